What follows belongs to an exercise in optimizing a design on an open flow for small area, a short achievable clock period and few clock cycles; a production flow would make more cautious choices. Where RTL was checked, it was by simulation tests only, not by an equivalence proof against the original. The runs stand in the order in which they began. Some may have run side by side, so a run need not build on the results above it, and the first need not be the original design. Some runs may be left out. An edit can pass the tests and still lose a function that they never use. Function not checked in runs 5 to 10 and 14 to 22: the RTL went through the layout flow alone. Power is estimated from default activity; no workload was simulated.

==> design.v <==
module plenc (
    input  wire        clk,
    input  wire        rst,
    input  wire        in_valid,
    output wire        in_ready,
    input  wire [64:0] in_data,
    output wire        out_valid,
    input  wire        out_ready,
    output wire [8:0]  out_data
);
    reg [31:0] prev_lat;
    reg [31:0] prev_lng;
    reg [31:0] m_lat;       
    reg [31:0] m_lng;       
    reg        busy;        
    reg        eos;         
    reg        sel_lng;     
    wire        in_op  = in_data[64];
    wire [31:0] in_lat = in_data[63:32];
    wire [31:0] in_lng = in_data[31:0];
    wire [31:0] d_lat = in_lat - prev_lat;
    wire [31:0] d_lng = in_lng - prev_lng;
    wire [31:0] v_lat = {d_lat[30:0], 1'b0};
    wire [31:0] v_lng = {d_lng[30:0], 1'b0};
    wire [31:0] f_lat = v_lat[31] ? ~v_lat : v_lat;
    wire [31:0] f_lng = v_lng[31] ? ~v_lng : v_lng;
    wire [31:0] m_cur  = sel_lng ? m_lng : m_lat;
    wire [31:0] m_rest = m_cur >> 5;
    wire        cont   = (m_rest != 32'd0);
    wire [7:0]  wbyte  = 8'd63 + {2'b00, cont, m_cur[4:0]};
    assign in_ready  = !busy;
    assign out_valid = busy;
    assign out_data  = eos ? 9'h100 : {1'b0, wbyte};
    wire take = in_valid && in_ready;
    wire give = out_valid && out_ready;
    always @(posedge clk) begin
        if (rst) begin
            prev_lat <= 32'd0;
            prev_lng <= 32'd0;
            m_lat    <= 32'd0;
            m_lng    <= 32'd0;
            busy     <= 1'b0;
            eos      <= 1'b0;
            sel_lng  <= 1'b0;
        end else if (take) begin
            busy    <= 1'b1;
            sel_lng <= 1'b0;
            if (in_op) begin
                eos      <= 1'b1;
                prev_lat <= 32'd0;
                prev_lng <= 32'd0;
            end else begin
                eos      <= 1'b0;
                m_lat    <= f_lat;
                m_lng    <= f_lng;
                prev_lat <= in_lat;
                prev_lng <= in_lng;
            end
        end else if (give) begin
            if (eos) begin
                busy <= 1'b0;
                eos  <= 1'b0;
            end else if (cont) begin
                if (sel_lng) m_lng <= m_rest;
                else         m_lat <= m_rest;
            end else if (!sel_lng) begin
                sel_lng <= 1'b1;
            end else begin
                busy <= 1'b0;
            end
        end
    end
endmodule
module pldec (
    input  wire        clk,
    input  wire        rst,
    input  wire        in_valid,
    output wire        in_ready,
    input  wire [8:0]  in_data,
    output wire        out_valid,
    input  wire        out_ready,
    output wire [65:0] out_data
);
    localparam [1:0] K_POINT = 2'd0, K_END = 2'd1, K_ERR = 2'd2;
    localparam       KMAX = 3'd7;
    reg [31:0] lat_acc;
    reg [31:0] lng_acc;
    reg [31:0] result;
    reg [2:0]  k;
    reg        phase;        
    reg [31:0] cursor;
    reg        oq_valid;     
    reg [65:0] oq_data;      
    reg        oq_end;       
    wire        in_eos = in_data[8];
    wire [7:0]  t      = in_data[7:0] - 8'd63;    
    wire [4:0]  chunk  = t[4:0];
    wire        cont   = t[5];
    wire [31:0] shifted = (k == KMAX) ? 32'd0 : ({27'd0, chunk} << (5 * k));
    wire [31:0] r       = result | shifted;
    wire [31:0] u_src = in_eos ? result : r;
    wire [31:0] h     = {u_src[31], u_src[31:1]};
    wire [31:0] d     = u_src[0] ? ~h : h;
    wire [31:0] lat_sum = lat_acc + d;
    wire [31:0] lng_sum = lng_acc + d;
    assign in_ready  = !oq_valid;
    assign out_valid = oq_valid;
    assign out_data  = oq_data;
    wire take = in_valid && in_ready;
    wire give = out_valid && out_ready;
    always @(posedge clk) begin
        if (rst) begin
            lat_acc  <= 32'd0;
            lng_acc  <= 32'd0;
            result   <= 32'd0;
            k        <= 3'd0;
            phase    <= 1'b0;
            cursor   <= 32'd0;
            oq_valid <= 1'b0;
            oq_data  <= 66'd0;
            oq_end   <= 1'b0;
        end else if (take) begin
            if (in_eos) begin
                if (!phase && k == 3'd0) begin
                    oq_valid <= 1'b1;
                    oq_data  <= {K_END, 64'd0};
                end else if (!phase) begin
                    oq_valid <= 1'b1;
                    oq_data  <= {K_ERR, 32'd1, cursor};
                end else begin
                    oq_valid <= 1'b1;
                    oq_data  <= {K_POINT, lat_acc, lng_sum};
                    oq_end   <= 1'b1;
                end
                lat_acc <= 32'd0;
                lng_acc <= 32'd0;
                result  <= 32'd0;
                k       <= 3'd0;
                phase   <= 1'b0;
                cursor  <= 32'd0;
            end else begin
                cursor <= cursor + 32'd1;
                if (cont) begin
                    result <= r;
                    if (k != KMAX) k <= k + 3'd1;
                end else begin
                    result <= 32'd0;
                    k      <= 3'd0;
                    phase  <= !phase;
                    if (!phase) begin
                        lat_acc <= lat_sum;
                    end else begin
                        lng_acc  <= lng_sum;
                        oq_valid <= 1'b1;
                        oq_data  <= {K_POINT, lat_acc, lng_sum};
                    end
                end
            end
        end else if (give) begin
            if (oq_end) begin
                oq_data <= {K_END, 64'd0};
                oq_end  <= 1'b0;
            end else begin
                oq_valid <= 1'b0;
            end
        end
    end
endmodule
module polyline_codec (
    input  wire        clk,
    input  wire        rst,
    input  wire        enc_in_valid,
    output wire        enc_in_ready,
    input  wire [64:0] enc_in_data,
    output wire        enc_out_valid,
    input  wire        enc_out_ready,
    output wire [8:0]  enc_out_data,
    input  wire        dec_in_valid,
    output wire        dec_in_ready,
    input  wire [8:0]  dec_in_data,
    output wire        dec_out_valid,
    input  wire        dec_out_ready,
    output wire [65:0] dec_out_data
);
    plenc u_enc (
        .clk(clk), .rst(rst),
        .in_valid(enc_in_valid), .in_ready(enc_in_ready), .in_data(enc_in_data),
        .out_valid(enc_out_valid), .out_ready(enc_out_ready), .out_data(enc_out_data)
    );
    pldec u_dec (
        .clk(clk), .rst(rst),
        .in_valid(dec_in_valid), .in_ready(dec_in_ready), .in_data(dec_in_data),
        .out_valid(dec_out_valid), .out_ready(dec_out_ready), .out_data(dec_out_data)
    );
endmodule
==> run.sh <==
#!/bin/bash
# synth_recipe.tcl (not shown) runs the flow's synth.tcl, then flattens the netlist and writes it again
# the make line also repeats each setting of config.mk as NAME=value (left out here)
make -C /OpenROAD-flow-scripts/flow DESIGN_CONFIG=/design/flow/config.mk WORK_HOME=/design/flow/orfs CLKGATE_MAP_FILE= SYNTH_SCRIPT=/design/flow/synth_recipe.tcl finish
==> config.mk <==
export PLATFORM = sky130hd
export DESIGN_NAME = polyline_codec
export DESIGN_NICKNAME = polyline_codec
export VERILOG_FILES = /design/flow/design.v
export SDC_FILE = /design/flow/constraint.sdc
export NUM_CORES = 4
export LEC_CHECK = 0
export CAP_MARGIN = 20
export CORE_MARGIN = 2
export CORE_UTILIZATION = 40
export PLACE_DENSITY = 0.6
export SLEW_MARGIN = 20
==> constraint.sdc <==
create_clock -name core_clock -period 5.0 [get_ports {clk}]
set_input_delay 1.0000 -clock core_clock [delete_from_list [all_inputs] [get_ports {clk}]]
set_output_delay 1.0000 -clock core_clock [all_outputs]
set_load 0.01 [all_outputs]
==> impl_results.md, run 1 <==
* Final Util at 50.3%
* Netlist cell types at 81
* Fin Clk Skew at 0.0190 ns
* Mux share of post-synthesis cell area at 1.23%
* Max-slew violations at 0
* Final hold viol count at 0
* Post-DP HPWL at 46300 um
* Vias in the first global route at 18600
* Synth Warn # at 2
* Filler Cell Count at 4849
* Total power at 7.57 mW
* MaxCap Viol Count at 0
* Clock root buffer: clkbuf_16
* Avg Vias per Cell at 5.59
* Placed cells at 3372
* Area share of fa/ha/maj cells after synthesis at 8.54%
* PwrDens at 302 nW/um^2
* Port Buffers at 153
* Syn_area_per_cell at 8.24 um^2
* Cell area after synthesis at 20100 um^2
* Slew headroom at 34.7%
* Crit-path max FO at 4
* Synth Flop Type: dfxtp_1
* Leakage power at 9.95 nW
* Die Height at 228 um
* Synth top cells by count: dfxtp_1 (327), nor2_1 (282), a21oi_1 (208), nand2_1 (160), o21ai_0 (132)
* Synth area leader: dfxtp_1
* VDD IR max at 0.242 mV
* Period utilisation layout at 94.6%
* Sequential share of the synthesized area at 32.5%
* Synth Net Count at 2658
* Width of the die at 228 um
* Reg2Reg Capture Point: u_dec.lng_acc[31]
* Setup WS post-layout at 0.272 ns
* Clk Latency, worst-skew pair at 0.56 ns
* Min Tclk post-route at 4.73 ns
* Area share of the largest cell type after synthesis at 32.5%
* WP data arrival at 5.21 ns
* Detail Route Antenna Nets at 0
* Post-cts repair resize count at 0
* Ratio of cells with drive above 1 in the final layout at 11.4%
* Hold_ws at 0.443 ns
* HP Class: reg2reg
* Row count at 82
* Count leader, synth: dfxtp_1
* Fin Setup TNS at 0 ns
* Detailed Route Iter0 Violations at 1331
* Crit path capture type: register
* # DRC at 0
* Clk slew on worst S/H paths at 0.05 ns
* Global route overflow at 0
* H-tree Lvls at 2
* Wire per inst at 17.9 um
* Post-synth EDFFs at 0
* Placer congestion estimate at 0.921
* Main combinational cell family by area after synthesis: compound AO/OA/AOI/OAI gates
* CTS Buffer Depth at 3
* Post-route insts no fill at 3444
* Worst setup path endpoint: u_dec.lng_acc[31]
* R2r worst-path depth at 19
* Largest net degree at the start of global routing at 72
* Slew @ Worst Pin at 0.977 ns
* Drt pass-1 iters at 7
* Vias post-DR at 19300
* Clock Sinks at 327
* Final WL at 61500 um
* Starting density of the core at 40.3%
* RSZ-0062 raised after global routing: false
* GRT Resource Usage Total at 22.8%
* R2r setup slk at 0.30 ns
* Syn Inst Count at 2443
* Post-CTS Setup Bufs at 0
* Top cells by area, synth: dfxtp_1 (33%), ha_1 (8.1%), nor2_1 (5.3%)
* Finished Cell Area at 25100 um^2
* Layout area overhead at 24.8%
* Synth Register Bits at 327
* R2r startpoint: u_dec.k[0]
* CP startpoint kind: input port
* Maximum clock frequency at 211 MHz
* CP startpoint: dec_in_data[8]
* Nets at 2958
* Simple-gate share of the synthesized area at 16.8%
* IO Pins at 159
* Total CTS buffers at 41
* Die area at 52100 um^2
* Async SR Flop Fraction at 0%
* XOR/XNOR Fraction of Synth Area at 9.35%
* Setup Viol. Count Final at 0
* Core area at 49900 um^2
* Outcome: no timing/DRC/antenna violations
* TritonCTS clock tree: built
* # hold bufs at CTS at 0
* Initial antenna violation count at 3
* Pre-CTS WS at -0.419 ns
* Crit path required time at 5.48 ns
* Post-synthesis compound-gate area fraction at 26.9%
* First-pass GRT wire length at 97700 um
* CP Class: in2reg
* Post-DP Area at 23800 um^2
-- power by group --
| part | switching, mW | internal, mW |
|---|---|---|
| combinational | 1.02 | 0.810 |
| sequential | 0.0804 | 2.70 |
| clock | 1.18 | 1.79 |
-- cells in the final DEF (no fill, tap or decap), types with 8 or more instances in the layout --
master           count
a22o_1              71
o21bai_1            13
xnor2_1             90
o31a_1               8
a21oi_1            207
nor3_1              38
dfxtp_1            326
nor2b_1             28
nor3b_1             10
clkdlybuf4s50_1    152
xnor3_1              9
a211oi_1            31
mux2i_1             18
and3_1              27
a22oi_1             92
o21ai_0            132
clkbuf_1             8
nand3b_1            10
a21boi_0            11
a222oi_1            10
nand3_1             44
a32oi_1             19
a32o_1              16
nor2_1             280
nand2b_1            24
o21a_1              14
a31oi_1             29
o211ai_1            15
nand4_1             24
buf_4              219
a21o_1              50
nor4_1              19
and2_1               8
nand2_1            160
or3_1               32
inv_1              115
clkbuf_8             9
ha_1               131
clkbuf_16           41
xor2_1              98
-- state kept, by name (all words and copies together) (netlist names) --
signal,cells
u_enc.prev_lng,31
u_dec.oq_data,66
u_dec.oq_end,1
u_dec.lat_acc,32
u_enc.eos,1
u_dec.result,32
u_dec.k,3
u_dec.cursor,32
u_enc.m_lat,31
u_dec.oq_valid,1
u_enc.busy,1
u_enc.sel_lng,1
u_dec.phase,1
u_enc.prev_lat,31
u_dec.lng_acc,32
u_enc.m_lng,31
-- layer usage --
layer / track usage [%] / up-vias / wire (um)
met5: 0 / - / 13
met4: 9.42 / 2 / 2320
met1: 27.6 / 9071 / 25800
met3: 2.81 / 131 / 2910
li1: - / 9524 / -
met2: 41.0 / 533 / 30400
-- final cells by class --
class	count	area, um^2	share of cell area, %
flip-flops and latches	327	6550	26.1
repair buffers	373	3200	12.7
well taps	672	841	3.35
inverters	117	439	1.75
multi-input cells	1883	12800	50.8
clock buffers	58	1180	4.70
clock inverters	12	140	0.558
diodes	2	5.00	0.0199
-- how the worst min path moves through the flow --
| stage | startpoint | to | cells past startpoint | slack, ns |
|---|---|---|---|---|
| after floorplan | u_enc.m_lng[2] | u_enc.m_lng[2] | 2 | 0.42 |
| after global placement | u_enc.m_lng[2] | u_enc.m_lng[2] | 2 | 0.43 |
| after detailed placement | u_enc.m_lng[2] | u_enc.m_lng[2] | 2 | 0.44 |
| after CTS | u_enc.m_lng[2] | u_enc.m_lng[2] | 2 | 0.45 |
| after global routing | u_dec.oq_data[32] | u_dec.oq_data[32] | 2 | 0.47 |
| final | u_enc.m_lng[2] | u_enc.m_lng[2] | 2 | 0.44 |
-- worst max-delay path: stages --
cell,delay [ns]
clkdlybuf4s50_1,0.50
or3_1,0.45
nor3_1,0.27
buf_4,0.19
a21oi_1,0.07
xor2_1,0.15
buf_4,0.16
ha_1,0.28
a21oi_1,0.23
o2111ai_1,0.15
a221o_1,0.34
and3_1,0.19
nor3_1,0.24
buf_4,0.17
o31a_1,0.19
xnor2_1,0.09
or4_1,0.40
a31oi_1,0.13
-- kinds of logic (layout without fill, tap and decap cells) --
family,count (synthesis),count (layout)
other,1,3
muxes,24,24
and+or+nand+nor,725,725
DFF,327,327
buffers and inverters,233,560
xor gates and xnor gates,199,199
adders and majority gates,135,135
AOI/OAI and AO/OA,799,799
Testbench counts, summed over its fixed seeds: cycles 38,791.
==> run 2, diff against run 1 <==
==> design.v (replaced) <==
module plenc (
    input  wire        clk,
    input  wire        rst,
    input  wire        in_valid,
    output wire        in_ready,
    input  wire [64:0] in_data,
    output wire        out_valid,
    input  wire        out_ready,
    output wire [8:0]  out_data
);
    reg [31:0] prev_lat;
    reg [31:0] prev_lng;
    reg [31:0] va;
    reg [31:0] vb;
    reg        st_lat;      
    reg        st_lng;      
    reg        tail_v;
    reg [4:0]  tail;        
    reg [1:0]  eos_n;       
    reg        ov;
    reg        oeos;
    reg [7:0]  obyte;
    reg        ir;
    wire        in_op  = in_data[64];
    wire [31:0] in_lat = in_data[63:32];
    wire [31:0] in_lng = in_data[31:0];
    wire [31:0] d_lat = in_lat - prev_lat;
    wire [31:0] d_lng = in_lng - prev_lng;
    wire [4:0] ch_a   = va[4:0] ^ {5{va[31]}};
    wire       cont_a = |(va[31:5] ^ {27{va[31]}});
    wire [4:0] ch_b   = vb[4:0] ^ {5{vb[31]}};
    wire       cont_b = |(vb[31:5] ^ {27{vb[31]}});
    wire       cont_b2 = |(vb[31:10] ^ {22{vb[31]}});    
    function [7:0] enc_byte(input cont, input [4:0] ch);
        enc_byte = 8'd63 + {2'b00, cont, ch};
    endfunction
    wire ofree = !ov || out_ready;
    wire take  = in_valid && ir;
    wire ld_tail = ofree && tail_v;
    wire ld_eos  = ofree && !tail_v && (eos_n != 2'd0);
    wire ld_a    = ofree && !tail_v && (eos_n == 2'd0) && st_lat;
    wire ld_b    = ofree && !tail_v && (eos_n == 2'd0) && !st_lat && st_lng;
    reg        st_lat_n, st_lng_n, tail_v_n, b_last_n;
    reg [1:0]  eos_n_n;
    always @(*) begin
        st_lat_n = st_lat;
        st_lng_n = st_lng;
        tail_v_n = tail_v && !ld_tail;
        b_last_n = !cont_b;
        eos_n_n  = eos_n - {1'b0, ld_eos};
        if (ld_a && !cont_a) begin
            st_lat_n = 1'b0;
            st_lng_n = 1'b1;
        end
        if (ld_b) begin
            if (!cont_b) st_lng_n = 1'b0;
            b_last_n = !cont_b2;
        end
        if (take) begin
            if (in_op) begin
                eos_n_n  = eos_n_n + 2'd1;
                st_lng_n = 1'b0;
                if (st_lng && !ld_b) tail_v_n = 1'b1;
            end else begin
                st_lat_n = 1'b1;
                st_lng_n = 1'b0;
                if (st_lng && !ld_b) tail_v_n = 1'b1;
            end
        end
    end
    assign in_ready  = ir;
    assign out_valid = ov;
    assign out_data  = {oeos, obyte};
    always @(posedge clk) begin
        if (rst) begin
            prev_lat <= 32'd0;
            prev_lng <= 32'd0;
            st_lat   <= 1'b0;
            st_lng   <= 1'b0;
            tail_v   <= 1'b0;
            eos_n    <= 2'd0;
            ov       <= 1'b0;
            ir       <= 1'b1;
        end else begin
            st_lat <= st_lat_n;
            st_lng <= st_lng_n;
            tail_v <= tail_v_n;
            eos_n  <= eos_n_n;
            ir     <= (eos_n_n != 2'd2) && !st_lat_n && (!st_lng_n || b_last_n);
            if (ofree) ov <= 1'b0;
            if (ld_tail) begin
                ov    <= 1'b1;
                oeos  <= 1'b0;
                obyte <= enc_byte(1'b0, tail);
            end
            if (ld_eos) begin
                ov    <= 1'b1;
                oeos  <= 1'b1;
                obyte <= 8'd0;
            end
            if (ld_a) begin
                ov    <= 1'b1;
                oeos  <= 1'b0;
                obyte <= enc_byte(cont_a, ch_a);
                va    <= {{5{va[31]}}, va[31:5]};
            end
            if (ld_b) begin
                ov    <= 1'b1;
                oeos  <= 1'b0;
                obyte <= enc_byte(cont_b, ch_b);
                vb    <= {{5{vb[31]}}, vb[31:5]};
            end
            if (take) begin
                if (st_lng && !ld_b) tail <= ch_b;
                if (in_op) begin
                    prev_lat <= 32'd0;
                    prev_lng <= 32'd0;
                end else begin
                    va       <= {d_lat[30:0], 1'b0};
                    vb       <= {d_lng[30:0], 1'b0};
                    prev_lat <= in_lat;
                    prev_lng <= in_lng;
                end
            end
        end
    end
endmodule
module pldec (
    input  wire        clk,
    input  wire        rst,
    input  wire        in_valid,
    output wire        in_ready,
    input  wire [8:0]  in_data,
    output wire        out_valid,
    input  wire        out_ready,
    output wire [65:0] out_data
);
    localparam [1:0] K_POINT = 2'd0, K_END = 2'd1, K_ERR = 2'd2;
    localparam [1:0] ES_IDLE = 2'd0, ES_CLR = 2'd1, ES_LOAD = 2'd2, ES_WAIT = 2'd3;
    reg [31:0] dreg;
    reg        s;
    reg [2:0]  k;
    reg        phase;       
    reg [31:0] cursor;
    reg        pend;        
    reg        pend_lng;    
    reg        end2;        
    reg [1:0]  endc;        
    reg [1:0]  es;          
    reg [31:0] A;
    reg [31:0] B;
    reg        ov;
    reg [1:0]  kind;
    reg        ir;
    wire        in_eos = in_data[8];
    wire [5:0]  t      = in_data[5:0] + 6'd1;    
    wire [4:0]  c      = t[4:0];
    wire        cont   = t[5];
    wire [4:0]  cs     = c ^ {5{s}};
    wire take   = in_valid && ir;
    wire take_b = take && !in_eos;
    wire take_e = take && in_eos;
    wire ofree  = !ov || out_ready;
    wire do_end = ofree && (endc != 2'd0);
    wire ev_go  = ofree && (endc == 2'd0) && pend;
    wire err_clr  = (es == ES_CLR) && ofree && (endc == 2'd0) && !pend;
    wire err_ld   = (es == ES_LOAD);
    wire err_done = (es == ES_WAIT) && out_ready;
    wire [31:0] sum = A + dreg;
    wire new_ev  = (take_b && !cont) || (take_e && phase);
    wire pend_n  = new_ev || (pend && !ev_go);
    wire end2_n  = (take_e && phase) || (end2 && !ev_go);
    wire [1:0] endc_n = endc - {1'b0, do_end}
                        + {1'b0, (take_e && !phase && k == 3'd0) || (ev_go && end2)};
    wire ov_n    = (ov && !ofree) || do_end || (ev_go && pend_lng) || err_ld
                   || (es == ES_WAIT && !out_ready);
    reg [1:0] es_n;
    always @(*) begin
        es_n = es;
        if (take_e && !phase && k != 3'd0) es_n = ES_CLR;
        if (err_clr)  es_n = ES_LOAD;
        if (err_ld)   es_n = ES_WAIT;
        if (err_done) es_n = ES_IDLE;
    end
    assign in_ready  = ir;
    assign out_valid = ov;
    assign out_data  = {kind, A, B};
    always @(posedge clk) begin
        if (rst) begin
            k      <= 3'd0;
            phase  <= 1'b0;
            cursor <= 32'd0;
            pend   <= 1'b0;
            end2   <= 1'b0;
            endc   <= 2'd0;
            es     <= ES_IDLE;
            A      <= 32'd0;
            B      <= 32'd0;
            ov     <= 1'b0;
            ir     <= 1'b1;
        end else begin
            pend <= pend_n;
            end2 <= end2_n;
            endc <= endc_n;
            es   <= es_n;
            ov   <= ov_n;
            ir   <= (es_n == ES_IDLE) && !end2_n && (endc_n != 2'd2)
                    && !(pend_n && (ov_n || endc_n != 2'd0));
            if (ev_go || err_ld) begin
                A <= B;
                B <= sum;
            end
            if (err_ld) begin
                A    <= 32'd1;
                kind <= K_ERR;
            end
            if (ev_go && pend_lng) kind <= K_POINT;
            if (do_end || err_clr || err_done) begin
                A <= 32'd0;
                B <= 32'd0;
            end
            if (do_end) kind <= K_END;
            if (take_b) begin
                cursor <= cursor + 32'd1;
                if (k == 3'd0) begin
                    s    <= c[0];
                    dreg <= {{28{c[0]}}, c[4:1] ^ {4{c[0]}}};
                end
                if (k == 3'd1) dreg[8:4]   <= cs;
                if (k == 3'd2) dreg[13:9]  <= cs;
                if (k == 3'd3) dreg[18:14] <= cs;
                if (k == 3'd4) dreg[23:19] <= cs;
                if (k == 3'd5) dreg[28:24] <= cs;
                if (k == 3'd6) dreg[31:29] <= {cs[1], cs[1], cs[0]};
                if (cont) begin
                    if (k != 3'd7) k <= k + 3'd1;
                end else begin
                    k        <= 3'd0;
                    phase    <= !phase;
                    pend_lng <= phase;
                end
            end
            if (take_e) begin
                k      <= 3'd0;
                phase  <= 1'b0;
                cursor <= 32'd0;
                if (phase) begin
                    pend_lng <= 1'b1;
                    if (k == 3'd0) dreg <= 32'd0;
                end else if (k != 3'd0) begin
                    dreg <= cursor;
                end
            end
        end
    end
endmodule
module polyline_codec (
    input  wire        clk,
    input  wire        rst,
    input  wire        enc_in_valid,
    output wire        enc_in_ready,
    input  wire [64:0] enc_in_data,
    output wire        enc_out_valid,
    input  wire        enc_out_ready,
    output wire [8:0]  enc_out_data,
    input  wire        dec_in_valid,
    output wire        dec_in_ready,
    input  wire [8:0]  dec_in_data,
    output wire        dec_out_valid,
    input  wire        dec_out_ready,
    output wire [65:0] dec_out_data
);
    plenc u_enc (
        .clk(clk), .rst(rst),
        .in_valid(enc_in_valid), .in_ready(enc_in_ready), .in_data(enc_in_data),
        .out_valid(enc_out_valid), .out_ready(enc_out_ready), .out_data(enc_out_data)
    );
    pldec u_dec (
        .clk(clk), .rst(rst),
        .in_valid(dec_in_valid), .in_ready(dec_in_ready), .in_data(dec_in_data),
        .out_valid(dec_out_valid), .out_ready(dec_out_ready), .out_data(dec_out_data)
    );
endmodule
==> impl_results.md, run 2 <==
* Vias post-DR at 14800
* R2r worst-path depth at 12
* CP Class: in2reg
* GRT Resource Usage Total at 20.0%
* CP startpoint kind: input port
* Placer congestion estimate at 0.932
* Synth Register Bits at 290
* CTS Buffer Depth at 3
* RSZ-0062 raised after global routing: false
* Comb power frac at 25.4%
* IO Pins at 159
* Largest net degree at the start of global routing at 64
* PwrDens at 366 nW/um^2
* Crit-path max FO at 4
* Maximum clock frequency at 244 MHz
* Top sig layer: met4
* Die area at 45100 um^2
* Clock Sinks at 290
* Avg Vias per Cell at 5.43
* Slew headroom at 37.4%
* Met3 wire length at 2640 um
* Most Frequent Cell on Critical Path: a21o_1
* Clock power share at 34.8%
* # hold bufs at CTS at 0
* Crit path capture type: register
* Cell area after synthesis at 17400 um^2
* Slew @ Worst Pin at 0.937 ns
* Synth Net Count at 2173
* R2r startpoint: u_dec.dreg[0]
* Area share of the largest cell type after synthesis at 20.4%
* Final hold viol count at 0
* CP peak stage delay at 0.52 ns
* Syn_area_per_cell at 8.76 um^2
* Final WL at 45100 um
* Total CTS buffers at 36
* VDD IR max at 0.232 mV
* H-tree Lvls at 2
* Sequential share of the synthesized area at 39.9%
* Met1 Wirelength at 20200 um
* Wire per inst at 16.5 um
* Clk slew on worst S/H paths at 0.06 ns
* First-pass GRT wire length at 73100 um
* Clock root buffer: clkbuf_16
* Detail Route Antenna Nets at 0
* Nets at 2306
* Netlist cell types at 72
* Fin Clk Skew at 0.0272 ns
* Slowest cell on crit path: clkdlybuf4s50_1
* Max-slew violations at 0
* Top cells by area, synth: dfxtp_1 (20%), edfxtp_1 (20%), ha_1 (7.6%)
* Min Tclk post-route at 4.10 ns
* Port Buffers at 153
* Period utilisation layout at 82.1%
* Detailed Route Iter0 Violations at 869
* Synth top cells by count: nand2_1 (261), a21oi_1 (182), dfxtp_1 (177), nor2_1 (133), o21ai_0 (123)
* Fin Setup TNS at 0 ns
* WP data arrival at 4.40 ns
* Synth Warn # at 2
* Setup Viol. Count Final at 0
* Post-CTS Setup Bufs at 0
* Commonest non-fill, non-tap cells in the layout: nand2_1 (258), a21oi_1 (181), dfxtp_1 (177), clkdlybuf4s50_1 (153), nor2_1 (132)
* Drt pass-1 iters at 6
* Ratio of cells with drive above 1 in the final layout at 5.64%
* Pre-CTS WS at 0.363 ns
* HP Class: reg2reg
* Post-synth EDFFs at 113
* Layout area overhead at 19.6%
* Count leader, synth: nand2_1
* Reg2Reg Capture Point: u_dec.B[28]
* Async SR Flop Fraction at 0%
* Vias in the first global route at 14200
* TritonCTS clock tree: built
* Post-cts repair resize count at 0
* Crit path required time at 5.30 ns
* Setup WS post-layout at 0.896 ns
* Clk Latency, worst-skew pair at 0.56 ns
* Initial antenna violation count at 1
* Int Pwr at 5.21 mW
* Syn Inst Count at 1985
* Post-DP HPWL at 32800 um
* Synth Flop Type: dfxtp_1
* Width of the die at 212 um
* R2r setup slk at 1.51 ns
* Starting density of the core at 40.4%
* Filler Cell Count at 4163
* Core area at 43000 um^2
* Global route overflow at 0
* # DRC at 0
* Met2 WL at 21100 um
* Row count at 76
* Commonest non-fill, non-tap cell in the layout: nand2_1
* Die Height at 212 um
* Sequential power share at 39.8%
* CP startpoint: enc_in_data[0]
* Net Switching at 2.39 mW
* Outcome: no timing/DRC/antenna violations
* Synth area leader: dfxtp_1
* Leakage power at 7.92 nW
* MaxCap Viol Count at 0
* Worst setup path endpoint: u_enc.vb[31]
* CP Cell Sequence: clkdlybuf4s50_1 -> inv_1 -> ha_1 -> fa_1 -> nand2b_1 -> a21o_1 -> a211oi_1 -> o211ai_1 -> o21ai_1 -> nor2_1 -> o31ai_1 -> a21o_1 -> a21oi_1 -> xnor2_1
* Sw Ratio at 31.5%
[run 2: cell types whose count changed in the layout (fill, tap and decap cells not counted), sizes merged, moves of 15 or more]
cell,previous run,this run
buf,221,27
a32o,16,0
or3,32,17
nor2,282,133
edfxtp,0,113
a32oi,19,1
a21oi,208,184
nand2,160,261
mux2i,18,48
xor2,99,72
dfxtp,327,177
xnor2,91,65
ha,131,105
a22oi,92,4
[run 2: power by group through the flow]
stage | registers [mW] | logic, mW | clock network, mW
global route | 3.06 | 2.17 | 2.81
floorplan | 3.01 | 1.34 | 0
global placement | 3.06 | 1.91 | 0
CTS | 3.03 | 1.95 | 2.73
finish | 3.03 | 1.93 | 2.65
detailed placement | 3.07 | 1.93 | 0
[run 2: cell families (layout without fill, tap and decap cells)]
group,Yosys count,count (layout),share of synthesized area [%]
adder cells (fa/ha/maj),108,108,7.90
buffers and inverters,190,351,4.15
other,1,2,0.0216
flip-flops,290,290,39.9
multiplexers,52,52,3.02
XOR/XNOR,137,137,6.90
AND/OR/NAND/NOR,617,617,16.2
AO/OA/AOI/OAI,590,590,21.9
[run 2: critical path, delay by kind of cell]
| kind | cells | cell delay (ns) |
|---|---|---|
| AO/OA/AOI/OAI | 7 | 1.75 |
| adder cells (fa/ha/maj) | 2 | 0.65 |
| buffers and inverters | 2 | 0.58 |
| AND/OR/NAND/NOR | 2 | 0.29 |
| XOR/XNOR | 1 | 0.13 |
[run 2: area by class of cell]
class                   instances  area [um^2]  area share, %
flip-flops and latches        290         6940           33.4
well taps                     585          732           3.52
clock inverters                18          163          0.782
diodes                          1         2.50         0.0120
repair buffers                180         1750           8.40
clock buffers                  48         1050           5.05
multi-input cells            1505         9770           47.0
inverters                     105          397           1.91
[run 2: how the worst min path moves through the flow]
stage	to	cells past startpoint	start
final	u_dec.B[10]	2	u_dec.B[10]
after global routing	u_enc.prev_lng[21]	1	u_enc.prev_lng[21]
after CTS	u_dec.B[10]	2	u_dec.B[10]
after detailed placement	u_enc.prev_lng[18]	1	u_enc.prev_lng[18]
after global placement	u_enc.prev_lat[18]	1	u_enc.prev_lat[18]
after floorplan	u_enc.prev_lat[10]	1	u_enc.prev_lat[10]
[run 2: per-stage QoR]
stage | power, mW | cell area [um^2] | instances | hold slack, ns | utilization, %
after floorplan | 4.35 | 17400 | 1985 | 0.442 | -
after global placement | 4.97 | 19600 | 2665 | 0.456 | 45.5
after detailed placement | 5.00 | 19600 | 2665 | 0.455 | 45.5
after CTS | 7.71 | 20800 | 2731 | 0.469 | 48.4
after global routing | 8.04 | 20800 | 2732 | 0.482 | 48.4
final | 7.61 | 20800 | 2732 | 0.468 | 48.4
[run 2: per-layer routing]
metal | track usage [%] | vias to the layer above
li1 | - | 7431
met4 | 6.37 | 0
met3 | 4.40 | 78
met1 | 25.2 | 6969
met2 | 33.9 | 350
met5 | 0 | -
Testbench counts for the RTL of run 2, summed over its fixed seeds: cycles 33,038.
==> run 3, diff against run 2 <==
--- a/config.mk
+++ b/config.mk
@@ -11,2 +11,3 @@
 export PLACE_DENSITY = 0.6
+export SETUP_SLACK_MARGIN = 1.5
 export SLEW_MARGIN = 20
==> impl_results.md, run 3 <==
* Slew @ Worst Pin at 0.847 ns
* Die Height at 212 um
* R2r setup slk at 1.63 ns
* Clk Latency, worst-skew pair at 0.55 ns
* Post-DP Area at 19600 um^2
* Crit path capture type: register
* Synth top cells by count: nand2_1 (261), a21oi_1 (182), dfxtp_1 (177), nor2_1 (133), o21ai_0 (123)
* Synth Flop Type: dfxtp_1
* CP bufs+invs at 3
* Clock root buffer: clkbuf_16
* Final hold viol count at 0
* Crit-path max FO at 5
* CTS Buffer Depth at 3
* WP data arrival at 3.66 ns
* HP Class: reg2reg
* Netlist cell types at 72
* Count leader, synth: nand2_1
* Layout area overhead at 21.7%
* Row count at 76
* CP startpoint kind: input port
* Vias post-DR at 14800
* Max-slew violations at 0
* Clk slew on worst S/H paths at 0.06 ns
* GRT Resource Usage Total at 19.9%
* Port Buffers at 153
* Syn Inst Count at 1985
* Drt pass-1 iters at 5
* CP Class: in2reg
* Fin Setup TNS at 0 ns
* Synth Register Bits at 290
* Syn_area_per_cell at 8.76 um^2
* Min Tclk post-route at 3.39 ns
* Hold_ws at 0.469 ns
* Synth area leader: dfxtp_1
* RSZ-0062 raised after global routing: false
* CP peak stage delay at 0.53 ns
* Post-DP HPWL at 32000 um
* Area share of the largest cell type after synthesis at 20.4%
* H-tree Lvls at 2
* VDD IR max at 0.257 mV
* Sequential share of the synthesized area at 39.9%
* N_diodes at 0
* Outcome: no timing/DRC/antenna violations
* # DRC at 0
* Synth Net Count at 2173
* Worst path top cell family by delay: compound AO/OA/AOI/OAI gates
* TritonCTS clock tree: built
* Period utilisation layout at 67.9%
* Initial antenna violation count at 1
* Detail Route Antenna Nets at 0
* Final WL at 44900 um
* Async SR Flop Fraction at 0%
* Cell area after synthesis at 17400 um^2
* Vias in the first global route at 14200
* Pre-CTS WS at 0.485 ns
* Largest net degree at the start of global routing at 98
* Finished Cell Area at 21100 um^2
* Slowest cell on crit path: clkdlybuf4s50_1
* Post-synth EDFFs at 113
* Slew headroom at 43.5%
* Starting density of the core at 40.4%
* Detailed Route Iter0 Violations at 1041
* IO Pins at 159
* CP Cell Sequence: clkdlybuf4s50_1 -> ha_4 -> a21o_1 -> a211o_1 -> o22a_1 -> o31ai_2 -> buf_4 -> and4_4 -> o21ai_4 -> o31ai_4 -> buf_4 -> o41ai_4 -> xnor2_1 -> a21oi_1
* Filler Cell Count at 4065
* Placer congestion estimate at 0.924
* Setup WS post-layout at 1.61 ns
* Commonest non-fill, non-tap cell in the layout: nand2_1
* Fin Clk Skew at 0.0236 ns
* Ratio of cells with drive above 1 in the final layout at 7.78%
* Core area at 43000 um^2
* Die area at 45100 um^2
* Commonest non-fill, non-tap cells in the layout: nand2_1 (258), a21oi_1 (178), dfxtp_1 (177), clkdlybuf4s50_1 (143), nor2_1 (131)
* Global route overflow at 0
* Leakage power at 8.03 nW
* Maximum clock frequency at 295 MHz
* PwrDens at 358 nW/um^2
* Footprint of the multi-input gates at 10100 um^2
* Total CTS buffers at 36
* Width of the die at 212 um
* Most Frequent Cell on Critical Path: buf_4
* # hold bufs at CTS at 0
* FF+latch area at 6940 um^2
* MaxCap Viol Count at 0
* First-pass GRT wire length at 73000 um
* Synth Warn # at 2
* Crit path required time at 5.27 ns
* Top cells by area, synth: dfxtp_1 (20%), edfxtp_1 (20%), ha_1 (7.6%)
* Wire per inst at 16.4 um
* Clock Sinks at 290
* Setup Viol. Count Final at 0
* Avg Vias per Cell at 5.41
* Nets at 2319
[run 3: what timing repair did]
| item | 4_1_cts | 5_1_grt |
|---|---|---|
| endpoints found under the setup margin | 25 | 45 |
| gates resized for setup | 17 | 43 |
| hold endpoints to repair | 0 | 0 |
| pin swaps | 15 | 27 |
| setup buffers | 7 | 9 |
[run 3: worst paths after layout]
path	end	startpoint	cells past startpoint
max	u_enc.va[30]	enc_in_data[40]	14
min	u_dec.B[27]	u_dec.B[27]	2
max reg2reg	u_dec.B[28]	u_dec.dreg[0]	12
min reg2reg	u_dec.B[27]	u_dec.B[27]	2
[run 3: cells by family after synthesis]
group,share of synthesized area [%]
AOI/OAI and AO/OA,21.9
xor gates and xnor gates,6.90
adders and majority gates,7.90
buffers and inverters,4.15
DFF,39.9
muxes,3.02
other,0.0216
and+or+nand+nor,16.2
[run 3: worst min-delay path: cells and delay by family (launching register included)]
family / cells / cell delay (ns)
compound gates: 1 / 0.05
flops: 1 / 0.32
simple gates: 1 / 0.06
[run 3: layout make-up]
type | instances | share of cell area [%]
Clock buffer | 47 | 4.80
Clock inverter | 19 | 0.604
Inverter | 105 | 1.88
Multi-Input combinational cell | 1505 | 47.7
Sequential cell | 290 | 32.8
Tap cell | 585 | 3.46
Timing Repair Buffer | 193 | 8.75
[run 3: routing by layer]
| layer | vias up | routed length (um) | GRT usage, % |
|---|---|---|---|
| li1 | 7460 | - | - |
| met1 | 7009 | 20500 | 25.5 |
| met2 | 304 | 21200 | 33.9 |
| met3 | 69 | 2260 | 3.66 |
| met4 | 0 | 947 | 5.93 |
| met5 | - | 0 | 0 |
[run 3: metrics by stage]
step / utilization [%] / cells / power, mW
after global routing: 49.2 / 2744 / 8.00
after global placement: 45.5 / 2662 / 4.96
after detailed placement: 45.5 / 2662 / 4.99
after floorplan: - / 1985 / 4.36
after CTS: 48.5 / 2735 / 7.59
final: 49.2 / 2744 / 7.57
[run 3: report_power, final]
part	switching (mW)	leakage (nW)	internal [mW]
clock network	1.04	0.561	1.48
logic	1.14	4.94	0.872
registers	0.231	2.53	2.80
total	2.42	8.03	5.15
==> run 4, diff against run 3 <==
--- a/config.mk
+++ b/config.mk
@@ -11,3 +11,3 @@
 export PLACE_DENSITY = 0.6
-export SETUP_SLACK_MARGIN = 1.5
+export SETUP_SLACK_MARGIN = 2.5
 export SLEW_MARGIN = 20
==> impl_results.md, run 4 <==
* Commonest non-fill, non-tap cells in the layout: nand2_1 (253), dfxtp_1 (173), a21oi_1 (153), nor2_1 (116), edfxtp_1 (113)
* TritonCTS clock tree: built
* Synth Net Count at 2173
* Sequential share of the synthesized area at 39.9%
* Finished Cell Area at 23100 um^2
* Crit path capture type: register
* H-tree Lvls at 2
* Cell area after synthesis at 17400 um^2
* WP data arrival at 3.50 ns
* Vias in the first global route at 14700
* Detailed Route Iter0 Violations at 1021
* Detail Route Antenna Nets at 0
* Slew headroom at 49.8%
* IO Pins at 159
* GRT Resource Usage Total at 20.8%
* Maximum clock frequency at 327 MHz
* First-pass GRT wire length at 76000 um
* VDD IR max at 0.244 mV
* Width of the die at 212 um
* CP startpoint kind: register
* Clock Sinks at 290
* Die area at 45100 um^2
* Hold_ws at 0.468 ns
* Top cells by area, synth: dfxtp_1 (20%), edfxtp_1 (20%), ha_1 (7.6%)
* Commonest non-fill, non-tap cell in the layout: nand2_1
* HP Class: reg2reg
* Int Pwr at 5.43 mW
* Post-DP HPWL at 32800 um
* Crit path required time at 5.45 ns
* Count leader, synth: nand2_1
* Synth Register Bits at 290
* Max-slew violations at 0
* Min Tclk post-route at 3.06 ns
* Synth top cells by count: nand2_1 (261), a21oi_1 (182), dfxtp_1 (177), nor2_1 (133), o21ai_0 (123)
* R2r setup slk at 1.94 ns
* Syn_area_per_cell at 8.76 um^2
* # hold bufs at CTS at 0
* Wire per inst at 16.9 um
* Synth Flop Type: dfxtp_1
* Top sig layer: met4
* PwrDens at 347 nW/um^2
* Setup Viol. Count Final at 0
* Syn Inst Count at 1985
* Clk slew on worst S/H paths at 0.06 ns
* Slew @ Worst Pin at 0.747 ns
* Total power at 8.01 mW
* Global route overflow at 0
* Fin Setup TNS at 0 ns
* Vias post-DR at 15400
* Outcome: no timing/DRC/antenna violations
* RSZ-0062 raised after global routing: true
* Crit-path max FO at 2
* Sw Ratio at 32.2%
* CP Class: reg2reg
* Die Height at 212 um
* Post-DP Area at 19900 um^2
* Placer congestion estimate at 0.925
* Final hold viol count at 0
* Starting density of the core at 40.4%
* Net Switching at 2.58 mW
* Met2 WL at 23900 um
* Nets at 2418
* Post-route insts no fill at 2844
* # DRC at 0
* Row count at 76
* N_diodes at 0
* Port Buffers at 153
* Clock root buffer: clkbuf_16
* Layout area overhead at 32.9%
* MaxCap Viol Count at 0
* Total CTS buffers at 37
* Met3 wire length at 2080 um
* Avg Vias per Cell at 5.41
* Area share of the largest cell type after synthesis at 20.4%
* Comb power frac at 29.5%
* CTS Buffer Depth at 3
* Met1 Wirelength at 20900 um
* Clk Latency, worst-skew pair at 0.56 ns
* Fin Clk Skew at 0.0234 ns
* Initial antenna violation count at 0
* Post-synth EDFFs at 113
* Leakage power at 9.22 nW
* Core area at 43000 um^2
* Period utilisation layout at 61.1%
* Placed cells at 2663
* Synth Warn # at 2
* Sequential power share at 37.8%
* Drt pass-1 iters at 5
* Async SR Flop Fraction at 0%
* Synth area leader: dfxtp_1
* Largest net degree at the start of global routing at 53
* Netlist cell types at 72
* Final WL at 48100 um
* Clock power share at 32.7%
* Ratio of cells with drive above 1 in the final layout at 18.8%
## run 4: kinds of logic (layout without fill, tap and decap cells)
group           after synthesis  in the layout  synth area share, %
flops                       290            290                 39.9
mux                          52             52                 3.02
other cells                   1              1               0.0216
fa+ha+maj                   108            108                 7.90
buf+inv                     190            462                 4.15
xor+xnor                    137            137                 6.90
simple gates                617            619                 16.2
compound gates              590            590                 21.9
## run 4: worst paths after layout
check                      from                  to  cells past startpoint
min          u_enc.prev_lat[24]  u_enc.prev_lat[24]                      1
max reg2reg       u_dec.dreg[0]         u_dec.B[28]                     12
max               u_dec.dreg[0]         u_dec.B[28]                     12
min reg2reg  u_enc.prev_lat[24]  u_enc.prev_lat[24]                      1
## run 4: layer usage
metal | up-vias | GRT usage [%]
li1 | 7657 | -
met3 | 78 | 3.35
met5 | - | 0
met2 | 333 | 36.7
met4 | 0 | 7.16
met1 | 7323 | 25.7
## run 4: layout make-up
| type | instances | area (um^2) |
|---|---|---|
| Inverter | 105 | 418 |
| Tap cell | 585 | 732 |
| Multi-Input combinational cell | 1507 | 11200 |
| Clock buffer | 53 | 1080 |
| Timing Repair Buffer | 289 | 2660 |
| Clock inverter | 15 | 103 |
| Fill cell | 3962 | 19900 |
| Sequential cell | 290 | 6940 |
## run 4: per-stage QoR
stage                     util (%)  worst slack [ns]
after floorplan                  -              1.60
after global placement        46.2             0.597
after detailed placement      46.2             0.585
after global routing          53.7              1.84
after CTS                     51.6              1.90
final                         53.7              1.94
## run 4: critical path, cell delays in order, from the launching register on
cell	delay, ns
edfxtp_1	0.44
ha_4	0.20
fa_2	0.34
a21o_1	0.19
a21oi_4	0.15
o21ai_2	0.09
a41oi_2	0.21
o211ai_1	0.16
a31o_2	0.31
a221o_1	0.35
a31oi_1	0.18
xor2_1	0.25
o21ai_1	0.08
## run 4: timing repair
| item | 4_1_cts | 5_1_grt |
|---|---|---|
| cloned | 3 | 0 |
| setup buffers | 63 | 47 |
| resized for setup | 304 | 127 |
| pin swaps | 124 | 104 |
| endpoints found under the setup margin | 358 | 184 |
## run 4: power groups by stage
stage	logic, mW	registers [mW]	clock network (mW)
6_report	2.37	3.03	2.62
5_1_grt	2.61	3.06	2.78
4_1_cts	2.22	3.02	2.68
3_5_place_dp	1.99	3.07	0
3_3_place_gp	1.96	3.06	0
2_1_floorplan	1.40	3.01	0
==> run 5, diff against run 4 <==
--- a/design.v
+++ b/design.v
@@ -10,2 +10,21 @@
 );
+    function [31:0] fast_add(input [31:0] a, input [31:0] b, input cin);
+        reg [31:0] p, g, pp, gg;
+        integer l, i, j;
+        begin
+            p  = a ^ b;
+            g  = a & b;
+            gg = g;
+            pp = p;
+            gg[0] = g[0] | (p[0] & cin);
+            for (l = 0; l < 5; l = l + 1)
+                for (i = 0; i < 32; i = i + 1)
+                    if ((i >> l) & 1) begin
+                        j = ((i >> (l + 1)) << (l + 1)) + (1 << l) - 1;
+                        gg[i] = gg[i] | (pp[i] & gg[j]);
+                        pp[i] = pp[i] & pp[j];
+                    end
+            fast_add = p ^ {gg[30:0], cin};
+        end
+    endfunction
     reg [31:0] prev_lat;
@@ -26,4 +45,4 @@
     wire [31:0] in_lng = in_data[31:0];
-    wire [31:0] d_lat = in_lat - prev_lat;
-    wire [31:0] d_lng = in_lng - prev_lng;
+    wire [31:0] d_lat = fast_add(in_lat, ~prev_lat, 1'b1);
+    wire [31:0] d_lng = fast_add(in_lng, ~prev_lng, 1'b1);
     wire [4:0] ch_a   = va[4:0] ^ {5{va[31]}};
@@ -137,2 +156,21 @@
 );
+    function [31:0] fast_add(input [31:0] a, input [31:0] b, input cin);
+        reg [31:0] p, g, pp, gg;
+        integer l, i, j;
+        begin
+            p  = a ^ b;
+            g  = a & b;
+            gg = g;
+            pp = p;
+            gg[0] = g[0] | (p[0] & cin);
+            for (l = 0; l < 5; l = l + 1)
+                for (i = 0; i < 32; i = i + 1)
+                    if ((i >> l) & 1) begin
+                        j = ((i >> (l + 1)) << (l + 1)) + (1 << l) - 1;
+                        gg[i] = gg[i] | (pp[i] & gg[j]);
+                        pp[i] = pp[i] & pp[j];
+                    end
+            fast_add = p ^ {gg[30:0], cin};
+        end
+    endfunction
     localparam [1:0] K_POINT = 2'd0, K_END = 2'd1, K_ERR = 2'd2;
@@ -168,3 +206,3 @@
     wire err_done = (es == ES_WAIT) && out_ready;
-    wire [31:0] sum = A + dreg;
+    wire [31:0] sum = fast_add(A, dreg, 1'b0);
     wire new_ev  = (take_b && !cont) || (take_e && phase);
@@ -223,3 +261,3 @@
             if (take_b) begin
-                cursor <= cursor + 32'd1;
+                cursor <= fast_add(cursor, 32'd0, 1'b1);
                 if (k == 3'd0) begin
==> impl_results.md, run 5 <==
* Die area at 43300 um^2
* Cell area after synthesis at 16700 um^2
* Crit path depth at 11
* Crit path capture type: register
* Wire per inst at 17.8 um
* Slew @ Worst Pin at 1.12 ns
* H-tree Lvls at 2
* Leakage power at 9.16 nW
* IO Pins at 159
* Global route overflow at 0
* HP Class: reg2reg
* Final Util at 55.1%
* Maximum clock frequency at 312 MHz
* Synth area leader: dfxtp_1
* Vias post-DR at 14600
* # DRC at 0
* Top sig layer: met4
* Nets at 2309
* GRT Resource Usage Total at 21.2%
* Synth top cells by count: nand2_1 (289), dfxtp_1 (177), a21oi_1 (148), nor2_1 (125), edfxtp_1 (113)
* Width of the die at 208 um
* Placer congestion estimate at 0.877
* Most Frequent Cell on Critical Path: a21o_1
* Area share of the largest cell type after synthesis at 21.3%
* CP bufs+invs at 1
* Footprint of the multi-input gates at 10700 um^2
* Total CTS buffers at 35
* N_diodes at 0
* Count leader, synth: nand2_1
* VDD IR max at 0.225 mV
* Met2 WL at 23200 um
* Sequential share of the synthesized area at 41.6%
* Avg Vias per Cell at 5.49
* Setup Viol. Count Final at 0
* Setup WS post-layout at 1.79 ns
* Row count at 74
* Port Buffers at 153
* TritonCTS clock tree: built
* Clk slew on worst S/H paths at 0.06 ns
* RSZ-0062 raised after global routing: true
* Largest net degree at the start of global routing at 65
* Synth Flop Type: dfxtp_1
* Detail Route Antenna Nets at 0
* Post-DP HPWL at 30400 um
* Post-DP Area at 19100 um^2
* Post-synth EDFFs at 113
* Finished Cell Area at 22600 um^2
* Top cells by area, synth: dfxtp_1 (21%), edfxtp_1 (20%), ha_1 (8.0%)
* Initial antenna violation count at 0
* PwrDens at 342 nW/um^2
* Met3 wire length at 1910 um
* Total power at 7.72 mW
* CP Cell Sequence: buf_8 -> ha_4 -> a21o_1 -> a21o_1 -> a21o_1 -> a221o_1 -> or4b_4 -> a31oi_4 -> nor2b_1 -> or3_1 -> a31o_1
* Outcome: no timing/DRC/antenna violations
* Netlist cell types at 66
* # hold bufs at CTS at 0
* Crit path required time at 5.30 ns
* CTS Buffer Depth at 3
* Synth Warn # at 2
* Max-slew violations at 0
* Crit-path max FO at 3
* Starting density of the core at 40.7%
* Syn Inst Count at 1861
* Slew headroom at 25.3%
* Clock Sinks at 290
* WP data arrival at 3.51 ns
* First-pass GRT wire length at 75100 um
* Final hold viol count at 0
* Async SR Flop Fraction at 0%
* Drt pass-1 iters at 5
* Met1 Wirelength at 20500 um
* Final WL at 47400 um
* Ratio of cells with drive above 1 in the final layout at 22.1%
* Vias in the first global route at 14400
* MaxCap Viol Count at 0
* Synth Register Bits at 290
* Clock root buffer: clkbuf_16
* Min Tclk post-route at 3.21 ns
* Slowest cell on crit path: or4b_4
* Clk Latency, worst-skew pair at 0.55 ns
* Pre-CTS WS at 0.558 ns
* Synth Net Count at 2062
* Fin Setup TNS at 0 ns
* Hold path depth at 2
* Commonest non-fill, non-tap cell in the layout: nand2_1
* CP Class: in2reg
* Period utilisation layout at 64.2%
* Detailed Route Iter0 Violations at 960
* R2r worst-path depth at 11
* Core area at 41000 um^2
* Syn_area_per_cell at 8.96 um^2
* Layout area overhead at 35.4%
* CP startpoint kind: input port
* Filler Cell Count at 3621
* Worst path top cell family by delay: compound AO/OA/AOI/OAI gates
* Die Height at 208 um
* FF+latch area at 6950 um^2
* CP peak stage delay at 0.59 ns
* Fin Clk Skew at 0.0187 ns
* Commonest non-fill, non-tap cells in the layout: nand2_1 (269), dfxtp_1 (167), edfxtp_1 (113), nor2_1 (109), a21oi_1 (108)
run 5: worst paths after layout:
path | slack [ns] | from | end
setup / recovery | 1.79 | enc_in_data[17] | u_enc.vb[29]
hold / removal | 0.47 | u_dec.B[16] | u_dec.A[16]
setup reg to reg | 1.92 | u_enc.prev_lng[17] | u_enc.vb[29]
hold reg to reg | 0.47 | u_dec.B[16] | u_dec.A[16]
run 5: stage by stage:
| step | cells | hold WS (ns) |
|---|---|---|
| final | 2666 | 0.470 |
| after global routing | 2666 | 0.485 |
| after CTS | 2621 | 0.470 |
| after detailed placement | 2485 | 0.454 |
| after global placement | 2485 | 0.455 |
| after floorplan | 1861 | 0.442 |
run 5: logic make-up after synthesis:
| group | Yosys count | synth area share, % |
|---|---|---|
| and+or+nand+nor | 612 | 16.5 |
| AOI/OAI and AO/OA | 497 | 19.5 |
| DFF | 290 | 41.6 |
| buffers and inverters | 187 | 4.25 |
| adders and majority gates | 121 | 9.75 |
| xor gates and xnor gates | 121 | 6.36 |
| muxes | 32 | 1.98 |
| other | 1 | 0.0225 |
run 5: final cells by class:
cell class	count	area share [%]
multi-input combinational	1393	47.6
sequential	290	30.8
timing repair buffer	283	12.1
clock buffer	47	4.31
tap	532	2.95
inverter	105	1.85
clock inverter	16	0.510
run 5: per-layer routing:
metal | vias to the layer above | global-route usage [%]
met5 | - | 0
met4 | 0 | 8.73
met3 | 108 | 2.66
met2 | 365 | 37.3
met1 | 6976 | 26.1
li1 | 7185 | -
run 5: where the power goes:
group / internal, mW / leakage (nW) / switching (mW)
Sequential: 2.78 / 2.53 / 0.228
Clock: 1.42 / 0.537 / 1.05
Combinational: 1.01 / 6.09 / 1.23
run 5: tightest hold or removal path, cell delays in order, from the launching register on:
cell and delay, ns:
dfxtp_1 0.32, nand2_1 0.06, a21oi_1 0.05
run 5: what timing repair did:
| item | in CTS | in global routing |
|---|---|---|
| resized for setup | 324 | 133 |
| endpoints found under the setup margin | 372 | 210 |
| setup buffers | 67 | 41 |
| cloned | 6 | 4 |
| pin swaps | 131 | 76 |
==> run 6, diff against run 5 <==
--- a/config.mk
+++ b/config.mk
@@ -11,3 +11,3 @@
 export PLACE_DENSITY = 0.6
-export SETUP_SLACK_MARGIN = 2.5
+export SETUP_SLACK_MARGIN = 3.0
 export SLEW_MARGIN = 20
==> impl_results.md, run 6 <==
* Post-DP Area at 19400 um^2
* Commonest non-fill, non-tap cells in the layout: nand2_1 (255), buf_4 (142), buf_6 (138), edfxtp_1 (113), dfxtp_1 (106)
* Synth Flop Type: dfxtp_1
* GRT Resource Usage Total at 22.1%
* RSZ-0062 raised after global routing: true
* Maximum clock frequency at 321 MHz
* Setup Viol. Count Final at 0
* Async SR Flop Fraction at 0%
* Post-synth EDFFs at 113
* Leakage power at 9.81 nW
* Slew @ Worst Pin at 0.761 ns
* Vias in the first global route at 14900
* Global route overflow at 0
* # DRC at 0
* Synth Register Bits at 290
* Clk Latency, worst-skew pair at 0.54 ns
* Net Switching at 2.57 mW
* Post-route insts no fill at 2774
* Crit path capture type: register
* Initial antenna violation count at 1
* Placed cells at 2482
* Finished Cell Area at 24700 um^2
* Crit-path max FO at 6
* Avg Vias per Cell at 5.48
* Fin Setup TNS at 0 ns
* Area share of the largest cell type after synthesis at 21.3%
* Period utilisation layout at 62.4%
* WP data arrival at 3.42 ns
* Count leader, synth: nand2_1
* Ratio of cells with drive above 1 in the final layout at 37.3%
* Detail Route Antenna Nets at 0
* Max-slew violations at 0
* Starting density of the core at 40.7%
* Int Pwr at 5.52 mW
* FF+latch area at 7060 um^2
* Largest net degree at the start of global routing at 61
* Fin Clk Skew at 0.0180 ns
* HP Class: reg2reg
* Drt pass-1 iters at 5
* Vias post-DR at 15200
* Syn_area_per_cell at 8.96 um^2
* Core area at 41000 um^2
* Layout area overhead at 47.9%
* H-tree Lvls at 2
* Min Tclk post-route at 3.12 ns
* Clock Sinks at 290
* Post-DP HPWL at 30200 um
* Total power at 8.09 mW
* Row count at 74
* Final Util at 60.1%
* Sequential share of the synthesized area at 41.6%
* First-pass GRT wire length at 78000 um
* Width of the die at 208 um
* Clock root buffer: clkbuf_16
* Final WL at 50200 um
* Final hold viol count at 0
* Comb power frac at 30.8%
* PwrDens at 328 nW/um^2
* Pre-CTS WS at 0.568 ns
* Synth Net Count at 2062
* CTS Buffer Depth at 3
* Clock power share at 31.8%
* Syn Inst Count at 1861
* Cell area after synthesis at 16700 um^2
* CP startpoint kind: input port
* Nets at 2416
* Die area at 43300 um^2
* Detailed Route Iter0 Violations at 908
* Filler Cell Count at 3343
* IO Pins at 159
* Placer congestion estimate at 0.865
* Commonest non-fill, non-tap cell in the layout: nand2_1
* Synth Warn # at 2
* Synth area leader: dfxtp_1
* Wire per inst at 18.1 um
* Setup WS post-layout at 1.88 ns
* Slew headroom at 49.2%
* Footprint of the multi-input gates at 11300 um^2
* Port Buffers at 153
* Hold_ws at 0.474 ns
* VDD IR max at 0.225 mV
* Top cells by area, synth: dfxtp_1 (21%), edfxtp_1 (20%), ha_1 (8.0%)
* Total CTS buffers at 36
* TritonCTS clock tree: built
* Clk slew on worst S/H paths at 0.06 ns
* Die Height at 208 um
* Crit path required time at 5.30 ns
* Outcome: no timing/DRC/antenna violations
* Sw Ratio at 31.8%
* MaxCap Viol Count at 0
* CP Class: in2reg
* Synth top cells by count: nand2_1 (289), dfxtp_1 (177), a21oi_1 (148), nor2_1 (125), edfxtp_1 (113)
* Netlist cell types at 66
* Sequential power share at 37.4%
==> run 6: cell counts after synthesis <==
No cell type changed its count.
==> run 6: layer usage <==
| metal | global-route usage (%) | share of wire [%] | wire length, um |
|---|---|---|---|
| met3 | 3.35 | 4.3 | 2170 |
| met5 | 0 | 0 | 0 |
| met2 | 38.6 | 49 | 24800 |
| met4 | 8.21 | 3.0 | 1520 |
| met1 | 27.5 | 43 | 21800 |
==> run 6: layout make-up <==
class,instances,share of cell area [%]
multi-input cells,1391,45.9
flip-flops and latches,290,28.6
repair buffers,391,16.5
clock buffers,55,4.11
well taps,532,2.70
inverters,105,1.72
clock inverters,9,0.472
diodes,1,0.0101
==> run 6: final timing paths <==
path	from	to	slack [ns]	cells after the start
worst min register to register	u_enc.prev_lat[18]	u_enc.prev_lat[18]	0.47	1
worst max register to register	u_enc.prev_lng[16]	u_enc.vb[29]	2.08	11
worst max-delay path	enc_in_data[19]	u_enc.vb[29]	1.88	11
worst min-delay path	u_enc.prev_lat[18]	u_enc.prev_lat[18]	0.47	1
==> run 6: power groups by stage <==
stage | clock network, mW | logic (mW) | registers, mW
detailed placement | 0 | 1.87 | 3.06
floorplan | 0 | 1.41 | 2.99
CTS | 2.62 | 2.25 | 3.01
global placement | 0 | 1.84 | 3.05
finish | 2.57 | 2.49 | 3.03
global route | 2.72 | 2.71 | 3.05
==> run 6: kinds of logic after synthesis <==
logic type	Yosys count	share of synthesized area [%]
and+or+nand+nor	612	16.5
buffers and inverters	187	4.25
xor gates and xnor gates	121	6.36
muxes	32	1.98
other	1	0.0225
AOI/OAI and AO/OA	497	19.5
adders and majority gates	121	9.75
DFF	290	41.6
==> run 6: timing repair <==
item,in CTS,in global routing
cloned,14,7
pin swaps,176,117
resized for setup,852,173
setup buffers,148,58
endpoints found under the hold margin,0,0
endpoints found under the setup margin,434,344
hold buffers,0,0
==> run 6: critical path: stages <==
cell and delay (ns):
dlygate4sd2_1 0.27, ha_4 0.27, and4_4 0.22, nor2b_2 0.18, inv_2 0.07, o22ai_2 0.09, or4b_4 0.58, a31oi_4 0.16
nor2b_1 0.06, or3_1 0.30, a31o_1 0.21
==> run 7, diff against run 6 <==
--- a/design.v
+++ b/design.v
@@ -191,5 +191,8 @@
     reg [1:0]  kind;
-    reg        ir;
-    wire        in_eos = in_data[8];
-    wire [5:0]  t      = in_data[5:0] + 6'd1;    
+    reg        sk_v;
+    reg [6:0]  sk;
+    wire [6:0]  src    = sk_v ? sk : {in_data[8], in_data[5:0]};
+    wire        src_v  = sk_v || in_valid;
+    wire        in_eos = src[6];
+    wire [5:0]  t      = src[5:0] + 6'd1;    
     wire [4:0]  c      = t[4:0];
@@ -197,5 +200,2 @@
     wire [4:0]  cs     = c ^ {5{s}};
-    wire take   = in_valid && ir;
-    wire take_b = take && !in_eos;
-    wire take_e = take && in_eos;
     wire ofree  = !ov || out_ready;
@@ -203,2 +203,6 @@
     wire ev_go  = ofree && (endc == 2'd0) && pend;
+    wire blocked = (pend && !ev_go) || end2 || (es != ES_IDLE) || (endc == 2'd3);
+    wire take   = src_v && !blocked;
+    wire take_b = take && !in_eos;
+    wire take_e = take && in_eos;
     wire err_clr  = (es == ES_CLR) && ofree && (endc == 2'd0) && !pend;
@@ -222,3 +226,3 @@
     end
-    assign in_ready  = ir;
+    assign in_ready  = !sk_v;
     assign out_valid = ov;
@@ -237,3 +241,3 @@
             ov     <= 1'b0;
-            ir     <= 1'b1;
+            sk_v   <= 1'b0;
         end else begin
@@ -244,4 +248,4 @@
             ov   <= ov_n;
-            ir   <= (es_n == ES_IDLE) && !end2_n && (endc_n != 2'd2)
-                    && !(pend_n && (ov_n || endc_n != 2'd0));
+            sk_v <= src_v && !take;
+            if (!sk_v) sk <= {in_data[8], in_data[5:0]};
             if (ev_go || err_ld) begin
--- a/config.mk
+++ b/config.mk
@@ -11,3 +11,3 @@
 export PLACE_DENSITY = 0.6
-export SETUP_SLACK_MARGIN = 3.0
+export SETUP_SLACK_MARGIN = 1.5
 export SLEW_MARGIN = 20
==> impl_results.md, run 7 <==
* Outcome: no timing/DRC/antenna violations
* Crit path capture type: register
* Synth Register Bits at 297
* Top cells by area, synth: edfxtp_1 (21%), dfxtp_1 (21%), ha_1 (7.8%)
* Final hold viol count at 0
* Placer congestion estimate at 0.858
* Core area at 41900 um^2
* Synth Net Count at 2129
* Clock root buffer: clkbuf_16
* MaxCap Viol Count at 0
* First-pass GRT wire length at 70700 um
* Min Tclk post-route at 3.39 ns
* Layout area overhead at 21.0%
* Clk Latency, worst-skew pair at 0.55 ns
* Synth Warn # at 2
* CTS Buffer Depth at 3
* Clk slew on worst S/H paths at 0.06 ns
* Detailed Route Iter0 Violations at 935
* Async SR Flop Fraction at 0%
* Clock Sinks at 297
* Synth area leader: edfxtp_1
* Maximum clock frequency at 295 MHz
* Row count at 75
* Avg Vias per Cell at 5.38
* Starting density of the core at 40.5%
* Ratio of cells with drive above 1 in the final layout at 6.61%
* Vias in the first global route at 13600
* Count leader, synth: nand2_1
* Total power at 7.76 mW
* # hold bufs at CTS at 0
* Hold_ws at 0.468 ns
* Pre-CTS WS at 0.581 ns
* Fin Clk Skew at 0.0182 ns
* Syn_area_per_cell at 8.79 um^2
* Final WL at 43700 um
* Crit-path max FO at 4
* TritonCTS clock tree: built
* Fin Setup TNS at 0 ns
* Setup WS post-layout at 1.61 ns
* WP data arrival at 3.67 ns
* RSZ-0062 raised after global routing: true
* PwrDens at 378 nW/um^2
* Cell area after synthesis at 16900 um^2
* Sequential share of the synthesized area at 42.2%
* Period utilisation layout at 67.8%
* GRT Resource Usage Total at 19.7%
* Initial antenna violation count at 1
* Netlist cell types at 68
* Global route overflow at 0
* Nets at 2262
* Die area at 44000 um^2
* Commonest non-fill, non-tap cells in the layout: nand2_1 (331), dfxtp_1 (177), nor2_1 (159), a21oi_1 (154), clkdlybuf4s50_1 (151)
* Post-synth EDFFs at 120
* Total CTS buffers at 37
* H-tree Lvls at 2
* Wire per inst at 16.6 um
* # DRC at 0
* Slew headroom at 32.3%
* Setup Viol. Count Final at 0
* Area share of the largest cell type after synthesis at 21.3%
* Slew @ Worst Pin at 1.01 ns
* Vias post-DR at 14100
* Die Height at 210 um
* Max-slew violations at 0
* Crit path required time at 5.27 ns
* Final Util at 49.0%
* Port Buffers at 153
* IO Pins at 159
* Largest net degree at the start of global routing at 85
* Commonest non-fill, non-tap cell in the layout: nand2_1
* HP Class: reg2reg
* Detail Route Antenna Nets at 0
* Drt pass-1 iters at 6
* CP startpoint kind: input port
* Syn Inst Count at 1928
* Synth Flop Type: dfxtp_1
* VDD IR max at 0.252 mV
* Synth top cells by count: nand2_1 (332), dfxtp_1 (177), nor2_1 (163), a21oi_1 (160), edfxtp_1 (120)
* CP Class: in2reg
* Leakage power at 7.78 nW
* Post-DP HPWL at 30800 um
* Width of the die at 210 um
-- run 7: timing repair --
| item | 4_1_cts | 5_1_grt |
|---|---|---|
| gates resized for setup | 11 | 31 |
| setup buffers | 1 | 5 |
| pin swaps | 2 | 15 |
| gates cloned | 0 | 0 |
| endpoints found under the setup margin | 22 | 37 |
-- run 7: logic make-up after synthesis --
kind of cell | share of synthesized area, %
xor+xnor | 6.98
simple gates | 17.1
compound gates | 18.5
fa+ha+maj | 9.60
other cells | 0.0221
mux | 1.05
buf+inv | 4.64
flops | 42.2
-- run 7: final cells by class --
type	count	area [um^2]
fill	3993	21300
multi-input combinational	1428	9250
sequential	297	7150
timing repair buffer	181	1770
clock buffer	62	1180
tap	539	674
inverter	116	439
clock inverter	5	36.3
antenna	1	2.50
-- run 7: where the power goes --
group          internal [mW]  total, mW  leakage [nW]  switching, mW
Clock                   1.61       2.68         0.602           1.07
Combinational          0.814       1.95          4.58           1.13
Sequential              2.88       3.13          2.60          0.251
-- run 7: final timing paths --
| kind | startpoint | to | slack, ns | cells past startpoint |
|---|---|---|---|---|
| max | enc_in_data[32] | u_enc.va[17] | 1.61 | 13 |
| min reg2reg | u_dec.B[23] | u_dec.A[23] | 0.47 | 2 |
| min | u_dec.B[23] | u_dec.A[23] | 0.47 | 2 |
| max reg2reg | u_dec.dreg[0] | u_dec.B[28] | 1.72 | 10 |
-- run 7: routing by layer --
layer | vias up | share of wire (%) | global-route usage (%)
li1 | 7066 | - | -
met1 | 6704 | 45 | 25.2
met2 | 305 | 47 | 34.0
met3 | 65 | 4.7 | 3.28
met4 | 0 | 2.6 | 6.21
met5 | - | 0 | 0
-- run 7: worst max-delay path, stage by stage --
cell             delay [ns]
clkdlybuf4s50_1        0.48
inv_1                  0.05
ha_1                   0.20
fa_1                   0.40
nor2b_2                0.20
o31ai_4                0.08
o211ai_1               0.19
buf_4                  0.17
a221oi_2               0.09
nor2_1                 0.15
fa_1                   0.46
nor2_1                 0.15
a31oi_1                0.05
-- run 7: per-stage QoR --
step | area [um^2] | std cells
after floorplan | 17000 | 1928
after global placement | 19000 | 2555
after detailed placement | 19000 | 2555
after CTS | 20300 | 2623
after global routing | 20500 | 2628
final | 20500 | 2629
==> run 8, diff against run 7 <==
--- a/config.mk
+++ b/config.mk
@@ -10,2 +10,3 @@
 export CORE_UTILIZATION = 40
+export CTS_BUF_LIST = sky130_fd_sc_hd__clkbuf_4
 export PLACE_DENSITY = 0.6
==> impl_results.md, run 8 <==
* Fin Setup TNS at 0 ns
* Synth Register Bits at 297
* Layout area overhead at 19.5%
* TritonCTS clock tree: built
* Core area at 41900 um^2
* Detail Route Antenna Nets at 0
* R2r worst-path depth at 10
* CTS Buffer Depth at 3
* Max-slew violations at 0
* Starting density of the core at 40.5%
* Worst setup path endpoint: u_enc.va[18]
* Row count at 75
* Met2 Usage GRT at 34.2%
* Clock Sinks at 297
* Total CTS buffers at 87
* Pre-CTS WS at 0.581 ns
* Setup WS post-layout at 1.68 ns
* Commonest non-fill, non-tap cell in the layout: nand2_1
* GRT Resource Usage Total at 19.8%
* # hold bufs at CTS at 0
* M1 GR Usage at 24.5%
* CP startpoint: enc_in_data[34]
* MaxCap Viol Count at 0
* Top cells by area, synth: edfxtp_1 (21%), dfxtp_1 (21%), ha_1 (7.8%)
* WP data arrival at 3.80 ns
* Avg Vias per Cell at 5.32
* FF+latch area at 7150 um^2
* Async SR Flop Fraction at 0%
* Synth Net Count at 2129
* Final WL at 43800 um
* Slew headroom at 33.6%
* Post-route insts no fill at 2724
* Outcome: no timing/DRC/antenna violations
* Total power at 7.35 mW
* Finished Cell Area at 20200 um^2
* Sequential share of the synthesized area at 42.2%
* Clock root buffer: clkbuf_4
* Vias post-DR at 14500
* Initial antenna violation count at 4
* Crit-path max FO at 4
* Filler Cell Count at 4064
* Clk Latency, worst-skew pair at 0.76 ns
* H-tree Lvls at 3
* Nets at 2309
* Global route overflow at 0
* Crit path required time at 5.48 ns
* Area share of the largest cell type after synthesis at 21.3%
* VDD IR max at 0.165 mV
* Ratio of cells with drive above 1 in the final layout at 9.13%
* Cell area after synthesis at 16900 um^2
* Setup Viol. Count Final at 0
* PwrDens at 363 nW/um^2
* Netlist cell types at 68
* Synth Warn # at 2
* Period utilisation layout at 66.4%
* IO Pins at 159
* First-pass GRT wire length at 71200 um
* Min Tclk post-route at 3.32 ns
* Detailed Route Iter0 Violations at 897
* Placed cells at 2555
* Port Buffers at 153
* # DRC at 0
* Clk slew on worst S/H paths at 0.07 ns
* Final Util at 48.4%
* Placer congestion estimate at 0.858
* CP startpoint kind: input port
* Maximum clock frequency at 301 MHz
* RSZ-0062 raised after global routing: false
* Leakage power at 7.80 nW
* Die Height at 210 um
* Drt pass-1 iters at 5
* Hold_ws at 0.457 ns
* Syn_area_per_cell at 8.79 um^2
* Commonest non-fill, non-tap cells in the layout: nand2_1 (331), dfxtp_1 (177), nor2_1 (159), a21oi_1 (156), clkdlybuf4s50_1 (153)
* Synth Flop Type: dfxtp_1
* Post-DP HPWL at 30800 um
* Crit path capture type: register
* Fin Clk Skew at 0.0339 ns
* GRT met3 Usage at 4.50%
* CP Class: in2reg
* Slew @ Worst Pin at 0.994 ns
* Die area at 44000 um^2
* R2r setup slk at 1.72 ns
* Footprint of the multi-input gates at 9130 um^2
* Final hold viol count at 0
* Gr busiest metal: met2
* Syn Inst Count at 1928
* Largest net degree at the start of global routing at 85
* R2r startpoint: u_dec.dreg[0]
* Post-DP Area at 19000 um^2
* Vias in the first global route at 14100
* Post-synth EDFFs at 120
* Wire per inst at 16.1 um
* Width of the die at 210 um
* Synth top cells by count: nand2_1 (332), dfxtp_1 (177), nor2_1 (163), a21oi_1 (160), edfxtp_1 (120)
* HP Class: reg2reg
* Reg2Reg Capture Point: u_dec.B[28]
* Synth area leader: edfxtp_1
* Count leader, synth: nand2_1
## run 8: changes by cell type in the layout (fill, tap and decap cells not counted), moves of 4 or more
cell and delta:
clkbuf_4 +133, clkbuf_16 -39, clkinv_1 +24, clkbuf_8 -12, clkbuf_1 -11, diode_2 +4
## run 8: worst min-delay path by stage
stage / depth (start not counted) / start / endpoint
6_report: 2 / u_dec.B[25] / u_dec.A[25]
5_1_grt: 2 / u_dec.B[19] / u_dec.A[19]
4_1_cts: 2 / u_dec.B[25] / u_dec.A[25]
3_5_place_dp: 1 / u_enc.prev_lat[3] / u_enc.prev_lat[3]
3_3_place_gp: 1 / u_enc.prev_lat[28] / u_enc.prev_lat[28]
2_1_floorplan: 1 / u_enc.prev_lat[10] / u_enc.prev_lat[10]
## run 8: per-layer routing
metal | up-vias | share of wire [%]
li1 | 7223 | -
met1 | 6847 | 45
met2 | 344 | 48
met3 | 80 | 5.5
met4 | 0 | 2.2
met5 | - | 0
## run 8: power breakdown
part / switching [mW] / internal (mW)
combinational: 1.12 / 0.800
sequential: 0.248 / 2.88
clock: 1.09 / 1.21
## run 8: cells by family after synthesis
kind of cell	count (synthesis)	synth area share [%]
buffers and inverters	203	4.64
AOI/OAI and AO/OA	488	18.5
other	1	0.0221
adders and majority gates	121	9.60
xor gates and xnor gates	135	6.98
DFF	297	42.2
muxes	17	1.05
and+or+nand+nor	666	17.1
## run 8: worst max-delay path, stage by stage
cell             delay, ns
clkdlybuf4s50_1       0.55
ha_1                  0.25
nor2b_1               0.15
o31ai_2               0.27
o211ai_1              0.12
buf_4                 0.16
a221oi_1              0.46
nor2_1                0.12
fa_1                  0.40
xor2_1                0.18
nor2_1                0.09
a31oi_1               0.05
## run 8: area by class of cell
type | instances | area share [%]
multi-input combinational | 1428 | 45.1
timing repair buffer | 178 | 8.61
tap | 539 | 3.33
antenna | 5 | 0.0618
inverter | 116 | 2.17
clock inverter | 28 | 0.525
sequential | 297 | 35.3
clock buffer | 133 | 4.93
## run 8: repair_timing
action,in CTS,in global routing
pin swaps,0,4
resized for setup,5,10
setup endpoints to repair,6,21
setup buffers,0,3
==> run 9, diff against run 8 <==
==> flow/run.sh (new file) <==
#!/bin/bash
# The standard layout, with every port buffered by a buf_1 instead of the
# buffer buffer_ports picks by default. Each tool's full output is in
# orfs/logs/; make's own output is in make.log.
set -euo pipefail
export BUFFER_PORTS_ARGS="-buffer_cell sky130_fd_sc_hd__buf_1"
bash standard.sh > make.log 2>&1
==> standard.sh (new file) <==
#!/bin/bash
# synth_recipe.tcl (not shown) runs the flow's synth.tcl, then flattens the netlist and writes it again
# the make line also repeats each setting of config.mk as NAME=value (left out here)
make -C /OpenROAD-flow-scripts/flow DESIGN_CONFIG=/design/flow/config.mk WORK_HOME=/design/flow/orfs CLKGATE_MAP_FILE= SYNTH_SCRIPT=/design/flow/synth_recipe.tcl "${@:-finish}"
removed: run.sh
==> impl_results.md, run 9 <==
* CP Class: reg2reg
* Top sig layer: met4
* Largest net degree at the start of global routing at 60
* Clock root buffer: clkbuf_4
* Outcome: no timing/DRC/antenna violations
* HP Class: in2reg
* VDD IR max at 0.205 mV
* Starting density of the core at 40.5%
* CTS Buffer Depth at 3
* TritonCTS clock tree: built
* Post-cts repair resize count at 2
* Commonest non-fill, non-tap cell in the layout: nand2_1
* Clock power share at 32.3%
* CP startpoint kind: register
* Final WL at 43900 um
* Width of the die at 210 um
* Crit path capture type: register
* Slew headroom at 38.5%
* Synth Net Count at 2129
* Maximum clock frequency at 305 MHz
* # DRC at 0
* PwrDens at 379 nW/um^2
* Post-synth EDFFs at 120
* WP data arrival at 3.91 ns
* Detailed Route Iter0 Violations at 1017
* Crit path required time at 5.63 ns
* Cell area after synthesis at 16900 um^2
* Layout area overhead at 13.8%
* # hold bufs at CTS at 0
* Initial antenna violation count at 3
* Final hold viol count at 0
* Core area at 41900 um^2
* Post-CTS Setup Bufs at 0
* Netlist cell types at 68
* Nets at 2307
* Max-slew violations at 0
* First-pass GRT wire length at 71400 um
* Vias in the first global route at 14100
* Port Buffers at 153
* Int Pwr at 4.83 mW
* Synth Flop Type: dfxtp_1
* Slew @ Worst Pin at 0.910 ns
* Row count at 75
* Syn Inst Count at 1928
* Sequential share of the synthesized area at 42.2%
* Leakage power at 7.43 nW
* Synth Register Bits at 297
* Vias post-DR at 14500
* Avg Vias per Cell at 5.32
* Area share of the largest cell type after synthesis at 21.3%
* Sw Ratio at 33.8%
* Fin Clk Skew at 0.0412 ns
* Period utilisation layout at 65.5%
* Min Tclk post-route at 3.28 ns
* Synth area leader: edfxtp_1
* Detail Route Antenna Nets at 0
* H-tree Lvls at 3
* IO Pins at 159
* Die Height at 210 um
* Met1 Wirelength at 19200 um
* Count leader, synth: nand2_1
* Met3 wire length at 2750 um
* GRT Resource Usage Total at 20.0%
* Comb power frac at 24.9%
* MaxCap Viol Count at 0
* RSZ-0062 raised after global routing: false
* Drt pass-1 iters at 6
* Clock Sinks at 297
* Global route overflow at 0
* Crit-path max FO at 25
* Fin Setup TNS at 0 ns
* Syn_area_per_cell at 8.79 um^2
* Post-DP HPWL at 31100 um
* Placer congestion estimate at 0.840
* Met2 WL at 20700 um
* Synth Warn # at 2
* Synth top cells by count: nand2_1 (332), dfxtp_1 (177), nor2_1 (163), a21oi_1 (160), edfxtp_1 (120)
* Setup Viol. Count Final at 0
* Net Switching at 2.47 mW
* Sequential power share at 42.8%
* Clk Latency, worst-skew pair at 0.80 ns
* Async SR Flop Fraction at 0%
* Top cells by area, synth: edfxtp_1 (21%), dfxtp_1 (21%), ha_1 (7.8%)
* Ratio of cells with drive above 1 in the final layout at 9.05%
* Clk slew on worst S/H paths at 0.06 ns
* Commonest non-fill, non-tap cells in the layout: nand2_1 (331), dfxtp_1 (177), nor2_1 (160), a21oi_1 (159), buf_1 (153)
* Wire per inst at 16.1 um
* Total power at 7.30 mW
* Total CTS buffers at 87
* Die area at 44000 um^2
-- run 9: cell counts after synthesis --
Identical to the previous run, type by type.
-- run 9: cells by family (layout without fill, tap and decap cells) --
group	after synthesis	in the layout	synth area share [%]
AND/OR/NAND/NOR	666	666	17.1
AO/OA/AOI/OAI	488	488	18.5
flip-flops	297	297	42.2
buffers and inverters	203	452	4.64
XOR/XNOR	135	135	6.98
adder cells (fa/ha/maj)	121	121	9.60
multiplexers	17	17	1.05
other	1	8	0.0221
-- run 9: per-layer routing --
layer	global-route usage [%]	vias to the layer above
li1	-	7220
met1	24.7	6768
met2	33.3	402
met3	5.13	93
met4	7.97	0
met5	0	-
-- run 9: through the flow --
| stage | util, % | instances | hold slack [ns] | setup slack [ns] | cell area (um^2) |
|---|---|---|---|---|---|
| 2_1_floorplan | - | 1928 | 0.442 | 1.51 | 17000 |
| 3_3_place_gp | 43.2 | 2555 | 0.455 | 0.988 | 18100 |
| 3_5_place_dp | 43.2 | 2555 | 0.454 | 0.918 | 18100 |
| 4_1_cts | 45.9 | 2715 | 0.368 | 1.59 | 19200 |
| 5_1_grt | 46.1 | 2721 | 0.374 | 1.52 | 19300 |
| 6_report | 46.1 | 2723 | 0.466 | 1.72 | 19300 |
-- run 9: power by group through the flow --
| stage | logic [mW] | registers [mW] | clock network [mW] |
|---|---|---|---|
| after floorplan | 1.34 | 3.10 | 0 |
| after global placement | 1.77 | 3.16 | 0 |
| after detailed placement | 1.80 | 3.17 | 0 |
| after CTS | 1.82 | 3.12 | 2.44 |
| after global routing | 2.06 | 3.16 | 2.58 |
| final | 1.82 | 3.12 | 2.36 |
-- run 9: area by class of cell --
cell class / count / area [um^2]
well taps: 539 / 674
fillers: 4160 / 22600
flip-flops and latches: 297 / 7150
clock buffers: 139 / 1040
inverters: 116 / 439
diodes: 7 / 17.5
repair buffers: 176 / 779
multi-input cells: 1428 / 9100
clock inverters: 21 / 81.3
-- run 9: critical path, cell delays in order (launching register included) --
cell	delay [ns]
dfxtp_1	0.60
mux2_4	0.37
or4b_1	0.52
buf_4	0.24
or4_4	0.60
nor3_4	0.25
and3_4	0.23
nand4_1	0.11
xor2_1	0.17
nor2_2	0.04
-- run 9: final timing paths --
check | startpoint | endpoint | slack [ns] | cells past startpoint
max reg2reg | u_dec.sk_v | u_dec.cursor[31] | 1.72 | 9
max | u_dec.sk_v | u_dec.cursor[31] | 1.72 | 9
min reg2reg | u_dec.B[24] | u_dec.B[24] | 0.47 | 2
min | enc_in_data[0] | u_enc.prev_lng[0] | 0.47 | 2
==> run 10, diff against run 9 <==
--- a/config.mk
+++ b/config.mk
@@ -12,3 +12,3 @@
 export PLACE_DENSITY = 0.6
-export SETUP_SLACK_MARGIN = 1.5
+export SETUP_SLACK_MARGIN = 2.0
 export SLEW_MARGIN = 20
==> impl_results.md, run 10 <==
* PwrDens at 376 nW/um^2
* Commonest non-fill, non-tap cell in the layout: nand2_1
* Wire per inst at 16.1 um
* CTS Buffer Depth at 3
* Sequential share of the synthesized area at 42.2%
* RSZ-0062 raised after global routing: true
* Synth Register Bits at 297
* Global route overflow at 0
* Initial antenna violation count at 4
* Synth Warn # at 2
* Row count at 75
* Clk slew on worst S/H paths at 0.07 ns
* Sequential power share at 42.4%
* Commonest non-fill, non-tap cells in the layout: nand2_1 (330), dfxtp_1 (174), nor2_1 (160), buf_1 (152), a21oi_1 (148)
* Comb power frac at 25.5%
* Met2 Usage GRT at 32.2%
* VDD IR max at 0.189 mV
* Clock root buffer: clkbuf_4
* Outcome: no timing/DRC/antenna violations
* Cell area after synthesis at 16900 um^2
* Post-DP Area at 18300 um^2
* Detail Route Antenna Nets at 0
* Post-synth EDFFs at 120
* Syn Inst Count at 1928
* CP startpoint kind: register
* Hold Crit Start: u_dec.B[26]
* Largest net degree at the start of global routing at 59
* Die area at 44000 um^2
* Netlist cell types at 68
* Total power at 7.39 mW
* Total CTS buffers at 87
* Maximum clock frequency at 338 MHz
* Slew headroom at 32.9%
* Crit-path max FO at 4
* Final WL at 44000 um
* Fin Clk Skew at 0.0657 ns
* CP startpoint: u_dec.dreg[0]
* Finished Cell Area at 19700 um^2
* Period utilisation layout at 59.2%
* MaxCap Viol Count at 0
* Synth top cells by count: nand2_1 (332), dfxtp_1 (177), nor2_1 (163), a21oi_1 (160), edfxtp_1 (120)
* H-tree Lvls at 3
* Async SR Flop Fraction at 0%
* Sw Ratio at 33.9%
* Max-slew violations at 0
* Die Height at 210 um
* Area share of the largest cell type after synthesis at 21.3%
* Post-DP HPWL at 31000 um
* Crit path capture type: register
* Final hold viol count at 0
* IO Pins at 159
* Int Pwr at 4.89 mW
* Layout area overhead at 16.0%
* WP data arrival at 3.61 ns
* Starting density of the core at 40.5%
* Vias post-DR at 14600
* Ratio of cells with drive above 1 in the final layout at 11.6%
* Crit path required time at 5.65 ns
* GRT met3 Usage at 4.89%
* Placer congestion estimate at 0.847
* Slew @ Worst Pin at 1.00 ns
* Clock power share at 32.1%
* Core area at 41900 um^2
* Detailed Route Iter0 Violations at 928
* M1 GR Usage at 24.8%
* Net Switching at 2.50 mW
* Final Util at 47.0%
* First-pass GRT wire length at 70600 um
* Count leader, synth: nand2_1
* HP Class: reg2reg
* Synth area leader: edfxtp_1
* Clock Sinks at 297
* Fin Setup TNS at 0 ns
* Hold_ws at 0.447 ns
* Nets at 2321
* Min Tclk post-route at 2.96 ns
* Width of the die at 210 um
* Port Buffers at 153
* GRT Resource Usage Total at 19.7%
* # DRC at 0
* Drt pass-1 iters at 5
* Avg Vias per Cell at 5.33
* Synth Flop Type: dfxtp_1
* Syn_area_per_cell at 8.79 um^2
* Gr busiest metal: met2
* Vias in the first global route at 14000
* CP Class: reg2reg
* R2r startpoint: u_dec.dreg[0]
* Clk Latency, worst-skew pair at 0.81 ns
* Top cells by area, synth: edfxtp_1 (21%), dfxtp_1 (21%), ha_1 (7.8%)
* TritonCTS clock tree: built
* Setup Viol. Count Final at 0
* Synth Net Count at 2129
* Leakage power at 7.50 nW
[run 10: changes by cell type in the layout (fill, tap and decap cells not counted), moves of 5 or more]
| cell | delta |
|---|---|
| clkbuf_4 | -5 |
| fa_1 | -6 |
| o21ai_1 | +8 |
| diode_2 | -5 |
| fa_2 | +6 |
| o31ai_1 | -6 |
| a21oi_1 | -11 |
| ha_1 | -5 |
| buf_4 | +12 |
| o21ai_0 | -12 |
| a21oi_2 | +11 |
[run 10: what timing repair did]
item / CTS / global route
cloned: 0 / 1
hold buffers: 0 / 0
setup endpoints to repair: 36 / 34
setup buffers: 7 / 6
pin swaps: 5 / 10
resized for setup: 13 / 17
[run 10: stage by stage]
stage	setup slack, ns	cells
after CTS	2.00	2720
after detailed placement	1.17	2556
after floorplan	1.53	1928
after global placement	1.20	2555
after global routing	1.91	2729
final	2.04	2729
[run 10: worst max-delay path: stages, from the launching register on]
cell	delay [ns]
edfxtp_1	0.44
ha_2	0.21
fa_2	0.39
a211oi_4	0.27
o211a_1	0.25
o31ai_4	0.12
a31oi_4	0.28
nand2_2	0.11
a31o_2	0.27
a21oi_1	0.17
xnor2_1	0.09
a22o_1	0.19
[run 10: final timing paths]
path | end | slack (ns) | cells past startpoint
max | u_dec.B[26] | 2.04 | 11
max reg2reg | u_dec.B[26] | 2.04 | 11
min | u_dec.A[26] | 0.45 | 2
min reg2reg | u_dec.A[26] | 0.45 | 2
[run 10: cell families after synthesis]
| family | share of synthesized area [%] |
|---|---|
| AOI/OAI and AO/OA | 18.5 |
| muxes | 1.05 |
| adders and majority gates | 9.60 |
| and+or+nand+nor | 17.1 |
| DFF | 42.2 |
| xor gates and xnor gates | 6.98 |
| buffers and inverters | 4.64 |
| other | 0.0221 |
[run 10: cell type report]
class | instances | area, um^2
fill | 4176 | 22200
multi-input combinational | 1428 | 9350
sequential | 297 | 7150
clock buffer | 134 | 1010
timing repair buffer | 190 | 893
tap | 539 | 674
inverter | 116 | 464
clock inverter | 23 | 114
antenna | 2 | 5.00
[run 10: power by group through the flow]
stage	sequential, mW	clock (mW)	combinational (mW)
after CTS	3.13	2.46	1.86
after global placement	3.17	0	1.80
final	3.13	2.37	1.89
after floorplan	3.10	0	1.38
after global routing	3.16	2.59	2.12
after detailed placement	3.18	0	1.83
[run 10: routing by layer]
metal | part of all wire, % | up-vias
li1 | - | 7232
met3 | 5.9 | 91
met1 | 45 | 6867
met5 | 0.050 | -
met2 | 46 | 365
met4 | 3.0 | 4
==> run 11, diff against run 10 <==
--- a/design.v
+++ b/design.v
@@ -182,2 +182,4 @@
     reg [31:0] cursor;
+    reg        inc_q;       
+    reg        clr_q;       
     reg        pend;        
@@ -234,2 +236,4 @@
             cursor <= 32'd0;
+            inc_q  <= 1'b0;
+            clr_q  <= 1'b0;
             pend   <= 1'b0;
@@ -264,4 +268,7 @@
             if (do_end) kind <= K_END;
+            cursor <= clr_q ? 32'd0 : fast_add(cursor, 32'd0, inc_q);
+            inc_q  <= take_b;
+            clr_q  <= (take_e && (phase || k == 3'd0)) || err_clr;
+            if (err_clr) dreg <= cursor;
             if (take_b) begin
-                cursor <= fast_add(cursor, 32'd0, 1'b1);
                 if (k == 3'd0) begin
@@ -287,3 +294,2 @@
                 phase  <= 1'b0;
-                cursor <= 32'd0;
                 if (phase) begin
@@ -291,4 +297,2 @@
                     if (k == 3'd0) dreg <= 32'd0;
-                end else if (k != 3'd0) begin
-                    dreg <= cursor;
                 end
--- a/config.mk
+++ b/config.mk
@@ -12,3 +12,3 @@
 export PLACE_DENSITY = 0.6
-export SETUP_SLACK_MARGIN = 2.0
+export SETUP_SLACK_MARGIN = 2.5
 export SLEW_MARGIN = 20
==> impl_results.md, run 11 <==
* Placer congestion estimate at 0.900
* Maximum clock frequency at 355 MHz
* Slowest cell on crit path: fa_2
* Vias in the first global route at 14800
* R2r worst-path depth at 12
* Largest net degree at the start of global routing at 64
* Port Buffers at 153
* Final Util at 50.2%
* Count leader, synth: nand2_1
* Wire per inst at 16.2 um
* Top cells by area, synth: edfxtp_1 (21%), dfxtp_1 (21%), ha_1 (7.8%)
* GRT Resource Usage Total at 20.1%
* Commonest non-fill, non-tap cells in the layout: nand2_1 (303), dfxtp_1 (156), buf_1 (148), clkbuf_4 (137), nor2_1 (131)
* Vias post-DR at 14800
* Setup Viol. Count Final at 0
* Post-synthesis compound-gate area fraction at 18.6%
* Finished Cell Area at 21200 um^2
* Cell area after synthesis at 17200 um^2
* Simple-gate share of the synthesized area at 17.2%
* CP bufs+invs at 3
* Width of the die at 211 um
* Slew headroom at 31.5%
* Clock root buffer: clkbuf_4
* Syn_area_per_cell at 9.00 um^2
* Starting density of the core at 40.7%
* Commonest non-fill, non-tap cell in the layout: nand2_1
* Row count at 75
* Crit-path max FO at 2
* IO Pins at 159
* First-pass GRT wire length at 73100 um
* Final hold viol count at 0
* Total power at 7.75 mW
* XOR/XNOR Fraction of Synth Area at 6.38%
* Main combinational cell family by area after synthesis: compound AO/OA/AOI/OAI gates
* Total CTS buffers at 88
* Pre-CTS WS at 1.08 ns
* Nets at 2348
* Slew @ Worst Pin at 1.03 ns
* R2r startpoint: u_enc.prev_lat[0]
* Synth top cells by count: nand2_1 (313), dfxtp_1 (179), nor2_1 (140), a21oi_1 (125), edfxtp_1 (120)
* CP Class: in2reg
* Hold Crit Start: enc_in_data[33]
* CP startpoint kind: input port
* # hold bufs at CTS at 0
* RSZ-0062 raised after global routing: true
* # DRC at 0
* CP peak stage delay at 0.43 ns
* Async SR Flop Fraction at 0%
* TritonCTS clock tree: built
* CP Cell Sequence: buf_2 -> inv_12 -> ha_4 -> fa_2 -> nor2b_4 -> o21ai_2 -> a21boi_2 -> o32ai_4 -> o21a_4 -> o21a_1 -> inv_2 -> fa_2 -> nor2_2 -> a31oi_1
* Layout area overhead at 23.3%
* Ratio of cells with drive above 1 in the final layout at 21.7%
* Synth Warn # at 2
* Synth Flop Type: dfxtp_1
* Avg Vias per Cell at 5.37
* Core area at 42100 um^2
* Detailed Route Iter0 Violations at 900
* Leakage power at 8.14 nW
* Crit path capture type: register
* Post-DP HPWL at 30600 um
* Clock Sinks at 299
* Area share of fa/ha/maj cells after synthesis at 9.56%
* Reg2Reg Capture Point: u_enc.va[17]
* Netlist cell types at 86
* Post-synth EDFFs at 120
* H-tree Lvls at 3
* MaxCap Viol Count at 0
* Crit path required time at 5.49 ns
* Setup WS post-layout at 2.19 ns
* Worst path top cell family by delay: adder cells
* Detail Route Antenna Nets at 0
* Hold path depth at 2
* Synth area leader: edfxtp_1
* Synth Net Count at 2107
* Die Height at 211 um
* Most Frequent Cell on Critical Path: fa_2
* Fin Clk Skew at 0.0571 ns
* Global route overflow at 0
* Initial antenna violation count at 3
* Die area at 44600 um^2
* HP Class: in2reg
* Drt pass-1 iters at 5
* CTS Buffer Depth at 3
* VDD IR max at 0.185 mV
* Clk Latency, worst-skew pair at 0.79 ns
* Final WL at 44800 um
* Outcome: no timing/DRC/antenna violations
* Fin Setup TNS at 0 ns
* Endpoint, Worst Hold: u_enc.prev_lat[1]
* Min Tclk post-route at 2.81 ns
* Post-DP Area at 18600 um^2
* Area share of the largest cell type after synthesis at 21.0%
* Max-slew violations at 0
* R2r setup slk at 2.26 ns
* WP data arrival at 3.31 ns
* Mux share of post-synthesis cell area at 1.79%
* Period utilisation layout at 56.3%
* PwrDens at 366 nW/um^2
* Synth Register Bits at 299
* Syn Inst Count at 1905
* Sequential share of the synthesized area at 41.9%
* Clk slew on worst S/H paths at 0.06 ns
==> run 11: worst max-delay path by stage <==
stage,startpoint,endpoint,slack (ns),depth (start not counted)
after floorplan,rst,u_dec.s,1.63,4
after CTS,u_enc.prev_lat[0],u_enc.va[17],2.20,12
after global placement,enc_in_data[32],u_enc.va[17],1.11,14
final,enc_in_data[32],u_enc.va[17],2.19,14
after detailed placement,enc_in_data[32],u_enc.va[17],1.08,14
after global routing,u_enc.prev_lat[0],u_enc.va[17],2.16,12
==> run 11: per-stage QoR <==
stage               hold slack (ns)  cells
floorplan                     0.438   1905
global placement              0.454   2526
detailed placement            0.455   2526
CTS                           0.351   2721
global route                  0.380   2756
finish                        0.453   2757
==> run 11: what timing repair did <==
action | in CTS | in global routing
setup buffers | 37 | 31
resized for setup | 96 | 104
cloned | 0 | 1
pin swaps | 68 | 82
hold endpoints to repair | 0 | 0
setup endpoints to repair | 139 | 145
==> run 11: cell type report <==
type / instances / area [um^2]
antenna: 4 / 10.0
timing repair buffer: 239 / 1320
clock buffer: 137 / 1030
clock inverter: 21 / 136
tap: 539 / 674
inverter: 109 / 433
multi-input combinational: 1409 / 10300
fill: 4011 / 21000
sequential: 299 / 7220
==> run 11: where the power goes <==
part / leakage [nW] / internal, mW / total (mW) / switching, mW
Clock: 0.699 / 1.34 / 2.46 / 1.11
Sequential: 2.62 / 2.90 / 3.14 / 0.236
Combinational: 4.82 / 0.896 / 2.15 / 1.26
Total: 8.14 / 5.14 / 7.75 / 2.61
==> run 11: cell families after synthesis <==
family	count (synthesis)
and+or+nand+nor	659
xor gates and xnor gates	125
other	1
DFF	299
AOI/OAI and AO/OA	473
muxes	29
adders and majority gates	122
buffers and inverters	197
==> run 11: layer usage <==
metal	share of wire [%]	GRT usage (%)
met2	48	34.4
met4	3.1	8.62
met3	4.6	5.07
met5	0.025	0
met1	44	24.0
Testbench counts for the RTL of run 11, summed over its fixed seeds: cycles 31,934.
==> run 12, diff against run 11 <==
==> flow/run.sh (replaced) <==
#!/bin/bash
# The standard layout, with every port buffered by a buf_1 (instead of the
# buffer buffer_ports picks by default) and a clock tree built without dummy
# loads. Each tool's full output is in orfs/logs/; make's output in make.log.
set -euo pipefail
export BUFFER_PORTS_ARGS="-buffer_cell sky130_fd_sc_hd__buf_1"
export CTS_ARGS="-sink_clustering_enable -repair_clock_nets -buf_list sky130_fd_sc_hd__clkbuf_8 -sink_clustering_size 12 -sink_clustering_max_diameter 40 -dont_use_dummy_load"
bash standard.sh > make.log 2>&1
--- a/config.mk
+++ b/config.mk
@@ -10,5 +10,7 @@
 export CORE_UTILIZATION = 40
-export CTS_BUF_LIST = sky130_fd_sc_hd__clkbuf_4
+export CTS_BUF_LIST = sky130_fd_sc_hd__clkbuf_8
+export CTS_CLUSTER_DIAMETER = 40
+export CTS_CLUSTER_SIZE = 12
 export PLACE_DENSITY = 0.6
-export SETUP_SLACK_MARGIN = 2.5
+export SETUP_SLACK_MARGIN = 2.0
 export SLEW_MARGIN = 20
==> impl_results.md, run 12 <==
* Area share of the largest cell type after synthesis at 21.0%
* Slew headroom at 27.4%
* Simple-gate share of the synthesized area at 17.2%
* Slowest cell on crit path: fa_2
* Starting density of the core at 40.7%
* Post-DP Area at 18500 um^2
* Synth top cells by count: nand2_1 (313), dfxtp_1 (179), nor2_1 (140), a21oi_1 (125), edfxtp_1 (120)
* Initial antenna violation count at 1
* Syn_area_per_cell at 9.00 um^2
* Max-slew violations at 0
* Filler Cell Count at 4157
* Post-route insts no fill at 2588
* Largest net degree at the start of global routing at 100
* Period utilisation layout at 60.5%
* GRT Resource Usage Total at 19.3%
* R2r worst-path depth at 12
* R2r setup slk at 2.15 ns
* Commonest non-fill, non-tap cells in the layout: nand2_1 (310), dfxtp_1 (178), buf_1 (150), nor2_1 (138), edfxtp_1 (120)
* RSZ-0062 raised after global routing: true
* Post-synth EDFFs at 120
* Sequential power share at 45.4%
* Crit path capture type: register
* N_diodes at 0
* Syn Inst Count at 1905
* HP Class: reg2reg
* Core area at 42100 um^2
* Int Pwr at 4.60 mW
* Top cells by area, synth: edfxtp_1 (21%), dfxtp_1 (21%), ha_1 (7.8%)
* Ratio of cells with drive above 1 in the final layout at 9.18%
* CP peak stage delay at 0.41 ns
* Die Height at 211 um
* CP Cell Sequence: buf_4 -> inv_12 -> ha_4 -> fa_2 -> nor2b_1 -> o21ai_2 -> a21boi_2 -> o32ai_4 -> o21a_4 -> o21a_4 -> inv_2 -> fa_2 -> nor2_1 -> a31oi_1
* Min Tclk post-route at 3.03 ns
* Vias post-DR at 14300
* TritonCTS clock tree: built
* PwrDens at 358 nW/um^2
* Clk Latency, worst-skew pair at 0.65 ns
* Commonest non-fill, non-tap cell in the layout: nand2_1
* Maximum clock frequency at 331 MHz
* Nets at 2253
* CP startpoint: enc_in_data[32]
* Die area at 44600 um^2
* Row count at 75
* Slew @ Worst Pin at 1.09 ns
* Layout area overhead at 12.8%
* Sequential share of the synthesized area at 41.9%
* Crit-path max FO at 4
* Clock power share at 27.4%
* Synth area leader: edfxtp_1
* Synth Net Count at 2107
* Count leader, synth: nand2_1
* Async SR Flop Fraction at 0%
* Placed cells at 2528
* CP startpoint kind: input port
* Mux share of post-synthesis cell area at 1.79%
* First-pass GRT wire length at 70000 um
* Netlist cell types at 86
* Main combinational cell family by area after synthesis: compound AO/OA/AOI/OAI gates
* Global route overflow at 0
* Total CTS buffers at 55
* MaxCap Viol Count at 0
* WP data arrival at 3.32 ns
* CTS Buffer Depth at 3
* Fin Clk Skew at 0.0658 ns
* R2r startpoint: u_enc.prev_lat[0]
* Area share of fa/ha/maj cells after synthesis at 9.56%
* Final hold viol count at 0
* CP Class: in2reg
* Cell area after synthesis at 17200 um^2
* Synth Warn # at 2
* Crit path required time at 5.30 ns
* XOR/XNOR Fraction of Synth Area at 6.38%
* Setup Viol. Count Final at 0
* Placer congestion estimate at 0.854
* Avg Vias per Cell at 5.51
* VDD IR max at 0.167 mV
* Net Switching at 2.33 mW
* Sw Ratio at 33.6%
* Clk slew on worst S/H paths at 0.08 ns
* Wire per inst at 16.6 um
* Post-DP HPWL at 30700 um
* Synth Register Bits at 299
* Clock Sinks at 299
* H-tree Lvls at 2
* Worst setup path endpoint: u_enc.va[17]
* Reg2Reg Capture Point: u_enc.va[17]
* Total power at 6.93 mW
* Finished Cell Area at 19400 um^2
* # DRC at 0
* Fin Setup TNS at 0 ns
* Comb power frac at 27.3%
* Final WL at 43000 um
* Leakage power at 7.33 nW
* Detailed Route Iter0 Violations at 974
* Clock root buffer: clkbuf_8
* Width of the die at 211 um
* IO Pins at 159
* Synth Flop Type: dfxtp_1
* Post-synthesis compound-gate area fraction at 18.6%
* Drt pass-1 iters at 7
* Port Buffers at 153
* Vias in the first global route at 13900
* Detail Route Antenna Nets at 0
* Outcome: no timing/DRC/antenna violations
-- run 12: cell counts after synthesis --
Identical to the previous run, type by type.
-- run 12: cell type report --
class                      count  area [um^2]  area share [%]
multi-input combinational   1409         9540            49.3
sequential                   299         7190            37.1
timing repair buffer         177          761            3.93
clock buffer                  55          757            3.91
tap                          539          674            3.48
inverter                     109          433            2.24
-- run 12: power by group through the flow --
stage | clock network, mW | registers, mW | logic [mW]
after floorplan | 0 | 3.12 | 1.42
after global placement | 0 | 3.18 | 1.84
after detailed placement | 0 | 3.19 | 1.88
after CTS | 1.97 | 3.14 | 1.89
after global routing | 2.06 | 3.18 | 2.13
final | 1.90 | 3.15 | 1.89
-- run 12: per-layer routing --
| layer | vias up | global-route usage [%] | part of all wire [%] |
|---|---|---|---|
| met3 | 75 | 3.82 | 5.3 |
| met5 | - | 0 | 0.037 |
| met2 | 356 | 33.1 | 48 |
| met1 | 6799 | 24.1 | 44 |
| met4 | 2 | 6.39 | 2.3 |
| li1 | 7039 | - | - |
-- run 12: metrics by stage --
stage / util [%] / setup slack, ns / hold slack [ns]
4_1_cts: 45.8 / 1.93 / 0.461
3_5_place_dp: 43.9 / 1.08 / 0.455
5_1_grt: 45.9 / 1.88 / 0.481
2_1_floorplan: - / 1.63 / 0.438
6_report: 45.9 / 1.97 / 0.467
3_3_place_gp: 43.9 / 1.09 / 0.456
-- run 12: what timing repair did --
item                                    4_1_cts  5_1_grt
endpoints found under the hold margin         0        0
setup buffers                                 3        2
hold buffers                                  0        0
gates resized for setup                       9        8
gates cloned                                  0        0
endpoints found under the setup margin       17       40
pin swaps                                     3        5
-- run 12: critical path: cells and delay by family --
kind / cells / cell delay [ns]
and+or+nand+nor: 2 / 0.25
buffers and inverters: 3 / 0.23
adders and majority gates: 3 / 0.94
AOI/OAI and AO/OA: 6 / 0.89
-- run 12: cell families (layout without fill, tap and decap cells) --
logic type / count (synthesis) / after routing
fa+ha+maj: 122 / 122
other cells: 1 / 1
xor+xnor: 125 / 125
buf+inv: 197 / 341
flops: 299 / 299
mux: 29 / 29
compound gates: 473 / 473
simple gates: 659 / 659
-- run 12: how the worst min path moves through the flow --
stage,from,endpoint,cells after the start
global placement,u_enc.prev_lng[24],u_enc.prev_lng[24],1
global route,u_dec.B[23],u_dec.A[23],2
floorplan,u_dec.cursor[31],u_dec.cursor[31],2
CTS,u_dec.B[23],u_dec.A[23],2
finish,u_dec.B[27],u_dec.A[27],2
detailed placement,u_enc.prev_lng[14],u_enc.prev_lng[14],1
==> run 13, diff against run 12 <==
--- a/flow/run.sh
+++ b/flow/run.sh
@@ -6,3 +6,3 @@
 export BUFFER_PORTS_ARGS="-buffer_cell sky130_fd_sc_hd__buf_1"
-export CTS_ARGS="-sink_clustering_enable -repair_clock_nets -buf_list sky130_fd_sc_hd__clkbuf_8 -sink_clustering_size 12 -sink_clustering_max_diameter 40 -dont_use_dummy_load"
+export CTS_ARGS="-sink_clustering_enable -repair_clock_nets -buf_list sky130_fd_sc_hd__clkbuf_4 -sink_clustering_size 8 -sink_clustering_max_diameter 35 -dont_use_dummy_load"
 bash standard.sh > make.log 2>&1
--- a/config.mk
+++ b/config.mk
@@ -10,5 +10,5 @@
 export CORE_UTILIZATION = 40
-export CTS_BUF_LIST = sky130_fd_sc_hd__clkbuf_8
-export CTS_CLUSTER_DIAMETER = 40
-export CTS_CLUSTER_SIZE = 12
+export CTS_BUF_LIST = sky130_fd_sc_hd__clkbuf_4
+export CTS_CLUSTER_DIAMETER = 35
+export CTS_CLUSTER_SIZE = 8
 export PLACE_DENSITY = 0.6
==> impl_results.md, run 13 <==
* Wire per inst at 16.4 um
* Total CTS buffers at 72
* CP startpoint: enc_in_data[32]
* Width of the die at 211 um
* Fin Setup TNS at 0 ns
* Avg Vias per Cell at 5.51
* Slew @ Worst Pin at 1.00 ns
* Syn_area_per_cell at 9.00 um^2
* CP peak stage delay at 0.42 ns
* Crit path required time at 5.48 ns
* Synth Register Bits at 299
* Clk Latency, worst-skew pair at 0.78 ns
* Final WL at 42800 um
* Area share of the largest cell type after synthesis at 21.0%
* Clock root buffer: clkbuf_4
* Outcome: no timing/DRC/antenna violations
* Post-DP Area at 18500 um^2
* Synth area leader: edfxtp_1
* FF+latch area at 7190 um^2
* CP startpoint kind: input port
* Commonest non-fill, non-tap cells in the layout: nand2_1 (310), dfxtp_1 (177), buf_1 (152), nor2_1 (138), edfxtp_1 (120)
* Synth top cells by count: nand2_1 (313), dfxtp_1 (179), nor2_1 (140), a21oi_1 (125), edfxtp_1 (120)
* CTS Buffer Depth at 3
* Setup Viol. Count Final at 0
* MaxCap Viol Count at 0
* Finished Cell Area at 19200 um^2
* Syn Inst Count at 1905
* GRT Resource Usage Total at 19.4%
* Sequential share of the synthesized area at 41.9%
* Slew headroom at 33.2%
* Post-DP HPWL at 30700 um
* Initial antenna violation count at 3
* CP Class: in2reg
* HP Class: reg2reg
* Post-synth EDFFs at 120
* Synth Warn # at 2
* Largest net degree at the start of global routing at 100
* Vias in the first global route at 14100
* TritonCTS clock tree: built
* Crit path depth at 14
* Synth Net Count at 2107
* Min Tclk post-route at 2.93 ns
* GRT met3 Usage at 4.68%
* Starting density of the core at 40.7%
* Worst path top cell family by delay: adder cells
* # hold bufs at CTS at 0
* First-pass GRT wire length at 70300 um
* Global route overflow at 0
* VDD IR max at 0.163 mV
* R2r setup slk at 2.14 ns
* Drt pass-1 iters at 5
* Footprint of the multi-input gates at 9530 um^2
* Async SR Flop Fraction at 0%
* Die Height at 211 um
* Layout area overhead at 11.7%
* PwrDens at 344 nW/um^2
* Clock Sinks at 299
* # DRC at 0
* Worst setup path endpoint: u_enc.va[17]
* Total power at 6.59 mW
* Filler Cell Count at 4214
* M1 GR Usage at 23.8%
* Post-route insts no fill at 2609
* Ratio of cells with drive above 1 in the final layout at 9.87%
* CP Cell Sequence: clkbuf_4 -> inv_12 -> ha_4 -> fa_2 -> nor2b_2 -> o21ai_2 -> a21boi_2 -> o32ai_4 -> o21a_4 -> o21a_1 -> inv_2 -> fa_2 -> nor2_1 -> a31oi_1
* Gr busiest metal: met2
* R2r startpoint: u_dec.dreg[0]
* Die area at 44600 um^2
* Vias post-DR at 14400
* Top cells by area, synth: edfxtp_1 (21%), dfxtp_1 (21%), ha_1 (7.8%)
* Fin Clk Skew at 0.0772 ns
* Netlist cell types at 86
* Leakage power at 7.27 nW
* Most Frequent Cell on Critical Path: fa_2
* Detail Route Antenna Nets at 0
* Reg2Reg Capture Point: u_dec.B[31]
* Cell area after synthesis at 17200 um^2
* Crit path capture type: register
* Max-slew violations at 0
* Placer congestion estimate at 0.854
* Row count at 75
* Count leader, synth: nand2_1
* Nets at 2270
* Synth Flop Type: dfxtp_1
* Port Buffers at 153
* Final hold viol count at 0
* R2r worst-path depth at 11
* Period utilisation layout at 58.7%
* Placed cells at 2528
* Crit-path max FO at 5
* Core area at 42100 um^2
* Commonest non-fill, non-tap cell in the layout: nand2_1
* Clk slew on worst S/H paths at 0.06 ns
* Maximum clock frequency at 341 MHz
* Met2 Usage GRT at 33.2%
* WP data arrival at 3.41 ns
* Detailed Route Iter0 Violations at 827
* CP bufs+invs at 3
* RSZ-0062 raised after global routing: true
* H-tree Lvls at 3
* Slowest cell on crit path: fa_2
* IO Pins at 159
## run 13: kinds of logic after synthesis
group / synth area share, %
buffers and inverters: 4.57
AOI/OAI and AO/OA: 18.6
and+or+nand+nor: 17.2
xor gates and xnor gates: 6.38
adders and majority gates: 9.56
DFF: 41.9
other: 0.0219
muxes: 1.79
## run 13: final cells by class
type / count / share of cell area, %
multi-input combinational: 1409 / 49.8
sequential: 299 / 37.5
timing repair buffer: 177 / 4.06
tap: 539 / 3.52
clock buffer: 72 / 2.82
inverter: 109 / 2.26
antenna: 4 / 0.0523
## run 13: worst reg2reg max path: stages (launching register included)
cell      delay [ns]
edfxtp_1        0.46
ha_1            0.24
fa_2            0.40
a21o_1          0.19
nand4_1         0.13
a21oi_2         0.11
o21a_2          0.27
o311ai_4        0.28
o21ai_2         0.14
a211oi_2        0.23
xnor2_1         0.10
a211oi_2        0.21
## run 13: power breakdown
part           internal (mW)  switching, mW  total [mW]
logic                  0.745           1.14        1.89
registers               2.90          0.241        3.14
clock network          0.654          0.908        1.56
total                   4.30           2.29        6.59
## run 13: metal layers
| layer | part of all wire [%] | wire length [um] |
|---|---|---|
| met5 | 0.037 | 16 |
| met4 | 2.4 | 1040 |
| met3 | 5.5 | 2330 |
| met2 | 48 | 20500 |
| met1 | 44 | 18900 |
## run 13: how the worst min path moves through the flow
stage | from | endpoint | slack, ns | depth (start not counted)
global placement | u_enc.prev_lng[24] | u_enc.prev_lng[24] | 0.46 | 1
detailed placement | u_enc.prev_lng[14] | u_enc.prev_lng[14] | 0.46 | 1
CTS | enc_in_data[59] | u_enc.prev_lat[27] | 0.41 | 2
floorplan | u_dec.cursor[31] | u_dec.cursor[31] | 0.44 | 2
finish | u_dec.B[14] | u_dec.A[14] | 0.46 | 2
global route | enc_in_data[58] | u_enc.prev_lat[26] | 0.41 | 2
## run 13: repair_timing
action,4_1_cts,5_1_grt
setup endpoints to repair,18,36
pin swaps,1,5
setup buffers,1,3
resized for setup,6,9
hold endpoints to repair,0,0
## run 13: per-stage QoR
step	worst slack, ns	utilization [%]	hold WS (ns)
global route	1.99	45.5	0.414
finish	2.07	45.5	0.463
CTS	2.00	45.2	0.406
global placement	1.09	43.9	0.456
floorplan	1.63	-	0.438
detailed placement	1.08	43.9	0.455
==> run 14, diff against run 13 <==
--- a/design.v
+++ b/design.v
@@ -29,4 +29,4 @@
     endfunction
-    reg [31:0] prev_lat;
-    reg [31:0] prev_lng;
+    reg [31:0] nprev_lat;   
+    reg [31:0] nprev_lng;   
     reg [31:0] va;
@@ -45,4 +45,4 @@
     wire [31:0] in_lng = in_data[31:0];
-    wire [31:0] d_lat = fast_add(in_lat, ~prev_lat, 1'b1);
-    wire [31:0] d_lng = fast_add(in_lng, ~prev_lng, 1'b1);
+    wire [31:0] d_lat = fast_add(in_lat, nprev_lat, 1'b1);
+    wire [31:0] d_lng = fast_add(in_lng, nprev_lng, 1'b1);
     wire [4:0] ch_a   = va[4:0] ^ {5{va[31]}};
@@ -94,4 +94,4 @@
         if (rst) begin
-            prev_lat <= 32'd0;
-            prev_lng <= 32'd0;
+            nprev_lat <= 32'hFFFFFFFF;
+            nprev_lng <= 32'hFFFFFFFF;
             st_lat   <= 1'b0;
@@ -134,4 +134,4 @@
                 if (in_op) begin
-                    prev_lat <= 32'd0;
-                    prev_lng <= 32'd0;
+                    nprev_lat <= 32'hFFFFFFFF;
+                    nprev_lng <= 32'hFFFFFFFF;
                 end else begin
@@ -139,4 +139,4 @@
                     vb       <= {d_lng[30:0], 1'b0};
-                    prev_lat <= in_lat;
-                    prev_lng <= in_lng;
+                    nprev_lat <= ~in_lat;
+                    nprev_lng <= ~in_lng;
                 end
@@ -177,3 +177,3 @@
     localparam [1:0] ES_IDLE = 2'd0, ES_CLR = 2'd1, ES_LOAD = 2'd2, ES_WAIT = 2'd3;
-    reg [31:0] dreg;
+    reg [31:0] dp;          
     reg        s;
@@ -194,2 +194,3 @@
     reg        sk_v;
+    reg        ir;          
     reg [6:0]  sk;
@@ -212,3 +213,36 @@
     wire err_done = (es == ES_WAIT) && out_ready;
-    wire [31:0] sum = fast_add(A, dreg, 1'b0);
+    function [31:0] pg_add(input [31:0] p, input [31:0] g);
+        reg [31:0] pp, gg;
+        integer l, i, j;
+        begin
+            gg = g;
+            pp = p;
+            for (l = 0; l < 5; l = l + 1)
+                for (i = 0; i < 32; i = i + 1)
+                    if ((i >> l) & 1) begin
+                        j = ((i >> (l + 1)) << (l + 1)) + (1 << l) - 1;
+                        gg[i] = gg[i] | (pp[i] & gg[j]);
+                        pp[i] = pp[i] & pp[j];
+                    end
+            pg_add = p ^ {gg[30:0], 1'b0};
+        end
+    endfunction
+    wire [31:0] sum = pg_add(dp, A & ~dp);
+    wire [31:0] aeff = (endc != 2'd0) ? 32'd0 : (ev_go ? B : A);
+    wire [31:0] dv0 = {{28{c[0]}}, c[4:1] ^ {4{c[0]}}};    
+    wire [31:0] dvk = {cs[1], cs[1], cs[0], cs, cs, cs, cs, cs, 4'd0};
+    reg  [31:0] dwe;
+    always @(*) begin
+        case (k)
+            3'd0:    dwe = 32'hFFFFFFFF;
+            3'd1:    dwe = 32'h000001F0;
+            3'd2:    dwe = 32'h00003E00;
+            3'd3:    dwe = 32'h0007C000;
+            3'd4:    dwe = 32'h00F80000;
+            3'd5:    dwe = 32'h1F000000;
+            3'd6:    dwe = 32'hE0000000;
+            default: dwe = 32'h00000000;
+        endcase
+    end
+    wire [31:0] dv = (k == 3'd0) ? dv0 : dvk;
     wire new_ev  = (take_b && !cont) || (take_e && phase);
@@ -228,3 +262,3 @@
     end
-    assign in_ready  = !sk_v;
+    assign in_ready  = ir;
     assign out_valid = ov;
@@ -246,2 +280,3 @@
             sk_v   <= 1'b0;
+            ir     <= 1'b1;
         end else begin
@@ -253,2 +288,3 @@
             sk_v <= src_v && !take;
+            ir   <= !(src_v && !take);
             if (!sk_v) sk <= {in_data[8], in_data[5:0]};
@@ -271,14 +307,8 @@
             clr_q  <= (take_e && (phase || k == 3'd0)) || err_clr;
-            if (err_clr) dreg <= cursor;
+            if (err_clr) begin
+                dp <= cursor;
+            end
             if (take_b) begin
-                if (k == 3'd0) begin
-                    s    <= c[0];
-                    dreg <= {{28{c[0]}}, c[4:1] ^ {4{c[0]}}};
-                end
-                if (k == 3'd1) dreg[8:4]   <= cs;
-                if (k == 3'd2) dreg[13:9]  <= cs;
-                if (k == 3'd3) dreg[18:14] <= cs;
-                if (k == 3'd4) dreg[23:19] <= cs;
-                if (k == 3'd5) dreg[28:24] <= cs;
-                if (k == 3'd6) dreg[31:29] <= {cs[1], cs[1], cs[0]};
+                if (k == 3'd0) s <= c[0];
+                dp <= (dp & ~dwe) | ((aeff ^ dv) & dwe);
                 if (cont) begin
@@ -296,3 +326,5 @@
                     pend_lng <= 1'b1;
-                    if (k == 3'd0) dreg <= 32'd0;
+                    if (k == 3'd0) begin
+                        dp <= aeff;
+                    end
                 end
==> impl_results.md, run 14 <==
* Slew headroom at 34.4%
* Post-DP HPWL at 32800 um
* Syn_area_per_cell at 8.64 um^2
* Vias post-DR at 15200
* Reg2Reg Capture Point: u_enc.vb[27]
* R2r startpoint: u_enc.nprev_lng[0]
* Synth area leader: dfxtp_1
* IO Pins at 159
* Clk slew on worst S/H paths at 0.08 ns
* Area share of the largest cell type after synthesis at 20.8%
* Netlist cell types at 83
* Crit path required time at 5.53 ns
* Count leader, synth: nand2_1
* Ratio of cells with drive above 1 in the final layout at 9.90%
* Worst path top cell family by delay: compound AO/OA/AOI/OAI gates
* Drt pass-1 iters at 6
* Nets at 2341
* VDD IR max at 0.163 mV
* Crit path capture type: register
* MaxCap Viol Count at 0
* Wire per inst at 16.7 um
* Post-DP Area at 18700 um^2
* Vias in the first global route at 14600
* Clock Sinks at 300
* CTS Buffer Depth at 3
* Fin Clk Skew at 0.0580 ns
* Detailed Route Iter0 Violations at 1022
* Synth Net Count at 2174
* Leakage power at 7.23 nW
* Commonest non-fill, non-tap cells in the layout: nand2_1 (276), a21oi_1 (225), nor2_1 (204), dfxtp_1 (179), buf_1 (152)
* Placer congestion estimate at 0.855
* Sequential share of the synthesized area at 41.6%
* Crit path depth at 14
* TritonCTS clock tree: built
* Layout area overhead at 12.2%
* Syn Inst Count at 2006
* Core area at 42900 um^2
* Row count at 76
* Endpoint, Worst Hold: u_enc.nprev_lng[7]
* Clk Latency, worst-skew pair at 0.79 ns
* Total CTS buffers at 75
* Synth Flop Type: dfxtp_1
* Total power at 6.86 mW
* Die Height at 212 um
* Synth Register Bits at 300
* First-pass GRT wire length at 74300 um
* Post-synth EDFFs at 120
* Fin Setup TNS at 0 ns
* Avg Vias per Cell at 5.49
* Final Util at 45.4%
* CP bufs+invs at 3
* CP Class: in2reg
* Period utilisation layout at 59.8%
* Slowest cell on crit path: fa_2
* CP peak stage delay at 0.33 ns
* Slew @ Worst Pin at 0.979 ns
* RSZ-0062 raised after global routing: true
* Final hold viol count at 0
* Hold path depth at 2
* HP Class: in2reg
* Max-slew violations at 0
* Finished Cell Area at 19500 um^2
* Async SR Flop Fraction at 0%
* Detail Route Antenna Nets at 0
* Port Buffers at 153
* CP Cell Sequence: buf_2 -> inv_12 -> ha_4 -> inv_2 -> fa_2 -> a21o_1 -> a221oi_4 -> a221o_1 -> a21oi_4 -> nor2_4 -> o31ai_4 -> o21a_1 -> or3_1 -> a31o_2
* WP data arrival at 3.53 ns
* PwrDens at 353 nW/um^2
* Commonest non-fill, non-tap cell in the layout: nand2_1
* GRT Resource Usage Total at 20.6%
* R2r setup slk at 2.04 ns
* Post-route insts no fill at 2762
* Starting density of the core at 40.4%
* Maximum clock frequency at 334 MHz
* # DRC at 0
* Die area at 45000 um^2
* H-tree Lvls at 3
* CP startpoint kind: input port
* Hold Crit Start: enc_in_data[7]
* Final WL at 46200 um
* Width of the die at 212 um
* R2r worst-path depth at 13
* # hold bufs at CTS at 0
* Top cells by area, synth: dfxtp_1 (21%), edfxtp_1 (21%), a21oi_1 (6.7%)
* Outcome: no timing/DRC/antenna violations
* Clock root buffer: clkbuf_4
* Placed cells at 2670
* Initial antenna violation count at 2
* Synth top cells by count: nand2_1 (282), a21oi_1 (232), nor2_1 (214), dfxtp_1 (180), edfxtp_1 (120)
* Synth Warn # at 2
* Largest net degree at the start of global routing at 77
* Global route overflow at 0
* Min Tclk post-route at 2.99 ns
* Setup Viol. Count Final at 0
* Cell area after synthesis at 17300 um^2
* Crit-path max FO at 4
[run 14: cell count changes after synthesis, moves of 14 or more]
cell	before	now
a31oi_1	46	29
and3_1	10	42
a22o_1	63	0
mux2_2	4	18
nor2_1	140	214
a21oi_1	125	232
nand2_1	313	282
o21ai_0	65	108
inv_1	108	60
ha_1	107	78
[run 14: timing repair]
item / in CTS / in global routing
endpoints found under the setup margin: 64 / 47
setup buffers: 7 / 3
gates resized for setup: 14 / 21
cloned: 0 / 0
pin swaps: 9 / 4
[run 14: worst max-delay path by stage]
stage | slack, ns | from | end
after CTS | 2.01 | u_dec.endc[1] | u_dec.dp[18]
after global routing | 1.91 | u_dec.endc[1] | u_dec.dp[6]
after detailed placement | 0.97 | enc_in_data[0] | u_enc.vb[27]
after global placement | 0.96 | enc_in_data[0] | u_enc.vb[27]
after floorplan | 1.43 | enc_in_data[0] | u_enc.vb[27]
final | 2.01 | enc_in_data[0] | u_enc.vb[27]
[run 14: per-layer routing]
layer	wire (um)	global-route usage (%)
met1	20100	25.1
met2	21800	34.9
met3	2540	4.51
met4	1780	8.69
met5	0	0
[run 14: where the power goes]
part           total, mW  internal [mW]  switching (mW)
logic               2.05          0.794            1.26
registers           3.21           2.91           0.296
clock network       1.60          0.679           0.923
total               6.86           4.38            2.48
[run 14: worst register-to-register path, cell delays in order (launching register included)]
cell and delay [ns]:
dfxtp_2 0.33, inv_2 0.05, ha_4 0.11, inv_2 0.03, fa_2 0.33, a21o_1 0.20, a221oi_4 0.31, a221o_1 0.30
a21oi_4 0.10, nor2_4 0.14, o31ai_4 0.08, o21a_1 0.18, or3_1 0.30, a31o_2 0.24
[run 14: cell type report]
cell class | instances | area (um^2)
tap | 585 | 732
multi-input combinational | 1544 | 9790
sequential | 300 | 7210
clock buffer | 75 | 563
fill | 4315 | 23400
inverter | 61 | 258
antenna | 6 | 15.0
timing repair buffer | 191 | 897
[run 14: kinds of logic (layout without fill, tap and decap cells)]
family / Yosys count / in the layout / share of synthesized area [%]
AO/OA/AOI/OAI: 549 / 549 / 19.6
XOR/XNOR: 136 / 136 / 6.87
adder cells (fa/ha/maj): 88 / 88 / 6.78
buffers and inverters: 162 / 327 / 3.67
flip-flops: 300 / 300 / 41.6
multiplexers: 44 / 44 / 2.69
other: 1 / 7 / 0.0216
AND/OR/NAND/NOR: 726 / 726 / 18.8
[run 14: per-stage QoR]
stage | setup WS, ns | hold slack (ns)
after floorplan | 1.43 | 0.460
after global placement | 0.962 | 0.457
after detailed placement | 0.967 | 0.468
after CTS | 2.01 | 0.332
after global routing | 1.91 | 0.360
final | 2.01 | 0.400
==> run 15, diff against run 14 <==
--- a/design.v
+++ b/design.v
@@ -177,3 +177,3 @@
     localparam [1:0] ES_IDLE = 2'd0, ES_CLR = 2'd1, ES_LOAD = 2'd2, ES_WAIT = 2'd3;
-    reg [31:0] dp;          
+    reg [31:0] dreg;
     reg        s;
@@ -194,3 +194,2 @@
     reg        sk_v;
-    reg        ir;          
     reg [6:0]  sk;
@@ -213,36 +212,3 @@
     wire err_done = (es == ES_WAIT) && out_ready;
-    function [31:0] pg_add(input [31:0] p, input [31:0] g);
-        reg [31:0] pp, gg;
-        integer l, i, j;
-        begin
-            gg = g;
-            pp = p;
-            for (l = 0; l < 5; l = l + 1)
-                for (i = 0; i < 32; i = i + 1)
-                    if ((i >> l) & 1) begin
-                        j = ((i >> (l + 1)) << (l + 1)) + (1 << l) - 1;
-                        gg[i] = gg[i] | (pp[i] & gg[j]);
-                        pp[i] = pp[i] & pp[j];
-                    end
-            pg_add = p ^ {gg[30:0], 1'b0};
-        end
-    endfunction
-    wire [31:0] sum = pg_add(dp, A & ~dp);
-    wire [31:0] aeff = (endc != 2'd0) ? 32'd0 : (ev_go ? B : A);
-    wire [31:0] dv0 = {{28{c[0]}}, c[4:1] ^ {4{c[0]}}};    
-    wire [31:0] dvk = {cs[1], cs[1], cs[0], cs, cs, cs, cs, cs, 4'd0};
-    reg  [31:0] dwe;
-    always @(*) begin
-        case (k)
-            3'd0:    dwe = 32'hFFFFFFFF;
-            3'd1:    dwe = 32'h000001F0;
-            3'd2:    dwe = 32'h00003E00;
-            3'd3:    dwe = 32'h0007C000;
-            3'd4:    dwe = 32'h00F80000;
-            3'd5:    dwe = 32'h1F000000;
-            3'd6:    dwe = 32'hE0000000;
-            default: dwe = 32'h00000000;
-        endcase
-    end
-    wire [31:0] dv = (k == 3'd0) ? dv0 : dvk;
+    wire [31:0] sum = fast_add(A, dreg, 1'b0);
     wire new_ev  = (take_b && !cont) || (take_e && phase);
@@ -262,3 +228,3 @@
     end
-    assign in_ready  = ir;
+    assign in_ready  = !sk_v;
     assign out_valid = ov;
@@ -280,3 +246,2 @@
             sk_v   <= 1'b0;
-            ir     <= 1'b1;
         end else begin
@@ -288,3 +253,2 @@
             sk_v <= src_v && !take;
-            ir   <= !(src_v && !take);
             if (!sk_v) sk <= {in_data[8], in_data[5:0]};
@@ -307,8 +271,14 @@
             clr_q  <= (take_e && (phase || k == 3'd0)) || err_clr;
-            if (err_clr) begin
-                dp <= cursor;
-            end
+            if (err_clr) dreg <= cursor;
             if (take_b) begin
-                if (k == 3'd0) s <= c[0];
-                dp <= (dp & ~dwe) | ((aeff ^ dv) & dwe);
+                if (k == 3'd0) begin
+                    s    <= c[0];
+                    dreg <= {{28{c[0]}}, c[4:1] ^ {4{c[0]}}};
+                end
+                if (k == 3'd1) dreg[8:4]   <= cs;
+                if (k == 3'd2) dreg[13:9]  <= cs;
+                if (k == 3'd3) dreg[18:14] <= cs;
+                if (k == 3'd4) dreg[23:19] <= cs;
+                if (k == 3'd5) dreg[28:24] <= cs;
+                if (k == 3'd6) dreg[31:29] <= {cs[1], cs[1], cs[0]};
                 if (cont) begin
@@ -326,5 +296,3 @@
                     pend_lng <= 1'b1;
-                    if (k == 3'd0) begin
-                        dp <= aeff;
-                    end
+                    if (k == 3'd0) dreg <= 32'd0;
                 end
==> impl_results.md, run 15 <==
* Met1 Wirelength at 18300 um
* Nets at 2247
* Die Height at 210 um
* Detail Route Antenna Nets at 0
* Drt pass-1 iters at 5
* Fin Clk Skew at 0.0836 ns
* CP Class: in2reg
* Filler Cell Count at 4125
* Clock power share at 22.5%
* Port Buffers at 153
* Die area at 44300 um^2
* Initial antenna violation count at 3
* Synth Warn # at 2
* R2r worst-path depth at 13
* Global route overflow at 0
* Row count at 75
* Vias in the first global route at 13600
* Slew headroom at 40.4%
* H-tree Lvls at 3
* Detailed Route Iter0 Violations at 884
* Area share of the largest cell type after synthesis at 21.2%
* Placer congestion estimate at 0.901
* Pre-CTS WS at 1.05 ns
* Cell area after synthesis at 17000 um^2
* Post-DP Area at 18200 um^2
* Vias post-DR at 14000
* # DRC at 0
* Avg Vias per Cell at 5.41
* Hold_ws at 0.435 ns
* Setup Viol. Count Final at 0
* Setup WS post-layout at 1.98 ns
* Clock Sinks at 299
* Sequential power share at 48.1%
* HP Class: in2reg
* Top sig layer: met5
* Crit path required time at 5.47 ns
* VDD IR max at 0.230 mV
* Finished Cell Area at 19000 um^2
* Outcome: no timing/DRC/antenna violations
* Slowest cell on crit path: a211o_1
* Int Pwr at 4.28 mW
* Width of the die at 210 um
* Leakage power at 7.34 nW
* Ratio of cells with drive above 1 in the final layout at 9.40%
* CP startpoint: enc_in_data[32]
* Core area at 41900 um^2
* Clock root buffer: clkbuf_4
* Slew @ Worst Pin at 0.895 ns
* Wire per inst at 16.0 um
* Comb power frac at 29.4%
* R2r setup slk at 2.06 ns
* Post-DP HPWL at 30300 um
* WP data arrival at 3.49 ns
* CP Cell Sequence: buf_4 -> inv_12 -> ha_4 -> inv_2 -> fa_2 -> a211o_1 -> a21o_1 -> a21o_1 -> a21o_1 -> a21o_1 -> fa_2 -> xor2_2 -> nand2_1 -> o21ai_1
* Synth area leader: edfxtp_1
* Net Switching at 2.29 mW
* Met2 WL at 19700 um
* Largest net degree at the start of global routing at 64
* CTS Buffer Depth at 3
* Syn Inst Count at 1877
* First-pass GRT wire length at 67500 um
* Sequential share of the synthesized area at 42.2%
* Crit-path max FO at 3
* TritonCTS clock tree: built
* Max-slew violations at 0
* GRT Resource Usage Total at 18.6%
* Synth top cells by count: nand2_1 (259), a21oi_1 (183), nor2_1 (182), dfxtp_1 (179), edfxtp_1 (120)
* Worst setup path endpoint: u_enc.va[10]
* Count leader, synth: nand2_1
* Post-synth EDFFs at 120
* IO Pins at 159
* Top cells by area, synth: edfxtp_1 (21%), dfxtp_1 (21%), ha_1 (7.9%)
* Most Frequent Cell on Critical Path: a21o_1
* Min Tclk post-route at 3.02 ns
* CP peak stage delay at 0.37 ns
* MaxCap Viol Count at 0
* Clk Latency, worst-skew pair at 0.78 ns
* Final hold viol count at 0
* # hold bufs at CTS at 0
* Final WL at 41300 um
* Sw Ratio at 34.8%
* Clk slew on worst S/H paths at 0.09 ns
* PwrDens at 346 nW/um^2
* Maximum clock frequency at 331 MHz
* Crit path capture type: register
* R2r startpoint: u_enc.nprev_lat[0]
* Period utilisation layout at 60.4%
* Syn_area_per_cell at 9.08 um^2
* Placed cells at 2503
* Fin Setup TNS at 0 ns
* RSZ-0062 raised after global routing: true
* Async SR Flop Fraction at 0%
* Reg2Reg Capture Point: u_enc.va[10]
* Commonest non-fill, non-tap cells in the layout: nand2_1 (255), a21oi_1 (178), nor2_1 (178), dfxtp_1 (177), buf_1 (151)
* Total CTS buffers at 67
* Synth Flop Type: dfxtp_1
* Post-route insts no fill at 2587
* Synth Register Bits at 299
* Commonest non-fill, non-tap cell in the layout: nand2_1
* Met3 wire length at 1870 um
* Synth Net Count at 2079
* CP startpoint kind: input port
* Netlist cell types at 81
* Layout area overhead at 11.6%
* Starting density of the core at 40.6%
## run 15: how the worst min path moves through the flow
stage | slack, ns | depth (start not counted) | end | from
after CTS | 0.35 | 2 | u_enc.nprev_lat[17] | enc_in_data[49]
final | 0.43 | 2 | u_enc.nprev_lat[17] | enc_in_data[49]
after global placement | 0.46 | 2 | u_dec.cursor[31] | u_dec.cursor[31]
after floorplan | 0.45 | 2 | u_dec.cursor[31] | u_dec.cursor[31]
after global routing | 0.36 | 2 | u_enc.nprev_lat[17] | enc_in_data[49]
after detailed placement | 0.46 | 2 | u_dec.A[29] | u_dec.B[29]
## run 15: timing repair
item	4_1_cts	5_1_grt
pin swaps	9	27
gates resized for setup	10	27
setup buffers	2	10
setup endpoints to repair	24	48
## run 15: final cells by class
cell class	instances	area [um^2]	share of cell area [%]
flip-flops and latches	299	7190	37.8
clock buffers	67	503	2.65
well taps	539	674	3.55
inverters	59	250	1.32
multi-input cells	1438	9590	50.4
diodes	5	12.5	0.0658
repair buffers	180	795	4.18
## run 15: power groups by stage
stage	Clock (mW)	Combinational [mW]	Sequential, mW
3_5_place_dp	0	1.87	3.22
4_1_cts	1.55	1.89	3.16
3_3_place_gp	0	1.83	3.21
5_1_grt	1.64	2.17	3.20
6_report	1.48	1.93	3.16
2_1_floorplan	0	1.42	3.14
## run 15: worst max-delay path: cells and delay by family
kind / cells / cell delay, ns
xor gates and xnor gates: 1 / 0.16
and+or+nand+nor: 1 / 0.07
adders and majority gates: 3 / 0.84
buffers and inverters: 3 / 0.23
AOI/OAI and AO/OA: 6 / 1.17
## run 15: kinds of logic after synthesis
kind of cell             count (synthesis)  synth area share, %
AND/OR/NAND/NOR                        656                 17.4
adder cells (fa/ha/maj)                122                 9.62
buffers and inverters                  140                 3.19
multiplexers                            75                 4.55
other                                    1               0.0220
XOR/XNOR                               119                 6.12
flip-flops                             299                 42.2
AO/OA/AOI/OAI                          465                 16.9
## run 15: per-layer routing
layer | track usage (%) | vias up
met4 | 7.43 | 2
met3 | 3.95 | 104
met1 | 22.8 | 6470
li1 | - | 7066
met2 | 31.9 | 344
met5 | 0 | -
## run 15: per-stage QoR
step	total power, mW	util [%]
floorplan	4.56	-
global placement	5.04	43.5
detailed placement	5.09	43.5
CTS	6.61	44.8
global route	7.02	45.3
finish	6.57	45.3
==> run 16, diff against run 15 <==
--- a/config.mk
+++ b/config.mk
@@ -9,3 +9,3 @@
 export CORE_MARGIN = 2
-export CORE_UTILIZATION = 40
+export CORE_UTILIZATION = 60
 export CTS_BUF_LIST = sky130_fd_sc_hd__clkbuf_4
@@ -13,3 +13,3 @@
 export CTS_CLUSTER_SIZE = 8
-export PLACE_DENSITY = 0.6
+export PLACE_DENSITY = 0.75
 export SETUP_SLACK_MARGIN = 2.0
==> impl_results.md, run 16 <==
* Outcome: no timing/DRC/antenna violations
* Die area at 29800 um^2
* Setup WS post-layout at 2.01 ns
* Layout area overhead at 9.92%
* Detailed Route Iter0 Violations at 702
* Setup Viol. Count Final at 0
* Leakage power at 7.30 nW
* Syn_area_per_cell at 9.08 um^2
* Syn Inst Count at 1877
* Width of the die at 173 um
* Total CTS buffers at 54
* First-pass GRT wire length at 64500 um
* CP peak stage delay at 0.35 ns
* Synth Warn # at 2
* Nets at 2239
* Pre-CTS WS at 1.08 ns
* Worst path top cell family by delay: compound AO/OA/AOI/OAI gates
* WP data arrival at 3.41 ns
* Global route overflow at 0
* Avg Vias per Cell at 5.86
* Netlist cell types at 81
* HP Class: reg2reg
* CP bufs+invs at 3
* Filler Cell Count at 2355
* Commonest non-fill, non-tap cells in the layout: nand2_1 (256), a21oi_1 (179), nor2_1 (179), dfxtp_1 (179), buf_1 (151)
* Maximum clock frequency at 334 MHz
* PwrDens at 342 nW/um^2
* GRT Resource Usage Total at 25.8%
* Post-route insts no fill at 2414
* Hold_ws at 0.453 ns
* CP Cell Sequence: buf_12 -> inv_12 -> ha_4 -> inv_2 -> fa_2 -> a211o_1 -> a211oi_4 -> nor2_4 -> o2111a_1 -> o21ai_2 -> a21oi_2 -> or3_1 -> a31o_1
* Post-DP Area at 18100 um^2
* Clk slew on worst S/H paths at 0.08 ns
* Drt pass-1 iters at 6
* Vias in the first global route at 13600
* CTS Buffer Depth at 3
* Slew headroom at 33.1%
* Min Tclk post-route at 2.99 ns
* Wire per inst at 16.3 um
* # DRC at 0
* Clock root buffer: clkbuf_4
* CP Class: in2reg
* Post-DP HPWL at 28600 um
* Slowest cell on crit path: or3_1
* Finished Cell Area at 18700 um^2
* Starting density of the core at 61.1%
* Count leader, synth: nand2_1
* Period utilisation layout at 59.8%
* Largest net degree at the start of global routing at 64
* RSZ-0062 raised after global routing: true
* Placer congestion estimate at 0.865
* Top cells by area, synth: edfxtp_1 (21%), dfxtp_1 (21%), ha_1 (7.9%)
* Fin Clk Skew at 0.0944 ns
* IO Pins at 159
* Synth top cells by count: nand2_1 (259), a21oi_1 (183), nor2_1 (182), dfxtp_1 (179), edfxtp_1 (120)
* Synth Register Bits at 299
* Final Util at 67.2%
* Commonest non-fill, non-tap cell in the layout: nand2_1
* VDD IR max at 0.218 mV
* Ratio of cells with drive above 1 in the final layout at 8.55%
* Clk Latency, worst-skew pair at 0.72 ns
* TritonCTS clock tree: built
* Max-slew violations at 0
* Vias post-DR at 14100
* Total power at 6.40 mW
* Fin Setup TNS at 0 ns
* MaxCap Viol Count at 0
* Final WL at 39400 um
* Port Buffers at 153
* Synth Flop Type: dfxtp_1
* Sequential share of the synthesized area at 42.2%
* Core area at 27900 um^2
* Clock Sinks at 299
* Cell area after synthesis at 17000 um^2
* H-tree Lvls at 2
* Crit path capture type: register
* Area share of the largest cell type after synthesis at 21.2%
* Detail Route Antenna Nets at 0
* Crit-path max FO at 4
* Die Height at 173 um
* Placed cells at 2346
* Post-synth EDFFs at 120
* CP startpoint kind: input port
* Final hold viol count at 0
* Initial antenna violation count at 2
* Slew @ Worst Pin at 1.00 ns
* Crit path required time at 5.42 ns
* Synth Net Count at 2079
* Row count at 61
* Async SR Flop Fraction at 0%
* Synth area leader: edfxtp_1
==> run 16: path summary, 6_finish.rpt <==
check	start	end	slack (ns)	cells after the start
worst max-delay path	enc_in_data[32]	u_enc.va[20]	2.01	13
worst min-delay path	u_dec.B[17]	u_dec.A[17]	0.45	2
worst max register to register	u_enc.nprev_lat[0]	u_enc.va[20]	2.06	12
worst min register to register	u_dec.B[17]	u_dec.A[17]	0.45	2
==> run 16: final cells by class <==
class	instances	area, um^2	share of cell area (%)
Multi-Input combinational cell	1438	9550	51.0
Sequential cell	299	7190	38.4
Timing Repair Buffer	185	855	4.56
Tap cell	378	473	2.53
Clock buffer	54	405	2.16
Inverter	59	250	1.34
Antenna cell	1	2.50	0.0134
==> run 16: what timing repair did <==
item | CTS | global route
pin swaps | 9 | 16
resized for setup | 10 | 24
endpoints found under the setup margin | 17 | 21
cloned | 0 | 0
hold buffers | 0 | 0
setup buffers | 4 | 9
==> run 16: cells by family after synthesis <==
| family | after synthesis | synth area share [%] |
|---|---|---|
| and+or+nand+nor | 656 | 17.4 |
| AOI/OAI and AO/OA | 465 | 16.9 |
| DFF | 299 | 42.2 |
| buffers and inverters | 140 | 3.19 |
| adders and majority gates | 122 | 9.62 |
| xor gates and xnor gates | 119 | 6.12 |
| muxes | 75 | 4.55 |
| other | 1 | 0.0220 |
==> run 16: where the power goes <==
part	internal (mW)	total, mW	leakage [nW]	switching [mW]
sequential	2.91	3.18	2.62	0.262
combinational	0.760	1.92	4.43	1.16
clock	0.490	1.30	0.248	0.809
==> run 16: tightest hold or removal path: stages (launching register included) <==
cell and delay [ns]:
dfxtp_1 0.32, nand2_1 0.06, a21oi_1 0.05
==> run 16: routing by layer <==
metal  vias to the layer above  track usage, %  wire, um
li1                       7048               -         -
met2                       354            46.6     19900
met4                         2            10.3      1250
met3                        99            4.20      1770
met1                      6638            30.5     16500
met5                         -               0        15
==> run 17, diff against run 16 <==
--- a/design.v
+++ b/design.v
@@ -29,10 +29,12 @@
     endfunction
-    reg [31:0] nprev_lat;   
-    reg [31:0] nprev_lng;   
+    function [7:0] enc_byte(input cont, input [4:0] ch);
+        enc_byte = 8'd63 + {2'b00, cont, ch};
+    endfunction
+    reg [31:0] nr1;         
+    reg [31:0] nr2;         
+    reg        phase;       
     reg [31:0] va;
+    reg        va_v;
     reg [31:0] vb;
-    reg        st_lat;      
-    reg        st_lng;      
-    reg        tail_v;
-    reg [4:0]  tail;        
+    reg        vb_v;
     reg [1:0]  eos_n;       
@@ -45,46 +47,20 @@
     wire [31:0] in_lng = in_data[31:0];
-    wire [31:0] d_lat = fast_add(in_lat, nprev_lat, 1'b1);
-    wire [31:0] d_lng = fast_add(in_lng, nprev_lng, 1'b1);
+    wire [31:0] x  = phase ? in_lng : in_lat;
+    wire [31:0] d  = fast_add(x, nr1, 1'b1);
+    wire [31:0] cv = {d[30:0], 1'b0};
     wire [4:0] ch_a   = va[4:0] ^ {5{va[31]}};
     wire       cont_a = |(va[31:5] ^ {27{va[31]}});
-    wire [4:0] ch_b   = vb[4:0] ^ {5{vb[31]}};
-    wire       cont_b = |(vb[31:5] ^ {27{vb[31]}});
-    wire       cont_b2 = |(vb[31:10] ^ {22{vb[31]}});    
-    function [7:0] enc_byte(input cont, input [4:0] ch);
-        enc_byte = 8'd63 + {2'b00, cont, ch};
-    endfunction
-    wire ofree = !ov || out_ready;
-    wire take  = in_valid && ir;
-    wire ld_tail = ofree && tail_v;
-    wire ld_eos  = ofree && !tail_v && (eos_n != 2'd0);
-    wire ld_a    = ofree && !tail_v && (eos_n == 2'd0) && st_lat;
-    wire ld_b    = ofree && !tail_v && (eos_n == 2'd0) && !st_lat && st_lng;
-    reg        st_lat_n, st_lng_n, tail_v_n, b_last_n;
-    reg [1:0]  eos_n_n;
-    always @(*) begin
-        st_lat_n = st_lat;
-        st_lng_n = st_lng;
-        tail_v_n = tail_v && !ld_tail;
-        b_last_n = !cont_b;
-        eos_n_n  = eos_n - {1'b0, ld_eos};
-        if (ld_a && !cont_a) begin
-            st_lat_n = 1'b0;
-            st_lng_n = 1'b1;
-        end
-        if (ld_b) begin
-            if (!cont_b) st_lng_n = 1'b0;
-            b_last_n = !cont_b2;
-        end
-        if (take) begin
-            if (in_op) begin
-                eos_n_n  = eos_n_n + 2'd1;
-                st_lng_n = 1'b0;
-                if (st_lng && !ld_b) tail_v_n = 1'b1;
-            end else begin
-                st_lat_n = 1'b1;
-                st_lng_n = 1'b0;
-                if (st_lng && !ld_b) tail_v_n = 1'b1;
-            end
-        end
-    end
+    wire ofree   = !ov || out_ready;
+    wire ld_a    = ofree && va_v;
+    wire ld_eos  = ofree && !va_v && !vb_v && (eos_n != 2'd0);
+    wire fin     = ld_a && !cont_a;             
+    wire va_free = !va_v || fin;
+    wire take    = in_valid && ir;
+    wire eos_ok  = (eos_n == 2'd0) || (eos_n == 2'd1 && ld_eos);
+    wire prelat  = !phase && in_valid && !in_op && eos_ok && (va_free || !vb_v);
+    wire conv    = prelat || (take && !in_op);
+    wire va_v_n  = (va_v && !fin) || vb_v || conv;
+    wire vb_v_n  = va_free ? (vb_v && conv) : (vb_v || conv);
+    wire phase_n = take ? 1'b0 : (phase || prelat);
+    wire [1:0] eos_n_n = eos_n - {1'b0, ld_eos} + {1'b0, take && in_op};
     assign in_ready  = ir;
@@ -94,22 +70,18 @@
         if (rst) begin
-            nprev_lat <= 32'hFFFFFFFF;
-            nprev_lng <= 32'hFFFFFFFF;
-            st_lat   <= 1'b0;
-            st_lng   <= 1'b0;
-            tail_v   <= 1'b0;
-            eos_n    <= 2'd0;
-            ov       <= 1'b0;
-            ir       <= 1'b1;
+            nr1   <= 32'hFFFFFFFF;
+            nr2   <= 32'hFFFFFFFF;
+            phase <= 1'b0;
+            va_v  <= 1'b0;
+            vb_v  <= 1'b0;
+            eos_n <= 2'd0;
+            ov    <= 1'b0;
+            ir    <= 1'b0;
         end else begin
-            st_lat <= st_lat_n;
-            st_lng <= st_lng_n;
-            tail_v <= tail_v_n;
-            eos_n  <= eos_n_n;
-            ir     <= (eos_n_n != 2'd2) && !st_lat_n && (!st_lng_n || b_last_n);
+            phase <= phase_n;
+            va_v  <= va_v_n;
+            vb_v  <= vb_v_n;
+            eos_n <= eos_n_n;
+            ir    <= !take && in_valid
+                     && (phase_n ? !vb_v_n : (in_op && eos_n_n != 2'd2));
             if (ofree) ov <= 1'b0;
-            if (ld_tail) begin
-                ov    <= 1'b1;
-                oeos  <= 1'b0;
-                obyte <= enc_byte(1'b0, tail);
-            end
             if (ld_eos) begin
@@ -123,21 +95,16 @@
                 obyte <= enc_byte(cont_a, ch_a);
-                va    <= {{5{va[31]}}, va[31:5]};
-            end
-            if (ld_b) begin
-                ov    <= 1'b1;
-                oeos  <= 1'b0;
-                obyte <= enc_byte(cont_b, ch_b);
-                vb    <= {{5{vb[31]}}, vb[31:5]};
             end
-            if (take) begin
-                if (st_lng && !ld_b) tail <= ch_b;
-                if (in_op) begin
-                    nprev_lat <= 32'hFFFFFFFF;
-                    nprev_lng <= 32'hFFFFFFFF;
-                end else begin
-                    va       <= {d_lat[30:0], 1'b0};
-                    vb       <= {d_lng[30:0], 1'b0};
-                    nprev_lat <= ~in_lat;
-                    nprev_lng <= ~in_lng;
-                end
+            if (ld_a && cont_a) va <= {{5{va[31]}}, va[31:5]};
+            if (va_free) begin
+                if (vb_v)      va <= vb;
+                else if (conv) va <= cv;
+            end
+            if (conv && (vb_v || !va_free)) vb <= cv;
+            if (conv) begin
+                nr1 <= nr2;
+                nr2 <= ~x;
+            end
+            if (take && in_op) begin
+                nr1 <= 32'hFFFFFFFF;
+                nr2 <= 32'hFFFFFFFF;
             end
--- a/config.mk
+++ b/config.mk
@@ -9,3 +9,3 @@
 export CORE_MARGIN = 2
-export CORE_UTILIZATION = 60
+export CORE_UTILIZATION = 40
 export CTS_BUF_LIST = sky130_fd_sc_hd__clkbuf_4
@@ -13,3 +13,3 @@
 export CTS_CLUSTER_SIZE = 8
-export PLACE_DENSITY = 0.75
+export PLACE_DENSITY = 0.6
 export SETUP_SLACK_MARGIN = 2.0
==> impl_results.md, run 17 <==
* Synth Net Count at 1877
* H-tree Lvls at 2
* Synth Flop Type: dfxtp_1
* Int Pwr at 4.51 mW
* Fin Setup TNS at 0 ns
* First-pass GRT wire length at 63900 um
* Leakage power at 6.81 nW
* Reg2Reg Capture Point: u_enc.va[31]
* Crit path capture type: register
* Clock Sinks at 293
* Clock root buffer: clkbuf_4
* Net Switching at 2.57 mW
* Post-synth EDFFs at 114
* Max-slew violations at 0
* Port Buffers at 153
* VDD IR max at 0.271 mV
* Global route overflow at 0
* Synth Warn # at 2
* Syn_area_per_cell at 9.03 um^2
* Row count at 71
* Clock power share at 19.6%
* WP data arrival at 4.08 ns
* Synth area leader: dfxtp_1
* Netlist cell types at 68
* R2r worst-path depth at 14
* Slew @ Worst Pin at 0.933 ns
* Commonest non-fill, non-tap cell in the layout: nand2_1
* Detailed Route Iter0 Violations at 694
* Detail Route Antenna Nets at 0
* Width of the die at 201 um
* Clk slew on worst S/H paths at 0.09 ns
* Min Tclk post-route at 3.57 ns
* Synth top cells by count: nand2_1 (309), dfxtp_1 (179), a21oi_1 (162), nor2_1 (162), edfxtp_1 (114)
* HP Class: reg2reg
* Layout area overhead at 15.8%
* TritonCTS clock tree: built
* Endpoint, Worst Hold: u_enc.nr1[19]
* Count leader, synth: nand2_1
* CP startpoint kind: register
* Commonest non-fill, non-tap cells in the layout: nand2_1 (304), dfxtp_1 (176), nor2_1 (156), buf_1 (152), a21oi_1 (143)
* Nets at 2056
* R2r startpoint: u_enc.phase
* Async SR Flop Fraction at 0%
* Post-route insts no fill at 2401
* RSZ-0062 raised after global routing: true
* Slew headroom at 37.8%
* PwrDens at 396 nW/um^2
* Setup Viol. Count Final at 0
* Post-DP HPWL at 27300 um
* Final hold viol count at 0
* Top cells by area, synth: dfxtp_1 (23%), edfxtp_1 (22%), nand2_1 (7.5%)
* Total power at 7.08 mW
* Outcome: no timing/DRC/antenna violations
* Synth Register Bits at 293
* Die Height at 201 um
* Syn Inst Count at 1710
* Area share of the largest cell type after synthesis at 23.2%
* Sequential share of the synthesized area at 45.4%
* Avg Vias per Cell at 5.39
* Die area at 40200 um^2
* Setup WS post-layout at 1.43 ns
* Total CTS buffers at 60
* CP Class: reg2reg
* R2r setup slk at 1.43 ns
* Wire per inst at 16.7 um
* # DRC at 0
* Starting density of the core at 40.8%
* Clk Latency, worst-skew pair at 0.81 ns
* Placer congestion estimate at 0.824
* Fin Clk Skew at 0.0695 ns
* Core area at 37800 um^2
* Ratio of cells with drive above 1 in the final layout at 15.1%
* Largest net degree at the start of global routing at 63
* Sw Ratio at 36.2%
* CTS Buffer Depth at 3
* Final WL at 40100 um
* Comb power frac at 35.4%
* Maximum clock frequency at 280 MHz
* Vias post-DR at 12900
* MaxCap Viol Count at 0
* Crit-path max FO at 4
* Hold path depth at 2
* Cell area after synthesis at 15400 um^2
* GRT Resource Usage Total at 19.3%
* Crit path required time at 5.51 ns
* Vias in the first global route at 12300
* Placed cells at 2299
* Drt pass-1 iters at 5
* Pre-CTS WS at 0.691 ns
* Period utilisation layout at 71.4%
* IO Pins at 159
* Initial antenna violation count at 2
* Sequential power share at 45.0%
* Hold Crit Start: u_enc.nr2[19]
run 17: cell count changes in the layout (fill, tap and decap cells not counted), moves of 26 or more:
cell	before	now
ha_1	105	67
nand2_1	256	304
a21oi_1	179	143
o21ai_0	75	40
o211ai_1	9	35
mux2i_1	57	22
run 17: per-stage QoR:
step                      hold slack (ns)  area, um^2  util, %
after CTS                           0.401       17600     46.4
after global placement              0.447       16500     43.6
after floorplan                     0.436       15500        -
final                               0.449       17900     47.3
after global routing                0.440       17900     47.3
after detailed placement            0.453       16500     43.6
run 17: kinds of logic (layout without fill, tap and decap cells):
logic type      Yosys count  after routing  synth area share [%]
mux                      66             66                  4.63
xor+xnor                 93             93                  5.27
flops                   293            293                  45.4
simple gates            656            656                  18.6
fa+ha+maj                87             87                  7.53
compound gates          373            374                  14.9
buf+inv                 141            317                  3.74
other cells               1              4                0.0243
run 17: final cells by class:
| class | instances | area, um^2 |
|---|---|---|
| fillers | 3684 | 20000 |
| multi-input cells | 1277 | 8500 |
| flip-flops and latches | 293 | 7010 |
| repair buffers | 213 | 1100 |
| well taps | 511 | 639 |
| clock buffers | 60 | 450 |
| inverters | 44 | 173 |
| diodes | 3 | 7.51 |
run 17: how the worst max path moves through the flow:
stage                         startpoint           end  slack, ns
after floorplan           enc_in_data[0]  u_enc.va[31]       1.27
after global placement    enc_in_data[0]  u_enc.va[31]       0.75
after detailed placement  enc_in_data[0]  u_enc.va[31]       0.69
after CTS                    u_enc.phase  u_enc.va[31]       1.40
after global routing         u_enc.phase  u_enc.va[31]       1.34
final                        u_enc.phase  u_enc.va[31]       1.43
run 17: timing repair:
action,CTS,global route
hold buffers,0,0
pin swaps,60,37
setup endpoints to repair,143,132
setup buffers,26,11
cloned,1,1
gates resized for setup,77,47
run 17: critical path: stages, from the launching register on:
cell and delay, ns:
dfxtp_4 0.44, mux2i_4 0.29, ha_2 0.21, inv_2 0.04
fa_2 0.34, a211oi_2 0.24, o21a_2 0.19, nor3_4 0.05
o21a_1 0.21, a21oi_2 0.20, o221ai_2 0.14, a41o_1 0.22
o31a_1 0.33, xor2_2 0.18, a22o_1 0.19
run 17: metal layers:
layer / vias to the layer above / global-route usage, % / part of all wire (%)
met1: 6144 / 26.7 / 47
li1: 6382 / - / -
met4: 0 / 7.25 / 2.8
met3: 71 / 3.54 / 5.6
met5: - / 0 / 0
met2: 346 / 30.1 / 45
run 17: power by group through the flow:
stage                     Combinational, mW  Clock (mW)  Sequential (mW)
after floorplan                        1.68           0             3.14
after global placement                 2.13           0             3.22
after detailed placement               2.17           0             3.23
after CTS                              2.39        1.45             3.18
after global routing                   2.77        1.55             3.22
final                                  2.50        1.39             3.19
==> run 18, diff against run 17 <==
--- a/config.mk
+++ b/config.mk
@@ -14,3 +14,3 @@
 export PLACE_DENSITY = 0.6
-export SETUP_SLACK_MARGIN = 2.0
+export SETUP_SLACK_MARGIN = 1.7
 export SLEW_MARGIN = 20
==> impl_results.md, run 18 <==
* Clock root buffer: clkbuf_4
* Top cells by area, synth: dfxtp_1 (23%), edfxtp_1 (22%), nand2_1 (7.5%)
* Final hold viol count at 0
* Post-synth EDFFs at 114
* Netlist cell types at 68
* Cell area after synthesis at 15400 um^2
* Drt pass-1 iters at 5
* Synth Net Count at 1877
* Maximum clock frequency at 284 MHz
* Sequential share of the synthesized area at 45.4%
* Commonest non-fill, non-tap cell in the layout: nand2_1
* TritonCTS clock tree: built
* GRT Resource Usage Total at 19.5%
* Commonest non-fill, non-tap cells in the layout: nand2_1 (306), dfxtp_1 (177), nor2_1 (159), buf_1 (152), a21oi_1 (150)
* Met2 WL at 17900 um
* Syn_area_per_cell at 9.03 um^2
* MaxCap Viol Count at 0
* Period utilisation layout at 70.3%
* CP Class: reg2reg
* Max-slew violations at 0
* Synth Warn # at 2
* Detail Route Antenna Nets at 0
* Hold_ws at 0.449 ns
* Initial antenna violation count at 1
* Outcome: no timing/DRC/antenna violations
* IO Pins at 159
* H-tree Lvls at 2
* Wire per inst at 16.4 um
* Width of the die at 201 um
* Crit-path max FO at 7
* RSZ-0062 raised after global routing: true
* Sequential power share at 45.3%
* HP Class: in2reg
* Fin Clk Skew at 0.0880 ns
* Port Buffers at 153
* Min Tclk post-route at 3.52 ns
* Met3 wire length at 2240 um
* Comb power frac at 35.0%
* Nets at 2058
* Top sig layer: met4
* # hold bufs at CTS at 0
* Pre-CTS WS at 0.682 ns
* Clk Latency, worst-skew pair at 0.80 ns
* Clock power share at 19.7%
* # DRC at 0
* Area share of the largest cell type after synthesis at 23.2%
* CTS Buffer Depth at 3
* Clock Sinks at 293
* Core area at 37800 um^2
* Clk slew on worst S/H paths at 0.08 ns
* Synth Flop Type: dfxtp_1
* Syn Inst Count at 1710
* Largest net degree at the start of global routing at 63
* Slew @ Worst Pin at 0.997 ns
* Setup WS post-layout at 1.48 ns
* Ratio of cells with drive above 1 in the final layout at 13.8%
* Int Pwr at 4.49 mW
* Vias in the first global route at 12400
* Placer congestion estimate at 0.825
* Synth Register Bits at 293
* Crit path required time at 5.50 ns
* Die area at 40200 um^2
* Met1 Wirelength at 18400 um
* Global route overflow at 0
* Post-DP Area at 16500 um^2
* Slew headroom at 33.4%
* Total CTS buffers at 59
* Async SR Flop Fraction at 0%
* Row count at 71
* Crit path capture type: register
* Synth area leader: dfxtp_1
* Leakage power at 6.77 nW
* CP startpoint kind: register
* Avg Vias per Cell at 5.33
* Die Height at 201 um
* Sw Ratio at 35.9%
* Finished Cell Area at 17700 um^2
* Count leader, synth: nand2_1
* WP data arrival at 4.02 ns
* Post-DP HPWL at 27500 um
* Setup Viol. Count Final at 0
* Net Switching at 2.52 mW
* Fin Setup TNS at 0 ns
* Vias post-DR at 12800
* Final WL at 39500 um
* First-pass GRT wire length at 64700 um
* Starting density of the core at 40.8%
* PwrDens at 395 nW/um^2
* Detailed Route Iter0 Violations at 684
* Synth top cells by count: nand2_1 (309), dfxtp_1 (179), a21oi_1 (162), nor2_1 (162), edfxtp_1 (114)
* Final Util at 46.9%
* VDD IR max at 0.196 mV
* Layout area overhead at 14.8%
[run 18: changes by cell type in the layout (fill, tap and decap cells not counted), moves of 3 or more]
cell     before  now
nor2_4        5    1
o21ai_0      40   46
buf_4        51   57
a21oi_2      20   13
a21oi_1     143  150
o21ai_1       7    2
nor2_1      156  159
xnor2_2      16   12
xnor2_1      43   47
[run 18: repair_timing]
item                       4_1_cts  5_1_grt
gates resized for setup         44       40
setup buffers                   31        8
setup endpoints to repair       61       46
pin swaps                       28       27
gates cloned                     1        0
[run 18: worst paths after layout]
check / startpoint / to / slack [ns] / cells past startpoint
worst min register to register: u_enc.nr2[28] / u_enc.nr1[28] / 0.46 / 2
worst max-delay path: u_enc.phase / u_enc.va[31] / 1.48 / 14
worst max register to register: u_enc.phase / u_enc.va[31] / 1.48 / 14
worst min-delay path: dec_in_valid / u_dec.sk_v / 0.45 / 3
[run 18: worst max-delay path: stages, from the launching register on]
cell	delay (ns)
dfxtp_4	0.44
mux2i_4	0.29
ha_1	0.18
inv_1	0.05
fa_2	0.36
a211oi_4	0.24
o21a_2	0.19
nor3_4	0.05
o21a_1	0.21
a21oi_2	0.19
o221ai_2	0.14
a41o_1	0.25
o31a_1	0.27
xor2_1	0.21
a22o_1	0.21
[run 18: power by group through the flow]
stage	Combinational (mW)	Clock, mW	Sequential, mW
2_1_floorplan	1.68	0	3.14
3_3_place_gp	2.13	0	3.21
3_5_place_dp	2.18	0	3.22
4_1_cts	2.34	1.43	3.17
5_1_grt	2.74	1.53	3.22
6_report	2.45	1.38	3.17
[run 18: final cells by class]
cell class                 count  area (um^2)
timing repair buffer         217         1120
clock buffer                  59          443
multi-input combinational   1276         8350
tap                          511          639
fill                        3732        20100
inverter                      44          165
sequential                   293         7010
antenna                        1         2.50
[run 18: per-stage QoR]
stage	cells	total power, mW
floorplan	1710	4.82
global placement	2300	5.33
detailed placement	2301	5.40
CTS	2392	6.95
global route	2401	7.49
finish	2401	7.00
[run 18: layer usage]
layer / GRT usage [%] / up-vias
li1: - / 6360
met1: 27.0 / 6037
met2: 31.1 / 337
met3: 3.62 / 62
met4: 5.82 / 0
met5: 0 / -
[run 18: cells by family (layout without fill, tap and decap cells)]
family / after synthesis / count (layout) / synth area share [%]
compound gates: 373 / 373 / 14.9
simple gates: 656 / 656 / 18.6
other cells: 1 / 2 / 0.0243
xor+xnor: 93 / 93 / 5.27
mux: 66 / 66 / 4.63
flops: 293 / 293 / 45.4
buf+inv: 141 / 320 / 3.74
fa+ha+maj: 87 / 87 / 7.53
==> run 19, diff against run 18 <==
--- a/design.v
+++ b/design.v
@@ -35,2 +35,3 @@
     reg        phase;       
+    reg [3:0]  xsel;        
     reg [31:0] va;
@@ -47,3 +48,4 @@
     wire [31:0] in_lng = in_data[31:0];
-    wire [31:0] x  = phase ? in_lng : in_lat;
+    wire [31:0] xs = {{8{xsel[3]}}, {8{xsel[2]}}, {8{xsel[1]}}, {8{xsel[0]}}};
+    wire [31:0] x  = (xs & in_lng) | (~xs & in_lat);
     wire [31:0] d  = fast_add(x, nr1, 1'b1);
@@ -73,2 +75,3 @@
             phase <= 1'b0;
+            xsel  <= 4'd0;
             va_v  <= 1'b0;
@@ -80,2 +83,3 @@
             phase <= phase_n;
+            xsel  <= {4{phase_n}};
             va_v  <= va_v_n;
@@ -96,7 +100,5 @@
             end
-            if (ld_a && cont_a) va <= {{5{va[31]}}, va[31:5]};
-            if (va_free) begin
-                if (vb_v)      va <= vb;
-                else if (conv) va <= cv;
-            end
+            if (ld_a && cont_a)      va <= {{5{va[31]}}, va[31:5]};
+            if (va_free && vb_v)     va <= vb;
+            if (va_free && !vb_v && conv) va <= cv;
             if (conv && (vb_v || !va_free)) vb <= cv;
--- a/config.mk
+++ b/config.mk
@@ -14,3 +14,3 @@
 export PLACE_DENSITY = 0.6
-export SETUP_SLACK_MARGIN = 1.7
+export SETUP_SLACK_MARGIN = 2.0
 export SLEW_MARGIN = 20
==> impl_results.md, run 19 <==
* Width of the die at 199 um
* Setup Viol. Count Final at 0
* Area share of the largest cell type after synthesis at 23.6%
* Final WL at 38100 um
* # DRC at 0
* Slew @ Worst Pin at 1.06 ns
* Synth Warn # at 2
* Period utilisation layout at 69.2%
* Port Buffers at 153
* WP data arrival at 3.93 ns
* Total power at 6.93 mW
* Synth Net Count at 1815
* RSZ-0062 raised after global routing: true
* Crit-path max FO at 8
* Layout area overhead at 16.5%
* Count leader, synth: nand2_1
* Crit path capture type: register
* Vias in the first global route at 11500
* H-tree Lvls at 3
* Die area at 39500 um^2
* Wire per inst at 16.2 um
* Max-slew violations at 0
* Async SR Flop Fraction at 0%
* Largest net degree at the start of global routing at 90
* Min Tclk post-route at 3.46 ns
* Detailed Route Iter0 Violations at 708
* Syn Inst Count at 1648
* Commonest non-fill, non-tap cell in the layout: nand2_1
* CP Class: reg2reg
* HP Class: reg2reg
* Synth top cells by count: nand2_1 (338), dfxtp_1 (179), nor2_1 (124), a21oi_1 (116), edfxtp_1 (114)
* R2r worst-path depth at 12
* TritonCTS clock tree: built
* First-pass GRT wire length at 60200 um
* Hold path depth at 2
* Commonest non-fill, non-tap cells in the layout: nand2_1 (335), dfxtp_1 (177), buf_1 (152), edfxtp_1 (114), nor2_1 (111)
* Post-DP HPWL at 26500 um
* Final Util at 47.1%
* VDD IR max at 0.173 mV
* GRT Resource Usage Total at 19.2%
* Detail Route Antenna Nets at 0
* Cell area after synthesis at 15200 um^2
* Placer congestion estimate at 0.812
* IO Pins at 159
* Row count at 71
* Nets at 2008
* Netlist cell types at 66
* # hold bufs at CTS at 0
* Hold_ws at 0.424 ns
* Clk slew on worst S/H paths at 0.08 ns
* Leakage power at 6.89 nW
* CTS Buffer Depth at 3
* Final hold viol count at 0
* Sequential share of the synthesized area at 46.2%
* Slew headroom at 29.6%
* Vias post-DR at 12400
* Ratio of cells with drive above 1 in the final layout at 14.7%
* MaxCap Viol Count at 0
* Post-synth EDFFs at 114
* Global route overflow at 0
* Clk Latency, worst-skew pair at 0.75 ns
* Fin Clk Skew at 0.0929 ns
* Synth area leader: dfxtp_1
* Core area at 37500 um^2
* Synth Flop Type: dfxtp_1
* Starting density of the core at 40.4%
* Clock root buffer: clkbuf_4
* Maximum clock frequency at 289 MHz
* PwrDens at 392 nW/um^2
* Top cells by area, synth: dfxtp_1 (24%), edfxtp_1 (23%), nand2_1 (8.4%)
* Total CTS buffers at 68
* Initial antenna violation count at 5
* Synth Register Bits at 293
* Outcome: no timing/DRC/antenna violations
* Die Height at 199 um
* Syn_area_per_cell at 9.20 um^2
* Fin Setup TNS at 0 ns
* Avg Vias per Cell at 5.26
* Clock Sinks at 293
* Drt pass-1 iters at 5
* Crit path required time at 5.47 ns
* CP startpoint kind: register
run 19: per-layer routing:
metal	GRT usage, %	share of wire (%)	vias to the layer above
li1	-	-	6177
met1	27.6	48	5766
met2	28.4	43	364
met3	4.32	6.7	74
met4	6.72	2.1	4
met5	0	0.066	-
run 19: what timing repair did:
| item | 4_1_cts | 5_1_grt |
|---|---|---|
| setup buffers | 21 | 15 |
| gates cloned | 1 | 0 |
| pin swaps | 21 | 39 |
| resized for setup | 35 | 67 |
| hold endpoints to repair | 0 | 0 |
| setup endpoints to repair | 176 | 193 |
run 19: worst max-delay path: stages, from the launching register on:
cell	delay (ns)
dfxtp_4	0.45
buf_12	0.17
mux2_2	0.36
ha_1	0.39
a21oi_1	0.09
o21ai_0	0.37
a22oi_2	0.26
a21oi_2	0.23
and3b_2	0.25
nor2_4	0.15
a31oi_4	0.11
xnor2_2	0.15
a22o_1	0.21
run 19: report_power, final:
group,leakage (nW),internal [mW],switching (mW)
sequential,2.52,2.89,0.221
clock,0.313,0.619,0.861
combinational,4.06,0.988,1.35
run 19: cell type report:
cell class,count,area (um^2)
Fill cell,3691,19800
Multi-Input combinational cell,1227,8260
Sequential cell,293,7010
Timing Repair Buffer,208,1070
Tap cell,511,639
Clock buffer,68,510
Inverter,43,161
Antenna cell,4,10.0
run 19: logic make-up (layout without fill, tap and decap cells):
family | Yosys count | in the layout | synth area share, %
other | 1 | 5 | 0.0247
XOR/XNOR | 92 | 92 | 5.32
AO/OA/AOI/OAI | 333 | 333 | 13.8
adder cells (fa/ha/maj) | 87 | 87 | 7.68
flip-flops | 293 | 293 | 46.2
multiplexers | 64 | 64 | 4.49
AND/OR/NAND/NOR | 649 | 650 | 19.0
buffers and inverters | 129 | 319 | 3.49
run 19: metrics by stage:
step / cells / instance area [um^2] / worst slack, ns
3_3_place_gp: 2245 / 16300 / 1.13
3_5_place_dp: 2245 / 16300 / 1.05
6_report: 2354 / 17700 / 1.54
5_1_grt: 2354 / 17700 / 1.46
4_1_cts: 2335 / 17200 / 1.70
2_1_floorplan: 1648 / 15300 / 1.54
run 19: path summary, 6_finish.rpt:
check                              startpoint           end  slack (ns)
worst min register to register   u_enc.nr2[8]  u_enc.nr1[8]        0.42
worst max-delay path            u_enc.xsel[0]  u_enc.va[31]        1.54
worst max register to register  u_enc.xsel[0]  u_enc.va[31]        1.54
worst min-delay path             u_enc.nr2[8]  u_enc.nr1[8]        0.42
==> run 20, diff against run 19 <==
--- a/config.mk
+++ b/config.mk
@@ -14,3 +14,3 @@
 export PLACE_DENSITY = 0.6
-export SETUP_SLACK_MARGIN = 2.0
+export SETUP_SLACK_MARGIN = 2.4
 export SLEW_MARGIN = 20
==> impl_results.md, run 20 <==
* Fin Setup TNS at 0 ns
* Initial antenna violation count at 2
* Setup WS post-layout at 1.61 ns
* Slew headroom at 49.9%
* Async SR Flop Fraction at 0%
* Setup Viol. Count Final at 0
* Layout area overhead at 25.9%
* H-tree Lvls at 2
* First-pass GRT wire length at 62500 um
* Crit path required time at 5.56 ns
* Die Height at 199 um
* CTS Buffer Depth at 3
* Sequential share of the synthesized area at 46.2%
* Placed cells at 2244
* Ratio of cells with drive above 1 in the final layout at 21.5%
* Commonest non-fill, non-tap cells in the layout: nand2_1 (333), dfxtp_1 (176), buf_1 (152), edfxtp_1 (114), nor2_1 (108)
* R2r worst-path depth at 15
* Nets at 2064
* Avg Vias per Cell at 5.36
* GRT Resource Usage Total at 19.8%
* Port Buffers at 153
* Width of the die at 199 um
* Vias post-DR at 12900
* Detailed Route Iter0 Violations at 745
* RSZ-0062 raised after global routing: true
* WP data arrival at 3.95 ns
* Finished Cell Area at 19100 um^2
* Post-DP Area at 16400 um^2
* Filler Cell Count at 3474
* Crit-path max FO at 3
* Clock Sinks at 293
* Post-route insts no fill at 2409
* CP startpoint kind: register
* Global route overflow at 0
* Netlist cell types at 66
* Clk slew on worst S/H paths at 0.09 ns
* # DRC at 0
* Core area at 37500 um^2
* Post-synth EDFFs at 114
* Starting density of the core at 40.4%
* Cell area after synthesis at 15200 um^2
* Period utilisation layout at 67.8%
* Area share of the largest cell type after synthesis at 23.6%
* Clk Latency, worst-skew pair at 0.82 ns
* Clock root buffer: clkbuf_4
* IO Pins at 159
* Crit path capture type: register
* VDD IR max at 0.214 mV
* Syn Inst Count at 1648
* Commonest non-fill, non-tap cell in the layout: nand2_1
* Synth top cells by count: nand2_1 (338), dfxtp_1 (179), nor2_1 (124), a21oi_1 (116), edfxtp_1 (114)
* Placer congestion estimate at 0.821
* Pre-CTS WS at 1.10 ns
* Synth Net Count at 1815
* Hold path depth at 2
* Die area at 39500 um^2
* Syn_area_per_cell at 9.20 um^2
* Count leader, synth: nand2_1
* Maximum clock frequency at 295 MHz
* Post-DP HPWL at 26700 um
* Leakage power at 7.42 nW
* Final hold viol count at 0
* CP Class: reg2reg
* # hold bufs at CTS at 0
* MaxCap Viol Count at 0
* Row count at 71
* Synth Warn # at 2
* Synth area leader: dfxtp_1
* Min Tclk post-route at 3.39 ns
* Outcome: no timing/DRC/antenna violations
* Detail Route Antenna Nets at 0
* Final WL at 41700 um
* Total CTS buffers at 60
* Synth Flop Type: dfxtp_1
* Vias in the first global route at 11900
* PwrDens at 384 nW/um^2
* Drt pass-1 iters at 5
* Slew @ Worst Pin at 0.752 ns
* Max-slew violations at 0
* Largest net degree at the start of global routing at 58
* Synth Register Bits at 293
* TritonCTS clock tree: built
* Fin Clk Skew at 0.0924 ns
* Top cells by area, synth: dfxtp_1 (24%), edfxtp_1 (23%), nand2_1 (8.4%)
* HP Class: reg2reg
* Wire per inst at 17.3 um
==> run 20: cell counts after synthesis <==
Identical to the previous run, type by type.
==> run 20: final timing paths <==
check,slack [ns],endpoint,from
max,1.61,u_enc.va[16],u_enc.xsel[0]
min,0.43,u_dec.A[6],u_dec.B[6]
max reg2reg,1.61,u_enc.va[16],u_enc.xsel[0]
min reg2reg,0.43,u_dec.A[6],u_dec.B[6]
==> run 20: stage by stage <==
step                      hold slack (ns)  utilization, %  total power, mW
after detailed placement            0.454            43.8             5.21
after CTS                           0.400            47.4             6.90
final                               0.430            50.9             7.33
after floorplan                     0.440               -             4.64
after global placement              0.446            43.8             5.15
after global routing                0.458            50.9             7.78
==> run 20: report_power, final <==
group	leakage, nW	switching [mW]	total, mW	internal, mW
clock	0.276	0.851	1.39	0.541
combinational	4.62	1.55	2.81	1.26
sequential	2.53	0.237	3.13	2.89
==> run 20: area by class of cell <==
cell class                 instances  area (um^2)  share of cell area [%]
inverter                          43          161                   0.846
antenna                            3         7.51                  0.0393
multi-input combinational       1227         8960                    46.9
tap                              511          639                    3.35
timing repair buffer             272         1860                    9.72
clock buffer                      60          450                    2.36
sequential                       293         7020                    36.8
==> run 20: timing repair <==
item,in CTS,in global routing
setup endpoints to repair,286,215
setup buffers,45,45
gates resized for setup,113,152
endpoints found under the hold margin,0,0
pin swaps,43,102
gates cloned,2,10
==> run 20: logic make-up after synthesis <==
group / after synthesis / synth area share (%)
adders and majority gates: 87 / 7.68
DFF: 293 / 46.2
and+or+nand+nor: 649 / 19.0
buffers and inverters: 129 / 3.49
xor gates and xnor gates: 92 / 5.32
AOI/OAI and AO/OA: 333 / 13.8
muxes: 64 / 4.49
other: 1 / 0.0247
==> run 20: per-layer routing <==
metal	global-route usage, %	vias to the layer above	routed length, um
met3	4.04	55	2750
met1	28.2	6170	19500
met2	30.7	380	18900
met4	5.09	0	595
met5	0	-	0
li1	-	6298	-
==> run 20: critical path, cell delays in order (launching register included) <==
cell	delay (ns)
dfxtp_4	0.39
buf_12	0.13
mux2i_4	0.27
ha_2	0.21
inv_2	0.03
fa_2	0.36
a211oi_2	0.25
o21ai_2	0.09
o21a_1	0.21
o21a_2	0.23
buf_4	0.14
o21a_4	0.23
o21a_4	0.21
nor2_2	0.13
xnor2_2	0.11
a21o_1	0.16
==> run 21, diff against run 20 <==
==> design.v: back to that of run 15 <==
--- a/config.mk
+++ b/config.mk
@@ -13,4 +13,5 @@
 export CTS_CLUSTER_SIZE = 8
+export GPL_TIMING_DRIVEN = 1
 export PLACE_DENSITY = 0.6
-export SETUP_SLACK_MARGIN = 2.4
+export SETUP_SLACK_MARGIN = 2.0
 export SLEW_MARGIN = 20
==> impl_results.md, run 21 <==
* MaxCap Viol Count at 0
* Slew @ Worst Pin at 0.895 ns
* Final Util at 45.3%
* Wire per inst at 16.0 um
* Ratio of cells with drive above 1 in the final layout at 9.40%
* Vias post-DR at 14000
* Slew headroom at 40.4%
* Period utilisation layout at 60.4%
* Nets at 2247
* Maximum clock frequency at 331 MHz
* Crit path required time at 5.47 ns
* Netlist cell types at 81
* VDD IR max at 0.230 mV
* IO Pins at 159
* Top cells by area, synth: edfxtp_1 (21%), dfxtp_1 (21%), ha_1 (7.9%)
* GRT Resource Usage Total at 18.6%
* Min Tclk post-route at 3.02 ns
* CP startpoint kind: input port
* Port Buffers at 153
* Synth Net Count at 2079
* Clk slew on worst S/H paths at 0.09 ns
* Fin Clk Skew at 0.0836 ns
* CTS Buffer Depth at 3
* Post-route insts no fill at 2587
* Finished Cell Area at 19000 um^2
* Post-synth EDFFs at 120
* Hold_ws at 0.435 ns
* CP peak stage delay at 0.37 ns
* Clk Latency, worst-skew pair at 0.78 ns
* Core area at 41900 um^2
* Layout area overhead at 11.6%
* Global route overflow at 0
* CP Cell Sequence: buf_4 -> inv_12 -> ha_4 -> inv_2 -> fa_2 -> a211o_1 -> a21o_1 -> a21o_1 -> a21o_1 -> a21o_1 -> fa_2 -> xor2_2 -> nand2_1 -> o21ai_1
* Cell area after synthesis at 17000 um^2
* Syn Inst Count at 1877
* TritonCTS clock tree: built
* Area share of the largest cell type after synthesis at 21.2%
* PwrDens at 346 nW/um^2
* Clock Sinks at 299
* Post-DP Area at 18200 um^2
* Vias in the first global route at 13600
* Sequential share of the synthesized area at 42.2%
* HP Class: in2reg
* Synth Register Bits at 299
* RSZ-0062 raised after global routing: true
* First-pass GRT wire length at 67500 um
* Initial antenna violation count at 3
* Setup Viol. Count Final at 0
* Worst path top cell family by delay: compound AO/OA/AOI/OAI gates
* Most Frequent Cell on Critical Path: a21o_1
* # DRC at 0
* Post-DP HPWL at 30300 um
* Width of the die at 210 um
* Leakage power at 7.34 nW
* Max-slew violations at 0
* Fin Setup TNS at 0 ns
* Placed cells at 2503
* Clock root buffer: clkbuf_4
* Die area at 44300 um^2
* Drt pass-1 iters at 5
* Placer congestion estimate at 0.901
* # hold bufs at CTS at 0
* Final WL at 41300 um
* Die Height at 210 um
* Crit-path max FO at 3
* Final hold viol count at 0
* Synth area leader: edfxtp_1
* Crit path capture type: register
* Async SR Flop Fraction at 0%
* Synth Warn # at 2
* CP bufs+invs at 3
* Detailed Route Iter0 Violations at 884
* Avg Vias per Cell at 5.41
* Detail Route Antenna Nets at 0
* Synth top cells by count: nand2_1 (259), a21oi_1 (183), nor2_1 (182), dfxtp_1 (179), edfxtp_1 (120)
* Commonest non-fill, non-tap cell in the layout: nand2_1
* H-tree Lvls at 3
* Row count at 75
* Synth Flop Type: dfxtp_1
* Outcome: no timing/DRC/antenna violations
* WP data arrival at 3.49 ns
* Largest net degree at the start of global routing at 64
* Starting density of the core at 40.6%
* Commonest non-fill, non-tap cells in the layout: nand2_1 (255), a21oi_1 (178), nor2_1 (178), dfxtp_1 (177), buf_1 (151)
* Count leader, synth: nand2_1
* Slowest cell on crit path: a211o_1
* Total CTS buffers at 67
* CP Class: in2reg
* Syn_area_per_cell at 9.08 um^2
==> run 21: cell types whose count changed after synthesis, sizes merged, moves of 26 or more <==
cell / previous run / this run
a21oi: 116 / 186
nand2: 339 / 259
ha: 77 / 107
o21ai: 53 / 97
nor2: 124 / 184
mux2i: 32 / 58
==> run 21: stage by stage <==
| step | setup slack, ns | power, mW |
|---|---|---|
| after CTS | 1.99 | 6.61 |
| after floorplan | 1.60 | 4.56 |
| after global placement | 1.07 | 5.04 |
| final | 1.98 | 6.57 |
| after detailed placement | 1.05 | 5.09 |
| after global routing | 1.93 | 7.02 |
==> run 21: cell families (layout without fill, tap and decap cells) <==
kind of cell	count (synthesis)	after routing	synth area share (%)
AO/OA/AOI/OAI	465	465	16.9
XOR/XNOR	119	119	6.12
adder cells (fa/ha/maj)	122	122	9.62
buffers and inverters	140	306	3.19
flip-flops	299	299	42.2
multiplexers	75	75	4.55
other	1	6	0.0220
AND/OR/NAND/NOR	656	656	17.4
==> run 21: repair_timing <==
action / in CTS / in global routing
resized for setup: 10 / 27
cloned: 0 / 0
setup buffers: 2 / 10
hold endpoints to repair: 0 / 0
endpoints found under the setup margin: 24 / 48
pin swaps: 9 / 27
==> run 21: per-layer routing <==
layer | GRT usage [%] | up-vias | wire, um
li1 | - | 7066 | -
met1 | 22.8 | 6470 | 18300
met2 | 31.9 | 344 | 19700
met3 | 3.95 | 104 | 1870
met4 | 7.43 | 2 | 1370
met5 | 0 | - | 13
==> run 21: cell type report <==
class | count | area (um^2)
inverters | 59 | 250
repair buffers | 180 | 795
multi-input cells | 1438 | 9590
fillers | 4125 | 22900
diodes | 5 | 12.5
well taps | 539 | 674
clock buffers | 67 | 503
flip-flops and latches | 299 | 7190
==> run 21: final timing paths <==
| path | from | endpoint | slack [ns] | depth (start not counted) |
|---|---|---|---|---|
| setup / recovery | enc_in_data[32] | u_enc.va[10] | 1.98 | 14 |
| hold reg to reg | u_dec.B[12] | u_dec.A[12] | 0.44 | 2 |
| hold / removal | enc_in_data[49] | u_enc.nprev_lat[17] | 0.43 | 2 |
| setup reg to reg | u_enc.nprev_lat[0] | u_enc.va[10] | 2.06 | 13 |
==> run 21: where the power goes <==
part	switching, mW	internal (mW)
logic	1.17	0.756
clock network	0.869	0.610
registers	0.247	2.92
==> run 21: worst register-to-register path, cell delays in order (launching register included) <==
cell,delay [ns]
dfxtp_2,0.32
inv_2,0.06
ha_4,0.12
inv_2,0.03
fa_2,0.35
a211o_1,0.37
a21o_1,0.20
a21o_1,0.17
a21o_1,0.20
a21o_1,0.18
fa_2,0.37
xor2_2,0.16
nand2_1,0.07
o21ai_1,0.05
==> run 22, diff against run 21 <==
--- a/config.mk
+++ b/config.mk
@@ -13,5 +13,4 @@
 export CTS_CLUSTER_SIZE = 8
-export GPL_TIMING_DRIVEN = 1
 export PLACE_DENSITY = 0.6
-export SETUP_SLACK_MARGIN = 2.0
+export SETUP_SLACK_MARGIN = 2.2
 export SLEW_MARGIN = 20
==> impl_results.md, run 22 <==
* Commonest non-fill, non-tap cells in the layout: nand2_1 (255), nor2_1 (178), dfxtp_1 (176), a21oi_1 (175), buf_1 (151)
* Clk Latency, worst-skew pair at 0.79 ns
* Comb power frac at 29.8%
* Synth top cells by count: nand2_1 (259), a21oi_1 (183), nor2_1 (182), dfxtp_1 (179), edfxtp_1 (120)
* Detailed Route Iter0 Violations at 1014
* Placer congestion estimate at 0.891
* Final hold viol count at 0
* Post-route insts no fill at 2606
* H-tree Lvls at 3
* Sw Ratio at 34.9%
* Drt pass-1 iters at 6
* Synth Warn # at 2
* TritonCTS clock tree: built
* PwrDens at 343 nW/um^2
* Wire per inst at 15.7 um
* Die area at 44300 um^2
* Async SR Flop Fraction at 0%
* Period utilisation layout at 57.9%
* Outcome: no timing/DRC/antenna violations
* WP data arrival at 3.36 ns
* RSZ-0062 raised after global routing: true
* Sequential power share at 47.8%
* Post-synth EDFFs at 120
* Global route overflow at 0
* Top cells by area, synth: edfxtp_1 (21%), dfxtp_1 (21%), ha_1 (7.9%)
* Post-DP HPWL at 29800 um
* Syn_area_per_cell at 9.08 um^2
* Largest net degree at the start of global routing at 67
* Area share of the largest cell type after synthesis at 21.2%
* Netlist cell types at 81
* HP Class: in2reg
* GRT Resource Usage Total at 18.5%
* Int Pwr at 4.31 mW
* First-pass GRT wire length at 66800 um
* Leakage power at 7.45 nW
* Total CTS buffers at 66
* Port Buffers at 153
* Count leader, synth: nand2_1
* Core area at 41900 um^2
* Cell area after synthesis at 17000 um^2
* CP peak stage delay at 0.35 ns
* Synth Register Bits at 299
* MaxCap Viol Count at 0
* IO Pins at 159
* Maximum clock frequency at 346 MHz
* Avg Vias per Cell at 5.39
* Synth Flop Type: dfxtp_1
* CP Cell Sequence: buf_4 -> inv_12 -> ha_4 -> inv_2 -> fa_2 -> a211o_1 -> a21o_1 -> a21o_1 -> a21o_1 -> a21o_1 -> fa_2 -> xor2_2 -> nand2_1 -> o21ai_1
* # DRC at 0
* Starting density of the core at 40.6%
* Syn Inst Count at 1877
* Clock Sinks at 299
* Crit path required time at 5.47 ns
* Vias post-DR at 14000
* Crit-path max FO at 2
* Width of the die at 210 um
* Setup Viol. Count Final at 0
* CP startpoint kind: input port
* Slew @ Worst Pin at 1.08 ns
* Max-slew violations at 0
* Net Switching at 2.31 mW
* CP Class: in2reg
* Crit path capture type: register
* Clock root buffer: clkbuf_4
* Final WL at 41000 um
* Placed cells at 2502
* Slowest cell on crit path: a211o_1
* Fin Setup TNS at 0 ns
* Min Tclk post-route at 2.89 ns
* Initial antenna violation count at 2
* Layout area overhead at 13.1%
* Sequential share of the synthesized area at 42.2%
* Hold_ws at 0.459 ns
* Vias in the first global route at 13400
* Synth area leader: edfxtp_1
* CTS Buffer Depth at 3
* Nets at 2267
* Clock power share at 22.3%
* VDD IR max at 0.195 mV
* Row count at 75
* Detail Route Antenna Nets at 0
* Commonest non-fill, non-tap cell in the layout: nand2_1
* Clk slew on worst S/H paths at 0.08 ns
* Die Height at 210 um
* Synth Net Count at 2079
* Slew headroom at 27.7%
* Fin Clk Skew at 0.0775 ns
* Ratio of cells with drive above 1 in the final layout at 11.2%
* Most Frequent Cell on Critical Path: a21o_1
==> run 22: path summary, 6_finish.rpt <==
| check | startpoint | to | slack [ns] | cells after the start |
|---|---|---|---|---|
| setup reg to reg | u_dec.dreg[0] | u_dec.B[31] | 2.14 | 10 |
| hold reg to reg | u_dec.B[20] | u_dec.A[20] | 0.46 | 2 |
| setup / recovery | enc_in_data[32] | u_enc.va[10] | 2.11 | 14 |
| hold / removal | enc_in_data[9] | u_enc.nprev_lng[9] | 0.46 | 2 |
==> run 22: cells by family (layout without fill, tap and decap cells) <==
group / count (synthesis) / count (layout) / share of synthesized area (%)
AOI/OAI and AO/OA: 465 / 465 / 16.9
xor gates and xnor gates: 119 / 119 / 6.12
adders and majority gates: 122 / 122 / 9.62
buffers and inverters: 140 / 326 / 3.19
DFF: 299 / 299 / 42.2
muxes: 75 / 75 / 4.55
other: 1 / 5 / 0.0220
and+or+nand+nor: 656 / 656 / 17.4
==> run 22: metrics by stage <==
stage               area, um^2  power (mW)  utilization, %  worst slack (ns)
global route             19300        7.08            45.9              2.05
finish                   19300        6.62            45.9              2.11
detailed placement       18200        5.08            43.5              1.06
floorplan                17200        4.57               -              1.60
CTS                      19000        6.64            45.2              2.14
global placement         18200        5.04            43.5              1.07
==> run 22: critical path: cells and delay by family <==
| family | cells | cell delay (ns) |
|---|---|---|
| AO/OA/AOI/OAI | 6 | 1.10 |
| adder cells (fa/ha/maj) | 3 | 0.80 |
| buffers and inverters | 3 | 0.22 |
| XOR/XNOR | 1 | 0.16 |
| AND/OR/NAND/NOR | 1 | 0.08 |
==> run 22: cell type report <==
class | instances | area (um^2)
Antenna cell | 4 | 10.0
Sequential cell | 299 | 7190
Multi-Input combinational cell | 1438 | 9700
Inverter | 59 | 250
Clock buffer | 66 | 495
Timing Repair Buffer | 201 | 955
Tap cell | 539 | 674
Fill cell | 4157 | 22700
==> run 22: routing by layer <==
layer	part of all wire, %	GRT usage, %	vias up
li1	-	-	7106
met1	45	23.1	6501
met2	47	31.3	336
met3	4.2	3.90	102
met4	3.3	7.02	0
met5	0	0	-
==> run 22: power groups by stage <==
| stage | sequential (mW) | combinational (mW) | clock, mW |
|---|---|---|---|
| final | 3.16 | 1.98 | 1.48 |
| after global routing | 3.21 | 2.22 | 1.65 |
| after CTS | 3.17 | 1.92 | 1.56 |
| after detailed placement | 3.22 | 1.87 | 0 |
| after global placement | 3.21 | 1.83 | 0 |
| after floorplan | 3.14 | 1.42 | 0 |
==> run 22: timing repair <==
action | in CTS | in global routing
endpoints found under the setup margin | 40 | 121
hold buffers | 0 | 0
resized for setup | 24 | 40
pin swaps | 30 | 30
hold endpoints to repair | 0 | 0
setup buffers | 16 | 18
==> run 23, diff against run 22 <==
--- a/design.v
+++ b/design.v
@@ -45,4 +45,6 @@
     wire [31:0] in_lng = in_data[31:0];
-    wire [31:0] d_lat = fast_add(in_lat, nprev_lat, 1'b1);
-    wire [31:0] d_lng = fast_add(in_lng, nprev_lng, 1'b1);
+    wire [31:0] p_lat = in_lat ^ nprev_lat;
+    wire [31:0] p_lng = in_lng ^ nprev_lng;
+    wire [31:0] c_lat = carries(in_lat, nprev_lat, 1'b1);
+    wire [31:0] c_lng = carries(in_lng, nprev_lng, 1'b1);
     wire [4:0] ch_a   = va[4:0] ^ {5{va[31]}};
@@ -52,2 +54,21 @@
     wire       cont_b2 = |(vb[31:10] ^ {22{vb[31]}});    
+    function [31:0] carries(input [31:0] a, input [31:0] b, input cin);
+        reg [31:0] p, g, pp, gg;
+        integer l, i, j;
+        begin
+            p  = a ^ b;
+            g  = a & b;
+            gg = g;
+            pp = p;
+            gg[0] = g[0] | (p[0] & cin);
+            for (l = 0; l < 5; l = l + 1)
+                for (i = 0; i < 32; i = i + 1)
+                    if ((i >> l) & 1) begin
+                        j = ((i >> (l + 1)) << (l + 1)) + (1 << l) - 1;
+                        gg[i] = gg[i] | (pp[i] & gg[j]);
+                        pp[i] = pp[i] & pp[j];
+                    end
+            carries = {gg[30:0], cin};
+        end
+    endfunction
     function [7:0] enc_byte(input cont, input [4:0] ch);
@@ -57,2 +78,13 @@
     wire take  = in_valid && ir;
+    wire tp    = take && !in_op;
+    wire [31:0] va_h  = ld_a ? {{5{va[31]}}, va[31:5]} : va;
+    wire [31:0] vb_h  = ld_b ? {{5{vb[31]}}, vb[31:5]} : vb;
+    wire [31:0] va_c0 = tp ? {p_lat[30:0], 1'b0}  : va_h;
+    wire [31:0] va_c1 = tp ? {~p_lat[30:0], 1'b0} : va_h;
+    wire [31:0] vb_c0 = tp ? {p_lng[30:0], 1'b0}  : vb_h;
+    wire [31:0] vb_c1 = tp ? {~p_lng[30:0], 1'b0} : vb_h;
+    wire [31:0] cs_lat = {c_lat[30:0], 1'b0};
+    wire [31:0] cs_lng = {c_lng[30:0], 1'b0};
+    wire [31:0] va_s  = (cs_lat & va_c1) | (~cs_lat & va_c0);
+    wire [31:0] vb_s  = (cs_lng & vb_c1) | (~cs_lng & vb_c0);
     wire ld_tail = ofree && tail_v;
@@ -123,3 +155,2 @@
                 obyte <= enc_byte(cont_a, ch_a);
-                va    <= {{5{va[31]}}, va[31:5]};
             end
@@ -129,4 +160,11 @@
                 obyte <= enc_byte(cont_b, ch_b);
-                vb    <= {{5{vb[31]}}, vb[31:5]};
             end
+            if (ld_a) va <= {{5{va[31]}}, va[31:5]};
+            if (ld_b) vb <= {{5{vb[31]}}, vb[31:5]};
+            if (tp) begin
+                va <= {p_lat[30] ^ c_lat[30], 29'd0, ~p_lat[0], 1'b0};
+                vb <= {p_lng[30] ^ c_lng[30], 29'd0, ~p_lng[0], 1'b0};
+            end
+            va[30:2] <= va_s[30:2];
+            vb[30:2] <= vb_s[30:2];
             if (take) begin
@@ -137,4 +175,2 @@
                 end else begin
-                    va       <= {d_lat[30:0], 1'b0};
-                    vb       <= {d_lng[30:0], 1'b0};
                     nprev_lat <= ~in_lat;
@@ -198,3 +234,3 @@
     wire        in_eos = src[6];
-    wire [5:0]  t      = src[5:0] + 6'd1;    
+    wire [5:0]  t      = src[5:0] ^ {&src[4:0], &src[3:0], &src[2:0], &src[1:0], src[0], 1'b1};
     wire [4:0]  c      = t[4:0];
@@ -212,3 +248,27 @@
     wire err_done = (es == ES_WAIT) && out_ready;
-    wire [31:0] sum = fast_add(A, dreg, 1'b0);
+    function [31:0] carries(input [31:0] a, input [31:0] b);
+        reg [31:0] p, g, pp, gg;
+        integer l, i, j;
+        begin
+            p  = a ^ b;
+            g  = a & b;
+            gg = g;
+            pp = p;
+            for (l = 0; l < 5; l = l + 1)
+                for (i = 0; i < 32; i = i + 1)
+                    if ((i >> l) & 1) begin
+                        j = ((i >> (l + 1)) << (l + 1)) + (1 << l) - 1;
+                        gg[i] = gg[i] | (pp[i] & gg[j]);
+                        pp[i] = pp[i] & pp[j];
+                    end
+            carries = {gg[30:0], 1'b0};
+        end
+    endfunction
+    wire [31:0] psum = A ^ dreg;
+    wire [31:0] csum = carries(A, dreg);
+    wire        b_ld  = ev_go || err_ld;
+    wire        b_clr = do_end || err_clr || err_done;
+    wire [31:0] b_c0  = b_clr ? 32'd0 : (b_ld ? psum  : B);
+    wire [31:0] b_c1  = b_clr ? 32'd0 : (b_ld ? ~psum : B);
+    wire [31:0] b_n   = (csum & b_c1) | (~csum & b_c0);
     wire new_ev  = (take_b && !cont) || (take_e && phase);
@@ -254,6 +314,4 @@
             if (!sk_v) sk <= {in_data[8], in_data[5:0]};
-            if (ev_go || err_ld) begin
-                A <= B;
-                B <= sum;
-            end
+            B <= b_n;
+            if (ev_go || err_ld) A <= B;
             if (err_ld) begin
@@ -263,6 +321,3 @@
             if (ev_go && pend_lng) kind <= K_POINT;
-            if (do_end || err_clr || err_done) begin
-                A <= 32'd0;
-                B <= 32'd0;
-            end
+            if (do_end || err_clr || err_done) A <= 32'd0;
             if (do_end) kind <= K_END;
--- a/config.mk
+++ b/config.mk
@@ -14,3 +14,3 @@
 export PLACE_DENSITY = 0.6
-export SETUP_SLACK_MARGIN = 2.2
+export SETUP_SLACK_MARGIN = 2.0
 export SLEW_MARGIN = 20
==> impl_results.md, run 23 <==
* Vias post-DR at 14100
* Drt pass-1 iters at 5
* Crit path capture type: register
* Total power at 6.80 mW
* Placer congestion estimate at 0.844
* CP Cell Sequence: clkbuf_2 -> ha_4 -> nor2b_4 -> o21ai_4 -> a31o_4 -> a21oi_4 -> or2_4 -> a221o_2 -> a221o_1 -> buf_4 -> xnor2_2 -> a21oi_1
* WP data arrival at 3.38 ns
* Simple-gate share of the synthesized area at 19.1%
* Syn_area_per_cell at 8.72 um^2
* Synth top cells by count: nand2_1 (301), a21oi_1 (222), nor2_1 (204), dfxtp_1 (179), edfxtp_1 (120)
* # DRC at 0
* Post-synthesis compound-gate area fraction at 17.2%
* Cell area after synthesis at 16700 um^2
* Post-synth EDFFs at 120
* Clk slew on worst S/H paths at 0.08 ns
* Synth area leader: edfxtp_1
* Setup Viol. Count Final at 0
* RSZ-0062 raised after global routing: false
* Crit-path max FO at 4
* HP Class: reg2reg
* Top cells by area, synth: edfxtp_1 (22%), dfxtp_1 (22%), ha_1 (8.4%)
* Layout area overhead at 12.6%
* Synth Net Count at 2102
* Total CTS buffers at 70
* Area share of fa/ha/maj cells after synthesis at 8.41%
* Avg Vias per Cell at 5.40
* CTS Buffer Depth at 3
* Maximum clock frequency at 341 MHz
* Slew headroom at 27.9%
* CP Class: in2reg
* Min Tclk post-route at 2.93 ns
* Worst path top cell family by delay: compound AO/OA/AOI/OAI gates
* Area share of the largest cell type after synthesis at 21.6%
* PwrDens at 362 nW/um^2
* Width of the die at 208 um
* Detail Route Antenna Nets at 0
* Wire per inst at 16.1 um
* VDD IR max at 0.187 mV
* # hold bufs at CTS at 0
* R2r worst-path depth at 11
* Syn Inst Count at 1910
* Main combinational cell family by area after synthesis: simple AND/OR/NAND/NOR gates
* Clock root buffer: clkbuf_4
* Commonest non-fill, non-tap cell in the layout: nand2_1
* Sequential share of the synthesized area at 43.1%
* Ratio of cells with drive above 1 in the final layout at 8.85%
* Initial antenna violation count at 3
* Die area at 43300 um^2
* Core area at 41000 um^2
* Clk Latency, worst-skew pair at 0.76 ns
* Slowest cell on crit path: a221o_1
* Global route overflow at 0
* Final hold viol count at 0
* Row count at 74
* Post-DP HPWL at 30100 um
* GRT Resource Usage Total at 19.0%
* Synth Flop Type: dfxtp_1
* Nets at 2272
* First-pass GRT wire length at 67200 um
* Starting density of the core at 40.6%
* Vias in the first global route at 13400
* XOR/XNOR Fraction of Synth Area at 6.99%
* Leakage power at 6.99 nW
* Count leader, synth: nand2_1
* Fin Setup TNS at 0 ns
* Mux share of post-synthesis cell area at 2.02%
* Final WL at 42100 um
* Crit path required time at 5.45 ns
* Die Height at 208 um
* Largest net degree at the start of global routing at 70
* Clock Sinks at 299
* MaxCap Viol Count at 0
* Synth Warn # at 2
* Crit path depth at 12
* H-tree Lvls at 3
* Period utilisation layout at 58.7%
* CP peak stage delay at 0.39 ns
* Hold path depth at 2
* Detailed Route Iter0 Violations at 843
* Netlist cell types at 67
* CP startpoint kind: input port
* Async SR Flop Fraction at 0%
* TritonCTS clock tree: built
* Slew @ Worst Pin at 1.08 ns
* Max-slew violations at 0
* Outcome: no timing/DRC/antenna violations
* IO Pins at 159
* CP bufs+invs at 2
* Synth Register Bits at 299
* Port Buffers at 153
* Fin Clk Skew at 0.0808 ns
* Commonest non-fill, non-tap cells in the layout: nand2_1 (300), a21oi_1 (216), nor2_1 (201), dfxtp_1 (176), buf_1 (150)
-- run 23: stage by stage --
| stage | instances | worst slack [ns] | hold slack, ns | utilization [%] | instance area, um^2 |
|---|---|---|---|---|---|
| floorplan | 1910 | 1.58 | 0.436 | - | 16900 |
| global placement | 2527 | 1.16 | 0.448 | 43.8 | 18000 |
| detailed placement | 2527 | 1.14 | 0.461 | 43.8 | 18000 |
| CTS | 2597 | 2.03 | 0.341 | 45.2 | 18500 |
| global route | 2611 | 2.00 | 0.372 | 45.7 | 18800 |
| finish | 2612 | 2.07 | 0.428 | 45.7 | 18800 |
-- run 23: layout make-up --
cell class | instances | area (um^2)
repair buffers | 184 | 836
clock buffers | 70 | 526
diodes | 2 | 5.00
flip-flops and latches | 299 | 7190
inverters | 49 | 188
well taps | 532 | 666
multi-input cells | 1476 | 9350
fillers | 4102 | 22300
-- run 23: timing repair --
action / 4_1_cts / 5_1_grt
setup buffers: 0 / 13
pin swaps: 2 / 6
setup endpoints to repair: 19 / 44
resized for setup: 5 / 25
hold endpoints to repair: 0 / 0
-- run 23: where the power goes --
part | total [mW] | switching (mW) | internal (mW)
Combinational | 2.07 | 1.26 | 0.818
Clock | 1.53 | 0.889 | 0.637
Sequential | 3.20 | 0.255 | 2.94
Total | 6.80 | 2.40 | 4.40
-- run 23: final timing paths --
check	start	to	slack [ns]
max	enc_in_data[33]	u_enc.va[29]	2.07
min	u_dec.B[14]	u_dec.A[14]	0.43
max reg2reg	u_enc.nprev_lat[1]	u_enc.va[29]	2.12
min reg2reg	u_dec.B[14]	u_dec.A[14]	0.43
-- run 23: kinds of logic (layout without fill, tap and decap cells) --
group / Yosys count / count (layout)
mux: 33 / 33
fa+ha+maj: 112 / 112
compound gates: 476 / 476
simple gates: 721 / 721
buf+inv: 135 / 303
other cells: 1 / 3
flops: 299 / 299
xor+xnor: 133 / 133
-- run 23: worst reg2reg max path: stages, from the launching register on --
cell and delay [ns]:
dfxtp_2 0.34, ha_4 0.24, nor2b_4 0.13, o21ai_4 0.18, a31o_4 0.22, a21oi_4 0.07
or2_4 0.29, a221o_2 0.39, a221o_1 0.39, buf_4 0.17, xnor2_2 0.14, a21oi_1 0.07
-- run 23: per-layer routing --
layer  part of all wire [%]  global-route usage (%)  up-vias
li1                       -                       -     7140
met3                    5.1                    4.26       71
met2                     48                    32.8      284
met5                  0.036                       0        -
met1                     44                    23.0     6611
met4                    2.3                    7.02        2
Testbench counts for the RTL of run 23, summed over its fixed seeds: cycles 31,934.
==> run 24, diff against run 23 <==
--- a/config.mk
+++ b/config.mk
@@ -14,3 +14,3 @@
 export PLACE_DENSITY = 0.6
-export SETUP_SLACK_MARGIN = 2.0
+export SETUP_SLACK_MARGIN = 2.3
 export SLEW_MARGIN = 20
==> impl_results.md, run 24 <==
* Outcome: no timing/DRC/antenna violations
* Drt pass-1 iters at 7
* GRT Resource Usage Total at 19.6%
* Layout area overhead at 16.1%
* Leakage power at 7.13 nW
* Synth Warn # at 2
* Final hold viol count at 0
* CP peak stage delay at 0.41 ns
* Top cells by area, synth: edfxtp_1 (22%), dfxtp_1 (22%), ha_1 (8.4%)
* Netlist cell types at 67
* Clock root buffer: clkbuf_4
* Wire per inst at 16.5 um
* IO Pins at 159
* Setup WS post-layout at 2.24 ns
* Footprint of the multi-input gates at 9840 um^2
* Slowest cell on crit path: a221o_1
* CP startpoint kind: input port
* PwrDens at 362 nW/um^2
* HP Class: in2reg
* Setup Viol. Count Final at 0
* R2r worst-path depth at 11
* RSZ-0062 raised after global routing: true
* WP data arrival at 3.28 ns
* Clk Latency, worst-skew pair at 0.78 ns
* Placer congestion estimate at 0.856
* Async SR Flop Fraction at 0%
* Maximum clock frequency at 363 MHz
* Period utilisation layout at 55.1%
* Slew headroom at 39.5%
* Detailed Route Iter0 Violations at 814
* Clk slew on worst S/H paths at 0.09 ns
* Syn Inst Count at 1910
* Core area at 41000 um^2
* Detail Route Antenna Nets at 0
* Cell area after synthesis at 16700 um^2
* Global route overflow at 0
* CP bufs+invs at 2
* Width of the die at 208 um
* CP Cell Sequence: clkbuf_2 -> ha_4 -> nor2b_4 -> o21ai_4 -> a31o_4 -> a21oi_4 -> or2_4 -> a221o_2 -> a221o_1 -> buf_4 -> mux2i_1 -> nor2_1
* Nets at 2287
* Synth Flop Type: dfxtp_1
* H-tree Lvls at 3
* Slew @ Worst Pin at 0.905 ns
* Worst path top cell family by delay: compound AO/OA/AOI/OAI gates
* Endpoint, Worst Hold: u_enc.nprev_lat[1]
* Avg Vias per Cell at 5.47
* Initial antenna violation count at 4
* # hold bufs at CTS at 0
* Die Height at 208 um
* Vias in the first global route at 13800
* Post-synth EDFFs at 120
* Fin Setup TNS at 0 ns
* Die area at 43300 um^2
* MaxCap Viol Count at 0
* Min Tclk post-route at 2.76 ns
* Post-DP HPWL at 30200 um
* Hold path depth at 2
* Sequential share of the synthesized area at 43.1%
* Max-slew violations at 0
* First-pass GRT wire length at 69800 um
* Row count at 74
* Syn_area_per_cell at 8.72 um^2
* # DRC at 0
* Largest net degree at the start of global routing at 67
* Crit-path max FO at 4
* Ratio of cells with drive above 1 in the final layout at 12.8%
* Final WL at 43200 um
* Final Util at 47.2%
* FF+latch area at 7200 um^2
* Port Buffers at 153
* Filler Cell Count at 4068
* Count leader, synth: nand2_1
* Clock Sinks at 299
* TritonCTS clock tree: built
* Fin Clk Skew at 0.0702 ns
* Commonest non-fill, non-tap cells in the layout: nand2_1 (298), a21oi_1 (201), nor2_1 (198), dfxtp_1 (171), buf_1 (148)
* Total CTS buffers at 74
* VDD IR max at 0.179 mV
* Starting density of the core at 40.6%
* Crit path capture type: register
* Hold Crit Start: enc_in_data[33]
* R2r setup slk at 2.26 ns
* Synth Net Count at 2102
* CTS Buffer Depth at 3
* Synth top cells by count: nand2_1 (301), a21oi_1 (222), nor2_1 (204), dfxtp_1 (179), edfxtp_1 (120)
* Pre-CTS WS at 1.14 ns
* Synth area leader: edfxtp_1
* Synth Register Bits at 299
* Crit path required time at 5.52 ns
* R2r startpoint: u_enc.nprev_lat[1]
* Reg2Reg Capture Point: u_enc.va[30]
* Commonest non-fill, non-tap cell in the layout: nand2_1
* Vias post-DR at 14400
* Area share of the largest cell type after synthesis at 21.6%
* CP Class: in2reg
-- run 24: cell counts after synthesis --
No cell type changed its count.
-- run 24: how the worst max path moves through the flow --
| stage | startpoint | to | slack, ns | cells past startpoint |
|---|---|---|---|---|
| after floorplan | rst | u_enc.nprev_lat[10] | 1.58 | 6 |
| after CTS | u_enc.nprev_lat[1] | u_enc.va[30] | 2.27 | 11 |
| after detailed placement | enc_in_data[33] | u_enc.va[31] | 1.14 | 11 |
| after global placement | enc_in_data[33] | u_enc.va[31] | 1.16 | 11 |
| after global routing | u_enc.nprev_lat[1] | u_enc.va[30] | 2.13 | 11 |
| final | enc_in_data[33] | u_enc.va[30] | 2.24 | 12 |
-- run 24: where the power goes --
| part | internal, mW | switching (mW) | leakage [nW] |
|---|---|---|---|
| Clock | 0.670 | 0.937 | 0.340 |
| Sequential | 2.94 | 0.265 | 2.61 |
| Combinational | 0.882 | 1.30 | 4.19 |
-- run 24: layout make-up --
| class | count | share of cell area [%] |
|---|---|---|
| tap | 532 | 3.44 |
| antenna | 2 | 0.0259 |
| multi-input combinational | 1477 | 50.9 |
| inverter | 49 | 0.970 |
| sequential | 299 | 37.2 |
| clock buffer | 74 | 2.87 |
| timing repair buffer | 194 | 4.61 |
-- run 24: stage by stage --
stage          std cells  power [mW]  hold WS (ns)  area [um^2]
2_1_floorplan       1910        4.78         0.436        17300
3_3_place_gp        2525        5.30         0.443        18300
3_5_place_dp        2525        5.35         0.455        18300
4_1_cts             2612        7.03         0.351        19000
5_1_grt             2626        7.47         0.396        19300
6_report            2627        7.00         0.426        19300
-- run 24: cell families (layout without fill, tap and decap cells) --
| family | Yosys count | count (layout) | synth area share [%] |
|---|---|---|---|
| adder cells (fa/ha/maj) | 112 | 112 | 8.41 |
| other | 1 | 3 | 0.0225 |
| AND/OR/NAND/NOR | 721 | 722 | 19.1 |
| flip-flops | 299 | 299 | 43.1 |
| multiplexers | 33 | 33 | 2.02 |
| XOR/XNOR | 133 | 133 | 6.99 |
| buffers and inverters | 135 | 317 | 3.11 |
| AO/OA/AOI/OAI | 476 | 476 | 17.2 |
-- run 24: repair_timing --
item,in CTS,in global routing
cloned,0,1
pin swaps,12,32
endpoints found under the setup margin,67,61
setup buffers,13,12
resized for setup,22,49
-- run 24: layer usage --
metal | track usage, % | share of wire [%] | vias up
li1 | - | - | 7180
met1 | 24.0 | 44 | 6753
met2 | 33.3 | 47 | 331
met3 | 5.07 | 5.6 | 89
met4 | 7.07 | 2.6 | 4
met5 | 0 | 0.053 | -
==> run 25, diff against run 24 <==
--- a/config.mk
+++ b/config.mk
@@ -14,3 +14,3 @@
 export PLACE_DENSITY = 0.6
-export SETUP_SLACK_MARGIN = 2.3
+export SETUP_SLACK_MARGIN = 2.6
 export SLEW_MARGIN = 20
==> impl_results.md, run 25 <==
* GRT Resource Usage Total at 19.8%
* Sequential share of the synthesized area at 43.1%
* Die Height at 208 um
* CP Class: in2reg
* Post-DP HPWL at 30000 um
* RSZ-0062 raised after global routing: true
* Final hold viol count at 0
* Cell area after synthesis at 16700 um^2
* Hold Crit Start: enc_in_data[11]
* Area share of the largest cell type after synthesis at 21.6%
* Period utilisation layout at 56.1%
* Synth Flop Type: dfxtp_1
* Vias post-DR at 14600
* Final WL at 43900 um
* Filler Cell Count at 3859
* Met3 wire length at 2120 um
* Detail Route Antenna Nets at 0
* Commonest non-fill, non-tap cell in the layout: nand2_1
* R2r worst-path depth at 11
* Wire per inst at 16.4 um
* Clk slew on worst S/H paths at 0.06 ns
* Crit path capture type: register
* Met1 Wirelength at 19000 um
* Min Tclk post-route at 2.81 ns
* Drt pass-1 iters at 5
* Maximum clock frequency at 356 MHz
* Crit path required time at 5.51 ns
* Slew headroom at 39.0%
* Clk Latency, worst-skew pair at 0.77 ns
* Post-synth EDFFs at 120
* Reg2Reg Capture Point: u_enc.va[30]
* Row count at 74
* Core area at 41000 um^2
* Syn_area_per_cell at 8.72 um^2
* Setup WS post-layout at 2.19 ns
* Slowest cell on crit path: a221o_1
* FF+latch area at 7240 um^2
* Netlist cell types at 67
* CP startpoint kind: input port
* Synth Register Bits at 299
* TritonCTS clock tree: built
* Footprint of the multi-input gates at 10500 um^2
* Vias in the first global route at 14100
* Synth Warn # at 2
* R2r setup slk at 2.23 ns
* Width of the die at 208 um
* CTS Buffer Depth at 3
* Nets at 2338
* PwrDens at 351 nW/um^2
* Synth top cells by count: nand2_1 (301), a21oi_1 (222), nor2_1 (204), dfxtp_1 (179), edfxtp_1 (120)
* Setup Viol. Count Final at 0
* HP Class: in2reg
* Total CTS buffers at 71
* # DRC at 0
* Count leader, synth: nand2_1
* VDD IR max at 0.162 mV
* Top sig layer: met4
* Initial antenna violation count at 3
* Largest net degree at the start of global routing at 68
* Synth Net Count at 2102
* # hold bufs at CTS at 0
* Fin Setup TNS at 0 ns
* Finished Cell Area at 20600 um^2
* Clock Sinks at 299
* Clock root buffer: clkbuf_4
* WP data arrival at 3.32 ns
* Slew @ Worst Pin at 0.914 ns
* Synth area leader: edfxtp_1
* Post-DP Area at 18500 um^2
* Port Buffers at 153
* Max-slew violations at 0
* Syn Inst Count at 1910
* Avg Vias per Cell at 5.45
* CP bufs+invs at 2
* Hold path depth at 2
* Outcome: no timing/DRC/antenna violations
* Leakage power at 7.66 nW
* Placer congestion estimate at 0.886
* Detailed Route Iter0 Violations at 893
* CP Cell Sequence: buf_1 -> ha_4 -> nor2b_4 -> o21ai_4 -> a31o_4 -> a21oi_4 -> or2_4 -> a221o_2 -> a221o_1 -> buf_4 -> mux2i_1 -> nor2_1
* Pre-CTS WS at 1.10 ns
* MaxCap Viol Count at 0
* Commonest non-fill, non-tap cells in the layout: nand2_1 (297), nor2_1 (191), a21oi_1 (183), dfxtp_1 (140), edfxtp_1 (120)
* Async SR Flop Fraction at 0%
* Global route overflow at 0
* Die area at 43300 um^2
* Ratio of cells with drive above 1 in the final layout at 21.9%
* H-tree Lvls at 3
* Crit-path max FO at 4
* IO Pins at 159
* Fin Clk Skew at 0.0601 ns
* R2r startpoint: u_enc.nprev_lat[13]
* Layout area overhead at 23.3%
* Endpoint, Worst Hold: u_enc.nprev_lng[11]
* Starting density of the core at 40.6%
* First-pass GRT wire length at 70500 um
* Top cells by area, synth: edfxtp_1 (22%), dfxtp_1 (22%), ha_1 (8.4%)
* Worst path top cell family by delay: compound AO/OA/AOI/OAI gates
* Met2 WL at 21300 um
* CP peak stage delay at 0.40 ns
## run 25: power breakdown
group / total (mW) / internal [mW] / switching (mW)
combinational: 2.45 / 1.05 / 1.40
clock: 1.56 / 0.645 / 0.912
sequential: 3.21 / 2.95 / 0.267
## run 25: logic make-up (layout without fill, tap and decap cells)
kind of cell,after synthesis,count (layout),synth area share (%)
and+or+nand+nor,721,723,19.1
AOI/OAI and AO/OA,476,476,17.2
DFF,299,299,43.1
buffers and inverters,135,367,3.11
xor gates and xnor gates,133,133,6.99
adders and majority gates,112,112,8.41
muxes,33,33,2.02
other,1,4,0.0225
## run 25: layout make-up
class | count | area share, %
repair buffers | 247 | 6.92
diodes | 3 | 0.0365
inverters | 49 | 0.913
well taps | 532 | 3.24
clock buffers | 71 | 2.59
multi-input cells | 1478 | 51.1
flip-flops and latches | 299 | 35.2
## run 25: what timing repair did
| item | CTS | global route |
|---|---|---|
| setup buffers | 50 | 27 |
| setup endpoints to repair | 230 | 157 |
| cloned | 2 | 0 |
| pin swaps | 65 | 49 |
| resized for setup | 126 | 109 |
## run 25: how the worst max path moves through the flow
stage | start | end | slack, ns | depth (start not counted)
2_1_floorplan | rst | u_enc.nprev_lat[10] | 1.58 | 6
6_report | enc_in_data[33] | u_enc.va[30] | 2.19 | 12
4_1_cts | u_enc.nprev_lat[13] | u_enc.va[30] | 2.27 | 11
3_3_place_gp | enc_in_data[33] | u_enc.va[31] | 1.16 | 11
3_5_place_dp | enc_in_data[33] | u_enc.va[31] | 1.10 | 11
5_1_grt | u_enc.nprev_lat[13] | u_enc.va[30] | 2.10 | 11
## run 25: stage by stage
stage                     std cells  utilization, %  total power [mW]  hold WS (ns)
after global placement         2526            45.1              5.37         0.448
after detailed placement       2526            45.1              5.42         0.461
after CTS                      2649            48.7              7.18         0.328
final                          2679            50.1              7.22         0.421
after floorplan                1910               -              4.87         0.436
after global routing           2679            50.1              7.70         0.358
## run 25: layer usage
metal	GRT usage (%)	up-vias
li1	-	7291
met1	23.5	6846
met2	34.4	343
met3	4.89	110
met4	7.67	0
met5	0	-
==> run 26, diff against run 25 <==
--- a/design.v
+++ b/design.v
@@ -230,2 +230,3 @@
     reg        sk_v;
+    reg        ir;          
     reg [6:0]  sk;
@@ -288,3 +289,3 @@
     end
-    assign in_ready  = !sk_v;
+    assign in_ready  = ir;
     assign out_valid = ov;
@@ -306,2 +307,3 @@
             sk_v   <= 1'b0;
+            ir     <= 1'b1;
         end else begin
@@ -313,2 +315,3 @@
             sk_v <= src_v && !take;
+            ir   <= !(src_v && !take);
             if (!sk_v) sk <= {in_data[8], in_data[5:0]};
--- a/config.mk
+++ b/config.mk
@@ -14,3 +14,3 @@
 export PLACE_DENSITY = 0.6
-export SETUP_SLACK_MARGIN = 2.6
+export SETUP_SLACK_MARGIN = 2.4
 export SLEW_MARGIN = 20
==> impl_results.md, run 26 <==
* Area share of the largest cell type after synthesis at 21.7%
* Hold Crit Start: enc_in_data[1]
* CP startpoint kind: input port
* Cell area after synthesis at 16600 um^2
* Total CTS buffers at 69
* # hold bufs at CTS at 0
* First-pass GRT wire length at 67100 um
* Avg Vias per Cell at 5.40
* Crit path capture type: register
* Clk Latency, worst-skew pair at 0.75 ns
* Clock Sinks at 300
* Ratio of cells with drive above 1 in the final layout at 15.3%
* Die Height at 208 um
* Vias in the first global route at 13500
* Detail Route Antenna Nets at 0
* Fin Setup TNS at 0 ns
* Crit path required time at 5.46 ns
* Outcome: no timing/DRC/antenna violations
* Synth top cells by count: nand2_1 (261), a21oi_1 (216), nor2_1 (201), dfxtp_1 (180), edfxtp_1 (120)
* Port Buffers at 153
* Leakage power at 7.44 nW
* Post-DP HPWL at 28800 um
* Total power at 6.95 mW
* HP Class: in2reg
* Finished Cell Area at 19500 um^2
* TritonCTS clock tree: built
* Synth Warn # at 2
* Syn_area_per_cell at 9.04 um^2
* R2r worst-path depth at 11
* Commonest non-fill, non-tap cells in the layout: nand2_1 (257), nor2_1 (194), a21oi_1 (188), dfxtp_1 (172), buf_1 (145)
* Nets at 2242
* Layout area overhead at 17.6%
* Count leader, synth: nand2_1
* CP Class: in2reg
* Synth Register Bits at 300
* Detailed Route Iter0 Violations at 739
* Drt pass-1 iters at 5
* Post-DP Area at 18100 um^2
* Max-slew violations at 0
* FF+latch area at 7220 um^2
* VDD IR max at 0.170 mV
* Reg2Reg Capture Point: u_dec.B[23]
* Worst path top cell family by delay: compound AO/OA/AOI/OAI gates
* Syn Inst Count at 1838
* # DRC at 0
* Post-synth EDFFs at 120
* Clk slew on worst S/H paths at 0.06 ns
* Row count at 74
* Top cells by area, synth: dfxtp_1 (22%), edfxtp_1 (22%), ha_1 (8.4%)
* Synth Net Count at 2030
* Sequential share of the synthesized area at 43.4%
* Die area at 43200 um^2
* Core area at 40900 um^2
* Hold path depth at 2
* Crit path depth at 13
* Wire per inst at 16.1 um
* Period utilisation layout at 55.0%
* Slew headroom at 30.7%
* Slowest cell on crit path: o2111a_2
* Crit-path max FO at 3
* WP data arrival at 3.21 ns
* Setup Viol. Count Final at 0
* R2r setup slk at 2.25 ns
* IO Pins at 159
* Synth Flop Type: dfxtp_1
* RSZ-0062 raised after global routing: true
* Final hold viol count at 0
* Clock root buffer: clkbuf_4
* Maximum clock frequency at 364 MHz
* GRT Resource Usage Total at 18.6%
* Final WL at 41600 um
* CP bufs+invs at 2
* Footprint of the multi-input gates at 9800 um^2
* Width of the die at 208 um
* Largest net degree at the start of global routing at 88
* Commonest non-fill, non-tap cell in the layout: nand2_1
* Async SR Flop Fraction at 0%
* Netlist cell types at 75
* Starting density of the core at 40.6%
* R2r startpoint: u_dec.dreg[1]
* MaxCap Viol Count at 0
* PwrDens at 356 nW/um^2
* CP peak stage delay at 0.28 ns
* CTS Buffer Depth at 3
* Fin Clk Skew at 0.0815 ns
* Initial antenna violation count at 2
* Global route overflow at 0
* Min Tclk post-route at 2.75 ns
* Slew @ Worst Pin at 1.04 ns
* Filler Cell Count at 4004
* Endpoint, Worst Hold: u_enc.nprev_lng[1]
* Synth area leader: dfxtp_1
* Placer congestion estimate at 0.829
* Vias post-DR at 13900
* H-tree Lvls at 3
* CP Cell Sequence: buf_8 -> ha_4 -> nor2b_4 -> o2111a_2 -> nor4b_4 -> o21bai_4 -> a31oi_4 -> buf_6 -> o211a_4 -> o21ai_2 -> a31oi_2 -> o21bai_1 -> xnor2_1
[run 26: timing repair]
| action | 4_1_cts | 5_1_grt |
|---|---|---|
| setup endpoints to repair | 70 | 96 |
| setup buffers | 27 | 25 |
| pin swaps | 38 | 61 |
| gates cloned | 0 | 1 |
| resized for setup | 33 | 72 |
[run 26: layout make-up]
type	count	area share, %
timing repair buffer	224	6.06
tap	532	3.41
inverter	38	0.749
antenna	2	0.0256
sequential	300	36.9
clock buffer	69	2.65
multi-input combinational	1417	50.2
[run 26: how the worst max path moves through the flow]
stage                          endpoint             from
floorplan           u_enc.nprev_lat[23]              rst
global placement           u_enc.va[31]  enc_in_data[33]
detailed placement         u_enc.va[31]  enc_in_data[33]
CTS                         u_dec.B[23]    u_dec.dreg[4]
global route                u_dec.B[23]    u_dec.dreg[1]
finish                     u_enc.va[31]  enc_in_data[33]
[run 26: where the power goes]
part           switching (mW)  internal, mW
combinational            1.28         0.928
sequential              0.273          2.95
clock                   0.890         0.628
[run 26: worst reg2reg max path: stages, from the launching register on]
cell and delay, ns:
edfxtp_1 0.45, ha_4 0.26, a211oi_2 0.20, nor2_2 0.10, a2111oi_4 0.43, nor4_4 0.08
or2_1 0.26, a31o_1 0.24, a21bo_1 0.21, a21oi_2 0.15, xnor2_1 0.07, a22o_1 0.19
[run 26: kinds of logic (layout without fill, tap and decap cells)]
| kind of cell | after synthesis | after routing | synth area share (%) |
|---|---|---|---|
| buf+inv | 122 | 331 | 2.97 |
| compound gates | 464 | 464 | 17.0 |
| other cells | 1 | 3 | 0.0226 |
| flops | 300 | 300 | 43.4 |
| simple gates | 644 | 645 | 17.5 |
| fa+ha+maj | 112 | 112 | 8.43 |
| xor+xnor | 146 | 146 | 7.70 |
| mux | 49 | 49 | 3.00 |
[run 26: per-stage QoR]
stage               utilization (%)  hold slack [ns]  std cells  worst slack, ns
floorplan                         -            0.447       1838             1.57
global placement               44.3            0.456       2458             1.28
detailed placement             44.3            0.465       2458             1.23
CTS                            46.4            0.393       2554             2.22
global route                   47.7            0.422       2582             2.14
finish                         47.7            0.462       2582             2.25
[run 26: layer usage]
layer	share of wire [%]	vias up	GRT usage, %	wire, um
li1	-	6987	-	-
met1	45	6563	23.3	18600
met2	48	308	31.8	20100
met3	4.6	77	3.92	1910
met4	2.3	2	6.51	968
met5	0.031	-	0	13
Testbench counts for the RTL of run 26, summed over its fixed seeds: cycles 31,934.
==> run 27, diff against run 26 <==
--- a/config.mk
+++ b/config.mk
@@ -14,3 +14,3 @@
 export PLACE_DENSITY = 0.6
-export SETUP_SLACK_MARGIN = 2.4
+export SETUP_SLACK_MARGIN = 2.2
 export SLEW_MARGIN = 20
==> impl_results.md, run 27 <==
* Clock root buffer: clkbuf_4
* Async SR Flop Fraction at 0%
* Min Tclk post-route at 2.86 ns
* Synth Register Bits at 300
* Initial antenna violation count at 2
* Most Frequent Cell on Critical Path: o21bai_1
* Clock Sinks at 300
* Setup Viol. Count Final at 0
* CP bufs+invs at 2
* Core area at 40900 um^2
* Count leader, synth: nand2_1
* Die Height at 208 um
* Clk slew on worst S/H paths at 0.08 ns
* Clk Latency, worst-skew pair at 0.75 ns
* MaxCap Viol Count at 0
* CTS Buffer Depth at 3
* PwrDens at 359 nW/um^2
* Leakage power at 7.22 nW
* Ratio of cells with drive above 1 in the final layout at 11.7%
* Crit path capture type: register
* Post-synth EDFFs at 120
* H-tree Lvls at 3
* CP Cell Sequence: clkbuf_2 -> ha_4 -> nor2b_4 -> o2111a_2 -> nor4b_4 -> o21bai_4 -> a31oi_4 -> buf_4 -> o21bai_1 -> a21oi_2 -> o21bai_1 -> xnor2_1 -> o21ai_1
* Synth Net Count at 2030
* Global route overflow at 0
* Slew @ Worst Pin at 1.01 ns
* Post-DP HPWL at 28800 um
* Layout area overhead at 14.2%
* Maximum clock frequency at 350 MHz
* CP peak stage delay at 0.33 ns
* Vias in the first global route at 13500
* Cell area after synthesis at 16600 um^2
* Synth top cells by count: nand2_1 (261), a21oi_1 (216), nor2_1 (201), dfxtp_1 (180), edfxtp_1 (120)
* Synth Flop Type: dfxtp_1
* Die area at 43200 um^2
* Wire per inst at 16.1 um
* Crit-path max FO at 3
* Period utilisation layout at 57.2%
* FF+latch area at 7210 um^2
* CP startpoint kind: input port
* Vias post-DR at 13900
* Top cells by area, synth: dfxtp_1 (22%), edfxtp_1 (22%), ha_1 (8.4%)
* # DRC at 0
* Footprint of the multi-input gates at 9480 um^2
* Nets at 2217
* Netlist cell types at 75
* HP Class: reg2reg
* Slew headroom at 32.9%
* Commonest non-fill, non-tap cells in the layout: nand2_1 (258), nor2_1 (196), a21oi_1 (196), dfxtp_1 (178), buf_1 (151)
* Max-slew violations at 0
* Final hold viol count at 0
* Sequential share of the synthesized area at 43.4%
* Slowest cell on crit path: nor4b_4
* GRT Resource Usage Total at 18.7%
* Syn Inst Count at 1838
* Placer congestion estimate at 0.818
* Fin Clk Skew at 0.0781 ns
* CP Class: in2reg
* Final WL at 41100 um
* Starting density of the core at 40.6%
* Synth area leader: dfxtp_1
* VDD IR max at 0.182 mV
* Crit path required time at 5.43 ns
* IO Pins at 159
* TritonCTS clock tree: built
* RSZ-0062 raised after global routing: true
* Width of the die at 208 um
* Drt pass-1 iters at 5
* Hold_ws at 0.453 ns
* Area share of the largest cell type after synthesis at 21.7%
* Synth Warn # at 2
* Row count at 74
* Worst path top cell family by delay: compound AO/OA/AOI/OAI gates
* Avg Vias per Cell at 5.42
* Filler Cell Count at 4049
* Fin Setup TNS at 0 ns
* Syn_area_per_cell at 9.04 um^2
* Total CTS buffers at 67
* Outcome: no timing/DRC/antenna violations
* First-pass GRT wire length at 66900 um
* # hold bufs at CTS at 0
* Largest net degree at the start of global routing at 88
* Final Util at 46.3%
* Port Buffers at 153
* WP data arrival at 3.28 ns
* Detailed Route Iter0 Violations at 854
* Detail Route Antenna Nets at 0
* Commonest non-fill, non-tap cell in the layout: nand2_1
==> run 27: where the power goes <==
part	total [mW]	leakage, nW	internal (mW)	switching (mW)
clock	1.50	0.308	0.610	0.893
combinational	2.08	4.29	0.844	1.24
sequential	3.22	2.62	2.95	0.273
==> run 27: final timing paths <==
path | from | end | slack [ns] | cells past startpoint
max | enc_in_data[33] | u_enc.va[20] | 2.14 | 13
min | u_dec.B[8] | u_dec.A[8] | 0.45 | 2
max reg2reg | u_enc.nprev_lat[1] | u_enc.va[20] | 2.20 | 12
min reg2reg | u_dec.B[8] | u_dec.A[8] | 0.45 | 2
==> run 27: area by class of cell <==
cell class	instances	area share (%)
multi-input cells	1417	50.0
diodes	3	0.0396
repair buffers	201	5.03
clock buffers	67	2.65
well taps	532	3.51
inverters	38	0.772
flip-flops and latches	300	38.0
==> run 27: stage by stage <==
| stage | setup slack [ns] | total power [mW] | instances | instance area [um^2] |
|---|---|---|---|---|
| after floorplan | 1.57 | 4.71 | 1838 | 16900 |
| after global placement | 1.29 | 5.20 | 2454 | 17900 |
| after detailed placement | 1.22 | 5.24 | 2454 | 17900 |
| after CTS | 2.21 | 6.83 | 2533 | 18600 |
| after global routing | 2.02 | 7.28 | 2558 | 19000 |
| final | 2.14 | 6.81 | 2558 | 19000 |
==> run 27: cell families after synthesis <==
family	count (synthesis)	share of synthesized area, %
multiplexers	49	3.00
AND/OR/NAND/NOR	644	17.5
AO/OA/AOI/OAI	464	17.0
XOR/XNOR	146	7.70
flip-flops	300	43.4
buffers and inverters	122	2.97
adder cells (fa/ha/maj)	112	8.43
other	1	0.0226
==> run 27: tightest hold or removal path, stage by stage (launching register included) <==
cell	delay, ns
dfxtp_1	0.33
nand2_1	0.06
a21oi_1	0.05
==> run 27: routing by layer <==
metal / wire length (um) / global-route usage, % / up-vias
met4: 928 / 6.14 / 0
met3: 2000 / 4.30 / 70
li1: - / - / 6938
met1: 18600 / 23.4 / 6563
met5: 0 / 0 / -
met2: 19600 / 31.9 / 297
==> run 27: what timing repair did <==
| action | in CTS | in global routing |
|---|---|---|
| setup buffers | 11 | 22 |
| pin swaps | 12 | 29 |
| gates cloned | 1 | 0 |
| endpoints found under the setup margin | 61 | 81 |
| resized for setup | 18 | 38 |
==> run 28, diff against run 27 <==
--- a/flow/run.sh
+++ b/flow/run.sh
@@ -6,3 +6,3 @@
 export BUFFER_PORTS_ARGS="-buffer_cell sky130_fd_sc_hd__buf_1"
-export CTS_ARGS="-sink_clustering_enable -repair_clock_nets -buf_list sky130_fd_sc_hd__clkbuf_4 -sink_clustering_size 8 -sink_clustering_max_diameter 35 -dont_use_dummy_load"
+export CTS_ARGS="-sink_clustering_enable -repair_clock_nets -buf_list sky130_fd_sc_hd__clkbuf_8 -sink_clustering_size 10 -sink_clustering_max_diameter 40 -dont_use_dummy_load"
 bash standard.sh > make.log 2>&1
--- a/config.mk
+++ b/config.mk
@@ -10,7 +10,7 @@
 export CORE_UTILIZATION = 40
-export CTS_BUF_LIST = sky130_fd_sc_hd__clkbuf_4
-export CTS_CLUSTER_DIAMETER = 35
-export CTS_CLUSTER_SIZE = 8
+export CTS_BUF_LIST = sky130_fd_sc_hd__clkbuf_8
+export CTS_CLUSTER_DIAMETER = 40
+export CTS_CLUSTER_SIZE = 10
 export PLACE_DENSITY = 0.6
-export SETUP_SLACK_MARGIN = 2.2
+export SETUP_SLACK_MARGIN = 2.4
 export SLEW_MARGIN = 20
==> impl_results.md, run 28 <==
* Slew headroom at 18.4%
* Top sig layer: met4
* Sequential share of the synthesized area at 43.4%
* VDD IR max at 0.260 mV
* Clock power share at 26.0%
* Die Height at 208 um
* Post-DP HPWL at 28800 um
* Met3 wire length at 1980 um
* Sw Ratio at 33.8%
* Synth Warn # at 2
* Clock Sinks at 300
* IO Pins at 159
* Cell area after synthesis at 16600 um^2
* Footprint of the multi-input gates at 9890 um^2
* Synth Flop Type: dfxtp_1
* Reg2Reg Capture Point: u_dec.B[23]
* CP Cell Sequence: buf_8 -> ha_4 -> nor2b_4 -> o2111a_2 -> nor4b_4 -> o21bai_4 -> a31oi_4 -> o211a_4 -> o21ai_2 -> a31oi_2 -> o21bai_1 -> xnor2_1
* Width of the die at 208 um
* Synth Net Count at 2030
* Detailed Route Iter0 Violations at 701
* N_diodes at 0
* # DRC at 0
* Async SR Flop Fraction at 0%
* # hold bufs at CTS at 0
* Clk Latency, worst-skew pair at 0.65 ns
* R2r setup slk at 2.14 ns
* Ratio of cells with drive above 1 in the final layout at 16.0%
* Core area at 40900 um^2
* TritonCTS clock tree: built
* Worst path top cell family by delay: compound AO/OA/AOI/OAI gates
* Outcome: no timing/DRC/antenna violations
* CP startpoint kind: input port
* Max-slew violations at 0
* GRT Resource Usage Total at 18.7%
* Final WL at 42100 um
* First-pass GRT wire length at 67500 um
* Filler Cell Count at 3916
* Netlist cell types at 75
* Area share of the largest cell type after synthesis at 21.7%
* Int Pwr at 4.90 mW
* Detail Route Antenna Nets at 0
* WP data arrival at 3.24 ns
* Placed cells at 2458
* CP Class: in2reg
* Port Buffers at 153
* Met1 Wirelength at 18700 um
* Commonest non-fill, non-tap cells in the layout: nand2_1 (255), nor2_1 (192), a21oi_1 (185), dfxtp_1 (177), buf_1 (141)
* Drt pass-1 iters at 5
* Slew @ Worst Pin at 1.22 ns
* Crit path capture type: register
* Commonest non-fill, non-tap cell in the layout: nand2_1
* Slowest cell on crit path: a31oi_4
* PwrDens at 370 nW/um^2
* Maximum clock frequency at 348 MHz
* Global route overflow at 0
* HP Class: reg2reg
* Endpoint, Worst Hold: u_dec.A[7]
* Top cells by area, synth: dfxtp_1 (22%), edfxtp_1 (22%), ha_1 (8.4%)
* Crit path required time at 5.37 ns
* Syn_area_per_cell at 9.04 um^2
* Avg Vias per Cell at 5.40
* Met2 WL at 20400 um
* Comb power frac at 30.4%
* Final hold viol count at 0
* Synth Register Bits at 300
* Starting density of the core at 40.6%
* Leakage power at 7.64 nW
* CTS Buffer Depth at 3
* FF+latch area at 7210 um^2
* Largest net degree at the start of global routing at 88
* R2r startpoint: u_dec.dreg[4]
* Placer congestion estimate at 0.829
* Min Tclk post-route at 2.87 ns
* H-tree Lvls at 2
* Net Switching at 2.50 mW
* Period utilisation layout at 57.4%
* Vias post-DR at 14000
* Crit-path max FO at 5
* CP peak stage delay at 0.32 ns
* Post-synth EDFFs at 120
* Sequential power share at 43.6%
* Wire per inst at 16.3 um
* Row count at 74
* Count leader, synth: nand2_1
* RSZ-0062 raised after global routing: true
* Syn Inst Count at 1838
* Fin Clk Skew at 0.0930 ns
* CP bufs+invs at 1
* Nets at 2244
* Hold Crit Start: u_dec.B[7]
* Hold path depth at 2
* Setup Viol. Count Final at 0
* Synth area leader: dfxtp_1
* Clk slew on worst S/H paths at 0.07 ns
* R2r worst-path depth at 11
* Post-route insts no fill at 2582
* Vias in the first global route at 13500
* Initial antenna violation count at 0
* MaxCap Viol Count at 0
* Synth top cells by count: nand2_1 (261), a21oi_1 (216), nor2_1 (201), dfxtp_1 (180), edfxtp_1 (120)
* Clock root buffer: clkbuf_8
* Fin Setup TNS at 0 ns
* Total CTS buffers at 57
* Die area at 43200 um^2
* Layout area overhead at 20.6%
==> run 28: timing repair <==
item | CTS | global route
pin swaps | 62 | 55
setup buffers | 39 | 26
gates cloned | 0 | 2
resized for setup | 66 | 67
setup endpoints to repair | 79 | 122
endpoints found under the hold margin | 0 | 0
==> run 28: worst max-delay path by stage <==
stage	startpoint	endpoint	cells past startpoint	slack (ns)
2_1_floorplan	rst	u_enc.nprev_lat[23]	6	1.57
3_5_place_dp	enc_in_data[33]	u_enc.va[31]	12	1.23
4_1_cts	enc_in_data[33]	u_enc.va[31]	12	2.16
6_report	enc_in_data[33]	u_enc.va[31]	12	2.13
3_3_place_gp	enc_in_data[33]	u_enc.va[31]	12	1.28
5_1_grt	u_dec.dreg[4]	u_dec.B[23]	11	2.04
==> run 28: area by class of cell <==
type	count	share of cell area, %
multi-input combinational	1418	49.4
sequential	300	36.0
timing repair buffer	237	6.64
clock buffer	57	3.92
tap	532	3.32
inverter	38	0.731
==> run 28: worst register-to-register path: stages, from the launching register on <==
cell	delay, ns
edfxtp_1	0.45
ha_4	0.28
a211oi_2	0.21
nor2_2	0.08
a2111oi_4	0.46
nor4_4	0.08
or2_1	0.26
a31o_1	0.25
a21bo_1	0.21
a21oi_2	0.15
xnor2_1	0.07
a22o_1	0.19
==> run 28: power groups by stage <==
stage | sequential (mW) | clock [mW] | combinational (mW)
floorplan | 3.19 | 0 | 1.57
global placement | 3.25 | 0 | 2.00
detailed placement | 3.26 | 0 | 2.05
CTS | 3.22 | 2.00 | 2.16
global route | 3.26 | 2.11 | 2.52
finish | 3.23 | 1.93 | 2.25
==> run 28: cell families after synthesis <==
kind of cell / after synthesis / synth area share [%]
and+or+nand+nor: 644 / 17.5
DFF: 300 / 43.4
AOI/OAI and AO/OA: 464 / 17.0
buffers and inverters: 122 / 2.97
adders and majority gates: 112 / 8.43
xor gates and xnor gates: 146 / 7.70
muxes: 49 / 3.00
other: 1 / 0.0226
==> run 28: through the flow <==
stage	worst slack, ns	power (mW)	utilization (%)	cell area (um^2)	hold WS, ns
6_report	2.13	7.40	48.9	20000	0.449
3_5_place_dp	1.23	5.31	44.3	18100	0.465
2_1_floorplan	1.57	4.76	-	17100	0.447
4_1_cts	2.16	7.38	47.7	19500	0.449
5_1_grt	2.04	7.89	48.9	20000	0.478
3_3_place_gp	1.28	5.26	44.3	18100	0.456
==> run 28: per-layer routing <==
layer	up-vias	GRT usage (%)
li1	6983	-
met1	6564	23.6
met2	318	32.3
met3	89	3.19
met4	0	6.38
met5	-	0
==> run 29, diff against run 28 <==
--- a/flow/run.sh
+++ b/flow/run.sh
@@ -6,3 +6,3 @@
 export BUFFER_PORTS_ARGS="-buffer_cell sky130_fd_sc_hd__buf_1"
-export CTS_ARGS="-sink_clustering_enable -repair_clock_nets -buf_list sky130_fd_sc_hd__clkbuf_8 -sink_clustering_size 10 -sink_clustering_max_diameter 40 -dont_use_dummy_load"
+export CTS_ARGS="-sink_clustering_enable -repair_clock_nets -buf_list sky130_fd_sc_hd__clkbuf_4 -sink_clustering_size 8 -sink_clustering_max_diameter 35 -dont_use_dummy_load"
 bash standard.sh > make.log 2>&1
--- a/config.mk
+++ b/config.mk
@@ -9,7 +9,7 @@
 export CORE_MARGIN = 2
-export CORE_UTILIZATION = 40
-export CTS_BUF_LIST = sky130_fd_sc_hd__clkbuf_8
-export CTS_CLUSTER_DIAMETER = 40
-export CTS_CLUSTER_SIZE = 10
-export PLACE_DENSITY = 0.6
+export CORE_UTILIZATION = 55
+export CTS_BUF_LIST = sky130_fd_sc_hd__clkbuf_4
+export CTS_CLUSTER_DIAMETER = 35
+export CTS_CLUSTER_SIZE = 8
+export PLACE_DENSITY = 0.7
 export SETUP_SLACK_MARGIN = 2.4
==> impl_results.md, run 29 <==
* Outcome: no timing/DRC/antenna violations
* R2r worst-path depth at 10
* Post-DP HPWL at 26700 um
* Placer congestion estimate at 0.885
* IO Pins at 159
* Synth Warn # at 2
* Nets at 2232
* CP startpoint: u_dec.dreg[6]
* VDD IR max at 0.186 mV
* Met2 WL at 18700 um
* Clock power share at 20.7%
* Core area at 29700 um^2
* Async SR Flop Fraction at 0%
* HP Class: reg2reg
* Commonest non-fill, non-tap cell in the layout: nand2_1
* Crit path capture type: register
* PwrDens at 353 nW/um^2
* Die area at 31600 um^2
* Post-synth EDFFs at 120
* Crit path required time at 5.62 ns
* Max-slew violations at 0
* Vias in the first global route at 13200
* H-tree Lvls at 2
* Synth Flop Type: dfxtp_1
* Leakage power at 7.38 nW
* Cell area after synthesis at 16600 um^2
* Sequential share of the synthesized area at 43.4%
* Drt pass-1 iters at 5
* Synth Register Bits at 300
* # hold bufs at CTS at 0
* Synth Net Count at 2030
* Comb power frac at 32.0%
* Top cells by area, synth: dfxtp_1 (22%), edfxtp_1 (22%), ha_1 (8.4%)
* Total CTS buffers at 61
* First-pass GRT wire length at 62700 um
* Worst setup path endpoint: u_dec.B[23]
* Synth top cells by count: nand2_1 (261), a21oi_1 (216), nor2_1 (201), dfxtp_1 (180), edfxtp_1 (120)
* Die Height at 178 um
* # DRC at 0
* Area share of the largest cell type after synthesis at 21.7%
* Layout area overhead at 15.6%
* Int Pwr at 4.40 mW
* Synth area leader: dfxtp_1
* R2r startpoint: u_dec.dreg[6]
* Clock root buffer: clkbuf_4
* CP startpoint kind: register
* Detail Route Antenna Nets at 0
* Starting density of the core at 55.9%
* WP data arrival at 3.36 ns
* Sw Ratio at 35.0%
* Count leader, synth: nand2_1
* Reg2Reg Capture Point: u_dec.B[23]
* Final WL at 38600 um
* Fin Setup TNS at 0 ns
* Slew headroom at 32.3%
* Wire per inst at 15.9 um
* Clk slew on worst S/H paths at 0.08 ns
* Initial antenna violation count at 2
* Final hold viol count at 0
* Commonest non-fill, non-tap cells in the layout: nand2_1 (257), nor2_1 (194), a21oi_1 (188), dfxtp_1 (170), buf_1 (144)
* Netlist cell types at 75
* Crit-path max FO at 3
* Ratio of cells with drive above 1 in the final layout at 14.8%
* Min Tclk post-route at 2.74 ns
* RSZ-0062 raised after global routing: true
* Syn_area_per_cell at 9.04 um^2
* Avg Vias per Cell at 5.70
* Top sig layer: met4
* CP Class: reg2reg
* GRT Resource Usage Total at 24.0%
* Largest net degree at the start of global routing at 88
* Port Buffers at 153
* Row count at 63
* Slew @ Worst Pin at 1.01 ns
* Vias post-DR at 13800
* Clk Latency, worst-skew pair at 0.75 ns
* Met3 wire length at 1880 um
* Clock Sinks at 300
* R2r setup slk at 2.26 ns
* Fin Clk Skew at 0.0543 ns
* Setup Viol. Count Final at 0
* Detailed Route Iter0 Violations at 763
* Width of the die at 178 um
* Global route overflow at 0
* Met1 Wirelength at 17000 um
* Sequential power share at 47.4%
* TritonCTS clock tree: built
* CTS Buffer Depth at 3
* Hold_ws at 0.448 ns
* Period utilisation layout at 54.7%
* Syn Inst Count at 1838
* MaxCap Viol Count at 0
* Maximum clock frequency at 365 MHz
* Net Switching at 2.37 mW
==> run 29: power by group through the flow <==
stage	logic, mW	registers (mW)	clock network (mW)
final	2.16	3.21	1.40
after global routing	2.41	3.25	1.55
after CTS	2.08	3.20	1.45
after detailed placement	2.01	3.26	0
after global placement	1.97	3.25	0
after floorplan	1.57	3.19	0
==> run 29: timing repair <==
action | CTS | global route
setup buffers | 27 | 26
pin swaps | 34 | 48
setup endpoints to repair | 76 | 48
cloned | 1 | 0
resized for setup | 29 | 65
==> run 29: cells by family (layout without fill, tap and decap cells) <==
logic type	after synthesis	after routing	share of synthesized area (%)
flops	300	300	43.4
compound gates	464	464	17.0
mux	49	49	3.00
other cells	1	3	0.0226
buf+inv	122	321	2.97
fa+ha+maj	112	112	8.43
simple gates	644	645	17.5
xor+xnor	146	146	7.70
==> run 29: how the worst min path moves through the flow <==
stage	start	to	cells after the start
final	u_dec.B[13]	u_dec.A[13]	2
after global routing	enc_in_data[10]	u_enc.nprev_lng[10]	2
after CTS	enc_in_data[60]	u_enc.nprev_lat[28]	2
after detailed placement	u_dec.B[13]	u_dec.B[13]	2
after global placement	u_dec.B[1]	u_dec.A[1]	2
after floorplan	u_dec.end2	u_dec.end2	2
==> run 29: stage by stage <==
stage / setup WS [ns] / power, mW / util [%] / instance area (um^2) / instances
3_5_place_dp: 1.27 / 5.27 / 60.3 / 17900 / 2313
4_1_cts: 2.26 / 6.73 / 63.0 / 18700 / 2402
2_1_floorplan: 1.57 / 4.76 / - / 17100 / 1838
5_1_grt: 2.13 / 7.21 / 64.6 / 19200 / 2430
3_3_place_gp: 1.32 / 5.21 / 60.3 / 17900 / 2313
6_report: 2.26 / 6.77 / 64.6 / 19200 / 2430
==> run 29: final cells by class <==
class	count	area, um^2
Multi-Input combinational cell	1417	9730
Clock buffer	61	458
Fill cell	2535	10500
Tap cell	390	488
Sequential cell	300	7220
Antenna cell	2	5.00
Timing Repair Buffer	222	1150
Inverter	38	146
==> run 29: layer usage <==
| metal | global-route usage (%) | up-vias |
|---|---|---|
| li1 | - | 6951 |
| met1 | 30.1 | 6447 |
| met2 | 41.5 | 353 |
| met3 | 3.90 | 88 |
| met4 | 8.88 | 0 |
| met5 | 0 | - |
==> run 29: worst max-delay path, stage by stage, from the launching register on <==
cell and delay (ns):
edfxtp_1 0.39, ha_1 0.32, and3_2 0.26, a2111oi_4 0.46
nor4_4 0.08, or2_1 0.24, a31o_1 0.25, a21bo_1 0.21
a21oi_2 0.16, xnor2_1 0.08, a22o_1 0.19
==> run 30, diff against run 29 <==
--- a/config.mk
+++ b/config.mk
@@ -9,3 +9,3 @@
 export CORE_MARGIN = 2
-export CORE_UTILIZATION = 55
+export CORE_UTILIZATION = 70
 export CTS_BUF_LIST = sky130_fd_sc_hd__clkbuf_4
@@ -13,4 +13,4 @@
 export CTS_CLUSTER_SIZE = 8
-export PLACE_DENSITY = 0.7
-export SETUP_SLACK_MARGIN = 2.4
+export PLACE_DENSITY = 0.8
+export SETUP_SLACK_MARGIN = 2.5
 export SLEW_MARGIN = 20
==> impl_results.md, run 30 <==
* Outcome: no timing/DRC/antenna violations
* R2r startpoint: u_dec.dreg[1]
* Crit path required time at 5.56 ns
* Crit path capture type: register
* Clk Latency, worst-skew pair at 0.70 ns
* PwrDens at 349 nW/um^2
* Top cells by area, synth: dfxtp_1 (22%), edfxtp_1 (22%), ha_1 (8.4%)
* Core area at 23400 um^2
* Slew headroom at 24.2%
* Starting density of the core at 71.0%
* CTS Buffer Depth at 3
* Post-DP HPWL at 27500 um
* Drt pass-1 iters at 6
* Period utilisation layout at 58.7%
* # DRC at 0
* Async SR Flop Fraction at 0%
* Min Tclk post-route at 2.94 ns
* Ratio of cells with drive above 1 in the final layout at 18.8%
* Final WL at 43100 um
* Detailed Route Iter0 Violations at 1372
* RSZ-0062 raised after global routing: true
* CP startpoint: u_dec.dreg[1]
* VDD IR max at 0.260 mV
* Area share of the largest cell type after synthesis at 21.7%
* Total CTS buffers at 51
* Cell area after synthesis at 16600 um^2
* Int Pwr at 4.45 mW
* Final Util at 85.1%
* Synth Flop Type: dfxtp_1
* Leakage power at 7.70 nW
* Hold Crit Start: u_dec.B[1]
* Final hold viol count at 0
* Placer congestion estimate at 0.879
* Count leader, synth: nand2_1
* Netlist cell types at 75
* Synth top cells by count: nand2_1 (261), a21oi_1 (216), nor2_1 (201), dfxtp_1 (180), edfxtp_1 (120)
* CP peak stage delay at 0.44 ns
* Commonest non-fill, non-tap cells in the layout: nand2_1 (253), nor2_1 (193), a21oi_1 (178), dfxtp_1 (174), buf_1 (137)
* CP Cell Sequence: ha_4 -> a211oi_4 -> nor2_4 -> a2111oi_4 -> nor4_4 -> or2_1 -> a31o_1 -> a21bo_1 -> a21oi_2 -> xnor2_1 -> a22o_1
* Sequential power share at 46.4%
* Clock power share at 18.4%
* Initial antenna violation count at 1
* Avg Vias per Cell at 6.22
* Clock Sinks at 300
* Die area at 25000 um^2
* Vias in the first global route at 13800
* Slew @ Worst Pin at 1.13 ns
* GRT Resource Usage Total at 32.1%
* Clock root buffer: clkbuf_4
* Clk slew on worst S/H paths at 0.08 ns
* Setup Viol. Count Final at 0
* Sequential share of the synthesized area at 43.4%
* Layout area overhead at 19.9%
* Hold_ws at 0.464 ns
* Vias post-DR at 14900
* CP Class: reg2reg
* Maximum clock frequency at 341 MHz
* Post-synth EDFFs at 120
* Row count at 56
* Syn Inst Count at 1838
* Die Height at 158 um
* CP bufs+invs at 0
* MaxCap Viol Count at 0
* Fin Setup TNS at 0 ns
* IO Pins at 159
* Synth area leader: dfxtp_1
* Width of the die at 158 um
* TritonCTS clock tree: built
* Synth Register Bits at 300
* WP data arrival at 3.49 ns
* Synth Warn # at 2
* First-pass GRT wire length at 65500 um
* H-tree Lvls at 2
* Comb power frac at 35.1%
* Worst path top cell family by delay: compound AO/OA/AOI/OAI gates
* Detail Route Antenna Nets at 0
* Port Buffers at 153
* CP startpoint kind: register
* Wire per inst at 18.0 um
* Sw Ratio at 36.0%
* Nets at 2267
* Syn_area_per_cell at 9.04 um^2
* Max-slew violations at 0
* Crit-path max FO at 4
* Fin Clk Skew at 0.0998 ns
* Net Switching at 2.50 mW
* Synth Net Count at 2030
* Global route overflow at 0
* HP Class: reg2reg
* Commonest non-fill, non-tap cell in the layout: nand2_1
* Slowest cell on crit path: edfxtp_1
* Largest net degree at the start of global routing at 88
[run 30: final timing paths]
kind / to / slack [ns] / cells after the start
hold reg to reg: u_dec.A[1] / 0.46 / 2
setup / recovery: u_dec.B[23] / 2.06 / 11
setup reg to reg: u_dec.B[23] / 2.06 / 11
hold / removal: u_dec.A[1] / 0.46 / 2
[run 30: repair_timing]
action,in CTS,in global routing
resized for setup,97,78
gates cloned,1,0
setup buffers,53,44
pin swaps,82,63
hold buffers,0,0
endpoints found under the setup margin,98,101
[run 30: area by class of cell]
| type | count | area, um^2 |
|---|---|---|
| Fill cell | 1340 | 3480 |
| Inverter | 38 | 146 |
| Sequential cell | 300 | 7220 |
| Tap cell | 319 | 399 |
| Multi-Input combinational cell | 1417 | 10200 |
| Timing Repair Buffer | 267 | 1610 |
| Clock buffer | 51 | 383 |
| Antenna cell | 1 | 2.50 |
[run 30: worst min-delay path, delay by kind of cell (launching register included)]
| family | cells | cell delay [ns] |
|---|---|---|
| compound gates | 1 | 0.05 |
| flops | 1 | 0.32 |
| simple gates | 1 | 0.05 |
[run 30: routing by layer]
layer | wire length, um | part of all wire (%) | GRT usage (%) | up-vias
met5 | 0 | 0 | 0 | -
met4 | 1930 | 4.5 | 14.0 | 0
met3 | 2370 | 5.5 | 4.35 | 167
met2 | 21800 | 51 | 57.9 | 612
met1 | 17000 | 39 | 38.2 | 7062
li1 | - | - | - | 7042
[run 30: cells by family (layout without fill, tap and decap cells)]
kind of cell    count (synthesis)  count (layout)  share of synthesized area [%]
compound gates                464             464                           17.0
other cells                     1               2                         0.0226
xor+xnor                      146             146                           7.70
buf+inv                       122             356                           2.97
mux                            49              49                           3.00
simple gates                  644             645                           17.5
flops                         300             300                           43.4
fa+ha+maj                     112             112                           8.43
[run 30: stage by stage]
step | instance area [um^2] | instances | setup WS (ns) | power (mW)
2_1_floorplan | 17300 | 1838 | 1.57 | 4.81
3_3_place_gp | 18000 | 2242 | 1.33 | 5.24
3_5_place_dp | 18000 | 2243 | 1.22 | 5.33
4_1_cts | 19200 | 2348 | 2.20 | 6.71
5_1_grt | 19900 | 2393 | 2.00 | 7.31
6_report | 19900 | 2393 | 2.06 | 6.96
[run 30: power groups by stage]
stage	Clock, mW	Combinational, mW	Sequential (mW)
6_report	1.28	2.44	3.23
5_1_grt	1.40	2.66	3.26
4_1_cts	1.30	2.21	3.21
3_5_place_dp	0	2.07	3.26
3_3_place_gp	0	1.99	3.25
2_1_floorplan	0	1.62	3.19
==> run 31, diff against run 30 <==
--- a/config.mk
+++ b/config.mk
@@ -9,3 +9,3 @@
 export CORE_MARGIN = 2
-export CORE_UTILIZATION = 70
+export CORE_UTILIZATION = 50
 export CTS_BUF_LIST = sky130_fd_sc_hd__clkbuf_4
@@ -13,4 +13,4 @@
 export CTS_CLUSTER_SIZE = 8
-export PLACE_DENSITY = 0.8
-export SETUP_SLACK_MARGIN = 2.5
+export PLACE_DENSITY = 0.65
+export SETUP_SLACK_MARGIN = 2.4
 export SLEW_MARGIN = 20
==> impl_results.md, run 31 <==
* Outcome: no timing/DRC/antenna violations
* Clock Sinks at 300
* Post-synthesis compound-gate area fraction at 17.0%
* Area share of fa/ha/maj cells after synthesis at 8.44%
* First-pass GRT wire length at 65100 um
* Synth Warn # at 2
* Slew @ Worst Pin at 0.899 ns
* Core area at 32600 um^2
* Period utilisation layout at 55.1%
* WP data arrival at 3.39 ns
* Commonest non-fill, non-tap cell in the layout: nand2_1
* VDD IR max at 0.155 mV
* Detail Route Antenna Nets at 0
* Footprint of the multi-input gates at 9900 um^2
* XOR/XNOR Fraction of Synth Area at 7.70%
* Async SR Flop Fraction at 0%
* Port Buffers at 153
* H-tree Lvls at 2
* Avg Vias per Cell at 5.58
* Vias in the first global route at 13500
* Global route overflow at 0
* Ratio of cells with drive above 1 in the final layout at 15.2%
* Row count at 66
* Synth Flop Type: dfxtp_1
* Netlist cell types at 75
* Filler Cell Count at 2960
* HP Class: in2reg
* Crit path required time at 5.64 ns
* Nets at 2238
* Vias post-DR at 13900
* Maximum clock frequency at 363 MHz
* TritonCTS clock tree: built
* PwrDens at 351 nW/um^2
* Placer congestion estimate at 0.862
* Pre-CTS WS at 1.32 ns
* Simple-gate share of the synthesized area at 17.5%
* Post-DP HPWL at 27700 um
* Clk slew on worst S/H paths at 0.08 ns
* Final WL at 40400 um
* # DRC at 0
* Count leader, synth: nand2_1
* Synth top cells by count: nand2_1 (261), a21oi_1 (216), nor2_1 (201), dfxtp_1 (180), edfxtp_1 (120)
* CTS Buffer Depth at 3
* Commonest non-fill, non-tap cells in the layout: nand2_1 (257), nor2_1 (194), a21oi_1 (189), dfxtp_1 (171), buf_1 (151)
* Slew headroom at 40.1%
* Die area at 34700 um^2
* CP Class: reg2reg
* Wire per inst at 16.2 um
* Width of the die at 186 um
* Final hold viol count at 0
* RSZ-0062 raised after global routing: true
* Drt pass-1 iters at 6
* Syn Inst Count at 1838
* Die Height at 186 um
* FF+latch area at 7220 um^2
* Setup WS post-layout at 2.24 ns
* Post-synth EDFFs at 120
* Clk Latency, worst-skew pair at 0.78 ns
* IO Pins at 159
* MaxCap Viol Count at 0
* Min Tclk post-route at 2.76 ns
* Sequential share of the synthesized area at 43.4%
* Cell area after synthesis at 16600 um^2
* Syn_area_per_cell at 9.04 um^2
* Max-slew violations at 0
* Setup Viol. Count Final at 0
* Synth Net Count at 2030
* Total CTS buffers at 61
* Synth Register Bits at 300
* Synth area leader: dfxtp_1
* Main combinational cell family by area after synthesis: simple AND/OR/NAND/NOR gates
* Fin Setup TNS at 0 ns
* Clock root buffer: clkbuf_4
* Starting density of the core at 50.9%
* CP startpoint kind: register
* Crit path capture type: register
* Leakage power at 7.39 nW
* Fin Clk Skew at 0.0505 ns
* Area share of the largest cell type after synthesis at 21.7%
* Crit-path max FO at 4
* Mux share of post-synthesis cell area at 3.00%
* Detailed Route Iter0 Violations at 594
* Layout area overhead at 17.1%
* Initial antenna violation count at 1
* Top cells by area, synth: dfxtp_1 (22%), edfxtp_1 (22%), ha_1 (8.4%)
* Largest net degree at the start of global routing at 88
* GRT Resource Usage Total at 23.0%
-- run 31: cell counts after synthesis --
Identical to the previous run, type by type.
-- run 31: final cells by class --
| cell class | count | share of cell area, % |
|---|---|---|
| Multi-Input combinational cell | 1417 | 50.9 |
| Sequential cell | 300 | 37.1 |
| Timing Repair Buffer | 228 | 6.03 |
| Tap cell | 442 | 2.84 |
| Clock buffer | 61 | 2.35 |
| Inverter | 38 | 0.753 |
| Antenna cell | 1 | 0.0129 |
-- run 31: stage by stage --
step | power, mW | area (um^2) | hold WS [ns] | cells | utilization (%)
floorplan | 4.76 | 17100 | 0.447 | 1838 | -
global placement | 5.23 | 18000 | 0.452 | 2366 | 55.1
detailed placement | 5.29 | 18000 | 0.458 | 2366 | 55.1
CTS | 6.77 | 18800 | 0.345 | 2455 | 57.7
global route | 7.28 | 19400 | 0.398 | 2487 | 59.6
finish | 6.83 | 19400 | 0.416 | 2487 | 59.6
-- run 31: power by group --
group	internal, mW	switching (mW)	total [mW]
clock network	0.550	0.863	1.41
registers	2.95	0.276	3.23
logic	0.922	1.27	2.19
-- run 31: metal layers --
metal / vias up / wire, um / GRT usage (%)
met4: 0 / 1190 / 9.04
met3: 86 / 1870 / 3.41
met2: 332 / 19900 / 41.0
li1: 6964 / - / -
met1: 6498 / 17400 / 27.8
met5: - / 0 / 0
-- run 31: critical path, stage by stage (launching register included) --
cell and delay (ns):
edfxtp_1 0.43, ha_4 0.32, o21ai_0 0.10, nor2_2 0.23
a2111oi_4 0.08, nor4_4 0.22, buf_4 0.18, o21ai_4 0.06
a211o_1 0.34, a21oi_4 0.22, a21o_1 0.21, mux2i_1 0.20
nor3_1 0.06
-- run 31: final timing paths --
path                                startpoint            endpoint  slack [ns]  cells after the start
worst min register to register     u_dec.B[14]         u_dec.A[14]        0.43                      2
worst min-delay path            enc_in_data[6]  u_enc.nprev_lng[6]        0.42                      2
worst max register to register   u_dec.dreg[5]         u_dec.B[31]        2.24                     12
worst max-delay path             u_dec.dreg[5]         u_dec.B[31]        2.24                     12
-- run 31: what timing repair did --
| action | in CTS | in global routing |
|---|---|---|
| pin swaps | 35 | 58 |
| endpoints found under the setup margin | 70 | 153 |
| resized for setup | 34 | 66 |
| cloned | 1 | 0 |
| hold buffers | 0 | 0 |
| setup buffers | 27 | 31 |
| hold endpoints to repair | 0 | 0 |
-- run 31: cell families after synthesis --
kind of cell,after synthesis
compound gates,464
xor+xnor,146
fa+ha+maj,112
buf+inv,122
flops,300
mux,49
other cells,1
simple gates,644
==> run 32, diff against run 31 <==
--- a/config.mk
+++ b/config.mk
@@ -9,3 +9,3 @@
 export CORE_MARGIN = 2
-export CORE_UTILIZATION = 50
+export CORE_UTILIZATION = 60
 export CTS_BUF_LIST = sky130_fd_sc_hd__clkbuf_4
@@ -13,3 +13,3 @@
 export CTS_CLUSTER_SIZE = 8
-export PLACE_DENSITY = 0.65
+export PLACE_DENSITY = 0.72
 export SETUP_SLACK_MARGIN = 2.4
==> impl_results.md, run 32 <==
* Initial antenna violation count at 1
* Die Height at 170 um
* Maximum clock frequency at 367 MHz
* Crit path depth at 13
* Final hold viol count at 0
* GRT Resource Usage Total at 26.4%
* Final Util at 71.3%
* Synth Warn # at 2
* Core area at 27100 um^2
* VDD IR max at 0.249 mV
* Slew @ Worst Pin at 0.935 ns
* Die area at 29000 um^2
* Met3 wire length at 1750 um
* Row count at 60
* Detailed Route Iter0 Violations at 925
* Met2 WL at 19700 um
* Largest net degree at the start of global routing at 88
* Final WL at 39500 um
* Clk slew on worst S/H paths at 0.08 ns
* Syn Inst Count at 1838
* First-pass GRT wire length at 63200 um
* Post-synth EDFFs at 120
* Commonest non-fill, non-tap cell in the layout: nand2_1
* TritonCTS clock tree: built
* Most Frequent Cell on Critical Path: a21o_1
* Synth Net Count at 2030
* Hold path depth at 2
* HP Class: in2reg
* Placer congestion estimate at 0.862
* Fin Setup TNS at 0 ns
* Crit path required time at 5.41 ns
* Layout area overhead at 16.3%
* Clock root buffer: clkbuf_4
* Max-slew violations at 0
* Detail Route Antenna Nets at 0
* CP startpoint kind: input port
* Async SR Flop Fraction at 0%
* R2r startpoint: u_dec.dreg[1]
* Clk Latency, worst-skew pair at 0.72 ns
* Cell area after synthesis at 16600 um^2
* CP Class: in2reg
* Count leader, synth: nand2_1
* Top sig layer: met4
* Port Buffers at 153
* Slowest cell on crit path: o31ai_4
* Clock Sinks at 300
* Ratio of cells with drive above 1 in the final layout at 15.0%
* Wire per inst at 16.4 um
* Period utilisation layout at 54.6%
* Vias post-DR at 14000
* Synth top cells by count: nand2_1 (261), a21oi_1 (216), nor2_1 (201), dfxtp_1 (180), edfxtp_1 (120)
* IO Pins at 159
* # DRC at 0
* Vias in the first global route at 13400
* Hold Crit Start: enc_in_data[33]
* CTS Buffer Depth at 3
* RSZ-0062 raised after global routing: true
* CP Cell Sequence: clkbuf_2 -> inv_1 -> ha_2 -> nor2b_4 -> o31ai_4 -> a211oi_4 -> o21ai_2 -> a21o_1 -> a21oi_2 -> a21o_1 -> a31oi_2 -> xor2_1 -> a21oi_1
* Crit-path max FO at 3
* Met1 Wirelength at 16800 um
* Width of the die at 170 um
* H-tree Lvls at 2
* Area share of the largest cell type after synthesis at 21.7%
* Syn_area_per_cell at 9.04 um^2
* Sequential share of the synthesized area at 43.4%
* WP data arrival at 3.14 ns
* Crit path capture type: register
* Synth area leader: dfxtp_1
* PwrDens at 351 nW/um^2
* R2r worst-path depth at 11
* Outcome: no timing/DRC/antenna violations
* CP bufs+invs at 2
* Worst path top cell family by delay: compound AO/OA/AOI/OAI gates
* Reg2Reg Capture Point: u_dec.B[23]
* Fin Clk Skew at 0.0507 ns
* Drt pass-1 iters at 7
* Avg Vias per Cell at 5.84
* Commonest non-fill, non-tap cells in the layout: nand2_1 (255), nor2_1 (193), a21oi_1 (189), dfxtp_1 (173), buf_1 (146)
* MaxCap Viol Count at 0
* Global route overflow at 0
* Total CTS buffers at 55
* Min Tclk post-route at 2.73 ns
* Setup Viol. Count Final at 0
* Endpoint, Worst Hold: u_enc.nprev_lat[1]
* Synth Flop Type: dfxtp_1
* Starting density of the core at 61.3%
* Top cells by area, synth: dfxtp_1 (22%), edfxtp_1 (22%), ha_1 (8.4%)
* Slew headroom at 37.7%
* Netlist cell types at 75
* Post-DP HPWL at 27000 um
* R2r setup slk at 2.28 ns
* Leakage power at 7.35 nW
* Synth Register Bits at 300
* CP peak stage delay at 0.30 ns
* Filler Cell Count at 2155
* Hold_ws at 0.452 ns
* Nets at 2225
-- run 32: cell types whose count changed in the layout (fill, tap and decap cells not counted), moves of 4 or more --
cell / previous run / this run
buf_1: 151 / 146
buf_4: 66 / 60
clkbuf_4: 61 / 55
o21ai_1: 11 / 15
-- run 32: routing by layer --
| layer | global-route usage (%) | up-vias |
|---|---|---|
| met5 | 0 | - |
| met4 | 10.8 | 0 |
| met3 | 3.44 | 97 |
| met2 | 46.5 | 396 |
| met1 | 32.8 | 6604 |
| li1 | - | 6945 |
-- run 32: what timing repair did --
| action | in CTS | in global routing |
|---|---|---|
| setup endpoints to repair | 76 | 56 |
| gates resized for setup | 32 | 91 |
| setup buffers | 18 | 33 |
| gates cloned | 1 | 0 |
| pin swaps | 35 | 67 |
| hold buffers | 0 | 0 |
-- run 32: kinds of logic after synthesis --
family                   after synthesis  share of synthesized area (%)
AND/OR/NAND/NOR                      644                           17.5
AO/OA/AOI/OAI                        464                           17.0
flip-flops                           300                           43.4
XOR/XNOR                             146                           7.70
buffers and inverters                122                           2.97
adder cells (fa/ha/maj)              112                           8.43
multiplexers                          49                           3.00
other                                  1                         0.0226
-- run 32: layout make-up --
type                            instances  area (um^2)  share of cell area, %
Inverter                               38          146                  0.758
Multi-Input combinational cell       1417         9920                   51.3
Timing Repair Buffer                  221         1160                   6.01
Sequential cell                       300         7220                   37.3
Antenna cell                            1         2.50                 0.0130
Clock buffer                           55          413                   2.14
Tap cell                              372          465                   2.41
-- run 32: worst max path at each step --
| stage | startpoint | end |
|---|---|---|
| 3_5_place_dp | enc_in_data[33] | u_enc.va[30] |
| 2_1_floorplan | rst | u_enc.nprev_lat[23] |
| 4_1_cts | u_dec.dreg[1] | u_dec.B[23] |
| 3_3_place_gp | enc_in_data[33] | u_enc.va[30] |
| 6_report | enc_in_data[0] | u_enc.vb[27] |
| 5_1_grt | enc_in_data[0] | u_enc.vb[27] |
-- run 32: through the flow --
step | std cells | setup slack, ns | area (um^2) | power (mW)
after global routing | 2404 | 2.17 | 19300 | 7.18
after global placement | 2295 | 1.34 | 17900 | 5.21
after CTS | 2369 | 2.25 | 18600 | 6.65
final | 2404 | 2.27 | 19300 | 6.78
after detailed placement | 2295 | 1.32 | 17900 | 5.28
after floorplan | 1838 | 1.57 | 17100 | 4.76
-- run 32: power by group --
group	internal (mW)	switching, mW	leakage (nW)
Combinational	0.933	1.28	4.48
Sequential	2.95	0.277	2.62
Clock	0.499	0.835	0.253

[static timing again, ports no longer ideal]
Ports are ideal in the flow. The routed layouts listed here were re-timed in OpenROAD.
Step 1, drivers: a clkbuf_16 drives clk and a buf_2 each remaining input, both assumed.
Step 2 also shifts input and output timing later by t, the mid clock arrival at the registers, as if the neighbouring blocks saw the same clock.
Three values: no drivers, after step 1, after step 2; two values: the first two.
run	shift t [ns]	setup slack, ns	worst register clock-pin slew, ns
run 1	0.611	0.272 / 0.295 / -0.315	0.06 / 0.06
run 2	0.590	0.896 / 0.912 / 0.322	0.07 / 0.07
run 3	0.595	1.608 / 1.632 / 1.042	0.06 / 0.06
run 4	0.604	1.945 / 1.945 / 1.341	0.06 / 0.06
run 5	0.597	1.792 / 1.798 / 1.202	0.06 / 0.06
run 6	0.591	1.882 / 1.915 / 1.324	0.06 / 0.06
run 7	0.591	1.608 / 1.613 / 1.022	0.06 / 0.06
run 8	0.797	1.681 / 1.664 / 0.867	0.07 / 0.07
run 9	0.825	1.723 / 1.723 / 1.004	0.07 / 0.07
run 10	0.823	2.039 / 2.039 / 1.254	0.08 / 0.08
run 11	0.818	2.187 / 2.217 / 1.399	0.07 / 0.07
run 12	0.669	1.974 / 2.004 / 1.334	0.08 / 0.08
run 13	0.787	2.065 / 2.096 / 1.309	0.09 / 0.09
run 14	0.809	2.008 / 2.033 / 1.223	0.08 / 0.08
run 15	0.784	1.979 / 2.006 / 1.222	0.09 / 0.09
run 16	0.718	2.008 / 2.001 / 1.284	0.09 / 0.09
run 17	0.825	1.431 / 1.431 / 0.864	0.09 / 0.09
run 18	0.808	1.483 / 1.483 / 0.884	0.09 / 0.09
run 19	0.757	1.541 / 1.541 / 1.137	0.09 / 0.09
run 20	0.818	1.611 / 1.611 / 1.099	0.09 / 0.09
run 21	0.784	1.979 / 2.006 / 1.222	0.09 / 0.09
run 22	0.800	2.107 / 2.131 / 1.331	0.09 / 0.09
run 23	0.770	2.067 / 2.057 / 1.287	0.09 / 0.09
run 24	0.798	2.243 / 2.241 / 1.442	0.09 / 0.09
run 25	0.799	2.193 / 2.181 / 1.382	0.09 / 0.09
run 26	0.758	2.251 / 2.252 / 1.500	0.09 / 0.09
run 27	0.766	2.141 / 2.169 / 1.404	0.09 / 0.09
run 28	0.650	2.128 / 2.137 / 1.486	0.07 / 0.07
run 29	0.764	2.263 / 2.263 / 1.597	0.09 / 0.09
run 30	0.703	2.063 / 2.063 / 1.474	0.10 / 0.10
run 31	0.811	2.245 / 2.245 / 1.534	0.09 / 0.09
run 32	0.738	2.272 / 2.278 / 1.548	0.09 / 0.09
With both steps, setup timing fails in run 1, where it was met with ideal ports. The setup slack of run 8, which loses most, moves by -0.017 ns with the drivers and by -0.814 ns with both steps.
